This design comes from an exercise in tuning for small area, a short achievable clock period and few clock cycles on the open sky130 flow, not from production work. At most, simulation tests tie the RTL to the original design; equivalence was not proved. The runs stand in the order in which they began. Some may have run side by side, so a run need not build on the results above it, and the first need not be the original design. Not every run is shown, and edits may drop behaviour that the tests do not exercise. No functional check of the RTL was part of runs 8 and 9. No activity file was given, so power comes from the tool's default toggle rates.

$ cat flow/design.v
module bq_encoder (
    input  wire        clk,
    input  wire        rst,           
    input  wire        start,
    output wire        start_ready,
    input  wire [3:0]  cfg_w,         
    input  wire [3:0]  cfg_h,         
    input  wire [3:0]  cfg_d,         
    input  wire [3:0]  cfg_c,         
    input  wire        pix_valid,
    output wire        pix_ready,
    input  wire [23:0] pix_data,
    output reg         res_valid,
    output reg  [7:0]  res_data,
    output reg         done,
    output reg  [7:0]  base_y,
    output reg  [7:0]  max_delta,
    output reg  [3:0]  rbn,
    output reg  [2:0]  shift,
    output reg  [7:0]  avg_cr,
    output reg  [7:0]  avg_cb,
    output reg  [6:0]  csize
);
    localparam S_IDLE = 3'd0;
    localparam S_LOAD = 3'd1;
    localparam S_CALC = 3'd2;
    localparam S_OUT  = 3'd3;
    localparam S_DONE = 3'd4;
    reg  [2:0]  state;
    reg  [3:0]  d_q, c_q;
    reg  [6:0]  n_q;            
    reg  [6:0]  idx;            
    reg  [7:0]  ybuf [0:63];    
    reg  [7:0]  min_y, max_y;
    reg  [13:0] sum_cr, sum_cb;
    assign start_ready = (state == S_IDLE);
    assign pix_ready   = (state == S_LOAD);
    wire [7:0]  pr = pix_data[23:16];
    wire [7:0]  pg = pix_data[15:8];
    wire [7:0]  pb = pix_data[7:0];
    wire [17:0] y_num  = 18'd299 * pr + 18'd587 * pg + 18'd114 * pb;
    wire [7:0]  pix_y  = y_num / 18'd1000;
    wire [18:0] cr_num = 19'd128000 + 19'd713 * pr - 19'd713 * pix_y;
    wire [18:0] cb_num = 19'd128000 + 19'd564 * pb - 19'd564 * pix_y;
    wire [7:0]  pix_cr = cr_num / 19'd1000;
    wire [7:0]  pix_cb = cb_num / 19'd1000;
    wire [7:0]  delta = max_y - min_y;
    reg  [3:0]  rbn_c;
    integer k;
    always @(*) begin
        rbn_c = 4'd0;
        for (k = 0; k < 8; k = k + 1)
            if (delta > (8'd1 << k))
                rbn_c = k[3:0] + 4'd1;
    end
    wire [3:0]  shift_c  = (rbn_c > d_q) ? (rbn_c - d_q) : 4'd0;
    wire [13:0] mean_cr  = sum_cr / n_q;
    wire [13:0] mean_cb  = sum_cb / n_q;
    wire [9:0]  nd       = n_q * d_q;
    wire [6:0]  csize_c  = (delta != 8'd0) ? (7'd4 + ((nd + 10'd7) >> 3)) : 7'd4;
    always @(posedge clk) begin
        if (rst) begin
            state     <= S_IDLE;
            res_valid <= 1'b0;
            done      <= 1'b0;
        end else begin
            res_valid <= 1'b0;
            done      <= 1'b0;
            case (state)
                S_IDLE: begin
                    if (start) begin
                        d_q    <= cfg_d;
                        c_q    <= cfg_c;
                        n_q    <= cfg_w[3:0] * cfg_h[3:0];
                        idx    <= 7'd0;
                        min_y  <= 8'd255;
                        max_y  <= 8'd0;
                        sum_cr <= 14'd0;
                        sum_cb <= 14'd0;
                        state  <= S_LOAD;
                    end
                end
                S_LOAD: begin
                    if (pix_valid) begin
                        ybuf[idx[5:0]] <= pix_y;
                        if (pix_y < min_y) min_y <= pix_y;
                        if (pix_y > max_y) max_y <= pix_y;
                        sum_cr <= sum_cr + pix_cr;
                        sum_cb <= sum_cb + pix_cb;
                        idx    <= idx + 7'd1;
                        if (idx == n_q - 7'd1)
                            state <= S_CALC;
                    end
                end
                S_CALC: begin
                    base_y    <= min_y;
                    max_delta <= delta;
                    rbn       <= rbn_c;
                    shift     <= shift_c[2:0];
                    avg_cr    <= mean_cr[7:0] >> (4'd8 - c_q);
                    avg_cb    <= mean_cb[7:0] >> (4'd8 - c_q);
                    csize     <= csize_c;
                    idx       <= 7'd0;
                    state     <= S_OUT;
                end
                S_OUT: begin
                    res_valid <= 1'b1;
                    res_data  <= (ybuf[idx[5:0]] - base_y) >> shift;
                    idx       <= idx + 7'd1;
                    if (idx == n_q - 7'd1)
                        state <= S_DONE;
                end
                S_DONE: begin
                    done  <= 1'b1;
                    state <= S_IDLE;
                end
                default: state <= S_IDLE;
            endcase
        end
    end
endmodule
$ cat flow/config.mk
export PLATFORM = sky130hd
export DESIGN_NAME = bq_encoder
export DESIGN_NICKNAME = bq_encoder
export VERILOG_FILES = /design/flow/design.v
export SDC_FILE = /design/flow/constraint.sdc
export NUM_CORES = 4
export LEC_CHECK = 0
export CAP_MARGIN = 20
export CORE_MARGIN = 2
export CORE_UTILIZATION = 40
export SLEW_MARGIN = 20
$ cat flow/constraint.sdc
create_clock -name core_clock -period 33.0 [get_ports {clk}]
set_input_delay 6.6000 -clock core_clock [delete_from_list [all_inputs] [get_ports {clk}]]
set_output_delay 6.6000 -clock core_clock [all_outputs]
set_load 0.01 [all_outputs]
$ cat flow/run.sh
#!/bin/bash
# synth_recipe.tcl (not shown) runs the flow's synth.tcl, then flattens the netlist and writes it again
# the make line also repeats each setting of config.mk as NAME=value (left out here)
make -C /OpenROAD-flow-scripts/flow DESIGN_CONFIG=/design/flow/config.mk WORK_HOME=/design/flow/orfs CLKGATE_MAP_FILE= SYNTH_SCRIPT=/design/flow/synth_recipe.tcl finish
==> implementation parameters, run 1 <==
Parameter                              Value

Timing
  Part of the cycle the worst path needs    between 90% and 100%
  Final worst path period need    31370 ps
  Slew at the pin closest to its max-slew limit    939 ps
  Peak Freq    approximately 0.032 GHz
  Max-slew violation total from the final report    0
  Number of setup violations in the final report    0
  Final Hold Vio Count    0
  Final worst slack    1630 ps
  Clock skew after layout    20.2 ps
  Slew margin rel.    36.8%
  Min Hold Slack    just under 500 ps

Detailed routing
  Router iterations before antenna repair    8
  Routed vias/inst    ~5.7
  Post-route DRC violation count    0
  Total Routed Length    132000 µm
  Number of DRC violations after detailed-routing iteration 0    roughly 2800
  Wire length per cell    19.6 µm
  Vias    38300
  Post-detailed-route count of antenna-violating nets    0

Setup path
  Slack of the worst reg-to-reg path    4070 ps
  Type of element capturing the critical path    register
  Launching point of the worst reg2reg path    n_q[0]$_DFFE_PP_
  R2r worst-path depth    119
  Type of origin of the critical path    input pin
  CP max FO    11
  Arrival time of the worst setup path    31740 ps
  Master of the slowest instance on the critical path    sky130_fd_sc_hd__or4_4
  Max incr delay on CP    between 600 and 700 ps
  Required arrival time at the worst endpoint    33360 ps
  Reg-to-reg endpoint    avg_cr[0]$_SDFFCE_PP0P_
  Kind of critical path    input pin to register

Synth
  Fraction of the yosys area taken by sequential cells    36.3%
  Number of distinct library cells after synthesis    around 140
  Leading register cell type out of synthesis    sky130_fd_sc_hd__edfxtp_1
  Most common library cells after synthesis    632 x sky130_fd_sc_hd__edfxtp_1, 523 x sky130_fd_sc_hd__ha_1, 459 x sky130_fd_sc_hd__inv_1
  Cell Area, Synth    roughly 0.053 mm²
  Count of warnings emitted by yosys    1
  Number of synthesized flops with an enable pin    roughly 630
  Async set or reset register ratio after synthesis    0%
  Library cell with the largest summed area after synthesis    sky130_fd_sc_hd__edfxtp_1
  Cells after synthesis    slightly below 5000
  Most used standard cell by instance count after synthesis    sky130_fd_sc_hd__edfxtp_1
  Post-Synthesis Mean Instance Area    10.9 µm²
  Top cells by area, synth    sky130_fd_sc_hd__edfxtp_1 36%, sky130_fd_sc_hd__ha_1 12%, sky130_fd_sc_hd__mux4_2 7.3%, sky130_fd_sc_hd__fa_1 6.5%, sky130_fd_sc_hd__inv_1 3.3%
  Post-synthesis net count    5584
  Register bit total from synthesis    643
  Share of Yosys cell area claimed by the top area cell type    35.9%

Die
  Core area    about 0.13 mm²
  Die boundary width    368 µm
  Die height    368 µm
  Initial Util    40.3%
  Count of boundary I/O pins    102
  Die area    approximately 0.14 mm²
  Site row count    133

Min path
  Startpoint of the tightest hold check path    min_y[2]$_SDFFCE_PN1P_
  Worst hold path class    register to register
  Cell count of the worst hold path    0
  Hold path endpoint    base_y[2]$_DFFE_PP_

Clock network
  Total clock buffers created by CTS    57
  CTS Buffer Depth    3
  CTS sink count    between 600 and 700
  Number of hold-repair buffers added at the cts stage    0
  CTS root buffer    sky130_fd_sc_hd__clkbuf_16
  TritonCTS clock tree    done
  H-tree depth    2
  Latest clock arrival within the worst-skew pair    640 ps
  Clock-pin slew on the worst setup and hold paths    ~70 ps

Finish
  Nets@finish    ~5700
  Final Instance Count excl. Fillers    6719
  Fraction of layout cells with a size suffix above 1    a little under an eighth
  Inserted Diodes    0
  Synth-to-Final Area Change    9.87%
  Number of fill cells in the layout    12200

GRT
  GRT Resource Usage Total    19.1%
  First-pass GRT wire length    208000 µm
  Vias in the first global route    37200
  Pin count of the biggest net entering global routing    89
  Grt total ovfl    0
  Antenna violations before repair    1

Outcome
  Status    complete, no violations

Run
  Max-cap violation count    0

Placed design
  Worst-case setup slack after placement    260 ps
  PortBufs    101
  Final Wtd Congestion    just over 0.9
  Instance count after placement with tap cells included    6609
  Final HPWL from detailed placement    about 98000 µm
worst max-delay path: cells and delay by family:
| family | cells | cell delay [ps] |
|---|---|---|
| fa+ha+maj | 18 | 6660 |
| mux | 4 | 1500 |
| compound gates | 35 | 7860 |
| buf+inv | 15 | 1900 |
| simple gates | 27 | 6370 |
| xor+xnor | 5 | 790 |
cells by family (layout without fill, tap and decap cells):
group,after synthesis,in the layout,share of synthesized area [%]
AO/OA/AOI/OAI,1088,1088,14.8
AND/OR/NAND/NOR,1275,1275,11.8
buffers and inverters,629,747,4.60
XOR/XNOR,218,218,3.69
multiplexers,289,289,9.76
flip-flops,643,643,36.3
adder cells (fa/ha/maj),704,704,19.0
cell usage in the layout (no fill, tap or decap), types with 40 or more instances in the layout:
| cell type | instances |
|---|---|
| sky130_fd_sc_hd__edfxtp_1 | 632 |
| sky130_fd_sc_hd__ha_1 | 522 |
| sky130_fd_sc_hd__inv_1 | 459 |
| sky130_fd_sc_hd__nor2_1 | 394 |
| sky130_fd_sc_hd__nand2_1 | 232 |
| sky130_fd_sc_hd__a21oi_1 | 219 |
| sky130_fd_sc_hd__nor3_1 | 178 |
| sky130_fd_sc_hd__mux4_2 | 172 |
| sky130_fd_sc_hd__fa_1 | 171 |
| sky130_fd_sc_hd__o21ai_0 | 155 |
| sky130_fd_sc_hd__xnor2_1 | 145 |
| sky130_fd_sc_hd__o21a_1 | 141 |
| sky130_fd_sc_hd__clkdlybuf4s50_1 | 100 |
| sky130_fd_sc_hd__nand3_1 | 95 |
| sky130_fd_sc_hd__a21o_1 | 76 |
| sky130_fd_sc_hd__buf_4 | 70 |
| sky130_fd_sc_hd__mux2_2 | 68 |
| sky130_fd_sc_hd__xor2_1 | 64 |
| sky130_fd_sc_hd__clkbuf_16 | 57 |
| sky130_fd_sc_hd__and2_1 | 50 |
| sky130_fd_sc_hd__a211oi_1 | 46 |
| sky130_fd_sc_hd__a31oi_1 | 44 |
| sky130_fd_sc_hd__o211ai_1 | 44 |
| sky130_fd_sc_hd__nand2b_1 | 43 |
| sky130_fd_sc_hd__nand4_1 | 40 |
| sky130_fd_sc_hd__mux2i_1 | 40 |
through the flow:
step                setup TNS (ps)  util [%]  cell area [µm²]
floorplan                        0         -            52900
global placement                 0      42.6            55900
detailed placement               0      42.6            55900
CTS                              0      44.0            57800
global route                 -34.7      44.2            58100
finish                           0      44.2            58100
cell type report:
type / count / area, µm² / area share [%]
Timing Repair Buffer: 172 / 1560 / 2.68
Clock buffer: 63 / 1450 / 2.49
Inverter: 472 / 1770 / 3.05
Tap cell: 1755 / 2200 / 3.78
Sequential cell: 643 / 19200 / 33.1
Clock inverter: 40 / 452 / 0.778
Multi-Input combinational cell: 3574 / 31400 / 54.1
flip-flops by register name, indices dropped and copies added (netlist names), 7 cells and up, named ones only:
name	cells
ybuf	512
sum_cb	14
sum_cr	14
avg_cb	8
avg_cr	8
base_y	8
max_delta	8
max_y	8
min_y	8
res_data	8
csize	7
idx	7
n_q	7
per-layer routing:
metal | up-vias | GRT usage, % | routed length, µm
met5 | - | 0 | 0
met4 | 0 | 3.75 | 2340
met3 | 164 | 1.68 | 6620
met2 | 1094 | 31.7 | 61300
met1 | 18700 | 27.3 | 61400
li1 | 18300 | - | -
worst max path at each step:
| stage | end | depth (start not counted) | startpoint | slack, ps |
|---|---|---|---|---|
| after floorplan | sum_cb[11]$_SDFFCE_PN0P_ | 110 | pix_data[1] | 250 |
| after global placement | sum_cb[12]$_SDFFCE_PN0P_ | 107 | pix_data[1] | 580 |
| after detailed placement | sum_cb[12]$_SDFFCE_PN0P_ | 107 | pix_data[1] | 260 |
| after CTS | sum_cb[12]$_SDFFCE_PN0P_ | 107 | pix_data[1] | 850 |
| after global routing | sum_cb[12]$_SDFFCE_PN0P_ | 111 | pix_data[2] | -20 |
| final | sum_cb[12]$_SDFFCE_PN0P_ | 104 | pix_data[2] | 1630 |
what timing repair did:
item / in CTS / in global routing
setup endpoints to repair: 0 / 19
resized for setup: 0 / 37
setup buffers: 0 / 7
Testbench counts, summed over its fixed seeds: cycles 20,170.
Power of run 1 is not shown: default switching activity piles up to over one toggle a cycle in this logic, so the estimate is an artifact.
==> run 2: changes to the inputs <==
==> flow/design.v (replaced) <==
module bq_encoder (
    input  wire        clk,
    input  wire        rst,           
    input  wire        start,
    output wire        start_ready,
    input  wire [3:0]  cfg_w,         
    input  wire [3:0]  cfg_h,         
    input  wire [3:0]  cfg_d,         
    input  wire [3:0]  cfg_c,         
    input  wire        pix_valid,
    output wire        pix_ready,
    input  wire [23:0] pix_data,
    output reg         res_valid,
    output reg  [7:0]  res_data,
    output reg         done,
    output reg  [7:0]  base_y,
    output reg  [7:0]  max_delta,
    output reg  [3:0]  rbn,
    output reg  [2:0]  shift,
    output reg  [7:0]  avg_cr,
    output reg  [7:0]  avg_cb,
    output reg  [6:0]  csize
);
    reg        in_active;       
    reg        start_ready_r, pix_ready_r;
    reg  [2:0] wm1, hm1;        
    reg  [2:0] col, row;        
    reg  [3:0] d_in, c_in;      
    reg  [3:0] d_blk, c_blk;    
    assign start_ready = start_ready_r;
    assign pix_ready   = pix_ready_r;
    wire st_acc   = start & start_ready_r;
    wire px_acc   = pix_valid & pix_ready_r;
    wire is_first = (col == 3'd0) & (row == 3'd0);
    wire is_last  = (col == wm1) & (row == hm1);
    reg [23:0] p0;  reg v0, f0, l0;
    reg [7:0]  y1, r1, b1;  reg v1, f1, l1;
    reg        cons;            
    reg  [6:0]  cnt;
    reg  [7:0]  min_y, max_y;
    reg  [13:0] sum_cr, sum_cb;
    reg  [7:0]  ybuf [0:63];
    reg  [6:0]  rd_n, rptr;
    reg  [3:0]  div_cnt;
    reg  [5:0]  rem_cr, rem_cb;
    reg  [7:0]  dlo_cr, dlo_cb;
    wire rd_en = (rptr != rd_n);
    wire [2:0] col_inc = (col == wm1) ? 3'd0 : col + 3'd1;
    wire [2:0] row_inc = (col == wm1) ? row + 3'd1 : row;
    wire       last_after_acc = (col_inc == wm1) & (row_inc == hm1);
    wire       last_after_st  = (cfg_w == 4'd1) & (cfg_h == 4'd1);
    wire [6:0] rd_left = rd_n - rptr;
    wire       ok_last = ~(v0 & l0) & ~(v1 & l1) & ~cons &
                         (rd_left <= 7'd5) & (div_cnt <= 4'd4);
    wire in_active_n = st_acc ? 1'b1 : (px_acc & is_last) ? 1'b0 : in_active;
    wire is_last_n   = st_acc ? last_after_st : px_acc ? last_after_acc : is_last;
    always @(posedge clk) begin
        if (rst) begin
            in_active     <= 1'b0;
            start_ready_r <= 1'b1;
            pix_ready_r   <= 1'b0;
        end else begin
            in_active     <= in_active_n;
            start_ready_r <= ~in_active_n;
            pix_ready_r   <= in_active_n & (~is_last_n | ok_last);
        end
        if (st_acc) begin
            wm1  <= cfg_w[2:0] - 3'd1;
            hm1  <= cfg_h[2:0] - 3'd1;
            col  <= 3'd0;
            row  <= 3'd0;
            d_in <= cfg_d;
            c_in <= cfg_c;
        end else if (px_acc) begin
            col <= col_inc;
            row <= row_inc;
        end
        if (px_acc & is_last) begin
            d_blk <= d_in;
            c_blk <= c_in;
        end
    end
    wire [25:0] y_acc = 26'd78381 * p0[23:16] + 26'd153878 * p0[15:8] +
                        26'd29884 * p0[7:0] + 26'd256;
    always @(posedge clk) begin
        p0 <= pix_data;
        f0 <= is_first;
        l0 <= is_last;
        y1 <= y_acc[25:18];
        r1 <= p0[23:16];
        b1 <= p0[7:0];
        f1 <= f0;
        l1 <= l0;
        if (rst) begin
            v0   <= 1'b0;
            v1   <= 1'b0;
            cons <= 1'b0;
        end else begin
            v0   <= px_acc;
            v1   <= v0;
            cons <= v1 & l1;
        end
    end
    wire [21:0] cr_num = 22'd5841 * ({14'd0, r1} - {14'd0, y1}) + 22'h100000;
    wire [21:0] cb_num = 22'd4621 * ({14'd0, b1} - {14'd0, y1}) + 22'h100000;
    wire [7:0]  cr = cr_num[20:13];
    wire [7:0]  cb = cb_num[20:13];
    always @(posedge clk) begin
        if (v1) begin
            ybuf[cnt[5:0]] <= y1;
            if (f1 | (y1 < min_y)) min_y <= y1;
            if (f1 | (y1 > max_y)) max_y <= y1;
            sum_cr <= (f1 ? 14'd0 : sum_cr) + {6'd0, cr};
            sum_cb <= (f1 ? 14'd0 : sum_cb) + {6'd0, cb};
        end
        if (rst | cons)
            cnt <= 7'd0;
        else if (v1)
            cnt <= cnt + 7'd1;
    end
    wire [7:0] delta = max_y - min_y;
    reg  [3:0] rbn_c;
    integer k;
    always @(*) begin
        rbn_c = 4'd0;
        for (k = 0; k < 8; k = k + 1)
            if (delta > (8'd1 << k))
                rbn_c = k[3:0] + 4'd1;
    end
    wire [3:0] shift_c = (rbn_c > d_blk) ? (rbn_c - d_blk) : 4'd0;
    wire [9:0] nd      = cnt * d_blk;
    wire [6:0] csize_c = (delta != 8'd0) ? (7'd4 + nd[9:3] + {6'd0, (nd[2:0] != 3'd0)}) : 7'd4;
    wire [6:0] rem2_cr = {rem_cr, dlo_cr[7]};
    wire [6:0] rem2_cb = {rem_cb, dlo_cb[7]};
    wire       ge_cr   = (rem2_cr >= rd_n);
    wire       ge_cb   = (rem2_cb >= rd_n);
    wire [6:0] sub_cr  = rem2_cr - rd_n;
    wire [6:0] sub_cb  = rem2_cb - rd_n;
    wire [7:0] rd_y = ybuf[rptr[5:0]];
    wire [7:0] rd_d = rd_y - base_y;
    always @(posedge clk) begin
        if (cons) begin
            base_y    <= min_y;
            max_delta <= delta;
            rbn       <= rbn_c;
            shift     <= shift_c[2:0];
            csize     <= csize_c;
            rem_cr    <= sum_cr[13:8];
            rem_cb    <= sum_cb[13:8];
            dlo_cr    <= sum_cr[7:0];
            dlo_cb    <= sum_cb[7:0];
            avg_cr    <= 8'd0;
            avg_cb    <= 8'd0;
        end else if (div_cnt != 4'd0) begin
            rem_cr <= ge_cr ? sub_cr[5:0] : rem2_cr[5:0];
            rem_cb <= ge_cb ? sub_cb[5:0] : rem2_cb[5:0];
            dlo_cr <= {dlo_cr[6:0], 1'b0};
            dlo_cb <= {dlo_cb[6:0], 1'b0};
            avg_cr <= {avg_cr[6:0], ge_cr};
            avg_cb <= {avg_cb[6:0], ge_cb};
        end
        res_data <= rd_d >> shift;
        if (rst) begin
            rd_n      <= 7'd0;
            rptr      <= 7'd0;
            div_cnt   <= 4'd0;
            done      <= 1'b0;
            res_valid <= 1'b0;
        end else begin
            res_valid <= rd_en;
            done      <= (div_cnt == 4'd1);
            if (cons) begin
                rd_n    <= cnt;
                rptr    <= 7'd0;
                div_cnt <= c_blk;
            end else begin
                if (rd_en) rptr <= rptr + 7'd1;
                if (div_cnt != 4'd0) div_cnt <= div_cnt - 4'd1;
            end
        end
    end
endmodule
==> implementation parameters, run 2 <==
Parameter                              Value

Synth
  Library cell with the largest summed area after synthesis    sky130_fd_sc_hd__edfxtp_1
  Share of Yosys cell area claimed by the top area cell type    44.8% (+8.9 points)
  Top cells by area, synth    sky130_fd_sc_hd__edfxtp_1 45%, sky130_fd_sc_hd__ha_1 13%, sky130_fd_sc_hd__mux4_2 8.2%, sky130_fd_sc_hd__fa_1 7.8%, sky130_fd_sc_hd__dfxtp_1 5.7%
  Number of distinct library cells after synthesis    75 (-45%)
  Area fraction in compound gates after synthesis    4.86% (-9.9 points)
  Cells after synthesis    3098 (-36%)
  Post-Synthesis Mean Instance Area    13.7 µm² (+26%)
  Async set or reset register ratio after synthesis    0% (unchanged)
  Multiplexer share of the synthesized area    10.0% (+0.28 points)
  Post-synthesis net count    3754 (-33%)
  Number of synthesized flops with an enable pin    636 (+0.63%)
  Most used standard cell by instance count after synthesis    sky130_fd_sc_hd__edfxtp_1
  Post-synthesis share of cell area spent on full adders, half adders and majority gates    20.9% (+1.9 points)
  Leading register cell type out of synthesis    sky130_fd_sc_hd__edfxtp_1
  Cell Area, Synth    0.0426 mm² (-19%)
  Count of warnings emitted by yosys    1 (unchanged)
  Fraction of the yosys area taken by sequential cells    50.5% (+14 points)
  Most common library cells after synthesis    636 x sky130_fd_sc_hd__edfxtp_1, 445 x sky130_fd_sc_hd__ha_1, 437 x sky130_fd_sc_hd__inv_1
  Register bit total from synthesis    757 (+18%)
  Post-synthesis simple-gate area fraction    6.10% (-5.7 points)
  Largest family of logic cells by synthesized area    adder cells
  Post-synthesis xor/xnor area fraction    2.96% (-0.73 points)

Die
  Die area    0.109 mm² (-19%)
  Site row count    119 (-11%)
  Die boundary width    330 µm (-10%)
  Die height    330 µm (-10%)
  Core area    0.105 mm² (-20%)
  Initial Util    40.4% (+0.14 points)
  Count of boundary I/O pins    102 (unchanged)

Setup path
  Master of the slowest instance on the critical path    sky130_fd_sc_hd__clkdlybuf4s50_1
  R2r worst-path depth    32 (-73%)
  Type of origin of the critical path    register
  Arrival time of the worst setup path    1870 ps (-29870 ps)
  Slack of the worst reg-to-reg path    24610 ps (+20540 ps)
  Critical path, cell by cell    clkdlybuf4s50_1
  Launching point of the worst reg2reg path    y1[1]$_DFF_P_
  Reg-to-reg endpoint    sum_cr[12]$_DFFE_PP_
  Max incr delay on CP    630 ps (about the same)
  CP max FO    13 (+2)
  Top Family by Delay on Critical Path    buffers and inverters
  Type of element capturing the critical path    output pin
  Number of buffer and inverter stages on the critical path    1 (-14)
  Kind of critical path    register to output pin
  Required arrival time at the worst endpoint    26400 ps (-6960 ps)

Timing
  Final Hold Vio Count    0 (unchanged)
  Max-slew violation total from the final report    0 (unchanged)
  Clock skew after layout    35.4 ps (+15.2 ps)
  Final worst path period need    8470 ps (-22900 ps)
  Peak Freq    0.118 GHz (+270%)
  Slew at the pin closest to its max-slew limit    968 ps (+28.7 ps)
  Number of setup violations in the final report    0 (unchanged)
  Slew margin rel.    35.2% (-1.6 points)
  RSZ-0062 raised after global routing    no
  Part of the cycle the worst path needs    25.7% (-69 points)
  Accumulated negative setup slack    0 ps (unchanged)

Placed design
  PortBufs    101 (unchanged)
  Final HPWL from detailed placement    62900 µm (-36%)
  Final Wtd Congestion    0.788 (-14%)

Clock network
  CTS root buffer    sky130_fd_sc_hd__clkbuf_16
  Clock-pin slew on the worst setup and hold paths    60 ps (about the same)
  Post CTS Setup Buffer Count    0 (unchanged)
  CTS Buffer Depth    3 (unchanged)
  TritonCTS clock tree    done
  Number of gates resized after cts    0 (unchanged)
  Latest clock arrival within the worst-skew pair    650 ps (about the same)
  H-tree depth    3 (+1)
  Total clock buffers created by CTS    83 (+46%)
  Number of hold-repair buffers added at the cts stage    0 (unchanged)
  CTS sink count    757 (+18%)

GRT
  Vias in the first global route    25100 (-33%)
  Grt total ovfl    0 (unchanged)
  GRT Resource Usage Total    16.8% (-2.3 points)
  Pin count of the biggest net entering global routing    92 (+3.4%)
  First-pass GRT wire length    141000 µm (-32%)
  Antenna violations before repair    2 (+1)

Finish
  Nets@finish    3890 (-31%)
  Most frequent standard cell in the layout excluding fill and tap cells    sky130_fd_sc_hd__edfxtp_1
  Most frequent cells in the layout    636 x sky130_fd_sc_hd__edfxtp_1, 445 x sky130_fd_sc_hd__ha_1, 437 x sky130_fd_sc_hd__inv_1
  Flip-flop count of the largest register after layout    512 (unchanged)
  Synth-to-Final Area Change    12.8%
  Final core occ    45.6% (+1.3 points)
  Fraction of layout cells with a size suffix above 1    10.8% (-0.86 points)
  Inserted Diodes    0 (unchanged)

Detailed routing
  Vias    24100 (-37%)
  Router iterations before antenna repair    16 (+8)
  Post-route DRC violation count    0 (unchanged)
  Total Routed Length    89400 µm (-32%)
  Wire length per cell    19.0 µm (-2.8%)
  Routed vias/inst    5.15 (-9.7%)
  Number of DRC violations after detailed-routing iteration 0    1474 (-48%)
  Post-detailed-route count of antenna-violating nets    0 (unchanged)

Min path
  Cell count of the worst hold path    0 (unchanged)
  Worst hold path class    register to register
  Hold path endpoint    f1$_DFF_P_
  Startpoint of the tightest hold check path    f0$_DFF_P_

Outcome
  Status    complete, no violations

Run
  Max-cap violation count    0 (unchanged)
-- run 2: logic make-up (layout without fill, tap and decap cells) --
| kind of cell | count (synthesis) | count (layout) |
|---|---|---|
| multiplexers | 215 | 215 |
| AND/OR/NAND/NOR | 533 | 533 |
| AO/OA/AOI/OAI | 324 | 324 |
| adder cells (fa/ha/maj) | 612 | 612 |
| buffers and inverters | 513 | 715 |
| flip-flops | 757 | 757 |
| XOR/XNOR | 144 | 144 |
-- run 2: through the flow --
stage / worst slack, ps / hold slack, ps / instances / area (µm²)
floorplan: 24860 / 310 / 3098 / 42600
finish: 24530 / 331 / 4691 / 48000
global route: 23790 / 352 / 4691 / 48000
global placement: 24620 / 318 / 4540 / 45300
CTS: 24480 / 334 / 4691 / 48000
detailed placement: 24560 / 318 / 4540 / 45300
-- run 2: worst max path at each step --
stage                                 to  cells past startpoint                   start  slack [ps]
floorplan           sum_cr[10]$_DFFE_PP_                     31           y1[1]$_DFF_P_       24860
global placement    sum_cr[10]$_DFFE_PP_                     32           y1[1]$_DFF_P_       24620
detailed placement  sum_cr[13]$_DFFE_PP_                     34           y1[1]$_DFF_P_       24560
CTS                             shift[0]                      1  shift[0]$_SDFFCE_PP0P_       24480
global route        sum_cr[10]$_DFFE_PP_                     35           y1[1]$_DFF_P_       23790
finish                          shift[0]                      1  shift[0]$_SDFFCE_PP0P_       24530
-- run 2: area by class of cell --
cell class | count | area [µm²]
multi-input combinational | 1828 | 19100
timing repair buffer | 125 | 1200
inverter | 439 | 1650
fill | 9547 | 57400
clock buffer | 97 | 2200
sequential | 757 | 21500
clock inverter | 54 | 583
tap | 1391 | 1740
-- run 2: routing by layer --
metal  part of all wire [%]  up-vias  wire [µm]  GRT usage (%)
met5                      0        -          0              0
li1                       -    11500          -              -
met4                    2.2        0       1950           4.29
met1                     45    12100      40200           22.6
met3                    4.1      131       3670           2.59
met2                     49      442      43600           28.5
Testbench counts for the RTL of run 2, summed over its fixed seeds: cycles 12,063.
Power of run 2 is left out for the same reason.
==> run 3: changes to the inputs <==
--- a/flow/design.v
+++ b/flow/design.v
@@ -23,2 +23,3 @@
 );
+    localparam Q = 3;           
     reg        in_active;       
@@ -42,3 +43,9 @@
     reg  [7:0]  ybuf [0:63];
-    reg  [6:0]  rd_n, rptr;
+    reg  [5:0]  wptr, rptr;
+    reg  [6:0]  occ;            
+    reg  [6:0]  rdy;            
+    reg  [16:0] dq [0:Q-1];
+    reg  [1:0]  dq_wp, dq_rp;
+    reg  [2:0]  dq_n;
+    reg  [6:0]  div_n;
     reg  [3:0]  div_cnt;
@@ -46,3 +53,3 @@
     reg  [7:0]  dlo_cr, dlo_cb;
-    wire rd_en = (rptr != rd_n);
+    wire rd_en = (rdy != 7'd0);
     wire [2:0] col_inc = (col == wm1) ? 3'd0 : col + 3'd1;
@@ -51,7 +58,17 @@
     wire       last_after_st  = (cfg_w == 4'd1) & (cfg_h == 4'd1);
-    wire [6:0] rd_left = rd_n - rptr;
-    wire       ok_last = ~(v0 & l0) & ~(v1 & l1) & ~cons &
-                         (rd_left <= 7'd5) & (div_cnt <= 4'd4);
     wire in_active_n = st_acc ? 1'b1 : (px_acc & is_last) ? 1'b0 : in_active;
     wire is_last_n   = st_acc ? last_after_st : px_acc ? last_after_acc : is_last;
+    wire [6:0] rdy_n   = rdy - {6'd0, rd_en} + (cons ? cnt : 7'd0);
+    wire [6:0] occ_n0  = occ - {6'd0, rd_en};
+    wire       cons_n  = v1 & l1;
+    wire       s1l_n   = v0 & l0;
+    wire       n2_n    = (cnt != 7'd0);         
+    wire       e0 = (rdy_n >= 7'd1);
+    wire       e1 = (rdy_n >= 7'd2) | cons_n;
+    wire       e2 = (rdy_n >= 7'd3) | s1l_n | (cons_n & n2_n);
+    wire [1:0] g  = {1'b0, e0} + {1'b0, e1} + {1'b0, e2};
+    wire [6:0] lim = 7'd63 + {5'd0, g};
+    wire       occ_ok = px_acc ? (occ_n0 + 7'd1 <= lim) : (occ_n0 <= lim);
+    wire       last_ok = ~(v0 & l0) & ~(v1 & l1) & ~cons &
+                         (div_cnt <= 4'd4) & (dq_n < Q);
     always @(posedge clk) begin
@@ -64,3 +81,3 @@
             start_ready_r <= ~in_active_n;
-            pix_ready_r   <= in_active_n & (~is_last_n | ok_last);
+            pix_ready_r   <= in_active_n & occ_ok & (~is_last_n | last_ok);
         end
@@ -82,4 +99,7 @@
     end
-    wire [25:0] y_acc = 26'd78381 * p0[23:16] + 26'd153878 * p0[15:8] +
-                        26'd29884 * p0[7:0] + 26'd256;
+    wire [25:0] pr = p0[23:16], pg = p0[15:8], pb = p0[7:0];
+    wire [25:0] y_acc = (pr<<16)+(pr<<13)+(pr<<12)+(pr<<9)+(pr<<5)+(pr<<3)+(pr<<2)+pr
+                      + (pg<<17)+(pg<<14)+(pg<<12)+(pg<<11)+(pg<<8)+(pg<<4)+(pg<<2)+(pg<<1)
+                      + (pb<<14)+(pb<<13)+(pb<<12)+(pb<<10)+(pb<<7)+(pb<<5)+(pb<<4)+(pb<<3)+(pb<<2)
+                      + 26'd256;
     always @(posedge clk) begin
@@ -103,4 +123,7 @@
     end
-    wire [21:0] cr_num = 22'd5841 * ({14'd0, r1} - {14'd0, y1}) + 22'h100000;
-    wire [21:0] cb_num = 22'd4621 * ({14'd0, b1} - {14'd0, y1}) + 22'h100000;
+    wire [8:0]  tr = {1'b0, r1} + {1'b0, ~y1} + 9'd1;
+    wire [8:0]  tb = {1'b0, b1} + {1'b0, ~y1} + 9'd1;
+    wire [21:0] TR = {13'd0, tr}, TB = {13'd0, tb};
+    wire [21:0] cr_num = (TR<<12)+(TR<<10)+(TR<<9)+(TR<<7)+(TR<<6)+(TR<<4)+TR + 22'd3747584;
+    wire [21:0] cb_num = (TB<<12)+(TB<<9)+(TB<<3)+(TB<<2)+TB + 22'd4059904;
     wire [7:0]  cr = cr_num[20:13];
@@ -109,3 +132,3 @@
         if (v1) begin
-            ybuf[cnt[5:0]] <= y1;
+            ybuf[wptr] <= y1;
             if (f1 | (y1 < min_y)) min_y <= y1;
@@ -134,8 +157,6 @@
     wire [6:0] rem2_cb = {rem_cb, dlo_cb[7]};
-    wire       ge_cr   = (rem2_cr >= rd_n);
-    wire       ge_cb   = (rem2_cb >= rd_n);
-    wire [6:0] sub_cr  = rem2_cr - rd_n;
-    wire [6:0] sub_cb  = rem2_cb - rd_n;
-    wire [7:0] rd_y = ybuf[rptr[5:0]];
-    wire [7:0] rd_d = rd_y - base_y;
+    wire       ge_cr   = (rem2_cr >= div_n);
+    wire       ge_cb   = (rem2_cb >= div_n);
+    wire [6:0] sub_cr  = rem2_cr - div_n;
+    wire [6:0] sub_cb  = rem2_cb - div_n;
     always @(posedge clk) begin
@@ -147,2 +168,3 @@
             csize     <= csize_c;
+            div_n     <= cnt;
             rem_cr    <= sum_cr[13:8];
@@ -161,20 +183,40 @@
         end
-        res_data <= rd_d >> shift;
-        if (rst) begin
-            rd_n      <= 7'd0;
-            rptr      <= 7'd0;
-            div_cnt   <= 4'd0;
-            done      <= 1'b0;
+        if (rst) begin
+            div_cnt <= 4'd0;
+            done    <= 1'b0;
+        end else begin
+            done <= (div_cnt == 4'd1);
+            if (cons)
+                div_cnt <= c_blk;
+            else if (div_cnt != 4'd0)
+                div_cnt <= div_cnt - 4'd1;
+        end
+    end
+    wire [16:0] head     = dq[dq_rp];
+    wire [7:0]  rd_y     = ybuf[rptr];
+    wire [7:0]  rd_d     = rd_y - head[16:9];
+    wire        blk_end  = (rptr == head[5:0]);
+    wire        dq_pop   = rd_en & blk_end;
+    always @(posedge clk) begin
+        res_data <= rd_d >> head[8:6];
+        if (cons)
+            dq[dq_wp] <= {min_y, shift_c[2:0], wptr - 6'd1};
+        if (rst) begin
             res_valid <= 1'b0;
+            wptr      <= 6'd0;
+            rptr      <= 6'd0;
+            occ       <= 7'd0;
+            rdy       <= 7'd0;
+            dq_wp     <= 2'd0;
+            dq_rp     <= 2'd0;
+            dq_n      <= 3'd0;
         end else begin
             res_valid <= rd_en;
-            done      <= (div_cnt == 4'd1);
-            if (cons) begin
-                rd_n    <= cnt;
-                rptr    <= 7'd0;
-                div_cnt <= c_blk;
-            end else begin
-                if (rd_en) rptr <= rptr + 7'd1;
-                if (div_cnt != 4'd0) div_cnt <= div_cnt - 4'd1;
-            end
+            if (v1) wptr <= wptr + 6'd1;
+            if (rd_en) rptr <= rptr + 6'd1;
+            occ <= occ + {6'd0, px_acc} - {6'd0, rd_en};
+            rdy <= rdy_n;
+            if (cons) dq_wp <= (dq_wp == Q - 1) ? 2'd0 : dq_wp + 2'd1;
+            if (dq_pop) dq_rp <= (dq_rp == Q - 1) ? 2'd0 : dq_rp + 2'd1;
+            dq_n <= dq_n + {2'd0, cons} - {2'd0, dq_pop};
         end
==> implementation parameters, run 3 <==
Parameter                              Value

Outcome
  Status    complete, no violations

GRT
  Antenna violations before repair    0 (-2)
  Vias in the first global route    24700 (-1.5%)
  Grt total ovfl    0 (unchanged)
  GRT Resource Usage Total    17.0% (+0.24 points)
  First-pass GRT wire length    147000 µm (+3.7%)
  Pin count of the biggest net entering global routing    69 (-25%)

Synth
  Most common library cells after synthesis    694 x sky130_fd_sc_hd__edfxtp_1, 305 x sky130_fd_sc_hd__inv_1, 282 x sky130_fd_sc_hd__ha_1
  Number of distinct library cells after synthesis    74 (-1.3%)
  Most used standard cell by instance count after synthesis    sky130_fd_sc_hd__edfxtp_1
  Library cell with the largest summed area after synthesis    sky130_fd_sc_hd__edfxtp_1
  Share of Yosys cell area claimed by the top area cell type    48.1% (+3.2 points)
  Register bit total from synthesis    836 (+10%)
  Leading register cell type out of synthesis    sky130_fd_sc_hd__edfxtp_1
  Post-Synthesis Mean Instance Area    14.3 µm² (+4.0%)
  Async set or reset register ratio after synthesis    0% (unchanged)
  Count of warnings emitted by yosys    1 (unchanged)
  Number of synthesized flops with an enable pin    694 (+9.1%)
  Cell Area, Synth    0.0434 mm² (+1.8%)
  Fraction of the yosys area taken by sequential cells    54.6% (+4.1 points)
  Cells after synthesis    3034 (-2.1%)
  Top cells by area, synth    sky130_fd_sc_hd__edfxtp_1 48%, sky130_fd_sc_hd__fa_1 9.1%, sky130_fd_sc_hd__ha_1 8.1%, sky130_fd_sc_hd__mux4_2 7.9%, sky130_fd_sc_hd__dfxtp_1 6.6%
  Post-synthesis net count    3557 (-5.2%)

Setup path
  Critical path, cell by cell    clkdlybuf4s50_1 -> nand2_1 -> inv_1 -> ha_1 -> inv_1 -> fa_1 -> o21bai_1 -> a21oi_1 -> nor2_1 -> nor2_1 -> nor2_1 -> or3_1 -> a21oi_1
  CP dominant cell by count    sky130_fd_sc_hd__nor2_1
  Max incr delay on CP    390 ps (-240 ps)
  Type of element capturing the critical path    register
  Required arrival time at the worst endpoint    33570 ps (+7170 ps)
  Kind of critical path    input pin to register
  Type of origin of the critical path    input pin
  Number of buffer and inverter stages on the critical path    3 (+2)
  Top Family by Delay on Critical Path    simple AND/OR/NAND/NOR gates
  Master of the slowest instance on the critical path    sky130_fd_sc_hd__clkdlybuf4s50_1
  Arrival time of the worst setup path    8930 ps (+7060 ps)
  CP max FO    11 (-2)

Clock network
  TritonCTS clock tree    done
  Number of hold-repair buffers added at the cts stage    0 (unchanged)
  Total clock buffers created by CTS    88 (+6.0%)
  CTS root buffer    sky130_fd_sc_hd__clkbuf_16
  H-tree depth    3 (unchanged)
  CTS sink count    836 (+10%)
  Post CTS Setup Buffer Count    0 (unchanged)
  Number of gates resized after cts    0 (unchanged)
  Clock-pin slew on the worst setup and hold paths    50 ps (about the same)
  Latest clock arrival within the worst-skew pair    650 ps (about the same)
  CTS Buffer Depth    3 (unchanged)

Die
  Initial Util    40.4% (about the same)
  Die boundary width    333 µm (+0.89%)
  Die area    0.111 mm² (+1.8%)
  Die height    333 µm (+0.89%)
  Site row count    120 (+0.84%)
  Core area    0.107 mm² (+1.8%)
  Count of boundary I/O pins    102 (unchanged)

Timing
  Max-slew violation total from the final report    0 (unchanged)
  Clock skew after layout    40.7 ps (+5.28 ps)
  RSZ-0062 raised after global routing    no
  Part of the cycle the worst path needs    25.3% (-0.34 points)
  Slew margin rel.    29.9% (-5.3 points)
  Final worst path period need    8360 ps (-111 ps)
  Final Hold Vio Count    0 (unchanged)
  Slew at the pin closest to its max-slew limit    1050 ps (+79.8 ps)
  Final worst slack    24640 ps (+111 ps)
  Accumulated negative setup slack    0 ps (unchanged)
  Number of setup violations in the final report    0 (unchanged)
  Peak Freq    0.120 GHz (+1.3%)

Placed design
  Worst-case setup slack after placement    23980 ps (-578 ps)
  Final HPWL from detailed placement    62400 µm (-0.75%)
  Final Wtd Congestion    0.792 (+0.51%)
  Area after detailed placement    0.0460 mm² (+1.7%)
  PortBufs    101 (unchanged)

Detailed routing
  Wire length per cell    20.1 µm (+5.3%)
  Post-detailed-route count of antenna-violating nets    0 (unchanged)
  Total Routed Length    93000 µm (+4.1%)
  Number of DRC violations after detailed-routing iteration 0    1576 (+6.9%)
  Post-route DRC violation count    0 (unchanged)
  Routed vias/inst    5.16 (+0.19%)
  Router iterations before antenna repair    8 (-8)
  Vias    23900 (-0.94%)

Finish
  Fraction of layout cells with a size suffix above 1    11.3% (+0.50 points)
  Synth-to-Final Area Change    12.8% (about the same)
  Final core occ    45.6% (about the same)
  Nets@finish    3687 (-5.2%)
  Flip-flop count of the largest register after layout    512 (unchanged)
  Final Cell Area    0.0489 mm² (+1.8%)
  Inserted Diodes    0 (unchanged)
  Number of fill cells in the layout    9510 (-0.39%)
  Most frequent standard cell in the layout excluding fill and tap cells    sky130_fd_sc_hd__edfxtp_1
  Most frequent cells in the layout    694 x sky130_fd_sc_hd__edfxtp_1, 305 x sky130_fd_sc_hd__inv_1, 282 x sky130_fd_sc_hd__ha_1

Min path
  Worst hold path class    register to register

Run
  Max-cap violation count    0 (unchanged)
run 3: cell count changes in the layout (fill, tap and decap cells not counted), moves of 12 or more:
cell                       previous run  this run
sky130_fd_sc_hd__clkbuf_1             9        21
sky130_fd_sc_hd__edfxtp_1           636       694
sky130_fd_sc_hd__nor2_1             180       194
sky130_fd_sc_hd__nand2_1            105       145
sky130_fd_sc_hd__inv_1              437       305
sky130_fd_sc_hd__nand4_1              9        24
sky130_fd_sc_hd__mux2i_1             30        57
sky130_fd_sc_hd__fa_1               167       197
sky130_fd_sc_hd__ha_1               445       282
sky130_fd_sc_hd__o21a_1               9        22
sky130_fd_sc_hd__dfxtp_1            108       129
sky130_fd_sc_hd__a22oi_1              0        16
run 3: path summary, 6_finish.rpt:
path / start / end / slack [ps] / depth (start not counted)
max: pix_valid / occ[6]$_SDFF_PP0_ / 24640 / 13
min: f0$_DFF_P_ / f1$_DFF_P_ / 330 / 0
max reg2reg: y1[0]$_DFF_P_ / sum_cr[12]$_DFFE_PP_ / 25380 / 32
min reg2reg: f0$_DFF_P_ / f1$_DFF_P_ / 330 / 0
run 3: kinds of logic (layout without fill, tap and decap cells):
family	after synthesis	in the layout	share of synthesized area, %
AND/OR/NAND/NOR	595	595	6.56
AO/OA/AOI/OAI	336	336	4.91
adder cells (fa/ha/maj)	480	480	17.3
buffers and inverters	400	601	3.53
flip-flops	836	836	54.6
XOR/XNOR	158	158	3.40
multiplexers	229	229	9.73
run 3: cell type report:
type | instances | area [µm²] | share of cell area (%)
clock buffers | 116 | 2400 | 4.91
repair buffers | 133 | 1250 | 2.55
clock inverters | 45 | 479 | 0.980
inverters | 307 | 1150 | 2.36
well taps | 1403 | 1760 | 3.59
flip-flops and latches | 836 | 23700 | 48.5
multi-input cells | 1798 | 18200 | 37.1
run 3: through the flow:
step,hold slack (ps),cells
floorplan,310,3034
global placement,313,4477
detailed placement,320,4477
CTS,331,4638
global route,345,4638
finish,330,4638
run 3: per-layer routing:
layer | up-vias | wire (µm) | track usage, %
li1 | 11300 | - | -
met1 | 12000 | 43400 | 24.3
met2 | 484 | 44000 | 27.9
met3 | 116 | 3900 | 2.06
met4 | 0 | 1810 | 4.11
met5 | - | 0 | 0
Testbench counts for the RTL of run 3, summed over its fixed seeds: cycles 10,665.
Power of run 3 is left out for the same reason.
==> run 4: changes to the inputs <==
--- a/flow/design.v
+++ b/flow/design.v
@@ -24,2 +24,3 @@
     localparam Q = 3;           
+    reg        rs;
     reg        in_active;       
@@ -37,3 +38,3 @@
     reg [23:0] p0;  reg v0, f0, l0;
-    reg [7:0]  y1, r1, b1;  reg v1, f1, l1;
+    reg [7:0]  y1;  reg [8:0] tr1, tb1;  reg v1, f1, l1;
     reg        cons;            
@@ -58,6 +59,5 @@
     wire       last_after_st  = (cfg_w == 4'd1) & (cfg_h == 4'd1);
-    wire in_active_n = st_acc ? 1'b1 : (px_acc & is_last) ? 1'b0 : in_active;
-    wire is_last_n   = st_acc ? last_after_st : px_acc ? last_after_acc : is_last;
     wire [6:0] rdy_n   = rdy - {6'd0, rd_en} + (cons ? cnt : 7'd0);
     wire [6:0] occ_n0  = occ - {6'd0, rd_en};
+    wire [6:0] occ_n1  = occ_n0 + 7'd1;
     wire       cons_n  = v1 & l1;
@@ -70,16 +70,20 @@
     wire [6:0] lim = 7'd63 + {5'd0, g};
-    wire       occ_ok = px_acc ? (occ_n0 + 7'd1 <= lim) : (occ_n0 <= lim);
+    wire       occ_ok0 = (occ_n0 <= lim);
+    wire       occ_ok1 = (occ_n1 <= lim);
     wire       last_ok = ~(v0 & l0) & ~(v1 & l1) & ~cons &
                          (div_cnt <= 4'd4) & (dq_n < Q);
-    always @(posedge clk) begin
-        if (rst) begin
-            in_active     <= 1'b0;
-            start_ready_r <= 1'b1;
-            pix_ready_r   <= 1'b0;
-        end else begin
-            in_active     <= in_active_n;
-            start_ready_r <= ~in_active_n;
-            pix_ready_r   <= in_active_n & occ_ok & (~is_last_n | last_ok);
-        end
-        if (st_acc) begin
+    wire pr_st = occ_ok0 & (~last_after_st | last_ok);
+    wire pr_px = ~is_last & occ_ok1 & (~last_after_acc | last_ok);
+    wire pr_no = in_active & occ_ok0 & (~is_last | last_ok);
+    always @(posedge clk) begin
+        rs            <= rst;
+        start_ready_r <= ~rst & (rs | (st_acc ? 1'b0 : (px_acc & is_last) ? 1'b1 : start_ready_r));
+        pix_ready_r   <= ~rst & ~rs & (st_acc ? pr_st : px_acc ? pr_px : pr_no);
+        if (rs)
+            in_active <= 1'b0;
+        else if (st_acc)
+            in_active <= 1'b1;
+        else if (px_acc & is_last)
+            in_active <= 1'b0;
+        if (start_ready_r) begin
             wm1  <= cfg_w[2:0] - 3'd1;
@@ -94,3 +98,3 @@
         end
-        if (px_acc & is_last) begin
+        if (pix_ready_r & is_last) begin
             d_blk <= d_in;
@@ -104,13 +108,14 @@
                       + 26'd256;
-    always @(posedge clk) begin
-        p0 <= pix_data;
-        f0 <= is_first;
-        l0 <= is_last;
-        y1 <= y_acc[25:18];
-        r1 <= p0[23:16];
-        b1 <= p0[7:0];
-        f1 <= f0;
-        l1 <= l0;
-        if (rst) begin
-            v0   <= 1'b0;
+    wire [7:0]  y0 = y_acc[25:18];
+    always @(posedge clk) begin
+        p0  <= pix_data;
+        f0  <= is_first;
+        l0  <= is_last;
+        y1  <= y0;
+        tr1 <= {1'b0, p0[23:16]} + {1'b0, ~y0} + 9'd1;
+        tb1 <= {1'b0, p0[7:0]}   + {1'b0, ~y0} + 9'd1;
+        f1  <= f0;
+        l1  <= l0;
+        v0  <= px_acc & ~rs;
+        if (rs) begin
             v1   <= 1'b0;
@@ -118,3 +123,2 @@
         end else begin
-            v0   <= px_acc;
             v1   <= v0;
@@ -123,5 +127,3 @@
     end
-    wire [8:0]  tr = {1'b0, r1} + {1'b0, ~y1} + 9'd1;
-    wire [8:0]  tb = {1'b0, b1} + {1'b0, ~y1} + 9'd1;
-    wire [21:0] TR = {13'd0, tr}, TB = {13'd0, tb};
+    wire [21:0] TR = {13'd0, tr1}, TB = {13'd0, tb1};
     wire [21:0] cr_num = (TR<<12)+(TR<<10)+(TR<<9)+(TR<<7)+(TR<<6)+(TR<<4)+TR + 22'd3747584;
@@ -138,3 +140,3 @@
         end
-        if (rst | cons)
+        if (rs | cons)
             cnt <= 7'd0;
@@ -183,12 +185,9 @@
         end
-        if (rst) begin
+        done <= ~rst & ~rs & (div_cnt == 4'd1);
+        if (rs)
             div_cnt <= 4'd0;
-            done    <= 1'b0;
-        end else begin
-            done <= (div_cnt == 4'd1);
-            if (cons)
-                div_cnt <= c_blk;
-            else if (div_cnt != 4'd0)
-                div_cnt <= div_cnt - 4'd1;
-        end
+        else if (cons)
+            div_cnt <= c_blk;
+        else if (div_cnt != 4'd0)
+            div_cnt <= div_cnt - 4'd1;
     end
@@ -200,19 +199,18 @@
     always @(posedge clk) begin
-        res_data <= rd_d >> head[8:6];
+        res_data  <= rd_d >> head[8:6];
+        res_valid <= ~rst & ~rs & rd_en;
         if (cons)
             dq[dq_wp] <= {min_y, shift_c[2:0], wptr - 6'd1};
-        if (rst) begin
-            res_valid <= 1'b0;
-            wptr      <= 6'd0;
-            rptr      <= 6'd0;
-            occ       <= 7'd0;
-            rdy       <= 7'd0;
-            dq_wp     <= 2'd0;
-            dq_rp     <= 2'd0;
-            dq_n      <= 3'd0;
+        if (rs) begin
+            wptr  <= 6'd0;
+            rptr  <= 6'd0;
+            occ   <= 7'd0;
+            rdy   <= 7'd0;
+            dq_wp <= 2'd0;
+            dq_rp <= 2'd0;
+            dq_n  <= 3'd0;
         end else begin
-            res_valid <= rd_en;
             if (v1) wptr <= wptr + 6'd1;
             if (rd_en) rptr <= rptr + 6'd1;
-            occ <= occ + {6'd0, px_acc} - {6'd0, rd_en};
+            occ <= px_acc ? occ_n1 : occ_n0;
             rdy <= rdy_n;
==> flow/flow/run.sh (new file) <==
#!/bin/bash
# The standard layout, with stronger port buffers than buffer_ports picks by
# default (it picks a slow delay cell when timing has slack to spare).
set -euo pipefail
export BUFFER_PORTS_ARGS="-buffer_cell sky130_fd_sc_hd__buf_4"
bash standard.sh > standard.log 2>&1
==> flow/standard.sh (new file) <==
#!/bin/bash
# synth_recipe.tcl (not shown) runs the flow's synth.tcl, then flattens the netlist and writes it again
# the make line also repeats each setting of config.mk as NAME=value (left out here)
make -C /OpenROAD-flow-scripts/flow DESIGN_CONFIG=/design/flow/config.mk WORK_HOME=/design/flow/orfs CLKGATE_MAP_FILE= SYNTH_SCRIPT=/design/flow/synth_recipe.tcl "${@:-finish}"
removed: flow/run.sh
==> implementation parameters, run 4 <==
Parameter                              Value

Outcome
  Status    complete, no violations

Setup path
  CP max FO    7 (-4)
  R2r worst-path depth    24 (-25%)
  Arrival time of the worst setup path    1270 ps (-7660 ps)
  Required arrival time at the worst endpoint    26400 ps (-7170 ps)
  Top Family by Delay on Critical Path    flip-flops
  Type of origin of the critical path    register
  Launching point of the worst reg2reg path    p0[6]$_DFF_P_
  Number of buffer and inverter stages on the critical path    1 (-2)
  Reg-to-reg endpoint    tr1[8]$_DFF_P_
  Max incr delay on CP    450 ps (+60 ps)
  Slack of the worst reg-to-reg path    25540 ps (+160 ps)
  Master of the slowest instance on the critical path    sky130_fd_sc_hd__dfxtp_1
  Critical path, cell by cell    buf_4
  Type of element capturing the critical path    output pin
  Kind of critical path    register to output pin

Detailed routing
  Wire length per cell    19.5 µm (-2.6%)
  Total Routed Length    89500 µm (-3.8%)
  Post-detailed-route count of antenna-violating nets    0 (unchanged)
  Number of DRC violations after detailed-routing iteration 0    1424 (-9.6%)
  Vias    23200 (-3.2%)
  Router iterations before antenna repair    5 (-3)
  Post-route DRC violation count    0 (unchanged)
  Routed vias/inst    5.06 (-2.0%)

Synth
  Most used standard cell by instance count after synthesis    sky130_fd_sc_hd__edfxtp_1
  Cells after synthesis    2974 (-2.0%)
  Share of Yosys cell area claimed by the top area cell type    48.6% (+0.49 points)
  Post-synthesis net count    3490 (-1.9%)
  Register bit total from synthesis    839 (+0.36%)
  Top cells by area, synth    sky130_fd_sc_hd__edfxtp_1 49%, sky130_fd_sc_hd__fa_1 9.4%, sky130_fd_sc_hd__mux4_2 8.3%, sky130_fd_sc_hd__ha_1 7.9%, sky130_fd_sc_hd__dfxtp_1 6.8%
  Cell Area, Synth    0.0429 mm² (-1.0%)
  Number of distinct library cells after synthesis    68 (-8.1%)
  Number of synthesized flops with an enable pin    694 (unchanged)
  Library cell with the largest summed area after synthesis    sky130_fd_sc_hd__edfxtp_1
  Async set or reset register ratio after synthesis    0% (unchanged)
  Most common library cells after synthesis    694 x sky130_fd_sc_hd__edfxtp_1, 352 x sky130_fd_sc_hd__inv_1, 271 x sky130_fd_sc_hd__ha_1
  Leading register cell type out of synthesis    sky130_fd_sc_hd__edfxtp_1
  Post-Synthesis Mean Instance Area    14.4 µm² (+0.98%)
  Fraction of the yosys area taken by sequential cells    55.3% (+0.70 points)
  Count of warnings emitted by yosys    1 (unchanged)

Finish
  Flip-flop count of the largest register after layout    512 (unchanged)
  Synth-to-Final Area Change    12.4%
  Number of fill cells in the layout    9522 (+0.13%)
  Most frequent cells in the layout    694 x sky130_fd_sc_hd__edfxtp_1, 352 x sky130_fd_sc_hd__inv_1, 271 x sky130_fd_sc_hd__ha_1
  Most frequent standard cell in the layout excluding fill and tap cells    sky130_fd_sc_hd__edfxtp_1
  Fraction of layout cells with a size suffix above 1    14.9% (+3.5 points)
  Inserted Diodes    0 (unchanged)
  Nets@finish    3623 (-1.7%)

Timing
  Peak Freq    0.127 GHz (+6.2%)
  Number of setup violations in the final report    0 (unchanged)
  Slew at the pin closest to its max-slew limit    948 ps (-99.4 ps)
  Max-slew violation total from the final report    0 (unchanged)
  RSZ-0062 raised after global routing    no
  Accumulated negative setup slack    0 ps (unchanged)
  Final Hold Vio Count    0 (unchanged)
  Part of the cycle the worst path needs    23.9% (-1.5 points)
  Final worst path period need    7870 ps (-490 ps)
  Clock skew after layout    56.5 ps (+15.9 ps)
  Slew margin rel.    36.6% (+6.7 points)

Placed design
  PortBufs    101 (unchanged)
  Final Wtd Congestion    0.811 (+2.4%)
  Final HPWL from detailed placement    60200 µm (-3.7%)

Min path
  Cell count of the worst hold path    0 (unchanged)
  Startpoint of the tightest hold check path    f0$_DFF_P_
  Hold path endpoint    f1$_DFF_P_
  Worst hold path class    register to register

Clock network
  Number of gates resized after cts    0 (unchanged)
  CTS root buffer    sky130_fd_sc_hd__clkbuf_16
  CTS sink count    839 (+0.36%)
  Clock-pin slew on the worst setup and hold paths    60 ps (about the same)
  Post CTS Setup Buffer Count    0 (unchanged)
  H-tree depth    3 (unchanged)
  Number of hold-repair buffers added at the cts stage    0 (unchanged)
  Latest clock arrival within the worst-skew pair    670 ps (+20 ps)
  TritonCTS clock tree    done
  Total clock buffers created by CTS    88 (unchanged)
  CTS Buffer Depth    3 (unchanged)

Die
  Initial Util    40.2% (-0.19 points)
  Core area    0.107 mm² (-0.56%)
  Die height    332 µm (-0.50%)
  Die boundary width    332 µm (-0.50%)
  Die area    0.110 mm² (-1.0%)
  Site row count    120 (unchanged)
  Count of boundary I/O pins    102 (unchanged)

GRT
  Grt total ovfl    0 (unchanged)
  GRT Resource Usage Total    16.5% (-0.49 points)
  Pin count of the biggest net entering global routing    69 (unchanged)
  Vias in the first global route    24100 (-2.3%)
  Antenna violations before repair    0 (unchanged)
  First-pass GRT wire length    141000 µm (-3.6%)

Run
  Max-cap violation count    0 (unchanged)
-- run 4: cell types whose count changed in the layout (fill, tap and decap cells not counted), moves of 11 or more --
| cell | delta |
|---|---|
| sky130_fd_sc_hd__a21o_1 | +12 |
| sky130_fd_sc_hd__a22oi_1 | -13 |
| sky130_fd_sc_hd__buf_4 | +101 |
| sky130_fd_sc_hd__clkdlybuf4s50_1 | -100 |
| sky130_fd_sc_hd__ha_1 | -11 |
| sky130_fd_sc_hd__inv_1 | +47 |
| sky130_fd_sc_hd__mux2i_1 | -13 |
| sky130_fd_sc_hd__nand2_1 | -16 |
| sky130_fd_sc_hd__nor2b_1 | -18 |
| sky130_fd_sc_hd__o21ai_0 | -12 |
| sky130_fd_sc_hd__xnor2_1 | +12 |
-- run 4: layout make-up --
cell class	instances	area (µm²)	area share, %
flip-flops and latches	839	23800	49.2
multi-input cells	1692	17500	36.2
clock buffers	108	2360	4.89
well taps	1403	1760	3.64
inverters	353	1330	2.75
repair buffers	133	998	2.07
clock inverters	52	566	1.17
-- run 4: stage by stage --
step                      utilization (%)  hold WS [ps]  setup slack [ps]  std cells  instance area, µm²
after floorplan                         -           310             25060       2974               42900
after global placement               42.5           314             24780       4419               45300
after detailed placement             42.5           321             24730       4420               45300
after CTS                            45.2           335             25080       4580               48300
after global routing                 45.2           343             25040       4580               48300
final                                45.2           335             25130       4580               48300
-- run 4: cells by family after synthesis --
group | synth area share [%]
compound gates | 4.43
xor+xnor | 3.16
fa+ha+maj | 17.4
buf+inv | 3.98
flops | 55.3
mux | 9.96
simple gates | 5.78
-- run 4: how the worst max path moves through the flow --
stage	startpoint	endpoint	cells after the start	slack (ps)
finish	pix_ready_r$_DFF_P_	pix_ready	1	25130
global route	pix_ready_r$_DFF_P_	pix_ready	1	25040
CTS	pix_ready_r$_DFF_P_	pix_ready	1	25080
detailed placement	cfg_h[1]	pix_ready_r$_DFF_P_	7	24730
global placement	cfg_h[1]	pix_ready_r$_DFF_P_	7	24780
floorplan	cfg_h[1]	pix_ready_r$_DFF_P_	6	25060
-- run 4: worst reg2reg max path, delay by kind of cell (launching register included) --
| family | cells | cell delay, ps |
|---|---|---|
| xor+xnor | 1 | 370 |
| simple gates | 1 | 170 |
| buf+inv | 5 | 480 |
| flops | 1 | 650 |
| compound gates | 8 | 1760 |
| fa+ha+maj | 9 | 3920 |
-- run 4: per-layer routing --
layer	wire length, µm	up-vias	GRT usage, %
li1	-	11000	-
met1	40500	11700	22.4
met2	43900	401	28.2
met3	3430	106	2.42
met4	1670	0	3.80
met5	0	-	0
Testbench counts for the RTL of run 4, summed over its fixed seeds: cycles 10,665.
Power of run 4 is not shown: the default activity estimate is doubtful for this run.
==> run 5: changes to the inputs <==
--- a/flow/config.mk
+++ b/flow/config.mk
@@ -10,2 +10,4 @@
 export CORE_UTILIZATION = 40
+export CTS_BUF_LIST = sky130_fd_sc_hd__clkbuf_4 sky130_fd_sc_hd__clkbuf_8
+export CTS_CLUSTER_SIZE = 40
 export SLEW_MARGIN = 20
==> implementation parameters, run 5 <==
Parameter                              Value

Outcome
  Status    complete, no violations

Clock network
  Clock-pin slew on the worst setup and hold paths    60 ps (about the same)
  CTS root buffer    sky130_fd_sc_hd__clkbuf_8
  Latest clock arrival within the worst-skew pair    800 ps (+130 ps)
  H-tree depth    4 (+1)
  Number of gates resized after cts    0 (unchanged)
  TritonCTS clock tree    done
  Number of hold-repair buffers added at the cts stage    0 (unchanged)
  Total clock buffers created by CTS    140 (+59%)
  Post CTS Setup Buffer Count    0 (unchanged)
  CTS Buffer Depth    3 (unchanged)
  CTS sink count    839 (unchanged)

Die
  Count of boundary I/O pins    102 (unchanged)
  Die area    0.110 mm² (unchanged)
  Core area    0.107 mm² (unchanged)
  Die height    332 µm (unchanged)
  Initial Util    40.2% (unchanged)
  Die boundary width    332 µm (unchanged)
  Site row count    120 (unchanged)

Setup path
  Arrival time of the worst setup path    1410 ps (+140 ps)
  Top Family by Delay on Critical Path    flip-flops
  Number of buffer and inverter stages on the critical path    1 (unchanged)
  Required arrival time at the worst endpoint    26400 ps (about the same)
  Max incr delay on CP    450 ps (about the same)
  Kind of critical path    register to output pin
  Critical path, cell by cell    buf_4
  Master of the slowest instance on the critical path    sky130_fd_sc_hd__dfxtp_1
  Type of origin of the critical path    register
  Type of element capturing the critical path    output pin
  CP max FO    7 (unchanged)

Finish
  Nets@finish    3675 (+1.4%)
  Synth-to-Final Area Change    12.2%
  Flip-flop count of the largest register after layout    512 (unchanged)
  Fraction of layout cells with a size suffix above 1    17.4% (+2.5 points)
  Most frequent cells in the layout    694 x sky130_fd_sc_hd__edfxtp_1, 352 x sky130_fd_sc_hd__inv_1, 271 x sky130_fd_sc_hd__ha_1
  Most frequent standard cell in the layout excluding fill and tap cells    sky130_fd_sc_hd__edfxtp_1

Synth
  Share of Yosys cell area claimed by the top area cell type    48.6% (unchanged)
  Cell Area, Synth    0.0429 mm² (unchanged)
  Number of synthesized flops with an enable pin    694 (unchanged)
  Count of warnings emitted by yosys    1 (unchanged)
  Top cells by area, synth    sky130_fd_sc_hd__edfxtp_1 49%, sky130_fd_sc_hd__fa_1 9.4%, sky130_fd_sc_hd__mux4_2 8.3%, sky130_fd_sc_hd__ha_1 7.9%, sky130_fd_sc_hd__dfxtp_1 6.8%
  Most used standard cell by instance count after synthesis    sky130_fd_sc_hd__edfxtp_1
  Cells after synthesis    2974 (unchanged)
  Async set or reset register ratio after synthesis    0% (unchanged)
  Leading register cell type out of synthesis    sky130_fd_sc_hd__edfxtp_1
  Most common library cells after synthesis    694 x sky130_fd_sc_hd__edfxtp_1, 352 x sky130_fd_sc_hd__inv_1, 271 x sky130_fd_sc_hd__ha_1
  Fraction of the yosys area taken by sequential cells    55.3% (unchanged)
  Register bit total from synthesis    839 (unchanged)
  Library cell with the largest summed area after synthesis    sky130_fd_sc_hd__edfxtp_1
  Number of distinct library cells after synthesis    68 (unchanged)
  Post-Synthesis Mean Instance Area    14.4 µm² (unchanged)
  Post-synthesis net count    3490 (unchanged)

Timing
  RSZ-0062 raised after global routing    no
  Max-slew violation total from the final report    0 (unchanged)
  Peak Freq    0.125 GHz (-1.7%)
  Final worst path period need    8010 ps (+133 ps)
  Slew margin rel.    34.8% (-1.7 points)
  Final Hold Vio Count    0 (unchanged)
  Accumulated negative setup slack    0 ps (unchanged)
  Clock skew after layout    40.5 ps (-16.0 ps)
  Number of setup violations in the final report    0 (unchanged)
  Min Hold Slack    333 ps (-1.84 ps)
  Slew at the pin closest to its max-slew limit    974 ps (+26.1 ps)
  Part of the cycle the worst path needs    24.3% (+0.40 points)

Placed design
  PortBufs    101 (unchanged)
  Final HPWL from detailed placement    60200 µm (unchanged)
  Final Wtd Congestion    0.811 (unchanged)

Detailed routing
  Post-detailed-route count of antenna-violating nets    0 (unchanged)
  Post-route DRC violation count    0 (unchanged)
  Total Routed Length    90000 µm (+0.63%)
  Router iterations before antenna repair    5 (unchanged)
  Vias    23500 (+1.5%)
  Number of DRC violations after detailed-routing iteration 0    1486 (+4.4%)
  Routed vias/inst    5.03 (-0.45%)
  Wire length per cell    19.3 µm (-1.3%)

GRT
  Antenna violations before repair    1 (+1)
  Vias in the first global route    24700 (+2.1%)
  Pin count of the biggest net entering global routing    69 (unchanged)
  Grt total ovfl    0 (unchanged)
  GRT Resource Usage Total    16.8% (+0.25 points)
  First-pass GRT wire length    142000 µm (+0.81%)

Min path
  Worst hold path class    register to register

Run
  Max-cap violation count    0 (unchanged)
-- run 5: metrics by stage --
| stage | instance area [µm²] | utilization (%) | std cells | setup WS (ps) |
|---|---|---|---|---|
| 6_report | 48200 | 45.1 | 4669 | 24990 |
| 5_1_grt | 48200 | 45.1 | 4669 | 24890 |
| 4_1_cts | 48100 | 45.1 | 4668 | 24900 |
| 3_5_place_dp | 45300 | 42.5 | 4420 | 24730 |
| 3_3_place_gp | 45300 | 42.5 | 4419 | 24780 |
| 2_1_floorplan | 42900 | - | 2974 | 25060 |
-- run 5: worst paths after layout --
path | start | end | slack, ps | depth (start not counted)
setup / recovery | pix_ready_r$_DFF_P_ | pix_ready | 24990 | 1
hold / removal | f0$_DFF_P_ | f1$_DFF_P_ | 330 | 0
setup reg to reg | p0[4]$_DFF_P_ | tr1[8]$_DFF_P_ | 25520 | 24
hold reg to reg | f0$_DFF_P_ | f1$_DFF_P_ | 330 | 0
-- run 5: cell families (layout without fill, tap and decap cells) --
family / after synthesis / after routing / share of synthesized area [%]
AND/OR/NAND/NOR: 534 / 534 / 5.78
buffers and inverters: 443 / 734 / 3.98
adder cells (fa/ha/maj): 476 / 476 / 17.4
XOR/XNOR: 154 / 154 / 3.16
flip-flops: 839 / 839 / 55.3
multiplexers: 224 / 224 / 9.96
other: 0 / 1 / 0
AO/OA/AOI/OAI: 304 / 304 / 4.43
-- run 5: cell type report --
class / count / area [µm²]
Antenna cell: 1 / 2.50
Tap cell: 1403 / 1760
Sequential cell: 839 / 23800
Timing Repair Buffer: 133 / 998
Clock buffer: 197 / 2420
Fill cell: 9566 / 58600
Multi-Input combinational cell: 1692 / 17500
Clock inverter: 51 / 394
Inverter: 353 / 1330
-- run 5: layer usage --
layer	GRT usage (%)	vias to the layer above	routed length [µm]
li1	-	11100	-
met5	0	-	0
met2	28.2	440	44200
met3	2.92	117	3910
met4	4.58	0	1610
met1	22.5	11900	40300
Power of run 5 is not shown: the default activity estimate is doubtful for this run.
==> run 6: changes to the inputs <==
--- a/flow/config.mk
+++ b/flow/config.mk
@@ -10,4 +10,4 @@
 export CORE_UTILIZATION = 40
-export CTS_BUF_LIST = sky130_fd_sc_hd__clkbuf_4 sky130_fd_sc_hd__clkbuf_8
-export CTS_CLUSTER_SIZE = 40
+export CTS_CLUSTER_DIAMETER = 80
+export CTS_CLUSTER_SIZE = 30
 export SLEW_MARGIN = 20
==> implementation parameters, run 6 <==
Parameter                              Value

Outcome
  Status    complete, no violations

Synth
  Cell Area, Synth    0.0429 mm² (unchanged)
  Register bit total from synthesis    839 (unchanged)
  Cells after synthesis    2974 (unchanged)
  Fraction of the yosys area taken by sequential cells    55.3% (unchanged)
  Async set or reset register ratio after synthesis    0% (unchanged)
  Number of synthesized flops with an enable pin    694 (unchanged)
  Top cells by area, synth    sky130_fd_sc_hd__edfxtp_1 49%, sky130_fd_sc_hd__fa_1 9.4%, sky130_fd_sc_hd__mux4_2 8.3%, sky130_fd_sc_hd__ha_1 7.9%, sky130_fd_sc_hd__dfxtp_1 6.8%
  Most used standard cell by instance count after synthesis    sky130_fd_sc_hd__edfxtp_1
  Count of warnings emitted by yosys    1 (unchanged)
  Number of distinct library cells after synthesis    68 (unchanged)
  Leading register cell type out of synthesis    sky130_fd_sc_hd__edfxtp_1
  Post-Synthesis Mean Instance Area    14.4 µm² (unchanged)
  Library cell with the largest summed area after synthesis    sky130_fd_sc_hd__edfxtp_1
  Most common library cells after synthesis    694 x sky130_fd_sc_hd__edfxtp_1, 352 x sky130_fd_sc_hd__inv_1, 271 x sky130_fd_sc_hd__ha_1
  Post-synthesis net count    3490 (unchanged)
  Share of Yosys cell area claimed by the top area cell type    48.6% (unchanged)

Setup path
  Required arrival time at the worst endpoint    26400 ps (about the same)
  Kind of critical path    register to output pin
  Top Family by Delay on Critical Path    flip-flops
  Type of origin of the critical path    register
  Number of buffer and inverter stages on the critical path    1 (unchanged)
  R2r worst-path depth    24 (unchanged)
  Launching point of the worst reg2reg path    p0[4]$_DFF_P_
  Slack of the worst reg-to-reg path    25510 ps (about the same)
  Type of element capturing the critical path    output pin
  CP max FO    7 (unchanged)
  Master of the slowest instance on the critical path    sky130_fd_sc_hd__dfxtp_1
  Arrival time of the worst setup path    1260 ps (-150 ps)
  Critical path, cell by cell    buf_4
  Reg-to-reg endpoint    tr1[8]$_DFF_P_
  Max incr delay on CP    460 ps (about the same)

Finish
  Number of fill cells in the layout    9633 (+0.70%)
  Most frequent cells in the layout    694 x sky130_fd_sc_hd__edfxtp_1, 352 x sky130_fd_sc_hd__inv_1, 271 x sky130_fd_sc_hd__ha_1
  Final core occ    43.8% (-1.3 points)
  Fraction of layout cells with a size suffix above 1    13.1% (-4.3 points)
  Area occupied by multi-input gates    0.0175 mm² (unchanged)
  Most frequent standard cell in the layout excluding fill and tap cells    sky130_fd_sc_hd__edfxtp_1
  Synth-to-Final Area Change    9.04%
  Nets@finish    3577 (-2.7%)
  Flip-flop and latch area    0.0238 mm² (unchanged)
  Inserted Diodes    0 (-1)
  Flip-flop count of the largest register after layout    512 (unchanged)
  Final Instance Count excl. Fillers    4492 (-3.8%)

Die
  Count of boundary I/O pins    102 (unchanged)
  Die height    332 µm (unchanged)
  Initial Util    40.2% (unchanged)
  Die boundary width    332 µm (unchanged)
  Die area    0.110 mm² (unchanged)
  Core area    0.107 mm² (unchanged)
  Site row count    120 (unchanged)

Timing
  Final worst path period need    7860 ps (-150 ps)
  Clock skew after layout    36.9 ps (-3.64 ps)
  Slew at the pin closest to its max-slew limit    977 ps (+2.42 ps)
  Part of the cycle the worst path needs    23.8% (-0.45 points)
  Peak Freq    0.127 GHz (+1.9%)
  Max-slew violation total from the final report    0 (unchanged)
  Final Hold Vio Count    0 (unchanged)
  Number of setup violations in the final report    0 (unchanged)
  RSZ-0062 raised after global routing    no
  Min Hold Slack    344 ps (+10.1 ps)
  Accumulated negative setup slack    0 ps (unchanged)
  Slew margin rel.    34.7% (-0.16 points)

GRT
  Antenna violations before repair    1 (unchanged)
  First-pass GRT wire length    139000 µm (-2.3%)
  Grt total ovfl    0 (unchanged)
  GRT Resource Usage Total    16.3% (-0.47 points)
  Vias in the first global route    23700 (-3.9%)
  Pin count of the biggest net entering global routing    69 (unchanged)

Min path
  Startpoint of the tightest hold check path    f0$_DFF_P_
  Worst hold path class    register to register
  Hold path endpoint    f1$_DFF_P_
  Cell count of the worst hold path    0 (unchanged)

Run
  Max-cap violation count    0 (unchanged)

Placed design
  Final HPWL from detailed placement    60200 µm (unchanged)
  Instance count after placement with tap cells included    4420 (unchanged)
  Final Wtd Congestion    0.811 (unchanged)
  PortBufs    101 (unchanged)

Clock network
  Clock-pin slew on the worst setup and hold paths    100 ps (+40 ps)
  Total clock buffers created by CTS    42 (-70%)
  Number of gates resized after cts    0 (unchanged)
  Number of hold-repair buffers added at the cts stage    0 (unchanged)
  CTS sink count    839 (unchanged)
  CTS Buffer Depth    3 (unchanged)
  H-tree depth    2 (-2)
  Post CTS Setup Buffer Count    0 (unchanged)
  Latest clock arrival within the worst-skew pair    650 ps (-150 ps)
  CTS root buffer    sky130_fd_sc_hd__clkbuf_16
  TritonCTS clock tree    done

Detailed routing
  Routed vias/inst    5.09 (+1.2%)
  Post-detailed-route count of antenna-violating nets    0 (unchanged)
  Vias    22900 (-2.6%)
  Wire length per cell    19.7 µm (+2.1%)
  Router iterations before antenna repair    5 (unchanged)
  Post-route DRC violation count    0 (unchanged)
  Total Routed Length    88500 µm (-1.7%)
  Number of DRC violations after detailed-routing iteration 0    1509 (+1.5%)
==> run 6: cell counts after synthesis <==
Identical to the previous run, type by type.
==> run 6: routing by layer <==
| layer | global-route usage, % | wire [µm] | vias up |
|---|---|---|---|
| met5 | 0 | 13 | - |
| met4 | 3.83 | 1920 | 2 |
| met3 | 2.39 | 3700 | 104 |
| met2 | 27.6 | 43000 | 378 |
| met1 | 22.3 | 39900 | 11600 |
| li1 | - | - | 10800 |
==> run 6: worst max path at each step <==
stage | from | endpoint | slack, ps | cells after the start
after floorplan | cfg_h[1] | pix_ready_r$_DFF_P_ | 25060 | 6
after global placement | cfg_h[1] | pix_ready_r$_DFF_P_ | 24780 | 7
after detailed placement | cfg_h[1] | pix_ready_r$_DFF_P_ | 24730 | 7
after CTS | pix_ready_r$_DFF_P_ | pix_ready | 25080 | 1
after global routing | p0[6]$_DFF_P_ | tr1[8]$_DFF_P_ | 25030 | 24
final | pix_ready_r$_DFF_P_ | pix_ready | 25140 | 1
==> run 6: layout make-up <==
| cell class | count | share of cell area, % |
|---|---|---|
| Tap cell | 1403 | 3.75 |
| Inverter | 353 | 2.83 |
| Timing Repair Buffer | 133 | 2.13 |
| Clock inverter | 22 | 0.762 |
| Multi-Input combinational cell | 1692 | 37.4 |
| Sequential cell | 839 | 50.8 |
| Clock buffer | 50 | 2.38 |
==> run 6: cell families after synthesis <==
kind of cell	Yosys count	synth area share (%)
DFF	839	55.3
and+or+nand+nor	534	5.78
adders and majority gates	476	17.4
buffers and inverters	443	3.98
AOI/OAI and AO/OA	304	4.43
muxes	224	9.96
xor gates and xnor gates	154	3.16
==> run 6: stage by stage <==
step	area, µm²	setup slack [ps]
floorplan	42900	25060
global placement	45300	24780
detailed placement	45300	24730
CTS	46800	25080
global route	46800	25030
finish	46800	25140
Power of run 6 is not shown: the default activity estimate is doubtful for this run.
==> run 7: changes to the inputs <==
--- a/flow/config.mk
+++ b/flow/config.mk
@@ -9,5 +9,6 @@
 export CORE_MARGIN = 2
-export CORE_UTILIZATION = 40
+export CORE_UTILIZATION = 60
 export CTS_CLUSTER_DIAMETER = 80
 export CTS_CLUSTER_SIZE = 30
+export PLACE_DENSITY = 0.7
 export SLEW_MARGIN = 20
==> implementation parameters, run 7 <==
Parameter                              Value

Timing
  Part of the cycle the worst path needs    23.9% (+0.076 points)
  Slew margin rel.    33.0% (-1.6 points)
  Max-slew violation total from the final report    0 (unchanged)
  Clock skew after layout    34.3 ps (-2.63 ps)
  Final worst path period need    7880 ps (+25.2 ps)
  Peak Freq    0.127 GHz (-0.32%)
  RSZ-0062 raised after global routing    no
  Final Hold Vio Count    0 (unchanged)
  Slew at the pin closest to its max-slew limit    1000 ps (+24.1 ps)
  Number of setup violations in the final report    0 (unchanged)
  Accumulated negative setup slack    0 ps (unchanged)

Synth
  Library cell with the largest summed area after synthesis    sky130_fd_sc_hd__edfxtp_1
  Cells after synthesis    2974 (unchanged)
  Leading register cell type out of synthesis    sky130_fd_sc_hd__edfxtp_1
  Number of synthesized flops with an enable pin    694 (unchanged)
  Most common library cells after synthesis    694 x sky130_fd_sc_hd__edfxtp_1, 352 x sky130_fd_sc_hd__inv_1, 271 x sky130_fd_sc_hd__ha_1
  Top cells by area, synth    sky130_fd_sc_hd__edfxtp_1 49%, sky130_fd_sc_hd__fa_1 9.4%, sky130_fd_sc_hd__mux4_2 8.3%, sky130_fd_sc_hd__ha_1 7.9%, sky130_fd_sc_hd__dfxtp_1 6.8%
  Fraction of the yosys area taken by sequential cells    55.3% (unchanged)
  Register bit total from synthesis    839 (unchanged)
  Share of Yosys cell area claimed by the top area cell type    48.6% (unchanged)
  Post-synthesis net count    3490 (unchanged)
  Async set or reset register ratio after synthesis    0% (unchanged)
  Count of warnings emitted by yosys    1 (unchanged)
  Most used standard cell by instance count after synthesis    sky130_fd_sc_hd__edfxtp_1
  Number of distinct library cells after synthesis    68 (unchanged)
  Cell Area, Synth    0.0429 mm² (unchanged)
  Post-Synthesis Mean Instance Area    14.4 µm² (unchanged)

Setup path
  CP max FO    7 (unchanged)
  Number of buffer and inverter stages on the critical path    1 (unchanged)
  Max incr delay on CP    500 ps (+40 ps)
  Required arrival time at the worst endpoint    26400 ps (about the same)
  Type of element capturing the critical path    output pin
  Top Family by Delay on Critical Path    flip-flops
  Critical path, cell by cell    buf_4
  Arrival time of the worst setup path    1280 ps (+20 ps)
  Kind of critical path    register to output pin
  Type of origin of the critical path    register
  Master of the slowest instance on the critical path    sky130_fd_sc_hd__dfxtp_1

Finish
  Most frequent standard cell in the layout excluding fill and tap cells    sky130_fd_sc_hd__edfxtp_1
  Area occupied by multi-input gates    0.0175 mm² (about the same)
  Most frequent cells in the layout    694 x sky130_fd_sc_hd__edfxtp_1, 352 x sky130_fd_sc_hd__inv_1, 271 x sky130_fd_sc_hd__ha_1
  Synth-to-Final Area Change    7.19%
  Number of fill cells in the layout    5182 (-46%)
  Nets@finish    3567 (-0.28%)
  Flip-flop count of the largest register after layout    512 (unchanged)
  Fraction of layout cells with a size suffix above 1    12.8% (-0.36 points)
  Flip-flop and latch area    0.0238 mm² (unchanged)

Clock network
  TritonCTS clock tree    done
  CTS root buffer    sky130_fd_sc_hd__clkbuf_16
  Latest clock arrival within the worst-skew pair    620 ps (-30 ps)
  Clock-pin slew on the worst setup and hold paths    110 ps (about the same)
  CTS Buffer Depth    3 (unchanged)
  H-tree depth    2 (unchanged)
  Number of hold-repair buffers added at the cts stage    0 (unchanged)
  CTS sink count    839 (unchanged)
  Post CTS Setup Buffer Count    0 (unchanged)
  Total clock buffers created by CTS    39 (-7.1%)
  Number of gates resized after cts    0 (unchanged)

Die
  Core area    0.0711 mm² (-33%)
  Site row count    98 (-18%)
  Die area    0.0737 mm² (-33%)
  Die boundary width    271 µm (-18%)
  Die height    271 µm (-18%)
  Initial Util    60.4% (+20 points)
  Count of boundary I/O pins    102 (unchanged)

GRT
  Vias in the first global route    24300 (+2.6%)
  Antenna violations before repair    1 (unchanged)
  GRT Resource Usage Total    23.9% (+7.6 points)
  Grt total ovfl    0 (unchanged)
  First-pass GRT wire length    136000 µm (-2.3%)
  Pin count of the biggest net entering global routing    69 (unchanged)

Placed design
  Final HPWL from detailed placement    59500 µm (-1.1%)
  Final Wtd Congestion    0.874 (+7.8%)
  PortBufs    101 (unchanged)

Detailed routing
  Post-detailed-route count of antenna-violating nets    0 (unchanged)
  Number of DRC violations after detailed-routing iteration 0    2093 (+39%)
  Routed vias/inst    5.83 (+14%)
  Vias    23500 (+2.7%)
  Router iterations before antenna repair    5 (unchanged)
  Post-route DRC violation count    0 (unchanged)
  Total Routed Length    86300 µm (-2.5%)
  Wire length per cell    21.4 µm (+8.7%)

Min path
  Worst hold path class    register to register

Outcome
  Status    complete, no violations

Run
  Max-cap violation count    0 (unchanged)
run 7: area by class of cell:
| cell class | count | share of cell area, % |
|---|---|---|
| Multi-Input combinational cell | 1692 | 38.0 |
| Sequential cell | 839 | 51.7 |
| Clock buffer | 49 | 2.20 |
| Timing Repair Buffer | 126 | 2.06 |
| Tap cell | 950 | 2.58 |
| Antenna cell | 1 | 0.00544 |
| Clock inverter | 22 | 0.593 |
| Inverter | 353 | 2.88 |
run 7: final timing paths:
check / to / cells past startpoint / start / slack [ps]
max: pix_ready / 1 / pix_ready_r$_DFF_P_ / 25120
min: f1$_DFF_P_ / 0 / f0$_DFF_P_ / 340
max reg2reg: tr1[8]$_DFF_P_ / 24 / p0[6]$_DFF_P_ / 25500
min reg2reg: f1$_DFF_P_ / 0 / f0$_DFF_P_ / 340
run 7: kinds of logic after synthesis:
logic type | share of synthesized area (%)
AOI/OAI and AO/OA | 4.43
xor gates and xnor gates | 3.16
adders and majority gates | 17.4
buffers and inverters | 3.98
DFF | 55.3
muxes | 9.96
and+or+nand+nor | 5.78
run 7: routing by layer:
| layer | wire length [µm] | up-vias | track usage [%] | share of wire (%) |
|---|---|---|---|---|
| met5 | 13 | - | 0 | 0.015 |
| met4 | 1800 | 2 | 5.45 | 2.1 |
| met3 | 5180 | 119 | 3.56 | 6.0 |
| met2 | 42300 | 635 | 40.2 | 49 |
| met1 | 37000 | 11900 | 33.6 | 43 |
| li1 | - | 10800 | - | - |
run 7: stage by stage:
stage                     setup WS [ps]  area (µm²)  hold slack [ps]  cells  util, %
final                             25120       46000              341   4032     64.7
after global routing              25070       46000              361   4031     64.7
after CTS                         25100       46000              347   4031     64.7
after detailed placement          24670       44700              318   3960     62.9
after global placement            24660       44700              318   3960     62.9
after floorplan                   25060       42900              310   2974        -
Power of run 7 is not shown: the default activity estimate is doubtful for this run.
==> run 8: changes to the inputs <==
--- a/flow/design.v
+++ b/flow/design.v
@@ -53,3 +53,2 @@
     reg  [5:0]  rem_cr, rem_cb;
-    reg  [7:0]  dlo_cr, dlo_cb;
     wire rd_en = (rdy != 7'd0);
@@ -157,4 +156,5 @@
     wire [6:0] csize_c = (delta != 8'd0) ? (7'd4 + nd[9:3] + {6'd0, (nd[2:0] != 3'd0)}) : 7'd4;
-    wire [6:0] rem2_cr = {rem_cr, dlo_cr[7]};
-    wire [6:0] rem2_cb = {rem_cb, dlo_cb[7]};
+    wire [7:0] keep    = ~(8'hff >> c_blk);       
+    wire [6:0] rem2_cr = {rem_cr, avg_cr[7]};
+    wire [6:0] rem2_cb = {rem_cb, avg_cb[7]};
     wire       ge_cr   = (rem2_cr >= div_n);
@@ -173,6 +173,4 @@
             rem_cb    <= sum_cb[13:8];
-            dlo_cr    <= sum_cr[7:0];
-            dlo_cb    <= sum_cb[7:0];
-            avg_cr    <= 8'd0;
-            avg_cb    <= 8'd0;
+            avg_cr    <= sum_cr[7:0] & keep;
+            avg_cb    <= sum_cb[7:0] & keep;
         end else if (div_cnt != 4'd0) begin
@@ -180,4 +178,2 @@
             rem_cb <= ge_cb ? sub_cb[5:0] : rem2_cb[5:0];
-            dlo_cr <= {dlo_cr[6:0], 1'b0};
-            dlo_cb <= {dlo_cb[6:0], 1'b0};
             avg_cr <= {avg_cr[6:0], ge_cr};
--- a/flow/config.mk
+++ b/flow/config.mk
@@ -9,6 +9,5 @@
 export CORE_MARGIN = 2
-export CORE_UTILIZATION = 60
+export CORE_UTILIZATION = 40
 export CTS_CLUSTER_DIAMETER = 80
-export CTS_CLUSTER_SIZE = 30
-export PLACE_DENSITY = 0.7
+export CTS_CLUSTER_SIZE = 25
 export SLEW_MARGIN = 20
==> implementation parameters, run 8 <==
Parameter                              Value

Clock network
  TritonCTS clock tree    done
  CTS root buffer    sky130_fd_sc_hd__clkbuf_16
  Number of gates resized after cts    0 (unchanged)
  H-tree depth    2 (unchanged)
  Total clock buffers created by CTS    47 (+21%)
  Clock-pin slew on the worst setup and hold paths    100 ps (about the same)
  CTS Buffer Depth    3 (unchanged)
  CTS sink count    823 (-1.9%)
  Number of hold-repair buffers added at the cts stage    0 (unchanged)
  Latest clock arrival within the worst-skew pair    670 ps (+50 ps)
  Post CTS Setup Buffer Count    0 (unchanged)

Setup path
  Top Family by Delay on Critical Path    flip-flops
  Arrival time of the worst setup path    1850 ps (+570 ps)
  Type of origin of the critical path    register
  Critical path, cell by cell    buf_4
  Master of the slowest instance on the critical path    sky130_fd_sc_hd__dfxtp_1
  Kind of critical path    register to output pin
  CP max FO    23 (+16)
  Max incr delay on CP    930 ps (+430 ps)
  Required arrival time at the worst endpoint    26400 ps (about the same)
  Number of buffer and inverter stages on the critical path    1 (unchanged)
  Type of element capturing the critical path    output pin

Placed design
  Final Wtd Congestion    0.811 (-7.2%)
  PortBufs    101 (unchanged)
  Final HPWL from detailed placement    60100 µm (+1.1%)

Detailed routing
  Number of DRC violations after detailed-routing iteration 0    1676 (-20%)
  Total Routed Length    87800 µm (+1.8%)
  Routed vias/inst    5.15 (-12%)
  Wire length per cell    19.7 µm (-8.2%)
  Vias    23000 (-2.0%)
  Router iterations before antenna repair    7 (+2)
  Post-route DRC violation count    0 (unchanged)
  Post-detailed-route count of antenna-violating nets    0 (unchanged)

Synth
  Library cell with the largest summed area after synthesis    sky130_fd_sc_hd__edfxtp_1
  Count of warnings emitted by yosys    1 (unchanged)
  Most common library cells after synthesis    694 x sky130_fd_sc_hd__edfxtp_1, 369 x sky130_fd_sc_hd__inv_1, 271 x sky130_fd_sc_hd__ha_1
  Cells after synthesis    2948 (-0.87%)
  Post-synthesis net count    3464 (-0.74%)
  Number of distinct library cells after synthesis    80 (+18%)
  Register bit total from synthesis    823 (-1.9%)
  Fraction of the yosys area taken by sequential cells    54.9% (-0.45 points)
  Post-Synthesis Mean Instance Area    14.5 µm² (+0.33%)
  Most used standard cell by instance count after synthesis    sky130_fd_sc_hd__edfxtp_1
  Share of Yosys cell area claimed by the top area cell type    48.8% (+0.27 points)
  Async set or reset register ratio after synthesis    0% (unchanged)
  Cell Area, Synth    0.0427 mm² (-0.55%)
  Number of synthesized flops with an enable pin    694 (unchanged)
  Top cells by area, synth    sky130_fd_sc_hd__edfxtp_1 49%, sky130_fd_sc_hd__fa_1 9.4%, sky130_fd_sc_hd__mux4_2 8.4%, sky130_fd_sc_hd__ha_1 7.9%, sky130_fd_sc_hd__dfxtp_1 6.0%
  Leading register cell type out of synthesis    sky130_fd_sc_hd__edfxtp_1

Die
  Die height    331 µm (+22%)
  Die area    0.109 mm² (+48%)
  Core area    0.106 mm² (+48%)
  Site row count    119 (+21%)
  Initial Util    40.4% (-20 points)
  Die boundary width    331 µm (+22%)
  Count of boundary I/O pins    102 (unchanged)

Finish
  Most frequent cells in the layout    694 x sky130_fd_sc_hd__edfxtp_1, 369 x sky130_fd_sc_hd__inv_1, 271 x sky130_fd_sc_hd__ha_1
  Fraction of layout cells with a size suffix above 1    12.9% (+0.12 points)
  Nets@finish    3556 (-0.31%)
  Flip-flop count of the largest register after layout    512 (unchanged)
  Synth-to-Final Area Change    9.26%
  Inserted Diodes    0 (-1)
  Area occupied by multi-input gates    0.0175 mm² (about the same)
  Most frequent standard cell in the layout excluding fill and tap cells    sky130_fd_sc_hd__edfxtp_1
  Number of fill cells in the layout    9499 (+83%)
  Flip-flop and latch area    0.0234 mm² (-1.3%)

Timing
  Part of the cycle the worst path needs    25.6% (+1.7 points)
  RSZ-0062 raised after global routing    no
  Accumulated negative setup slack    0 ps (unchanged)
  Number of setup violations in the final report    0 (unchanged)
  Clock skew after layout    47.4 ps (+13.1 ps)
  Slew at the pin closest to its max-slew limit    1000 ps (-0.857 ps)
  Slew margin rel.    33.1% (+0.057 points)
  Final worst path period need    8450 ps (+564 ps)
  Max-slew violation total from the final report    0 (unchanged)
  Final Hold Vio Count    0 (unchanged)
  Peak Freq    0.118 GHz (-6.7%)

GRT
  Vias in the first global route    23500 (-3.4%)
  Pin count of the biggest net entering global routing    69 (unchanged)
  Grt total ovfl    0 (unchanged)
  Antenna violations before repair    1 (unchanged)
  GRT Resource Usage Total    16.4% (-7.6 points)
  First-pass GRT wire length    138000 µm (+1.4%)

Run
  Max-cap violation count    0 (unchanged)

Outcome
  Status    complete, no violations

Min path
  Worst hold path class    register to register
==> run 8: cell count changes after synthesis, sizes merged, moves of 11 or more <==
cell / previous run / this run
o2bb2ai: 1 / 12
a21o: 45 / 33
a21oi: 110 / 88
nand2: 129 / 111
o21ai: 55 / 77
mux2: 20 / 8
xor2: 61 / 48
nor2: 198 / 187
dfxtp: 145 / 129
inv: 352 / 371
==> run 8: cells by family after synthesis <==
kind of cell | Yosys count | synth area share (%)
AO/OA/AOI/OAI | 315 | 4.80
XOR/XNOR | 136 | 2.86
adder cells (fa/ha/maj) | 474 | 17.4
buffers and inverters | 457 | 4.15
flip-flops | 823 | 54.9
multiplexers | 218 | 10.1
AND/OR/NAND/NOR | 525 | 5.82
==> run 8: through the flow <==
step | util (%) | cells | setup WS (ps) | hold slack [ps] | cell area (µm²)
after CTS | 44.2 | 4467 | 24460 | 340 | 46600
final | 44.2 | 4467 | 24550 | 336 | 46600
after floorplan | - | 2948 | 25550 | 310 | 42700
after global routing | 44.2 | 4467 | 24400 | 355 | 46600
after global placement | 42.7 | 4382 | 25220 | 311 | 45100
after detailed placement | 42.7 | 4382 | 25210 | 315 | 45100
==> run 8: final cells by class <==
class / count / area share (%)
sequential: 823 / 50.3
tap: 1391 / 3.73
clock buffer: 62 / 2.69
multi-input combinational: 1668 / 37.5
inverter: 371 / 2.99
timing repair buffer: 129 / 2.08
clock inverter: 23 / 0.716
==> run 8: final timing paths <==
check / startpoint / end / slack, ps / depth (start not counted)
setup / recovery: start_ready_r$_DFF_P_ / start_ready / 24550 / 1
hold / removal: f0$_DFF_P_ / f1$_DFF_P_ / 340 / 0
setup reg to reg: p0[6]$_DFF_P_ / tr1[7]$_DFF_P_ / 25510 / 27
hold reg to reg: f0$_DFF_P_ / f1$_DFF_P_ / 340 / 0
==> run 8: layer usage <==
metal / track usage (%) / share of wire (%)
met4: 3.50 / 1.6
met3: 2.04 / 4.4
met2: 27.0 / 48
met5: 0 / 0
met1: 23.4 / 46
==> run 8: worst reg2reg max path: stages, from the launching register on <==
cell and delay (ps):
sky130_fd_sc_hd__dfxtp_1 630, sky130_fd_sc_hd__inv_1 210, sky130_fd_sc_hd__fa_1 580, sky130_fd_sc_hd__inv_1 90, sky130_fd_sc_hd__fa_1 520, sky130_fd_sc_hd__fa_1 520
sky130_fd_sc_hd__fa_1 540, sky130_fd_sc_hd__inv_1 50, sky130_fd_sc_hd__fa_1 520, sky130_fd_sc_hd__inv_1 40, sky130_fd_sc_hd__ha_1 180, sky130_fd_sc_hd__a211oi_1 260
sky130_fd_sc_hd__o211ai_1 130, sky130_fd_sc_hd__o211ai_1 430, sky130_fd_sc_hd__nand2b_1 110, sky130_fd_sc_hd__a21oi_1 230, sky130_fd_sc_hd__nor2b_1 70, sky130_fd_sc_hd__nor2_1 180
sky130_fd_sc_hd__xor2_1 450, sky130_fd_sc_hd__ha_1 320, sky130_fd_sc_hd__nor2b_1 120, sky130_fd_sc_hd__o21ai_0 210, sky130_fd_sc_hd__a21boi_1 120, sky130_fd_sc_hd__o21ai_0 200
sky130_fd_sc_hd__nor3b_1 280, sky130_fd_sc_hd__o21bai_1 90, sky130_fd_sc_hd__a21oi_1 200, sky130_fd_sc_hd__xnor2_1 130
Power of run 8 is not shown: the default activity estimate is doubtful for this run.
==> run 9: changes to the inputs <==
--- a/flow/flow/run.sh
+++ b/flow/flow/run.sh
@@ -5,2 +5,3 @@
 export BUFFER_PORTS_ARGS="-buffer_cell sky130_fd_sc_hd__buf_4"
+export SETUP_SLACK_MARGIN=25.4
 bash standard.sh > standard.log 2>&1
==> implementation parameters, run 9 <==
Parameter                              Value

Outcome
  Status    complete, no violations

Finish
  Nets@finish    3577 (+0.59%)
  Flip-flop count of the largest register after layout    512 (unchanged)
  Synth-to-Final Area Change    10.2%
  Fraction of layout cells with a size suffix above 1    14.0% (+1.1 points)
  Most frequent standard cell in the layout excluding fill and tap cells    sky130_fd_sc_hd__edfxtp_1
  Inserted Diodes    0 (unchanged)
  Most frequent cells in the layout    694 x sky130_fd_sc_hd__edfxtp_1, 368 x sky130_fd_sc_hd__inv_1, 271 x sky130_fd_sc_hd__ha_1
  Number of fill cells in the layout    9458 (-0.43%)

Die
  Count of boundary I/O pins    102 (unchanged)
  Die area    0.109 mm² (unchanged)
  Core area    0.106 mm² (unchanged)
  Die boundary width    331 µm (unchanged)
  Initial Util    40.4% (unchanged)
  Site row count    119 (unchanged)
  Die height    331 µm (unchanged)

Setup path
  Number of buffer and inverter stages on the critical path    1 (unchanged)
  R2r worst-path depth    27 (unchanged)
  Type of element capturing the critical path    output pin
  Top Family by Delay on Critical Path    flip-flops
  CP max FO    2 (-91%)
  Reg-to-reg endpoint    tr1[7]$_DFF_P_
  Master of the slowest instance on the critical path    sky130_fd_sc_hd__edfxtp_1
  Max incr delay on CP    450 ps (-480 ps)
  Critical path, cell by cell    buf_6
  Launching point of the worst reg2reg path    p0[21]$_DFF_P_
  Slack of the worst reg-to-reg path    25840 ps (+330 ps)
  Kind of critical path    register to output pin
  Type of origin of the critical path    register
  Arrival time of the worst setup path    1280 ps (-570 ps)
  Required arrival time at the worst endpoint    26400 ps (about the same)

GRT
  Grt total ovfl    0 (unchanged)
  Antenna violations before repair    1 (unchanged)
  First-pass GRT wire length    138000 µm (+0.20%)
  Pin count of the biggest net entering global routing    69 (unchanged)
  GRT Resource Usage Total    16.4% (+0.036 points)
  Vias in the first global route    23500 (+0.37%)

Synth
  Leading register cell type out of synthesis    sky130_fd_sc_hd__edfxtp_1
  Number of synthesized flops with an enable pin    694 (unchanged)
  Register bit total from synthesis    823 (unchanged)
  Library cell with the largest summed area after synthesis    sky130_fd_sc_hd__edfxtp_1
  Number of distinct library cells after synthesis    80 (unchanged)
  Cell Area, Synth    0.0427 mm² (unchanged)
  Most common library cells after synthesis    694 x sky130_fd_sc_hd__edfxtp_1, 369 x sky130_fd_sc_hd__inv_1, 271 x sky130_fd_sc_hd__ha_1
  Top cells by area, synth    sky130_fd_sc_hd__edfxtp_1 49%, sky130_fd_sc_hd__fa_1 9.4%, sky130_fd_sc_hd__mux4_2 8.4%, sky130_fd_sc_hd__ha_1 7.9%, sky130_fd_sc_hd__dfxtp_1 6.0%
  Most used standard cell by instance count after synthesis    sky130_fd_sc_hd__edfxtp_1
  Post-Synthesis Mean Instance Area    14.5 µm² (unchanged)
  Share of Yosys cell area claimed by the top area cell type    48.8% (unchanged)
  Fraction of the yosys area taken by sequential cells    54.9% (unchanged)
  Post-synthesis net count    3464 (unchanged)
  Count of warnings emitted by yosys    1 (unchanged)
  Cells after synthesis    2948 (unchanged)
  Async set or reset register ratio after synthesis    0% (unchanged)

Timing
  Final worst path period need    7880 ps (-567 ps)
  Clock skew after layout    48.1 ps (+0.773 ps)
  Accumulated negative setup slack    0 ps (unchanged)
  Number of setup violations in the final report    0 (unchanged)
  Slew margin rel.    31.2% (-1.9 points)
  Min Hold Slack    336 ps (-0.168 ps)
  Final Hold Vio Count    0 (unchanged)
  Slew at the pin closest to its max-slew limit    1030 ps (+28.2 ps)
  RSZ-0062 raised after global routing    yes
  Peak Freq    0.127 GHz (+7.2%)
  Final worst slack    25120 ps (+567 ps)
  Max-slew violation total from the final report    0 (unchanged)
  Part of the cycle the worst path needs    23.9% (-1.7 points)

Clock network
  Number of hold-repair buffers added at the cts stage    0 (unchanged)
  CTS Buffer Depth    3 (unchanged)
  CTS sink count    823 (unchanged)
  TritonCTS clock tree    done
  Clock-pin slew on the worst setup and hold paths    100 ps (about the same)
  CTS root buffer    sky130_fd_sc_hd__clkbuf_16
  Latest clock arrival within the worst-skew pair    670 ps (about the same)
  Total clock buffers created by CTS    47 (unchanged)
  H-tree depth    2 (unchanged)

Detailed routing
  Post-route DRC violation count    0 (unchanged)
  Number of DRC violations after detailed-routing iteration 0    1608 (-4.1%)
  Router iterations before antenna repair    7 (unchanged)
  Routed vias/inst    5.13 (-0.39%)
  Post-detailed-route count of antenna-violating nets    0 (unchanged)
  Total Routed Length    88100 µm (+0.35%)
  Vias    23000 (+0.083%)
  Wire length per cell    19.6 µm (-0.12%)

Placed design
  PortBufs    101 (unchanged)
  Final HPWL from detailed placement    60100 µm (unchanged)
  Final Wtd Congestion    0.811 (unchanged)
  Worst-case setup slack after placement    25210 ps (unchanged)

Min path
  Startpoint of the tightest hold check path    f0$_DFF_P_
  Cell count of the worst hold path    0 (unchanged)
  Worst hold path class    register to register
  Hold path endpoint    f1$_DFF_P_

Run
  Max-cap violation count    0 (unchanged)
[run 9: cell counts after synthesis]
No cell type changed its count.
[run 9: area by class of cell]
class	count	area, µm²	share of cell area (%)
flip-flops and latches	823	23500	49.9
clock inverters	23	334	0.710
well taps	1391	1740	3.70
repair buffers	150	1330	2.83
multi-input cells	1668	17500	37.2
inverters	371	1400	2.97
clock buffers	62	1250	2.67
[run 9: cell families after synthesis]
| family | Yosys count | synth area share [%] |
|---|---|---|
| fa+ha+maj | 474 | 17.4 |
| simple gates | 525 | 5.82 |
| buf+inv | 457 | 4.15 |
| mux | 218 | 10.1 |
| flops | 823 | 54.9 |
| xor+xnor | 136 | 2.86 |
| compound gates | 315 | 4.80 |
[run 9: per-layer routing]
| layer | global-route usage (%) | up-vias | wire length [µm] |
|---|---|---|---|
| met2 | 27.0 | 482 | 42000 |
| met1 | 23.5 | 11600 | 40700 |
| met4 | 3.50 | 0 | 1400 |
| met3 | 2.05 | 83 | 4010 |
| met5 | 0 | - | 0 |
| li1 | - | 10900 | - |
[run 9: stage by stage]
| stage | instances | utilization [%] | instance area (µm²) |
|---|---|---|---|
| final | 4488 | 44.6 | 47000 |
| after global routing | 4488 | 44.6 | 47000 |
| after CTS | 4480 | 44.4 | 46900 |
| after detailed placement | 4382 | 42.7 | 45100 |
| after global placement | 4382 | 42.7 | 45100 |
| after floorplan | 2948 | - | 42700 |
[run 9: how the worst max path moves through the flow]
stage | from | end | depth (start not counted)
floorplan | pix_valid | pix_ready_r$_DFF_P_ | 5
global placement | start_ready_r$_DFF_P_ | start_ready | 1
detailed placement | start_ready_r$_DFF_P_ | start_ready | 1
CTS | avg_cb[0]$_DFFE_PP_ | avg_cb[0] | 1
global route | avg_cb[0]$_DFFE_PP_ | avg_cb[0] | 1
finish | avg_cb[0]$_DFFE_PP_ | avg_cb[0] | 1
[run 9: worst register-to-register path: cells and delay by family (launching register included)]
kind / cells / cell delay, ps
compound gates: 9 / 1760
xor+xnor: 2 / 450
fa+ha+maj: 7 / 3040
buf+inv: 4 / 190
flops: 1 / 900
simple gates: 5 / 750
[run 9: timing repair]
action | in CTS | in global routing
endpoints found under the setup margin | 59 | 63
resized for setup | 41 | 31
hold endpoints to repair | 0 | 0
setup buffers | 13 | 8
cloned | 0 | 0
pin swaps | 0 | 1
Power of run 9 is not shown: the default activity estimate is doubtful for this run.
==> run 10: changes to the inputs <==
--- a/flow/design.v
+++ b/flow/design.v
@@ -86,3 +86,3 @@
             in_active <= 1'b0;
-        if (start_ready_r) begin
+        if (~in_active) begin
             wm1  <= cfg_w[2:0] - 3'd1;
@@ -136,5 +136,5 @@
             if (f1 | (y1 > max_y)) max_y <= y1;
-            sum_cr <= (f1 ? 14'd0 : sum_cr) + {6'd0, cr};
-            sum_cb <= (f1 ? 14'd0 : sum_cb) + {6'd0, cb};
-        end
+        end
+        sum_cr <= ((v1 & f1) ? 14'd0 : sum_cr) + {6'd0, cr & {8{v1}}};
+        sum_cb <= ((v1 & f1) ? 14'd0 : sum_cb) + {6'd0, cb & {8{v1}}};
         if (rs | cons)
@@ -190,3 +190,9 @@
     wire [16:0] head     = dq[dq_rp];
-    wire [7:0]  rd_y     = ybuf[rptr];
+    reg  [7:0]  rd_y;
+    integer ri;
+    always @(*) begin
+        rd_y = 8'd0;
+        for (ri = 0; ri < 64; ri = ri + 1)
+            rd_y = rd_y | (ybuf[ri] & {8{rptr == ri[5:0]}});
+    end
     wire [7:0]  rd_d     = rd_y - head[16:9];
--- a/flow/flow/run.sh
+++ b/flow/flow/run.sh
@@ -5,3 +5,2 @@
 export BUFFER_PORTS_ARGS="-buffer_cell sky130_fd_sc_hd__buf_4"
-export SETUP_SLACK_MARGIN=25.4
 bash standard.sh > standard.log 2>&1
==> implementation parameters, run 10 <==
Parameter                              Value

Outcome
  Status    complete, no violations

Synth
  Cell Area, Synth    0.0417 mm² (-2.3%)
  Async set or reset register ratio after synthesis    0% (unchanged)
  Leading register cell type out of synthesis    sky130_fd_sc_hd__edfxtp_1
  Number of distinct library cells after synthesis    95 (+19%)
  Register bit total from synthesis    817 (-0.73%)
  Fraction of the yosys area taken by sequential cells    55.2% (+0.34 points)
  Post-Synthesis Mean Instance Area    13.0 µm² (-10%)
  Top cells by area, synth    sky130_fd_sc_hd__edfxtp_1 48%, sky130_fd_sc_hd__fa_1 9.6%, sky130_fd_sc_hd__ha_1 8.4%, sky130_fd_sc_hd__dfxtp_1 7.2%, sky130_fd_sc_hd__inv_1 3.2%
  Count of warnings emitted by yosys    1 (unchanged)
  Library cell with the largest summed area after synthesis    sky130_fd_sc_hd__edfxtp_1
  Most used standard cell by instance count after synthesis    sky130_fd_sc_hd__edfxtp_1
  Number of synthesized flops with an enable pin    666 (-4.0%)
  Cells after synthesis    3213 (+9.0%)
  Share of Yosys cell area claimed by the top area cell type    48.0% (-0.86 points)
  Most common library cells after synthesis    666 x sky130_fd_sc_hd__edfxtp_1, 353 x sky130_fd_sc_hd__inv_1, 279 x sky130_fd_sc_hd__ha_1
  Post-synthesis net count    3737 (+7.9%)

Finish
  Synth-to-Final Area Change    10.7%
  Flip-flop count of the largest register after layout    512 (unchanged)
  Most frequent standard cell in the layout excluding fill and tap cells    sky130_fd_sc_hd__edfxtp_1
  Most frequent cells in the layout    666 x sky130_fd_sc_hd__edfxtp_1, 353 x sky130_fd_sc_hd__inv_1, 279 x sky130_fd_sc_hd__ha_1
  Nets@finish    3910 (+9.3%)
  Fraction of layout cells with a size suffix above 1    9.93% (-4.0 points)

Timing
  Clock skew after layout    66.8 ps (+18.7 ps)
  Final Hold Vio Count    0 (unchanged)
  RSZ-0062 raised after global routing    no
  Slew margin rel.    16.5% (-15 points)
  Slew at the pin closest to its max-slew limit    1250 ps (+220 ps)
  Number of setup violations in the final report    0 (unchanged)
  Peak Freq    0.127 GHz (+0.27%)
  Max-slew violation total from the final report    0 (unchanged)
  Part of the cycle the worst path needs    23.8% (-0.064 points)
  Accumulated negative setup slack    0 ps (unchanged)
  Final worst path period need    7860 ps (-21.0 ps)

GRT
  Pin count of the biggest net entering global routing    69 (unchanged)
  GRT Resource Usage Total    22.1% (+5.6 points)
  Vias in the first global route    25700 (+9.3%)
  Antenna violations before repair    3 (+2)
  First-pass GRT wire length    174000 µm (+26%)
  Grt total ovfl    0 (unchanged)

Setup path
  R2r worst-path depth    25 (-7.4%)
  Number of buffer and inverter stages on the critical path    1 (unchanged)
  Type of origin of the critical path    register
  Master of the slowest instance on the critical path    sky130_fd_sc_hd__edfxtp_1
  Required arrival time at the worst endpoint    26400 ps (about the same)
  Kind of critical path    register to output pin
  Max incr delay on CP    440 ps (about the same)
  Reg-to-reg endpoint    tr1[8]$_DFF_P_
  Launching point of the worst reg2reg path    p0[17]$_DFF_P_
  Critical path launch point    avg_cb[7]$_DFFE_PP_
  Type of element capturing the critical path    output pin
  CP max FO    3 (+1)
  Depth of the critical timing path with buffers and inverters included    1 (unchanged)
  Top Family by Delay on Critical Path    flip-flops
  Arrival time of the worst setup path    1260 ps (-20 ps)
  Critical path, cell by cell    buf_4
  CP endpoint    avg_cb[7]
  Slack of the worst reg-to-reg path    25960 ps (+120 ps)

Placed design
  Final HPWL from detailed placement    84100 µm (+40%)
  Final Wtd Congestion    0.963 (+19%)
  PortBufs    101 (unchanged)

Clock network
  CTS root buffer    sky130_fd_sc_hd__clkbuf_16
  Number of gates resized after cts    0 (-100%)
  Number of hold-repair buffers added at the cts stage    0 (unchanged)
  Clock-pin slew on the worst setup and hold paths    90 ps (about the same)
  CTS sink count    817 (-0.73%)
  Post CTS Setup Buffer Count    0 (-13)
  Total clock buffers created by CTS    45 (-4.3%)
  Latest clock arrival within the worst-skew pair    700 ps (+30 ps)
  CTS Buffer Depth    3 (unchanged)
  TritonCTS clock tree    done
  H-tree depth    2 (unchanged)

Pwr
  Power Density    101 mW/mm²
  PnR Total Power    4.66 mW
  IR drop worst, VDD    around 280 µV
  Reported leakage power    17.7 nW

Min path
  Startpoint of the tightest hold check path    f0$_DFF_P_
  Worst hold path class    register to register

Die
  Count of boundary I/O pins    102 (unchanged)
  Die height    327 µm (-1.1%)
  Die boundary width    327 µm (-1.1%)
  Initial Util    40.3% (-0.14 points)
  Core area    0.103 mm² (-2.0%)
  Die area    0.107 mm² (-2.3%)
  Site row count    118 (-0.84%)

Detailed routing
  Router iterations before antenna repair    6 (-1)
  Routed vias/inst    5.56 (+8.4%)
  Post-detailed-route count of antenna-violating nets    0 (unchanged)
  Vias    26700 (+16%)
  Number of DRC violations after detailed-routing iteration 0    3256 (+100%)
  Post-route DRC violation count    0 (unchanged)
  Wire length per cell    24.7 µm (+26%)
  Total Routed Length    118000 µm (+34%)

Run
  Max-cap violation count    0 (unchanged)
==> run 10: cells by family after synthesis <==
| family | after synthesis | synth area share (%) |
|---|---|---|
| AND/OR/NAND/NOR | 710 | 8.14 |
| XOR/XNOR | 150 | 3.22 |
| flip-flops | 817 | 55.2 |
| adder cells (fa/ha/maj) | 480 | 18.0 |
| AO/OA/AOI/OAI | 567 | 9.91 |
| multiplexers | 56 | 1.39 |
| buffers and inverters | 433 | 4.12 |
==> run 10: final cells by class <==
cell class,instances,area (µm²)
fillers,9390,57300
flip-flops and latches,817,23000
multi-input cells,1963,17000
well taps,1380,1730
repair buffers,204,1530
inverters,355,1330
clock buffers,61,1200
clock inverters,23,313
diodes,2,5.00
==> run 10: per-stage QoR <==
step | std cells | instance area (µm²) | hold WS [ps] | utilization (%) | worst slack, ps
4_1_cts | 4802 | 46100 | 337 | 44.6 | 25110
5_1_grt | 4803 | 46200 | 341 | 44.6 | 25110
6_report | 4805 | 46200 | 334 | 44.6 | 25140
3_3_place_gp | 4716 | 44600 | 312 | 43.1 | 25140
2_1_floorplan | 3213 | 41700 | 310 | - | 25540
3_5_place_dp | 4718 | 44600 | 316 | 43.1 | 25140
==> run 10: report_power, final <==
group | internal (mW) | switching (mW)
Clock | 0.281 | 0.373
Sequential | 1.32 | 0.0840
Combinational | 1.11 | 1.49
Total | 2.72 | 1.95
==> run 10: how the worst min path moves through the flow <==
stage	to	slack, ps	cells after the start
after global routing	f1$_DFF_P_	340	0
after detailed placement	f1$_DFF_P_	320	0
after global placement	f1$_DFF_P_	310	0
after floorplan	f1$_DFF_P_	310	0
final	f1$_DFF_P_	330	0
after CTS	f1$_DFF_P_	340	0
==> run 10: per-layer routing <==
layer / vias up / GRT usage (%) / wire, µm
li1: 11900 / - / -
met1: 13300 / 30.0 / 48100
met2: 1251 / 34.5 / 53500
met3: 255 / 5.10 / 11700
met4: 4 / 8.36 / 5100
met5: - / 0 / 31
Testbench counts for the RTL of run 10, summed over its fixed seeds: cycles 10,665.
==> run 11: changes to the inputs <==
--- a/flow/config.mk
+++ b/flow/config.mk
@@ -9,5 +9,6 @@
 export CORE_MARGIN = 2
-export CORE_UTILIZATION = 40
-export CTS_CLUSTER_DIAMETER = 80
+export CORE_UTILIZATION = 60
+export CTS_CLUSTER_DIAMETER = 60
 export CTS_CLUSTER_SIZE = 25
+export PLACE_DENSITY = 0.72
 export SLEW_MARGIN = 20
==> implementation parameters, run 11 <==
Parameter                              Value

Detailed routing
  Router iterations before antenna repair    6 (unchanged)
  Highest routing layer actually used    met5
  Wire length on met1    44400 µm (-7.6%)
  Vias    27400 (+2.6%)
  Wire length on met3    14200 µm (+21%)
  Routed met2 length    54100 µm (+1.1%)
  Post-route DRC violation count    0 (unchanged)
  Routed vias/inst    6.29 (+13%)
  Total Routed Length    118000 µm (-0.39%)
  Wire length per cell    27.1 µm (+9.9%)
  Post-detailed-route count of antenna-violating nets    0 (unchanged)
  Number of DRC violations after detailed-routing iteration 0    3596 (+10%)

Clock network
  Number of hold-repair buffers added at the cts stage    0 (unchanged)
  H-tree depth    2 (unchanged)
  Clock-pin slew on the worst setup and hold paths    80 ps (about the same)
  TritonCTS clock tree    done
  CTS sink count    817 (unchanged)
  Latest clock arrival within the worst-skew pair    670 ps (-30 ps)
  CTS Buffer Depth    3 (unchanged)
  Total clock buffers created by CTS    53 (+18%)
  CTS root buffer    sky130_fd_sc_hd__clkbuf_16
  Number of gates resized after cts    0 (unchanged)
  Post CTS Setup Buffer Count    0 (unchanged)

Setup path
  Max incr delay on CP    460 ps (+20 ps)
  Slack of the worst reg-to-reg path    25980 ps (+20 ps)
  Launching point of the worst reg2reg path    p0[7]$_DFF_P_
  Required arrival time at the worst endpoint    26400 ps (about the same)
  Type of origin of the critical path    register
  Kind of critical path    register to output pin
  Master of the slowest instance on the critical path    sky130_fd_sc_hd__dfxtp_1
  Critical path, cell by cell    buf_4
  Type of element capturing the critical path    output pin
  Top Family by Delay on Critical Path    flip-flops
  Number of buffer and inverter stages on the critical path    1 (unchanged)
  Reg-to-reg endpoint    tr1[8]$_DFF_P_
  Arrival time of the worst setup path    1270 ps (about the same)
  CP max FO    4 (+1)
  R2r worst-path depth    25 (unchanged)

Synth
  Count of warnings emitted by yosys    1 (unchanged)
  Register bit total from synthesis    817 (unchanged)
  Most common library cells after synthesis    666 x sky130_fd_sc_hd__edfxtp_1, 353 x sky130_fd_sc_hd__inv_1, 279 x sky130_fd_sc_hd__ha_1
  Share of Yosys cell area claimed by the top area cell type    48.0% (unchanged)
  Fraction of the yosys area taken by sequential cells    55.2% (unchanged)
  Library cell with the largest summed area after synthesis    sky130_fd_sc_hd__edfxtp_1
  Async set or reset register ratio after synthesis    0% (unchanged)
  Number of synthesized flops with an enable pin    666 (unchanged)
  Leading register cell type out of synthesis    sky130_fd_sc_hd__edfxtp_1
  Most used standard cell by instance count after synthesis    sky130_fd_sc_hd__edfxtp_1
  Cell Area, Synth    0.0417 mm² (unchanged)
  Top cells by area, synth    sky130_fd_sc_hd__edfxtp_1 48%, sky130_fd_sc_hd__fa_1 9.6%, sky130_fd_sc_hd__ha_1 8.4%, sky130_fd_sc_hd__dfxtp_1 7.2%, sky130_fd_sc_hd__inv_1 3.2%
  Post-synthesis net count    3737 (unchanged)
  Post-Synthesis Mean Instance Area    13.0 µm² (unchanged)
  Number of distinct library cells after synthesis    95 (unchanged)
  Cells after synthesis    3213 (unchanged)

Min path
  Worst hold path class    register to register
  Cell count of the worst hold path    0 (unchanged)
  Hold path endpoint    f1$_DFF_P_
  Startpoint of the tightest hold check path    f0$_DFF_P_

Finish
  Most frequent standard cell in the layout excluding fill and tap cells    sky130_fd_sc_hd__edfxtp_1
  Final Cell Area    0.0460 mm² (-0.47%)
  Synth-to-Final Area Change    10.2%
  Flip-flop count of the largest register after layout    512 (unchanged)
  Nets@finish    3907 (-0.077%)
  Fraction of layout cells with a size suffix above 1    10.4% (+0.43 points)
  Most frequent cells in the layout    666 x sky130_fd_sc_hd__edfxtp_1, 353 x sky130_fd_sc_hd__inv_1, 279 x sky130_fd_sc_hd__ha_1

Timing
  Max-slew violation total from the final report    0 (unchanged)
  Final Hold Vio Count    0 (unchanged)
  RSZ-0062 raised after global routing    no
  Part of the cycle the worst path needs    23.8% (+0.029 points)
  Slew at the pin closest to its max-slew limit    1320 ps (+70.6 ps)
  Min Hold Slack    338 ps (+3.27 ps)
  Number of setup violations in the final report    0 (unchanged)
  Final worst path period need    7870 ps (+9.60 ps)
  Accumulated negative setup slack    0 ps (unchanged)
  Clock skew after layout    44.5 ps (-22.3 ps)
  Slew margin rel.    11.8% (-4.7 points)
  Peak Freq    0.127 GHz (-0.12%)

GRT
  Grt total ovfl    0 (unchanged)
  Vias in the first global route    27100 (+5.3%)
  First-pass GRT wire length    173000 µm (-0.42%)
  Pin count of the biggest net entering global routing    74 (+7.2%)
  GRT Resource Usage Total    33.3% (+11 points)
  Antenna violations before repair    4 (+1)

Outcome
  Status    complete, no violations

Die
  Die height    268 µm (-18%)
  Die area    0.0716 mm² (-33%)
  Count of boundary I/O pins    102 (unchanged)
  Core area    0.0687 mm² (-34%)
  Initial Util    60.7% (+20 points)
  Die boundary width    268 µm (-18%)
  Site row count    96 (-19%)

Placed design
  Final Wtd Congestion    0.984 (+2.2%)
  Area after detailed placement    0.0440 mm² (-1.4%)
  PortBufs    101 (unchanged)
  Final HPWL from detailed placement    84200 µm (about the same)

Run
  Max-cap violation count    0 (unchanged)
==> run 11: routing by layer <==
| metal | global-route usage [%] | vias up |
|---|---|---|
| met1 | 44.3 | 13500 |
| met2 | 52.9 | 1662 |
| met4 | 12.7 | 6 |
| met5 | 0 | - |
| li1 | - | 11900 |
| met3 | 8.72 | 284 |
==> run 11: cell type report <==
| class | count | area [µm²] |
|---|---|---|
| inverter | 355 | 1330 |
| fill | 5010 | 22800 |
| clock inverter | 39 | 510 |
| antenna | 1 | 2.50 |
| sequential | 817 | 23000 |
| tap | 931 | 1160 |
| timing repair buffer | 193 | 1450 |
| multi-input combinational | 1963 | 17000 |
| clock buffer | 58 | 1420 |
==> run 11: cell families after synthesis <==
| kind of cell | Yosys count | share of synthesized area [%] |
|---|---|---|
| simple gates | 710 | 8.14 |
| compound gates | 567 | 9.91 |
| xor+xnor | 150 | 3.22 |
| mux | 56 | 1.39 |
| fa+ha+maj | 480 | 18.0 |
| flops | 817 | 55.2 |
| buf+inv | 433 | 4.12 |
==> run 11: worst max-delay path by stage <==
stage / startpoint / end / slack (ps) / cells after the start
2_1_floorplan: cfg_h[1] / pix_ready_r$_DFF_P_ / 25540 / 8
3_3_place_gp: cfg_h[1] / pix_ready_r$_DFF_P_ / 25100 / 9
3_5_place_dp: cfg_h[1] / pix_ready_r$_DFF_P_ / 25140 / 9
4_1_cts: avg_cb[7]$_DFFE_PP_ / avg_cb[7] / 25100 / 1
5_1_grt: avg_cb[7]$_DFFE_PP_ / avg_cb[7] / 25100 / 1
6_report: pix_ready_r$_DFF_P_ / pix_ready / 25130 / 1
==> run 11: through the flow <==
step / std cells / setup slack, ps / utilization (%)
after global routing: 4356 / 25100 / 66.9
after floorplan: 3213 / 25540 / -
after CTS: 4356 / 25100 / 66.9
final: 4357 / 25130 / 66.9
after global placement: 4258 / 25100 / 64.0
after detailed placement: 4259 / 25140 / 64.1
Power of run 11 is not shown: the default activity estimate is doubtful for this run.
==> run 12: changes to the inputs <==
--- a/flow/design.v
+++ b/flow/design.v
@@ -102,7 +102,346 @@
     end
-    wire [25:0] pr = p0[23:16], pg = p0[15:8], pb = p0[7:0];
-    wire [25:0] y_acc = (pr<<16)+(pr<<13)+(pr<<12)+(pr<<9)+(pr<<5)+(pr<<3)+(pr<<2)+pr
-                      + (pg<<17)+(pg<<14)+(pg<<12)+(pg<<11)+(pg<<8)+(pg<<4)+(pg<<2)+(pg<<1)
-                      + (pb<<14)+(pb<<13)+(pb<<12)+(pb<<10)+(pb<<7)+(pb<<5)+(pb<<4)+(pb<<3)+(pb<<2)
-                      + 26'd256;
+    wire [7:0] pr = p0[23:16], pg = p0[15:8], pb = p0[7:0];
+    wire ys_1 = pr[0] ^ pr[2] ^ pr[3];
+    wire ys_2 = (pr[0] & pr[2]) | (pr[0] & pr[3]) | (pr[2] & pr[3]);
+    wire ys_3 = pr[1] ^ pr[3] ^ pr[4];
+    wire ys_4 = (pr[1] & pr[3]) | (pr[1] & pr[4]) | (pr[3] & pr[4]);
+    wire ys_5 = pr[6] ^ pg[2];
+    wire ys_6 = pr[6] & pg[2];
+    wire ys_7 = pr[2] ^ pr[4] ^ pr[5];
+    wire ys_8 = (pr[2] & pr[4]) | (pr[2] & pr[5]) | (pr[4] & pr[5]);
+    wire ys_9 = pr[7] ^ pg[3] ^ pg[5];
+    wire ys_10 = (pr[7] & pg[3]) | (pr[7] & pg[5]) | (pg[3] & pg[5]);
+    wire ys_11 = pg[6] ^ pb[0];
+    wire ys_12 = pg[6] & pb[0];
+    wire ys_13 = pr[3] ^ pr[5] ^ pr[6];
+    wire ys_14 = (pr[3] & pr[5]) | (pr[3] & pr[6]) | (pr[5] & pr[6]);
+    wire ys_15 = pg[0] ^ pg[4] ^ pg[6];
+    wire ys_16 = (pg[0] & pg[4]) | (pg[0] & pg[6]) | (pg[4] & pg[6]);
+    wire ys_17 = pg[7] ^ pb[1] ^ pb[3];
+    wire ys_18 = (pg[7] & pb[1]) | (pg[7] & pb[3]) | (pb[1] & pb[3]);
+    wire ys_19 = pb[4] ^ pb[5];
+    wire ys_20 = pb[4] & pb[5];
+    wire ys_21 = pr[0] ^ pr[4] ^ pr[6];
+    wire ys_22 = (pr[0] & pr[4]) | (pr[0] & pr[6]) | (pr[4] & pr[6]);
+    wire ys_23 = pr[7] ^ pg[1] ^ pg[5];
+    wire ys_24 = (pr[7] & pg[1]) | (pr[7] & pg[5]) | (pg[1] & pg[5]);
+    wire ys_25 = pg[7] ^ pb[2] ^ pb[4];
+    wire ys_26 = (pg[7] & pb[2]) | (pg[7] & pb[4]) | (pb[2] & pb[4]);
+    wire ys_27 = pb[5] ^ pb[6];
+    wire ys_28 = pb[5] & pb[6];
+    wire ys_29 = pr[1] ^ pr[5] ^ pr[7];
+    wire ys_30 = (pr[1] & pr[5]) | (pr[1] & pr[7]) | (pr[5] & pr[7]);
+    wire ys_31 = pg[2] ^ pg[6] ^ pb[0];
+    wire ys_32 = (pg[2] & pg[6]) | (pg[2] & pb[0]) | (pg[6] & pb[0]);
+    wire ys_33 = pb[3] ^ pb[5];
+    wire ys_34 = pb[3] & pb[5];
+    wire ys_35 = pr[2] ^ pr[6] ^ pg[0];
+    wire ys_36 = (pr[2] & pr[6]) | (pr[2] & pg[0]) | (pr[6] & pg[0]);
+    wire ys_37 = pg[3] ^ pg[7];
+    wire ys_38 = pg[3] & pg[7];
+    wire ys_39 = pr[0] ^ pr[3] ^ pr[7];
+    wire ys_40 = (pr[0] & pr[3]) | (pr[0] & pr[7]) | (pr[3] & pr[7]);
+    wire ys_41 = pg[0] ^ pg[1];
+    wire ys_42 = pg[0] & pg[1];
+    wire ys_43 = pr[0] ^ pr[1] ^ pr[4];
+    wire ys_44 = (pr[0] & pr[1]) | (pr[0] & pr[4]) | (pr[1] & pr[4]);
+    wire ys_45 = pg[1] ^ pg[2];
+    wire ys_46 = pg[1] & pg[2];
+    wire ys_47 = pr[1] ^ pr[2] ^ pr[5];
+    wire ys_48 = (pr[1] & pr[2]) | (pr[1] & pr[5]) | (pr[2] & pr[5]);
+    wire ys_49 = pg[0] ^ pg[2] ^ pg[3];
+    wire ys_50 = (pg[0] & pg[2]) | (pg[0] & pg[3]) | (pg[2] & pg[3]);
+    wire ys_51 = pg[6] ^ pb[0];
+    wire ys_52 = pg[6] & pb[0];
+    wire ys_53 = pr[2] ^ pr[3] ^ pr[6];
+    wire ys_54 = (pr[2] & pr[3]) | (pr[2] & pr[6]) | (pr[3] & pr[6]);
+    wire ys_55 = pg[1] ^ pg[3] ^ pg[4];
+    wire ys_56 = (pg[1] & pg[3]) | (pg[1] & pg[4]) | (pg[3] & pg[4]);
+    wire ys_57 = pg[7] ^ pb[1];
+    wire ys_58 = pg[7] & pb[1];
+    wire ys_59 = pr[0] ^ pr[3] ^ pr[4];
+    wire ys_60 = (pr[0] & pr[3]) | (pr[0] & pr[4]) | (pr[3] & pr[4]);
+    wire ys_61 = pr[7] ^ pg[2] ^ pg[4];
+    wire ys_62 = (pr[7] & pg[2]) | (pr[7] & pg[4]) | (pg[2] & pg[4]);
+    wire ys_63 = pg[5] ^ pb[2];
+    wire ys_64 = pg[5] & pb[2];
+    wire ys_65 = pr[1] ^ pr[4] ^ pr[5];
+    wire ys_66 = (pr[1] & pr[4]) | (pr[1] & pr[5]) | (pr[4] & pr[5]);
+    wire ys_67 = pg[0] ^ pg[3] ^ pg[5];
+    wire ys_68 = (pg[0] & pg[3]) | (pg[0] & pg[5]) | (pg[3] & pg[5]);
+    wire ys_69 = pg[6] ^ pb[3];
+    wire ys_70 = pg[6] & pb[3];
+    wire ys_71 = pr[2] ^ pr[5] ^ pr[6];
+    wire ys_72 = (pr[2] & pr[5]) | (pr[2] & pr[6]) | (pr[5] & pr[6]);
+    wire ys_73 = pg[1] ^ pg[4] ^ pg[6];
+    wire ys_74 = (pg[1] & pg[4]) | (pg[1] & pg[6]) | (pg[4] & pg[6]);
+    wire ys_75 = pr[3] ^ pr[6] ^ pr[7];
+    wire ys_76 = (pr[3] & pr[6]) | (pr[3] & pr[7]) | (pr[6] & pr[7]);
+    wire ys_77 = pr[0] ^ pr[1];
+    wire ys_78 = pr[0] & pr[1];
+    wire ys_79 = pr[1] ^ pr[2] ^ pr[4];
+    wire ys_80 = (pr[1] & pr[2]) | (pr[1] & pr[4]) | (pr[2] & pr[4]);
+    wire ys_81 = pg[0] ^ pg[2] ^ pg[3];
+    wire ys_82 = (pg[0] & pg[2]) | (pg[0] & pg[3]) | (pg[2] & pg[3]);
+    wire ys_83 = pr[5] ^ pg[1] ^ pg[3];
+    wire ys_84 = (pr[5] & pg[1]) | (pr[5] & pg[3]) | (pg[1] & pg[3]);
+    wire ys_85 = pg[4] ^ pb[0] ^ pb[1];
+    wire ys_86 = (pg[4] & pb[0]) | (pg[4] & pb[1]) | (pb[0] & pb[1]);
+    wire ys_87 = pb[2] ^ pb[3];
+    wire ys_88 = pb[2] & pb[3];
+    wire ys_89 = pg[4] ^ pg[5] ^ pb[1];
+    wire ys_90 = (pg[4] & pg[5]) | (pg[4] & pb[1]) | (pg[5] & pb[1]);
+    wire ys_91 = pb[2] ^ pb[3] ^ pb[4];
+    wire ys_92 = (pb[2] & pb[3]) | (pb[2] & pb[4]) | (pb[3] & pb[4]);
+    wire ys_93 = ys_3 ^ ys_5 ^ ys_2;
+    wire ys_94 = (ys_3 & ys_5) | (ys_3 & ys_2) | (ys_5 & ys_2);
+    wire ys_95 = pb[2] ^ pb[3] ^ pb[4];
+    wire ys_96 = (pb[2] & pb[3]) | (pb[2] & pb[4]) | (pb[3] & pb[4]);
+    wire ys_97 = pb[5] ^ ys_7 ^ ys_9;
+    wire ys_98 = (pb[5] & ys_7) | (pb[5] & ys_9) | (ys_7 & ys_9);
+    wire ys_99 = ys_11 ^ ys_4 ^ ys_6;
+    wire ys_100 = (ys_11 & ys_4) | (ys_11 & ys_6) | (ys_4 & ys_6);
+    wire ys_101 = pb[6] ^ 1'b1 ^ ys_13;
+    wire ys_102 = (pb[6] & 1'b1) | (pb[6] & ys_13) | (1'b1 & ys_13);
+    wire ys_103 = ys_15 ^ ys_17 ^ ys_19;
+    wire ys_104 = (ys_15 & ys_17) | (ys_15 & ys_19) | (ys_17 & ys_19);
+    wire ys_105 = ys_8 ^ ys_10 ^ ys_12;
+    wire ys_106 = (ys_8 & ys_10) | (ys_8 & ys_12) | (ys_10 & ys_12);
+    wire ys_107 = pb[7] ^ ys_21 ^ ys_23;
+    wire ys_108 = (pb[7] & ys_21) | (pb[7] & ys_23) | (ys_21 & ys_23);
+    wire ys_109 = ys_25 ^ ys_27 ^ ys_14;
+    wire ys_110 = (ys_25 & ys_27) | (ys_25 & ys_14) | (ys_27 & ys_14);
+    wire ys_111 = ys_16 ^ ys_18 ^ ys_20;
+    wire ys_112 = (ys_16 & ys_18) | (ys_16 & ys_20) | (ys_18 & ys_20);
+    wire ys_113 = pb[6] ^ pb[7] ^ ys_29;
+    wire ys_114 = (pb[6] & pb[7]) | (pb[6] & ys_29) | (pb[7] & ys_29);
+    wire ys_115 = ys_31 ^ ys_33 ^ ys_22;
+    wire ys_116 = (ys_31 & ys_33) | (ys_31 & ys_22) | (ys_33 & ys_22);
+    wire ys_117 = ys_24 ^ ys_26 ^ ys_28;
+    wire ys_118 = (ys_24 & ys_26) | (ys_24 & ys_28) | (ys_26 & ys_28);
+    wire ys_119 = pb[1] ^ pb[4] ^ pb[6];
+    wire ys_120 = (pb[1] & pb[4]) | (pb[1] & pb[6]) | (pb[4] & pb[6]);
+    wire ys_121 = pb[7] ^ ys_35 ^ ys_37;
+    wire ys_122 = (pb[7] & ys_35) | (pb[7] & ys_37) | (ys_35 & ys_37);
+    wire ys_123 = ys_30 ^ ys_32 ^ ys_34;
+    wire ys_124 = (ys_30 & ys_32) | (ys_30 & ys_34) | (ys_32 & ys_34);
+    wire ys_125 = pg[4] ^ pb[0] ^ pb[2];
+    wire ys_126 = (pg[4] & pb[0]) | (pg[4] & pb[2]) | (pb[0] & pb[2]);
+    wire ys_127 = pb[5] ^ pb[7] ^ ys_39;
+    wire ys_128 = (pb[5] & pb[7]) | (pb[5] & ys_39) | (pb[7] & ys_39);
+    wire ys_129 = ys_41 ^ ys_36 ^ ys_38;
+    wire ys_130 = (ys_41 & ys_36) | (ys_41 & ys_38) | (ys_36 & ys_38);
+    wire ys_131 = pg[5] ^ pb[0] ^ pb[1];
+    wire ys_132 = (pg[5] & pb[0]) | (pg[5] & pb[1]) | (pb[0] & pb[1]);
+    wire ys_133 = pb[3] ^ pb[6] ^ ys_43;
+    wire ys_134 = (pb[3] & pb[6]) | (pb[3] & ys_43) | (pb[6] & ys_43);
+    wire ys_135 = ys_45 ^ ys_40 ^ ys_42;
+    wire ys_136 = (ys_45 & ys_40) | (ys_45 & ys_42) | (ys_40 & ys_42);
+    wire ys_137 = pb[1] ^ pb[2] ^ pb[4];
+    wire ys_138 = (pb[1] & pb[2]) | (pb[1] & pb[4]) | (pb[2] & pb[4]);
+    wire ys_139 = pb[7] ^ ys_47 ^ ys_49;
+    wire ys_140 = (pb[7] & ys_47) | (pb[7] & ys_49) | (ys_47 & ys_49);
+    wire ys_141 = ys_51 ^ ys_44 ^ ys_46;
+    wire ys_142 = (ys_51 & ys_44) | (ys_51 & ys_46) | (ys_44 & ys_46);
+    wire ys_143 = pb[2] ^ pb[3] ^ pb[5];
+    wire ys_144 = (pb[2] & pb[3]) | (pb[2] & pb[5]) | (pb[3] & pb[5]);
+    wire ys_145 = ys_53 ^ ys_55 ^ ys_57;
+    wire ys_146 = (ys_53 & ys_55) | (ys_53 & ys_57) | (ys_55 & ys_57);
+    wire ys_147 = ys_48 ^ ys_50 ^ ys_52;
+    wire ys_148 = (ys_48 & ys_50) | (ys_48 & ys_52) | (ys_50 & ys_52);
+    wire ys_149 = pb[3] ^ pb[4] ^ pb[6];
+    wire ys_150 = (pb[3] & pb[4]) | (pb[3] & pb[6]) | (pb[4] & pb[6]);
+    wire ys_151 = ys_59 ^ ys_61 ^ ys_63;
+    wire ys_152 = (ys_59 & ys_61) | (ys_59 & ys_63) | (ys_61 & ys_63);
+    wire ys_153 = ys_54 ^ ys_56 ^ ys_58;
+    wire ys_154 = (ys_54 & ys_56) | (ys_54 & ys_58) | (ys_56 & ys_58);
+    wire ys_155 = pb[4] ^ pb[5] ^ pb[7];
+    wire ys_156 = (pb[4] & pb[5]) | (pb[4] & pb[7]) | (pb[5] & pb[7]);
+    wire ys_157 = ys_65 ^ ys_67 ^ ys_69;
+    wire ys_158 = (ys_65 & ys_67) | (ys_65 & ys_69) | (ys_67 & ys_69);
+    wire ys_159 = ys_60 ^ ys_62 ^ ys_64;
+    wire ys_160 = (ys_60 & ys_62) | (ys_60 & ys_64) | (ys_62 & ys_64);
+    wire ys_161 = pg[7] ^ pb[4] ^ pb[5];
+    wire ys_162 = (pg[7] & pb[4]) | (pg[7] & pb[5]) | (pb[4] & pb[5]);
+    wire ys_163 = pb[6] ^ ys_71 ^ ys_73;
+    wire ys_164 = (pb[6] & ys_71) | (pb[6] & ys_73) | (ys_71 & ys_73);
+    wire ys_165 = ys_66 ^ ys_68 ^ ys_70;
+    wire ys_166 = (ys_66 & ys_68) | (ys_66 & ys_70) | (ys_68 & ys_70);
+    wire ys_167 = pg[2] ^ pg[5] ^ pg[7];
+    wire ys_168 = (pg[2] & pg[5]) | (pg[2] & pg[7]) | (pg[5] & pg[7]);
+    wire ys_169 = pb[5] ^ pb[6] ^ pb[7];
+    wire ys_170 = (pb[5] & pb[6]) | (pb[5] & pb[7]) | (pb[6] & pb[7]);
+    wire ys_171 = ys_75 ^ ys_72 ^ ys_74;
+    wire ys_172 = (ys_75 & ys_72) | (ys_75 & ys_74) | (ys_72 & ys_74);
+    wire ys_173 = pr[4] ^ pr[7] ^ pg[3];
+    wire ys_174 = (pr[4] & pr[7]) | (pr[4] & pg[3]) | (pr[7] & pg[3]);
+    wire ys_175 = pg[6] ^ pb[6] ^ pb[7];
+    wire ys_176 = (pg[6] & pb[6]) | (pg[6] & pb[7]) | (pb[6] & pb[7]);
+    wire ys_177 = pr[0] ^ pr[2];
+    wire ys_178 = pr[0] & pr[2];
+    wire ys_179 = pr[3] ^ pg[1] ^ pg[2];
+    wire ys_180 = (pr[3] & pg[1]) | (pr[3] & pg[2]) | (pg[1] & pg[2]);
+    wire ys_181 = pb[0] ^ pb[1];
+    wire ys_182 = pb[0] & pb[1];
+    wire ys_183 = pb[0] ^ pb[1] ^ pb[2];
+    wire ys_184 = (pb[0] & pb[1]) | (pb[0] & pb[2]) | (pb[1] & pb[2]);
+    wire ys_185 = ys_79 ^ ys_81 ^ ys_78;
+    wire ys_186 = (ys_79 & ys_81) | (ys_79 & ys_78) | (ys_81 & ys_78);
+    wire ys_187 = ys_1 ^ ys_83 ^ ys_85;
+    wire ys_188 = (ys_1 & ys_83) | (ys_1 & ys_85) | (ys_83 & ys_85);
+    wire ys_189 = ys_87 ^ ys_80 ^ ys_82;
+    wire ys_190 = (ys_87 & ys_80) | (ys_87 & ys_82) | (ys_80 & ys_82);
+    wire ys_191 = ys_89 ^ ys_91 ^ ys_93;
+    wire ys_192 = (ys_89 & ys_91) | (ys_89 & ys_93) | (ys_91 & ys_93);
+    wire ys_193 = ys_84 ^ ys_86 ^ ys_88;
+    wire ys_194 = (ys_84 & ys_86) | (ys_84 & ys_88) | (ys_86 & ys_88);
+    wire ys_195 = ys_95 ^ ys_97 ^ ys_99;
+    wire ys_196 = (ys_95 & ys_97) | (ys_95 & ys_99) | (ys_97 & ys_99);
+    wire ys_197 = ys_90 ^ ys_92 ^ ys_94;
+    wire ys_198 = (ys_90 & ys_92) | (ys_90 & ys_94) | (ys_92 & ys_94);
+    wire ys_199 = ys_101 ^ ys_103 ^ ys_105;
+    wire ys_200 = (ys_101 & ys_103) | (ys_101 & ys_105) | (ys_103 & ys_105);
+    wire ys_201 = ys_96 ^ ys_98 ^ ys_100;
+    wire ys_202 = (ys_96 & ys_98) | (ys_96 & ys_100) | (ys_98 & ys_100);
+    wire ys_203 = ys_107 ^ ys_109 ^ ys_111;
+    wire ys_204 = (ys_107 & ys_109) | (ys_107 & ys_111) | (ys_109 & ys_111);
+    wire ys_205 = ys_102 ^ ys_104 ^ ys_106;
+    wire ys_206 = (ys_102 & ys_104) | (ys_102 & ys_106) | (ys_104 & ys_106);
+    wire ys_207 = ys_113 ^ ys_115 ^ ys_117;
+    wire ys_208 = (ys_113 & ys_115) | (ys_113 & ys_117) | (ys_115 & ys_117);
+    wire ys_209 = ys_108 ^ ys_110 ^ ys_112;
+    wire ys_210 = (ys_108 & ys_110) | (ys_108 & ys_112) | (ys_110 & ys_112);
+    wire ys_211 = ys_119 ^ ys_121 ^ ys_123;
+    wire ys_212 = (ys_119 & ys_121) | (ys_119 & ys_123) | (ys_121 & ys_123);
+    wire ys_213 = ys_114 ^ ys_116 ^ ys_118;
+    wire ys_214 = (ys_114 & ys_116) | (ys_114 & ys_118) | (ys_116 & ys_118);
+    wire ys_215 = ys_125 ^ ys_127 ^ ys_129;
+    wire ys_216 = (ys_125 & ys_127) | (ys_125 & ys_129) | (ys_127 & ys_129);
+    wire ys_217 = ys_120 ^ ys_122 ^ ys_124;
+    wire ys_218 = (ys_120 & ys_122) | (ys_120 & ys_124) | (ys_122 & ys_124);
+    wire ys_219 = ys_131 ^ ys_133 ^ ys_135;
+    wire ys_220 = (ys_131 & ys_133) | (ys_131 & ys_135) | (ys_133 & ys_135);
+    wire ys_221 = ys_126 ^ ys_128 ^ ys_130;
+    wire ys_222 = (ys_126 & ys_128) | (ys_126 & ys_130) | (ys_128 & ys_130);
+    wire ys_223 = ys_137 ^ ys_139 ^ ys_141;
+    wire ys_224 = (ys_137 & ys_139) | (ys_137 & ys_141) | (ys_139 & ys_141);
+    wire ys_225 = ys_132 ^ ys_134 ^ ys_136;
+    wire ys_226 = (ys_132 & ys_134) | (ys_132 & ys_136) | (ys_134 & ys_136);
+    wire ys_227 = ys_143 ^ ys_145 ^ ys_147;
+    wire ys_228 = (ys_143 & ys_145) | (ys_143 & ys_147) | (ys_145 & ys_147);
+    wire ys_229 = ys_138 ^ ys_140 ^ ys_142;
+    wire ys_230 = (ys_138 & ys_140) | (ys_138 & ys_142) | (ys_140 & ys_142);
+    wire ys_231 = ys_149 ^ ys_151 ^ ys_153;
+    wire ys_232 = (ys_149 & ys_151) | (ys_149 & ys_153) | (ys_151 & ys_153);
+    wire ys_233 = ys_144 ^ ys_146 ^ ys_148;
+    wire ys_234 = (ys_144 & ys_146) | (ys_144 & ys_148) | (ys_146 & ys_148);
+    wire ys_235 = ys_155 ^ ys_157 ^ ys_159;
+    wire ys_236 = (ys_155 & ys_157) | (ys_155 & ys_159) | (ys_157 & ys_159);
+    wire ys_237 = ys_150 ^ ys_152 ^ ys_154;
+    wire ys_238 = (ys_150 & ys_152) | (ys_150 & ys_154) | (ys_152 & ys_154);
+    wire ys_239 = ys_161 ^ ys_163 ^ ys_165;
+    wire ys_240 = (ys_161 & ys_163) | (ys_161 & ys_165) | (ys_163 & ys_165);
+    wire ys_241 = ys_156 ^ ys_158 ^ ys_160;
+    wire ys_242 = (ys_156 & ys_158) | (ys_156 & ys_160) | (ys_158 & ys_160);
+    wire ys_243 = ys_167 ^ ys_169 ^ ys_171;
+    wire ys_244 = (ys_167 & ys_169) | (ys_167 & ys_171) | (ys_169 & ys_171);
+    wire ys_245 = ys_162 ^ ys_164 ^ ys_166;
+    wire ys_246 = (ys_162 & ys_164) | (ys_162 & ys_166) | (ys_164 & ys_166);
+    wire ys_247 = ys_76 ^ ys_173 ^ ys_175;
+    wire ys_248 = (ys_76 & ys_173) | (ys_76 & ys_175) | (ys_173 & ys_175);
+    wire ys_249 = ys_168 ^ ys_170 ^ ys_172;
+    wire ys_250 = (ys_168 & ys_170) | (ys_168 & ys_172) | (ys_170 & ys_172);
+    wire ys_251 = pr[5] ^ pg[4] ^ pg[7];
+    wire ys_252 = (pr[5] & pg[4]) | (pr[5] & pg[7]) | (pg[4] & pg[7]);
+    wire ys_253 = pb[7] ^ ys_174 ^ ys_176;
+    wire ys_254 = (pb[7] & ys_174) | (pb[7] & ys_176) | (ys_174 & ys_176);
+    wire ys_255 = pg[0] ^ pg[1];
+    wire ys_256 = pg[0] & pg[1];
+    wire ys_257 = ys_77 ^ ys_179 ^ ys_181;
+    wire ys_258 = (ys_77 & ys_179) | (ys_77 & ys_181) | (ys_179 & ys_181);
+    wire ys_259 = ys_183 ^ ys_185 ^ ys_180;
+    wire ys_260 = (ys_183 & ys_185) | (ys_183 & ys_180) | (ys_185 & ys_180);
+    wire ys_261 = ys_187 ^ ys_189 ^ ys_184;
+    wire ys_262 = (ys_187 & ys_189) | (ys_187 & ys_184) | (ys_189 & ys_184);
+    wire ys_263 = ys_191 ^ ys_193 ^ ys_188;
+    wire ys_264 = (ys_191 & ys_193) | (ys_191 & ys_188) | (ys_193 & ys_188);
+    wire ys_265 = ys_195 ^ ys_197 ^ ys_192;
+    wire ys_266 = (ys_195 & ys_197) | (ys_195 & ys_192) | (ys_197 & ys_192);
+    wire ys_267 = ys_199 ^ ys_201 ^ ys_196;
+    wire ys_268 = (ys_199 & ys_201) | (ys_199 & ys_196) | (ys_201 & ys_196);
+    wire ys_269 = ys_203 ^ ys_205 ^ ys_200;
+    wire ys_270 = (ys_203 & ys_205) | (ys_203 & ys_200) | (ys_205 & ys_200);
+    wire ys_271 = ys_207 ^ ys_209 ^ ys_204;
+    wire ys_272 = (ys_207 & ys_209) | (ys_207 & ys_204) | (ys_209 & ys_204);
+    wire ys_273 = ys_211 ^ ys_213 ^ ys_208;
+    wire ys_274 = (ys_211 & ys_213) | (ys_211 & ys_208) | (ys_213 & ys_208);
+    wire ys_275 = ys_215 ^ ys_217 ^ ys_212;
+    wire ys_276 = (ys_215 & ys_217) | (ys_215 & ys_212) | (ys_217 & ys_212);
+    wire ys_277 = ys_219 ^ ys_221 ^ ys_216;
+    wire ys_278 = (ys_219 & ys_221) | (ys_219 & ys_216) | (ys_221 & ys_216);
+    wire ys_279 = ys_223 ^ ys_225 ^ ys_220;
+    wire ys_280 = (ys_223 & ys_225) | (ys_223 & ys_220) | (ys_225 & ys_220);
+    wire ys_281 = ys_227 ^ ys_229 ^ ys_224;
+    wire ys_282 = (ys_227 & ys_229) | (ys_227 & ys_224) | (ys_229 & ys_224);
+    wire ys_283 = ys_231 ^ ys_233 ^ ys_228;
+    wire ys_284 = (ys_231 & ys_233) | (ys_231 & ys_228) | (ys_233 & ys_228);
+    wire ys_285 = ys_235 ^ ys_237 ^ ys_232;
+    wire ys_286 = (ys_235 & ys_237) | (ys_235 & ys_232) | (ys_237 & ys_232);
+    wire ys_287 = ys_239 ^ ys_241 ^ ys_236;
+    wire ys_288 = (ys_239 & ys_241) | (ys_239 & ys_236) | (ys_241 & ys_236);
+    wire ys_289 = ys_243 ^ ys_245 ^ ys_240;
+    wire ys_290 = (ys_243 & ys_245) | (ys_243 & ys_240) | (ys_245 & ys_240);
+    wire ys_291 = ys_247 ^ ys_249 ^ ys_244;
+    wire ys_292 = (ys_247 & ys_249) | (ys_247 & ys_244) | (ys_249 & ys_244);
+    wire ys_293 = ys_251 ^ ys_253 ^ ys_248;
+    wire ys_294 = (ys_251 & ys_253) | (ys_251 & ys_248) | (ys_253 & ys_248);
+    wire ys_295 = pr[6] ^ pg[5] ^ ys_252;
+    wire ys_296 = (pr[6] & pg[5]) | (pr[6] & ys_252) | (pg[5] & ys_252);
+    wire ys_297 = pb[0] ^ ys_177;
+    wire ys_298 = pb[0] & ys_177;
+    wire ys_299 = ys_178 ^ ys_257 ^ ys_256;
+    wire ys_300 = (ys_178 & ys_257) | (ys_178 & ys_256) | (ys_257 & ys_256);
+    wire ys_301 = ys_182 ^ ys_259 ^ ys_258;
+    wire ys_302 = (ys_182 & ys_259) | (ys_182 & ys_258) | (ys_259 & ys_258);
+    wire ys_303 = ys_186 ^ ys_261 ^ ys_260;
+    wire ys_304 = (ys_186 & ys_261) | (ys_186 & ys_260) | (ys_261 & ys_260);
+    wire ys_305 = ys_190 ^ ys_263 ^ ys_262;
+    wire ys_306 = (ys_190 & ys_263) | (ys_190 & ys_262) | (ys_263 & ys_262);
+    wire ys_307 = ys_194 ^ ys_265 ^ ys_264;
+    wire ys_308 = (ys_194 & ys_265) | (ys_194 & ys_264) | (ys_265 & ys_264);
+    wire ys_309 = ys_198 ^ ys_267 ^ ys_266;
+    wire ys_310 = (ys_198 & ys_267) | (ys_198 & ys_266) | (ys_267 & ys_266);
+    wire ys_311 = ys_202 ^ ys_269 ^ ys_268;
+    wire ys_312 = (ys_202 & ys_269) | (ys_202 & ys_268) | (ys_269 & ys_268);
+    wire ys_313 = ys_206 ^ ys_271 ^ ys_270;
+    wire ys_314 = (ys_206 & ys_271) | (ys_206 & ys_270) | (ys_271 & ys_270);
+    wire ys_315 = ys_210 ^ ys_273 ^ ys_272;
+    wire ys_316 = (ys_210 & ys_273) | (ys_210 & ys_272) | (ys_273 & ys_272);
+    wire ys_317 = ys_214 ^ ys_275 ^ ys_274;
+    wire ys_318 = (ys_214 & ys_275) | (ys_214 & ys_274) | (ys_275 & ys_274);
+    wire ys_319 = ys_218 ^ ys_277 ^ ys_276;
+    wire ys_320 = (ys_218 & ys_277) | (ys_218 & ys_276) | (ys_277 & ys_276);
+    wire ys_321 = ys_222 ^ ys_279 ^ ys_278;
+    wire ys_322 = (ys_222 & ys_279) | (ys_222 & ys_278) | (ys_279 & ys_278);
+    wire ys_323 = ys_226 ^ ys_281 ^ ys_280;
+    wire ys_324 = (ys_226 & ys_281) | (ys_226 & ys_280) | (ys_281 & ys_280);
+    wire ys_325 = ys_230 ^ ys_283 ^ ys_282;
+    wire ys_326 = (ys_230 & ys_283) | (ys_230 & ys_282) | (ys_283 & ys_282);
+    wire ys_327 = ys_234 ^ ys_285 ^ ys_284;
+    wire ys_328 = (ys_234 & ys_285) | (ys_234 & ys_284) | (ys_285 & ys_284);
+    wire ys_329 = ys_238 ^ ys_287 ^ ys_286;
+    wire ys_330 = (ys_238 & ys_287) | (ys_238 & ys_286) | (ys_287 & ys_286);
+    wire ys_331 = ys_242 ^ ys_289 ^ ys_288;
+    wire ys_332 = (ys_242 & ys_289) | (ys_242 & ys_288) | (ys_289 & ys_288);
+    wire ys_333 = ys_246 ^ ys_291 ^ ys_290;
+    wire ys_334 = (ys_246 & ys_291) | (ys_246 & ys_290) | (ys_291 & ys_290);
+    wire ys_335 = ys_250 ^ ys_293 ^ ys_292;
+    wire ys_336 = (ys_250 & ys_293) | (ys_250 & ys_292) | (ys_293 & ys_292);
+    wire ys_337 = ys_254 ^ ys_295 ^ ys_294;
+    wire ys_338 = (ys_254 & ys_295) | (ys_254 & ys_294) | (ys_295 & ys_294);
+    wire ys_339 = pr[7] ^ pg[6] ^ ys_296;
+    wire ys_340 = (pr[7] & pg[6]) | (pr[7] & ys_296) | (pg[6] & ys_296);
+    wire [25:0] ys_a = {1'b0, pg[7], ys_339, ys_337, ys_335, ys_333, ys_331, ys_329, ys_327, ys_325, ys_323, ys_321, ys_319, ys_317, ys_315, ys_313, ys_311, ys_309, ys_307, ys_305, ys_303, ys_301, ys_299, ys_255, pr[1], pr[0]};
+    wire [25:0] ys_b = {1'b0, ys_340, ys_338, ys_336, ys_334, ys_332, ys_330, ys_328, ys_326, ys_324, ys_322, ys_320, ys_318, ys_316, ys_314, ys_312, ys_310, ys_308, ys_306, ys_304, ys_302, ys_300, ys_298, ys_297, pg[0], 1'b0};
+    wire [25:0] y_acc = ys_a + ys_b;
     wire [7:0]  y0 = y_acc[25:18];
@@ -126,5 +465,130 @@
     end
-    wire [21:0] TR = {13'd0, tr1}, TB = {13'd0, tb1};
-    wire [21:0] cr_num = (TR<<12)+(TR<<10)+(TR<<9)+(TR<<7)+(TR<<6)+(TR<<4)+TR + 22'd3747584;
-    wire [21:0] cb_num = (TB<<12)+(TB<<9)+(TB<<3)+(TB<<2)+TB + 22'd4059904;
+    wire crs_1 = tr1[1] ^ tr1[2];
+    wire crs_2 = tr1[1] & tr1[2];
+    wire crs_3 = tr1[0] ^ tr1[2] ^ tr1[3];
+    wire crs_4 = (tr1[0] & tr1[2]) | (tr1[0] & tr1[3]) | (tr1[2] & tr1[3]);
+    wire crs_5 = tr1[0] ^ tr1[1] ^ tr1[3];
+    wire crs_6 = (tr1[0] & tr1[1]) | (tr1[0] & tr1[3]) | (tr1[1] & tr1[3]);
+    wire crs_7 = tr1[4] ^ tr1[6];
+    wire crs_8 = tr1[4] & tr1[6];
+    wire crs_9 = tr1[1] ^ tr1[2] ^ tr1[4];
+    wire crs_10 = (tr1[1] & tr1[2]) | (tr1[1] & tr1[4]) | (tr1[2] & tr1[4]);
+    wire crs_11 = tr1[5] ^ tr1[7] ^ 1'b1;
+    wire crs_12 = (tr1[5] & tr1[7]) | (tr1[5] & 1'b1) | (tr1[7] & 1'b1);
+    wire crs_13 = tr1[0] ^ tr1[2] ^ tr1[3];
+    wire crs_14 = (tr1[0] & tr1[2]) | (tr1[0] & tr1[3]) | (tr1[2] & tr1[3]);
+    wire crs_15 = tr1[5] ^ tr1[6] ^ tr1[8];
+    wire crs_16 = (tr1[5] & tr1[6]) | (tr1[5] & tr1[8]) | (tr1[6] & tr1[8]);
+    wire crs_17 = tr1[1] ^ tr1[3] ^ tr1[4];
+    wire crs_18 = (tr1[1] & tr1[3]) | (tr1[1] & tr1[4]) | (tr1[3] & tr1[4]);
+    wire crs_19 = tr1[6] ^ tr1[7] ^ 1'b1;
+    wire crs_20 = (tr1[6] & tr1[7]) | (tr1[6] & 1'b1) | (tr1[7] & 1'b1);
+    wire crs_21 = tr1[2] ^ tr1[4] ^ tr1[5];
+    wire crs_22 = (tr1[2] & tr1[4]) | (tr1[2] & tr1[5]) | (tr1[4] & tr1[5]);
+    wire crs_23 = tr1[7] ^ tr1[8];
+    wire crs_24 = tr1[7] & tr1[8];
+    wire crs_25 = tr1[3] ^ tr1[5] ^ tr1[6];
+    wire crs_26 = (tr1[3] & tr1[5]) | (tr1[3] & tr1[6]) | (tr1[5] & tr1[6]);
+    wire crs_27 = tr1[4] ^ tr1[6];
+    wire crs_28 = tr1[4] & tr1[6];
+    wire crs_29 = tr1[0] ^ tr1[1];
+    wire crs_30 = tr1[0] & tr1[1];
+    wire crs_31 = tr1[4] ^ tr1[8] ^ 1'b1;
+    wire crs_32 = (tr1[4] & tr1[8]) | (tr1[4] & 1'b1) | (tr1[8] & 1'b1);
+    wire crs_33 = tr1[5] ^ 1'b1 ^ crs_3;
+    wire crs_34 = (tr1[5] & 1'b1) | (tr1[5] & crs_3) | (1'b1 & crs_3);
+    wire crs_35 = 1'b1 ^ crs_5 ^ crs_7;
+    wire crs_36 = (1'b1 & crs_5) | (1'b1 & crs_7) | (crs_5 & crs_7);
+    wire crs_37 = crs_9 ^ crs_11 ^ crs_6;
+    wire crs_38 = (crs_9 & crs_11) | (crs_9 & crs_6) | (crs_11 & crs_6);
+    wire crs_39 = crs_13 ^ crs_15 ^ crs_10;
+    wire crs_40 = (crs_13 & crs_15) | (crs_13 & crs_10) | (crs_15 & crs_10);
+    wire crs_41 = crs_17 ^ crs_19 ^ crs_14;
+    wire crs_42 = (crs_17 & crs_19) | (crs_17 & crs_14) | (crs_19 & crs_14);
+    wire crs_43 = crs_21 ^ crs_23 ^ crs_18;
+    wire crs_44 = (crs_21 & crs_23) | (crs_21 & crs_18) | (crs_23 & crs_18);
+    wire crs_45 = tr1[8] ^ crs_25 ^ crs_22;
+    wire crs_46 = (tr1[8] & crs_25) | (tr1[8] & crs_22) | (crs_25 & crs_22);
+    wire crs_47 = tr1[7] ^ 1'b1 ^ crs_27;
+    wire crs_48 = (tr1[7] & 1'b1) | (tr1[7] & crs_27) | (1'b1 & crs_27);
+    wire crs_49 = tr1[5] ^ tr1[7] ^ tr1[8];
+    wire crs_50 = (tr1[5] & tr1[7]) | (tr1[5] & tr1[8]) | (tr1[7] & tr1[8]);
+    wire crs_51 = tr1[0] ^ tr1[2];
+    wire crs_52 = tr1[0] & tr1[2];
+    wire crs_53 = tr1[3] ^ tr1[7] ^ crs_29;
+    wire crs_54 = (tr1[3] & tr1[7]) | (tr1[3] & crs_29) | (tr1[7] & crs_29);
+    wire crs_55 = crs_1 ^ crs_31 ^ crs_30;
+    wire crs_56 = (crs_1 & crs_31) | (crs_1 & crs_30) | (crs_31 & crs_30);
+    wire crs_57 = crs_2 ^ crs_33 ^ crs_32;
+    wire crs_58 = (crs_2 & crs_33) | (crs_2 & crs_32) | (crs_33 & crs_32);
+    wire crs_59 = crs_4 ^ crs_35 ^ crs_34;
+    wire crs_60 = (crs_4 & crs_35) | (crs_4 & crs_34) | (crs_35 & crs_34);
+    wire crs_61 = crs_8 ^ crs_37 ^ crs_36;
+    wire crs_62 = (crs_8 & crs_37) | (crs_8 & crs_36) | (crs_37 & crs_36);
+    wire crs_63 = crs_12 ^ crs_39 ^ crs_38;
+    wire crs_64 = (crs_12 & crs_39) | (crs_12 & crs_38) | (crs_39 & crs_38);
+    wire crs_65 = crs_16 ^ crs_41 ^ crs_40;
+    wire crs_66 = (crs_16 & crs_41) | (crs_16 & crs_40) | (crs_41 & crs_40);
+    wire crs_67 = crs_20 ^ crs_43 ^ crs_42;
+    wire crs_68 = (crs_20 & crs_43) | (crs_20 & crs_42) | (crs_43 & crs_42);
+    wire crs_69 = crs_24 ^ crs_45 ^ crs_44;
+    wire crs_70 = (crs_24 & crs_45) | (crs_24 & crs_44) | (crs_45 & crs_44);
+    wire crs_71 = crs_26 ^ crs_47 ^ crs_46;
+    wire crs_72 = (crs_26 & crs_47) | (crs_26 & crs_46) | (crs_47 & crs_46);
+    wire crs_73 = crs_28 ^ crs_49 ^ crs_48;
+    wire crs_74 = (crs_28 & crs_49) | (crs_28 & crs_48) | (crs_49 & crs_48);
+    wire crs_75 = tr1[6] ^ tr1[8] ^ crs_50;
+    wire crs_76 = (tr1[6] & tr1[8]) | (tr1[6] & crs_50) | (tr1[8] & crs_50);
+    wire crs_77 = tr1[7] ^ 1'b1;
+    wire crs_78 = tr1[7] & 1'b1;
+    wire crs_79 = tr1[8] ^ 1'b1;
+    wire crs_80 = tr1[8] & 1'b1;
+    wire [21:0] crs_a = {1'b1, crs_79, crs_77, crs_75, crs_73, crs_71, crs_69, crs_67, crs_65, crs_63, crs_61, crs_59, crs_57, crs_55, crs_53, tr1[6], tr1[1], tr1[0], tr1[3], tr1[2], tr1[1], tr1[0]};
+    wire [21:0] crs_b = {crs_80, crs_78, crs_76, crs_74, crs_72, crs_70, crs_68, crs_66, crs_64, crs_62, crs_60, crs_58, crs_56, crs_54, crs_52, crs_51, tr1[5], tr1[4], 1'b0, 1'b0, 1'b0, 1'b0};
+    wire cbs_1 = tb1[5] ^ tb1[6];
+    wire cbs_2 = tb1[5] & tb1[6];
+    wire cbs_3 = tb1[0] ^ tb1[6] ^ tb1[7];
+    wire cbs_4 = (tb1[0] & tb1[6]) | (tb1[0] & tb1[7]) | (tb1[6] & tb1[7]);
+    wire cbs_5 = tb1[1] ^ tb1[7];
+    wire cbs_6 = tb1[1] & tb1[7];
+    wire cbs_7 = tb1[0] ^ tb1[1];
+    wire cbs_8 = tb1[0] & tb1[1];
+    wire cbs_9 = tb1[1] ^ tb1[2] ^ tb1[4];
+    wire cbs_10 = (tb1[1] & tb1[2]) | (tb1[1] & tb1[4]) | (tb1[2] & tb1[4]);
+    wire cbs_11 = tb1[2] ^ tb1[3] ^ tb1[5];
+    wire cbs_12 = (tb1[2] & tb1[3]) | (tb1[2] & tb1[5]) | (tb1[3] & tb1[5]);
+    wire cbs_13 = tb1[3] ^ tb1[4] ^ tb1[6];
+    wire cbs_14 = (tb1[3] & tb1[4]) | (tb1[3] & tb1[6]) | (tb1[4] & tb1[6]);
+    wire cbs_15 = tb1[4] ^ tb1[5] ^ tb1[7];
+    wire cbs_16 = (tb1[4] & tb1[5]) | (tb1[4] & tb1[7]) | (tb1[5] & tb1[7]);
+    wire cbs_17 = tb1[8] ^ 1'b1 ^ cbs_1;
+    wire cbs_18 = (tb1[8] & 1'b1) | (tb1[8] & cbs_1) | (1'b1 & cbs_1);
+    wire cbs_19 = 1'b1 ^ cbs_3 ^ cbs_2;
+    wire cbs_20 = (1'b1 & cbs_3) | (1'b1 & cbs_2) | (cbs_3 & cbs_2);
+    wire cbs_21 = tb1[8] ^ cbs_5 ^ cbs_4;
+    wire cbs_22 = (tb1[8] & cbs_5) | (tb1[8] & cbs_4) | (cbs_5 & cbs_4);
+    wire cbs_23 = tb1[2] ^ tb1[8] ^ cbs_6;
+    wire cbs_24 = (tb1[2] & tb1[8]) | (tb1[2] & cbs_6) | (tb1[8] & cbs_6);
+    wire cbs_25 = tb1[0] ^ tb1[3] ^ 1'b1;
+    wire cbs_26 = (tb1[0] & tb1[3]) | (tb1[0] & 1'b1) | (tb1[3] & 1'b1);
+    wire cbs_27 = tb1[1] ^ tb1[4] ^ 1'b1;
+    wire cbs_28 = (tb1[1] & tb1[4]) | (tb1[1] & 1'b1) | (tb1[4] & 1'b1);
+    wire cbs_29 = tb1[2] ^ tb1[5] ^ 1'b1;
+    wire cbs_30 = (tb1[2] & tb1[5]) | (tb1[2] & 1'b1) | (tb1[5] & 1'b1);
+    wire cbs_31 = tb1[3] ^ tb1[6] ^ 1'b1;
+    wire cbs_32 = (tb1[3] & tb1[6]) | (tb1[3] & 1'b1) | (tb1[6] & 1'b1);
+    wire cbs_33 = tb1[4] ^ tb1[7] ^ 1'b1;
+    wire cbs_34 = (tb1[4] & tb1[7]) | (tb1[4] & 1'b1) | (tb1[7] & 1'b1);
+    wire cbs_35 = tb1[5] ^ tb1[8];
+    wire cbs_36 = tb1[5] & tb1[8];
+    wire cbs_37 = tb1[6] ^ 1'b1;
+    wire cbs_38 = tb1[6] & 1'b1;
+    wire cbs_39 = tb1[7] ^ 1'b1;
+    wire cbs_40 = tb1[7] & 1'b1;
+    wire cbs_41 = tb1[8] ^ 1'b1;
+    wire cbs_42 = tb1[8] & 1'b1;
+    wire [21:0] cbs_a = {1'b1, cbs_41, cbs_39, cbs_37, cbs_35, cbs_33, cbs_31, cbs_29, cbs_27, cbs_25, cbs_23, cbs_21, cbs_19, cbs_17, cbs_15, cbs_13, cbs_11, cbs_9, tb1[3], tb1[0], tb1[1], tb1[0]};
+    wire [21:0] cbs_b = {cbs_42, cbs_40, cbs_38, cbs_36, cbs_34, cbs_32, cbs_30, cbs_28, cbs_26, cbs_24, cbs_22, cbs_20, cbs_18, cbs_16, cbs_14, cbs_12, cbs_10, cbs_8, cbs_7, tb1[2], 1'b0, 1'b0};
+    wire [21:0] cr_num = crs_a + crs_b;
+    wire [21:0] cb_num = cbs_a + cbs_b;
     wire [7:0]  cr = cr_num[20:13];
--- a/flow/config.mk
+++ b/flow/config.mk
@@ -9,6 +9,5 @@
 export CORE_MARGIN = 2
-export CORE_UTILIZATION = 60
-export CTS_CLUSTER_DIAMETER = 60
+export CORE_UTILIZATION = 40
+export CTS_CLUSTER_DIAMETER = 80
 export CTS_CLUSTER_SIZE = 25
-export PLACE_DENSITY = 0.72
 export SLEW_MARGIN = 20
==> implementation parameters, run 12 <==
Parameter                              Value

Synth
  Count of warnings emitted by yosys    1 (unchanged)
  Leading register cell type out of synthesis    sky130_fd_sc_hd__edfxtp_1
  Post-synthesis net count    3771 (+0.91%)
  Fraction of the yosys area taken by sequential cells    55.4% (+0.16 points)
  Cell Area, Synth    0.0416 mm² (-0.29%)
  Top cells by area, synth    sky130_fd_sc_hd__edfxtp_1 48%, sky130_fd_sc_hd__fa_1 9.7%, sky130_fd_sc_hd__ha_1 7.3%, sky130_fd_sc_hd__dfxtp_1 7.3%, sky130_fd_sc_hd__inv_1 3.7%
  Number of distinct library cells after synthesis    90 (-5.3%)
  Share of Yosys cell area claimed by the top area cell type    48.1% (+0.14 points)
  Number of synthesized flops with an enable pin    666 (unchanged)
  Library cell with the largest summed area after synthesis    sky130_fd_sc_hd__edfxtp_1
  Async set or reset register ratio after synthesis    0% (unchanged)
  Register bit total from synthesis    817 (unchanged)
  Cells after synthesis    3282 (+2.1%)
  Post-Synthesis Mean Instance Area    12.7 µm² (-2.4%)
  Most common library cells after synthesis    666 x sky130_fd_sc_hd__edfxtp_1, 411 x sky130_fd_sc_hd__inv_1, 269 x sky130_fd_sc_hd__nor2_1
  Most used standard cell by instance count after synthesis    sky130_fd_sc_hd__edfxtp_1

Timing
  Peak Freq    0.127 GHz (-0.19%)
  Final worst path period need    7880 ps (+15.0 ps)
  Final Hold Vio Count    0 (unchanged)
  Part of the cycle the worst path needs    23.9% (+0.045 points)
  Clock skew after layout    54.0 ps (+9.52 ps)
  RSZ-0062 raised after global routing    no
  Slew margin rel.    10.5% (-1.3 points)
  Accumulated negative setup slack    0 ps (unchanged)
  Max-slew violation total from the final report    0 (unchanged)
  Number of setup violations in the final report    0 (unchanged)
  Slew at the pin closest to its max-slew limit    1340 ps (+23.6 ps)

Setup path
  Launching point of the worst reg2reg path    p0[18]$_DFF_P_
  Top Family by Delay on Critical Path    flip-flops
  R2r worst-path depth    27 (+8.0%)
  Type of origin of the critical path    register
  Slack of the worst reg-to-reg path    25990 ps (about the same)
  Depth of the critical timing path with buffers and inverters included    1 (unchanged)
  Critical path, cell by cell    buf_4
  Master of the slowest instance on the critical path    sky130_fd_sc_hd__edfxtp_1
  CP max FO    3 (-1)
  Critical path launch point    avg_cb[7]$_DFFE_PP_
  Max incr delay on CP    430 ps (-30 ps)
  Reg-to-reg endpoint    tb1[8]$_DFF_P_
  CP endpoint    avg_cb[7]
  Type of element capturing the critical path    output pin
  Arrival time of the worst setup path    1280 ps (about the same)
  Number of buffer and inverter stages on the critical path    1 (unchanged)
  Required arrival time at the worst endpoint    26400 ps (about the same)
  Kind of critical path    register to output pin

Clock network
  CTS root buffer    sky130_fd_sc_hd__clkbuf_16
  H-tree depth    2 (unchanged)
  Number of gates resized after cts    0 (unchanged)
  TritonCTS clock tree    done
  Number of hold-repair buffers added at the cts stage    0 (unchanged)
  Post CTS Setup Buffer Count    0 (unchanged)
  CTS Buffer Depth    3 (unchanged)
  Latest clock arrival within the worst-skew pair    680 ps (about the same)
  CTS sink count    817 (unchanged)
  Clock-pin slew on the worst setup and hold paths    100 ps (+20 ps)
  Total clock buffers created by CTS    45 (-15%)

Die
  Core area    0.103 mm² (+50%)
  Initial Util    40.2% (-20 points)
  Die height    326 µm (+22%)
  Die boundary width    326 µm (+22%)
  Site row count    118 (+23%)
  Count of boundary I/O pins    102 (unchanged)
  Die area    0.107 mm² (+49%)

Outcome
  Status    complete, no violations

GRT
  Grt total ovfl    0 (unchanged)
  GRT Resource Usage Total    22.3% (-11 points)
  Met3 capacity usage during global routing    4.80% (-3.9 points)
  Met2 Use GR    34.7% (-18 points)
  Vias in the first global route    26500 (-2.3%)
  Top Usage Layer GRT    met2
  Pin count of the biggest net entering global routing    69 (-6.8%)
  Antenna violations before repair    1 (-3)
  Met1 track utilization from global routing    30.2% (-14 points)
  First-pass GRT wire length    175000 µm (+1.4%)

Detailed routing
  Post-detailed-route count of antenna-violating nets    0 (unchanged)
  Total Routed Length    119000 µm (+0.94%)
  Vias    27100 (-1.3%)
  Wire length per cell    24.5 µm (-9.5%)
  Post-route DRC violation count    0 (unchanged)
  Router iterations before antenna repair    8 (+2)
  Number of DRC violations after detailed-routing iteration 0    3242 (-9.8%)
  Routed vias/inst    5.57 (-11%)

Finish
  Fraction of layout cells with a size suffix above 1    9.17% (-1.2 points)
  Nets@finish    3939 (+0.82%)
  Flip-flop count of the largest register after layout    512 (unchanged)
  Synth-to-Final Area Change    10.6%
  Most frequent standard cell in the layout excluding fill and tap cells    sky130_fd_sc_hd__edfxtp_1
  Most frequent cells in the layout    666 x sky130_fd_sc_hd__edfxtp_1, 411 x sky130_fd_sc_hd__inv_1, 253 x sky130_fd_sc_hd__nor2_1
  Inserted Diodes    0 (-1)

Placed design
  Final Wtd Congestion    1.01 (+2.3%)
  PortBufs    101 (unchanged)
  Final HPWL from detailed placement    84600 µm (+0.47%)

Pwr
  Power Density    between 90 and 100 mW/mm²
  PnR Total Power    4.47 mW
  Reported leakage power    17.6 nW
  IR drop worst, VDD    around 120 µV

Min path
  Worst hold path class    register to register
  Cell count of the worst hold path    0 (unchanged)

Run
  Max-cap violation count    0 (unchanged)
[run 12: changes by cell type in the layout (fill, tap and decap cells not counted), moves of 13 or more]
cell,delta
sky130_fd_sc_hd__and2_1,-17
sky130_fd_sc_hd__a21oi_1,-14
sky130_fd_sc_hd__inv_1,+58
sky130_fd_sc_hd__a221oi_1,-30
sky130_fd_sc_hd__xnor2_1,-13
sky130_fd_sc_hd__ha_1,-36
sky130_fd_sc_hd__a22oi_1,+79
sky130_fd_sc_hd__nand2_1,+20
sky130_fd_sc_hd__nor3_1,+20
sky130_fd_sc_hd__a22o_1,-32
[run 12: layout make-up]
type / instances / area [µm²]
clock buffers: 54 / 1160
clock inverters: 21 / 287
fillers: 9453 / 57400
inverters: 412 / 1550
multi-input cells: 1975 / 16700
flip-flops and latches: 817 / 23000
well taps: 1380 / 1730
repair buffers: 199 / 1500
[run 12: per-stage QoR]
step	hold slack [ps]	instances	worst slack (ps)	util, %	instance area (µm²)
2_1_floorplan	310	3282	25570	-	41600
3_3_place_gp	310	4781	24930	43.0	44500
3_5_place_dp	323	4782	24950	43.1	44500
4_1_cts	344	4857	25060	44.5	45900
5_1_grt	353	4858	25040	44.5	46000
6_report	341	4858	25120	44.5	46000
[run 12: worst min-delay path by stage]
stage,start,endpoint,slack (ps)
after detailed placement,f0$_DFF_P_,f1$_DFF_P_,320
after global routing,f0$_DFF_P_,f1$_DFF_P_,350
final,f0$_DFF_P_,f1$_DFF_P_,340
after floorplan,f0$_DFF_P_,f1$_DFF_P_,310
after CTS,f0$_DFF_P_,f1$_DFF_P_,340
after global placement,f0$_DFF_P_,f1$_DFF_P_,310
[run 12: kinds of logic (layout without fill, tap and decap cells)]
family / after synthesis / after routing / synth area share (%)
mux: 46 / 46 / 1.11
simple gates: 782 / 782 / 9.14
buf+inv: 490 / 686 / 4.59
flops: 817 / 817 / 55.4
fa+ha+maj: 445 / 445 / 17.0
compound gates: 577 / 577 / 10.1
xor+xnor: 125 / 125 / 2.67
[run 12: where the power goes]
group,internal (mW),switching [mW]
Combinational,1.03,1.41
Clock,0.274,0.366
Sequential,1.32,0.0736
[run 12: per-layer routing]
| metal | part of all wire (%) | up-vias |
|---|---|---|
| li1 | - | 12100 |
| met1 | 41 | 13500 |
| met2 | 45 | 1219 |
| met3 | 9.1 | 256 |
| met4 | 4.9 | 2 |
| met5 | 0.013 | - |
Testbench counts for the RTL of run 12, summed over its fixed seeds: cycles 10,665.
==> run 13: changes to the inputs <==
--- a/flow/flow/run.sh
+++ b/flow/flow/run.sh
@@ -4,3 +4,3 @@
 set -euo pipefail
-export BUFFER_PORTS_ARGS="-buffer_cell sky130_fd_sc_hd__buf_4"
+export BUFFER_PORTS_ARGS="-buffer_cell sky130_fd_sc_hd__buf_2"
 bash standard.sh > standard.log 2>&1
==> implementation parameters, run 13 <==
Parameter                              Value

Outcome
  Status    complete, no violations

Timing
  RSZ-0062 raised after global routing    no
  Final worst path period need    7870 ps (-10.5 ps)
  Slew margin rel.    18.5% (+8.0 points)
  Peak Freq    0.127 GHz (+0.13%)
  Accumulated negative setup slack    0 ps (unchanged)
  Max-slew violation total from the final report    0 (unchanged)
  Number of setup violations in the final report    0 (unchanged)
  Final worst slack    25130 ps (+10.5 ps)
  Slew at the pin closest to its max-slew limit    1220 ps (-124 ps)
  Part of the cycle the worst path needs    23.9% (-0.032 points)
  Clock skew after layout    62.5 ps (+8.46 ps)
  Final Hold Vio Count    0 (unchanged)

Placed design
  Final HPWL from detailed placement    84400 µm (-0.28%)
  Instance count after placement with tap cells included    4800 (+0.38%)
  Final Wtd Congestion    0.987 (-2.0%)
  Area after detailed placement    0.0444 mm² (-0.28%)
  PortBufs    101 (unchanged)
  Worst-case setup slack after placement    24970 ps (+19.6 ps)

Synth
  Most common library cells after synthesis    666 x sky130_fd_sc_hd__edfxtp_1, 411 x sky130_fd_sc_hd__inv_1, 269 x sky130_fd_sc_hd__nor2_1
  Most used standard cell by instance count after synthesis    sky130_fd_sc_hd__edfxtp_1
  Count of warnings emitted by yosys    1 (unchanged)
  Async set or reset register ratio after synthesis    0% (unchanged)
  Number of synthesized flops with an enable pin    666 (unchanged)
  Top cells by area, synth    sky130_fd_sc_hd__edfxtp_1 48%, sky130_fd_sc_hd__fa_1 9.7%, sky130_fd_sc_hd__ha_1 7.3%, sky130_fd_sc_hd__dfxtp_1 7.3%, sky130_fd_sc_hd__inv_1 3.7%
  Register bit total from synthesis    817 (unchanged)
  Cells after synthesis    3282 (unchanged)
  Cell Area, Synth    0.0416 mm² (unchanged)
  Share of Yosys cell area claimed by the top area cell type    48.1% (unchanged)
  Post-synthesis net count    3771 (unchanged)
  Number of distinct library cells after synthesis    90 (unchanged)
  Fraction of the yosys area taken by sequential cells    55.4% (unchanged)
  Leading register cell type out of synthesis    sky130_fd_sc_hd__edfxtp_1
  Library cell with the largest summed area after synthesis    sky130_fd_sc_hd__edfxtp_1
  Post-Synthesis Mean Instance Area    12.7 µm² (unchanged)

Die
  Core area    0.103 mm² (unchanged)
  Die boundary width    326 µm (unchanged)
  Die height    326 µm (unchanged)
  Die area    0.107 mm² (unchanged)
  Count of boundary I/O pins    102 (unchanged)
  Initial Util    40.2% (unchanged)
  Site row count    118 (unchanged)

Finish
  Nets@finish    3956 (+0.43%)
  Area occupied by multi-input gates    0.0167 mm² (about the same)
  Flip-flop count of the largest register after layout    512 (unchanged)
  Fraction of layout cells with a size suffix above 1    9.58% (+0.41 points)
  Flip-flop and latch area    0.0230 mm² (unchanged)
  Synth-to-Final Area Change    10.3%
  Number of fill cells in the layout    9518 (+0.69%)
  Most frequent standard cell in the layout excluding fill and tap cells    sky130_fd_sc_hd__edfxtp_1
  Final Cell Area    0.0459 mm² (-0.20%)
  Most frequent cells in the layout    666 x sky130_fd_sc_hd__edfxtp_1, 411 x sky130_fd_sc_hd__inv_1, 256 x sky130_fd_sc_hd__nor2_1
  Final Instance Count excl. Fillers    4877 (+0.39%)

GRT
  Pin count of the biggest net entering global routing    69 (unchanged)
  Vias in the first global route    26200 (-0.95%)
  First-pass GRT wire length    176000 µm (+0.20%)
  Antenna violations before repair    2 (+1)
  GRT Resource Usage Total    22.3% (about the same)
  Grt total ovfl    0 (unchanged)

Detailed routing
  Vias    27000 (-0.10%)
  Router iterations before antenna repair    5 (-3)
  Total Routed Length    119000 µm (-0.30%)
  Number of DRC violations after detailed-routing iteration 0    3062 (-5.6%)
  Post-route DRC violation count    0 (unchanged)
  Routed vias/inst    5.54 (-0.49%)
  Post-detailed-route count of antenna-violating nets    0 (unchanged)
  Wire length per cell    24.4 µm (-0.68%)

Clock network
  TritonCTS clock tree    done
  Post CTS Setup Buffer Count    0 (unchanged)
  Clock-pin slew on the worst setup and hold paths    100 ps (about the same)
  H-tree depth    2 (unchanged)
  Latest clock arrival within the worst-skew pair    670 ps (about the same)
  Number of hold-repair buffers added at the cts stage    0 (unchanged)
  CTS Buffer Depth    3 (unchanged)
  Number of gates resized after cts    0 (unchanged)
  Total clock buffers created by CTS    45 (unchanged)
  CTS root buffer    sky130_fd_sc_hd__clkbuf_16
  CTS sink count    817 (unchanged)

Pwr
  Switching Share    41.1% (-0.22 points)
  Switching power    1.83 mW (-1.0%)
  Reported leakage power    17.6 nW (+0.18%)
  Logic pwr share    54.3% (-0.2 points)
  Share of power burned in the clock network    14.5% (+0.2 points)
  IR drop worst, VDD    141 µV (+16%)
  Cell Int Power    2.62 mW (-0.11%)
  Relative contribution of sequential cells to total power    31.1% (about the same)
  PnR Total Power    4.45 mW (-0.49%)
  Power Density    97.0 mW/mm² (-0.28%)

Min path
  Startpoint of the tightest hold check path    f0$_DFF_P_
  Hold path endpoint    f1$_DFF_P_
  Worst hold path class    register to register
  Cell count of the worst hold path    0 (unchanged)

Setup path
  Reg-to-reg endpoint    tb1[8]$_DFF_P_
  Top Family by Delay on Critical Path    flip-flops
  Number of buffer and inverter stages on the critical path    1 (unchanged)
  Master of the slowest instance on the critical path    sky130_fd_sc_hd__edfxtp_1
  Type of origin of the critical path    register
  Max incr delay on CP    430 ps (about the same)
  Required arrival time at the worst endpoint    26400 ps (about the same)
  CP max FO    3 (unchanged)
  Type of element capturing the critical path    output pin
  Slack of the worst reg-to-reg path    26010 ps (+20 ps)
  Launching point of the worst reg2reg path    p0[18]$_DFF_P_
  Arrival time of the worst setup path    1270 ps (about the same)
  Critical path, cell by cell    buf_2
  Kind of critical path    register to output pin
  R2r worst-path depth    27 (unchanged)

Run
  Max-cap violation count    0 (unchanged)
## run 13: cell counts after synthesis
Identical to the previous run, type by type.
## run 13: metal layers
layer,GRT usage [%],part of all wire (%),vias up,routed length (µm)
met5,0,0.023,-,27
met4,7.80,3.9,4,4580
met3,4.27,9.3,213,11000
met2,34.9,45,1136,53800
met1,31.0,42,13500,49400
li1,-,-,12200,-
## run 13: layout make-up
type                    count  share of cell area, %
well taps                1380                   3.76
diodes                      1                0.00545
multi-input cells        1975                   36.4
flip-flops and latches    817                   50.2
inverters                 412                   3.37
repair buffers            216                   2.98
clock buffers              58                   2.70
clock inverters            18                  0.559
## run 13: how the worst max path moves through the flow
stage / from / end / slack, ps / cells past startpoint
detailed placement: cfg_h[1] / pix_ready_r$_DFF_P_ / 24970 / 6
CTS: avg_cb[7]$_DFFE_PP_ / avg_cb[7] / 25070 / 1
global placement: cfg_h[1] / pix_ready_r$_DFF_P_ / 24960 / 6
floorplan: cfg_h[1] / pix_ready_r$_DFF_P_ / 25570 / 5
finish: avg_cb[7]$_DFFE_PP_ / avg_cb[7] / 25130 / 1
global route: avg_cb[7]$_DFFE_PP_ / avg_cb[7] / 25060 / 1
## run 13: through the flow
stage | utilization [%] | hold slack, ps
6_report | 44.4 | 337
5_1_grt | 44.4 | 356
4_1_cts | 44.4 | 336
3_5_place_dp | 42.9 | 312
3_3_place_gp | 42.9 | 314
2_1_floorplan | - | 310
## run 13: worst reg2reg max path, cell delays in order (launching register included)
cell and delay, ps:
sky130_fd_sc_hd__dfxtp_1 820, sky130_fd_sc_hd__inv_1 220, sky130_fd_sc_hd__fa_1 570, sky130_fd_sc_hd__inv_1 50
sky130_fd_sc_hd__fa_1 520, sky130_fd_sc_hd__inv_1 50, sky130_fd_sc_hd__fa_1 480, sky130_fd_sc_hd__fa_1 540
sky130_fd_sc_hd__inv_1 50, sky130_fd_sc_hd__fa_1 440, sky130_fd_sc_hd__ha_1 230, sky130_fd_sc_hd__nor3_1 290
sky130_fd_sc_hd__nand3_1 100, sky130_fd_sc_hd__a31oi_1 340, sky130_fd_sc_hd__nand2_1 100, sky130_fd_sc_hd__a21oi_1 180
sky130_fd_sc_hd__xnor2_1 240, sky130_fd_sc_hd__ha_1 250, sky130_fd_sc_hd__inv_1 50, sky130_fd_sc_hd__fa_1 390
sky130_fd_sc_hd__nand2_1 90, sky130_fd_sc_hd__nand2_1 50, sky130_fd_sc_hd__a21oi_1 220, sky130_fd_sc_hd__o21bai_1 100
sky130_fd_sc_hd__a21oi_1 230, sky130_fd_sc_hd__nor2b_1 70, sky130_fd_sc_hd__o21ai_0 160, sky130_fd_sc_hd__nand2b_1 70
## run 13: logic make-up (layout without fill, tap and decap cells)
group / Yosys count / count (layout) / synth area share [%]
flops: 817 / 817 / 55.4
simple gates: 782 / 782 / 9.14
compound gates: 577 / 577 / 10.1
buf+inv: 490 / 704 / 4.59
fa+ha+maj: 445 / 445 / 17.0
xor+xnor: 125 / 125 / 2.67
mux: 46 / 46 / 1.11
other cells: 0 / 1 / 0
## run 13: power by group through the flow
stage	sequential [mW]	clock [mW]	combinational, mW
floorplan	1.44	0	1.78
global placement	1.41	0	2.39
detailed placement	1.41	0	2.41
CTS	1.39	0.659	2.44
global route	1.40	0.691	2.79
finish	1.38	0.647	2.42
==> run 14: changes to the inputs <==
--- a/flow/design.v
+++ b/flow/design.v
@@ -71,4 +71,5 @@
     wire       occ_ok1 = (occ_n1 <= lim);
+    wire [5:0] hd_left = dq[dq_rp][5:0] - rptr;    
     wire       last_ok = ~(v0 & l0) & ~(v1 & l1) & ~cons &
-                         (div_cnt <= 4'd4) & (dq_n < Q);
+                         (div_cnt <= 4'd4) & ((dq_n < Q) | (hd_left <= 6'd4));
     wire pr_st = occ_ok0 & (~last_after_st | last_ok);
==> flow/flow/run.sh (replaced) <==
#!/bin/bash
# The standard layout, with buf_2 port buffers instead of the cell buffer_ports picks by
# default (it picks a slow delay cell when timing has slack to spare).
set -euo pipefail
export BUFFER_PORTS_ARGS="-buffer_cell sky130_fd_sc_hd__buf_2"
bash standard.sh > standard.log 2>&1
==> implementation parameters, run 14 <==
Parameter                              Value

Outcome
  Status    complete, no violations

GRT
  Antenna violations before repair    2 (unchanged)
  Vias in the first global route    26200 (-0.095%)
  Grt total ovfl    0 (unchanged)
  First-pass GRT wire length    175000 µm (-0.60%)
  Pin count of the biggest net entering global routing    69 (unchanged)
  GRT Resource Usage Total    22.1% (-0.11 points)

Synth
  Library cell with the largest summed area after synthesis    sky130_fd_sc_hd__edfxtp_1
  Number of synthesized flops with an enable pin    666 (unchanged)
  Fraction of the yosys area taken by sequential cells    55.3% (-0.057 points)
  Async set or reset register ratio after synthesis    0% (unchanged)
  Post-synthesis net count    3781 (+0.27%)
  Leading register cell type out of synthesis    sky130_fd_sc_hd__edfxtp_1
  Most common library cells after synthesis    666 x sky130_fd_sc_hd__edfxtp_1, 409 x sky130_fd_sc_hd__inv_1, 252 x sky130_fd_sc_hd__nor2_1
  Post-Synthesis Mean Instance Area    12.7 µm² (about the same)
  Count of warnings emitted by yosys    1 (unchanged)
  Register bit total from synthesis    817 (unchanged)
  Cell Area, Synth    0.0416 mm² (+0.10%)
  Cells after synthesis    3287 (+0.15%)
  Top cells by area, synth    sky130_fd_sc_hd__edfxtp_1 48%, sky130_fd_sc_hd__fa_1 9.7%, sky130_fd_sc_hd__ha_1 7.5%, sky130_fd_sc_hd__dfxtp_1 7.3%, sky130_fd_sc_hd__inv_1 3.7%
  Number of distinct library cells after synthesis    87 (-3.3%)
  Share of Yosys cell area claimed by the top area cell type    48.0% (-0.049 points)
  Most used standard cell by instance count after synthesis    sky130_fd_sc_hd__edfxtp_1

Timing
  Final worst slack    25040 ps (-87.4 ps)
  Max-slew violation total from the final report    0 (unchanged)
  Slew margin rel.    18.8% (+0.36 points)
  Part of the cycle the worst path needs    24.1% (+0.26 points)
  Clock skew after layout    49.6 ps (-12.8 ps)
  Min Hold Slack    334 ps (-2.46 ps)
  Peak Freq    0.126 GHz (-1.1%)
  Accumulated negative setup slack    0 ps (unchanged)
  Final Hold Vio Count    0 (unchanged)
  RSZ-0062 raised after global routing    no
  Slew at the pin closest to its max-slew limit    1210 ps (-5.37 ps)
  Final worst path period need    7960 ps (+87.4 ps)
  Number of setup violations in the final report    0 (unchanged)

Finish
  Nets@finish    3951 (-0.13%)
  Final core occ    44.4% (about the same)
  Flip-flop count of the largest register after layout    512 (unchanged)
  Most frequent cells in the layout    666 x sky130_fd_sc_hd__edfxtp_1, 409 x sky130_fd_sc_hd__inv_1, 248 x sky130_fd_sc_hd__ha_1
  Final Instance Count excl. Fillers    4876 (-0.021%)
  Fraction of layout cells with a size suffix above 1    9.50% (-0.080 points)
  Most frequent standard cell in the layout excluding fill and tap cells    sky130_fd_sc_hd__edfxtp_1
  Synth-to-Final Area Change    10.3% (about the same)

Placed design
  Worst-case setup slack after placement    25110 ps (+136 ps)
  PortBufs    101 (unchanged)
  Final Wtd Congestion    0.982 (-0.50%)
  Instance count after placement with tap cells included    4788 (-0.25%)
  Final HPWL from detailed placement    85200 µm (+1.0%)

Detailed routing
  Post-detailed-route count of antenna-violating nets    0 (unchanged)
  Routed vias/inst    5.56 (+0.31%)
  Total Routed Length    120000 µm (+0.63%)
  Number of DRC violations after detailed-routing iteration 0    3135 (+2.4%)
  Post-route DRC violation count    0 (unchanged)
  Wire length per cell    24.5 µm (+0.65%)
  Vias    27100 (+0.29%)
  Router iterations before antenna repair    8 (+3)

Clock network
  CTS Buffer Depth    3 (unchanged)
  Number of hold-repair buffers added at the cts stage    0 (unchanged)
  Latest clock arrival within the worst-skew pair    680 ps (about the same)
  CTS sink count    817 (unchanged)
  Post CTS Setup Buffer Count    0 (unchanged)
  Total clock buffers created by CTS    46 (+2.2%)
  Clock-pin slew on the worst setup and hold paths    100 ps (about the same)
  H-tree depth    2 (unchanged)
  Number of gates resized after cts    0 (unchanged)
  CTS root buffer    sky130_fd_sc_hd__clkbuf_16
  TritonCTS clock tree    done

Min path
  Worst hold path class    register to register

Setup path
  Slack of the worst reg-to-reg path    25820 ps (-190 ps)
  Critical path launch point    start_ready_r$_DFF_P_
  CP max FO    3 (unchanged)
  Launching point of the worst reg2reg path    p0[20]$_DFF_P_
  Type of origin of the critical path    register
  Reg-to-reg endpoint    tr1[8]$_DFF_P_
  Depth of the critical timing path with buffers and inverters included    1 (unchanged)
  Top Family by Delay on Critical Path    flip-flops
  Number of buffer and inverter stages on the critical path    1 (unchanged)
  Arrival time of the worst setup path    1360 ps (+90 ps)
  R2r worst-path depth    26 (-3.7%)
  CP endpoint    start_ready
  Critical path, cell by cell    buf_2
  Kind of critical path    register to output pin
  Max incr delay on CP    510 ps (+80 ps)
  Type of element capturing the critical path    output pin
  Required arrival time at the worst endpoint    26400 ps (about the same)
  Master of the slowest instance on the critical path    sky130_fd_sc_hd__dfxtp_1

Die
  Site row count    118 (unchanged)
  Die height    327 µm (about the same)
  Count of boundary I/O pins    102 (unchanged)
  Initial Util    40.3% (+0.041 points)
  Core area    0.103 mm² (unchanged)
  Die area    0.107 mm² (+0.10%)
  Die boundary width    327 µm (about the same)

Pwr
  Power Density    96.4 mW/mm² (-0.57%)
  Reported leakage power    17.6 nW (about the same)
  IR drop worst, VDD    130 µV (-7.9%)

Run
  Max-cap violation count    0 (unchanged)
## run 14: cell count changes after synthesis, sizes merged, moves of 7 or more
cell,before,now
a21oi,94,105
o21a,28,15
nor3,48,41
a22oi,141,123
nand3,51,75
and2,27,41
mux2i,44,37
nor2,275,253
a22o,44,55
nand4,58,43
a221oi,46,57
## run 14: cell families (layout without fill, tap and decap cells)
family	Yosys count	in the layout	share of synthesized area [%]
compound gates	577	577	9.95
xor+xnor	125	125	2.73
fa+ha+maj	450	450	17.2
buf+inv	492	699	4.59
flops	817	817	55.3
mux	41	41	1.04
other cells	0	2	0
simple gates	785	785	9.22
## run 14: cell type report
| cell class | instances | area, µm² |
|---|---|---|
| fillers | 9435 | 57500 |
| flip-flops and latches | 817 | 23000 |
| clock inverters | 23 | 334 |
| clock buffers | 62 | 1220 |
| diodes | 2 | 5.00 |
| well taps | 1380 | 1730 |
| multi-input cells | 1978 | 16700 |
| repair buffers | 205 | 1290 |
| inverters | 409 | 1540 |
## run 14: layer usage
metal  track usage (%)  up-vias  routed length, µm
met3              4.73      233              12100
met4              7.32        0               4280
met2              34.7     1320              54000
li1                  -    12200                  -
met5                 0        -                  0
met1              30.7    13400              49200
## run 14: where the power goes
part	internal [mW]	total, mW	switching [mW]
registers	1.32	1.39	0.0759
logic	0.998	2.37	1.37
clock network	0.289	0.664	0.376
total	2.60	4.43	1.82
## run 14: how the worst min path moves through the flow
stage                    start          to  slack [ps]  depth (start not counted)
detailed placement  f0$_DFF_P_  f1$_DFF_P_         310                          0
finish              f0$_DFF_P_  f1$_DFF_P_         330                          0
global placement    f0$_DFF_P_  f1$_DFF_P_         310                          0
CTS                 f0$_DFF_P_  f1$_DFF_P_         330                          0
global route        f0$_DFF_P_  f1$_DFF_P_         340                          0
floorplan           f0$_DFF_P_  f1$_DFF_P_         310                          0
## run 14: stage by stage
| stage | instance area, µm² | total power [mW] |
|---|---|---|
| after floorplan | 41600 | 3.16 |
| after global placement | 44300 | 3.76 |
| after detailed placement | 44300 | 3.80 |
| after CTS | 45900 | 4.47 |
| after global routing | 45900 | 4.84 |
| final | 45900 | 4.43 |
Testbench counts for the RTL of run 14, summed over its fixed seeds: cycles 10,641.
==> run 15: changes to the inputs <==
--- a/flow/design.v
+++ b/flow/design.v
@@ -33,3 +33,3 @@
     assign pix_ready   = pix_ready_r;
-    wire st_acc   = start & start_ready_r;
+    wire st_acc   = start & ~in_active & ~rs;
     wire px_acc   = pix_valid & pix_ready_r;
@@ -53,2 +53,3 @@
     reg  [5:0]  rem_cr, rem_cb;
+    reg         nb_cr, nb_cb;       
     wire rd_en = (rdy != 7'd0);
@@ -79,3 +80,3 @@
         rs            <= rst;
-        start_ready_r <= ~rst & (rs | (st_acc ? 1'b0 : (px_acc & is_last) ? 1'b1 : start_ready_r));
+        start_ready_r <= ~rst & (rs | (st_acc ? 1'b0 : (px_acc & is_last) ? 1'b1 : ~in_active));
         pix_ready_r   <= ~rst & ~rs & (st_acc ? pr_st : px_acc ? pr_px : pr_no);
@@ -622,4 +623,4 @@
     wire [7:0] keep    = ~(8'hff >> c_blk);       
-    wire [6:0] rem2_cr = {rem_cr, avg_cr[7]};
-    wire [6:0] rem2_cb = {rem_cb, avg_cb[7]};
+    wire [6:0] rem2_cr = {rem_cr, nb_cr};
+    wire [6:0] rem2_cb = {rem_cb, nb_cb};
     wire       ge_cr   = (rem2_cr >= div_n);
@@ -640,2 +641,4 @@
             avg_cb    <= sum_cb[7:0] & keep;
+            nb_cr     <= sum_cr[7];
+            nb_cb     <= sum_cb[7];
         end else if (div_cnt != 4'd0) begin
@@ -644,2 +647,4 @@
             avg_cr <= {avg_cr[6:0], ge_cr};
+            nb_cr  <= avg_cr[6];
+            nb_cb  <= avg_cb[6];
             avg_cb <= {avg_cb[6:0], ge_cb};
==> flow/flow/run.sh (replaced) <==
#!/bin/bash
# The standard layout, with buf_4 port buffers instead of the cell buffer_ports picks by
# default (it picks a slow delay cell when timing has slack to spare).
set -euo pipefail
export BUFFER_PORTS_ARGS="-buffer_cell sky130_fd_sc_hd__buf_4"
bash standard.sh > standard.log 2>&1
==> implementation parameters, run 15 <==
Parameter                              Value

Timing
  Final worst slack    25160 ps (+117 ps)
  Number of setup violations in the final report    0 (unchanged)
  Clock skew after layout    52.8 ps (+3.21 ps)
  Slew margin rel.    16.2% (-2.6 points)
  Part of the cycle the worst path needs    23.8% (-0.35 points)
  Peak Freq    0.128 GHz (+1.5%)
  Final Hold Vio Count    0 (unchanged)
  RSZ-0062 raised after global routing    no
  Final worst path period need    7840 ps (-117 ps)
  Accumulated negative setup slack    0 ps (unchanged)
  Max-slew violation total from the final report    0 (unchanged)
  Slew at the pin closest to its max-slew limit    1250 ps (+39.6 ps)

Clock network
  Number of hold-repair buffers added at the cts stage    0 (unchanged)
  CTS Buffer Depth    3 (unchanged)
  Latest clock arrival within the worst-skew pair    670 ps (about the same)
  Post CTS Setup Buffer Count    0 (unchanged)
  H-tree depth    2 (unchanged)
  Total clock buffers created by CTS    43 (-6.5%)
  TritonCTS clock tree    done
  CTS root buffer    sky130_fd_sc_hd__clkbuf_16
  CTS sink count    819 (+0.24%)
  Number of gates resized after cts    0 (unchanged)
  Clock-pin slew on the worst setup and hold paths    100 ps (about the same)

Run
  Max-cap violation count    0 (unchanged)

Synth
  Top cells by area, synth    sky130_fd_sc_hd__edfxtp_1 48%, sky130_fd_sc_hd__fa_1 9.8%, sky130_fd_sc_hd__ha_1 7.5%, sky130_fd_sc_hd__dfxtp_1 7.3%, sky130_fd_sc_hd__inv_1 3.6%
  Register bit total from synthesis    819 (+0.24%)
  Share of Yosys cell area claimed by the top area cell type    48.4% (+0.35 points)
  Most used standard cell by instance count after synthesis    sky130_fd_sc_hd__edfxtp_1
  Cell Area, Synth    0.0415 mm² (-0.41%)
  Async set or reset register ratio after synthesis    0% (unchanged)
  Post-synthesis net count    3728 (-1.4%)
  Count of warnings emitted by yosys    1 (unchanged)
  Number of synthesized flops with an enable pin    668 (+0.30%)
  Most common library cells after synthesis    668 x sky130_fd_sc_hd__edfxtp_1, 395 x sky130_fd_sc_hd__inv_1, 256 x sky130_fd_sc_hd__nor2_1
  Library cell with the largest summed area after synthesis    sky130_fd_sc_hd__edfxtp_1
  Fraction of the yosys area taken by sequential cells    55.7% (+0.38 points)
  Number of distinct library cells after synthesis    88 (+1.1%)
  Leading register cell type out of synthesis    sky130_fd_sc_hd__edfxtp_1
  Cells after synthesis    3234 (-1.6%)
  Post-Synthesis Mean Instance Area    12.8 µm² (+1.2%)

Detailed routing
  Wire length per cell    24.8 µm (+0.96%)
  Vias    26700 (-1.7%)
  Post-detailed-route count of antenna-violating nets    0 (unchanged)
  Total Routed Length    119000 µm (-0.14%)
  Routed vias/inst    5.53 (-0.63%)
  Router iterations before antenna repair    7 (-1)
  Number of DRC violations after detailed-routing iteration 0    3067 (-2.2%)
  Post-route DRC violation count    0 (unchanged)

Placed design
  Final Wtd Congestion    1.01 (+2.8%)
  Final HPWL from detailed placement    85800 µm (+0.66%)
  PortBufs    101 (unchanged)
  Worst-case setup slack after placement    25370 ps (+262 ps)

Finish
  Most frequent cells in the layout    668 x sky130_fd_sc_hd__edfxtp_1, 395 x sky130_fd_sc_hd__inv_1, 248 x sky130_fd_sc_hd__ha_1
  Most frequent standard cell in the layout excluding fill and tap cells    sky130_fd_sc_hd__edfxtp_1
  Synth-to-Final Area Change    10.5%
  Final core occ    44.4% (about the same)
  Fraction of layout cells with a size suffix above 1    9.57% (+0.065 points)
  Nets@finish    3906 (-1.1%)
  Flip-flop count of the largest register after layout    512 (unchanged)

Setup path
  Type of element capturing the critical path    output pin
  Arrival time of the worst setup path    1240 ps (-120 ps)
  Number of buffer and inverter stages on the critical path    1 (unchanged)
  Launching point of the worst reg2reg path    p0[20]$_DFF_P_
  Master of the slowest instance on the critical path    sky130_fd_sc_hd__edfxtp_1
  CP max FO    2 (-1)
  Type of origin of the critical path    register
  Critical path, cell by cell    buf_4
  Kind of critical path    register to output pin
  Required arrival time at the worst endpoint    26400 ps (about the same)
  Top Family by Delay on Critical Path    flip-flops
  Reg-to-reg endpoint    tr1[8]$_DFF_P_
  Max incr delay on CP    440 ps (-70 ps)
  R2r worst-path depth    25 (-3.8%)
  Slack of the worst reg-to-reg path    25750 ps (-70 ps)

Pwr
  Power Density    95.9 mW/mm² (-0.51%)
  PnR Total Power    4.40 mW (-0.69%)
  IR drop worst, VDD    159 µV (+22%)
  Reported leakage power    17.7 nW (+0.24%)

GRT
  GRT Resource Usage Total    22.3% (+0.15 points)
  Grt total ovfl    0 (unchanged)
  Antenna violations before repair    5 (+3)
  First-pass GRT wire length    175000 µm (+0.35%)
  Vias in the first global route    26300 (+0.20%)
  Pin count of the biggest net entering global routing    68 (-1.4%)

Min path
  Hold path endpoint    f1$_DFF_P_
  Startpoint of the tightest hold check path    f0$_DFF_P_
  Cell count of the worst hold path    0 (unchanged)
  Worst hold path class    register to register

Die
  Initial Util    40.2% (-0.11 points)
  Core area    0.103 mm² (-0.14%)
  Die area    0.106 mm² (-0.41%)
  Site row count    118 (unchanged)
  Die boundary width    326 µm (-0.21%)
  Die height    326 µm (-0.21%)
  Count of boundary I/O pins    102 (unchanged)

Outcome
  Status    complete, no violations
[run 15: cell types whose count changed after synthesis, moves of 14 or more]
cell	previous run	this run
sky130_fd_sc_hd__a22oi_1	123	84
sky130_fd_sc_hd__nand3_1	75	48
sky130_fd_sc_hd__a21oi_1	104	121
sky130_fd_sc_hd__nand2_1	162	146
sky130_fd_sc_hd__inv_1	409	395
[run 15: worst reg2reg max path: cells and delay by family (launching register included)]
family / cells / cell delay (ps)
simple gates: 6 / 570
fa+ha+maj: 8 / 3520
xor+xnor: 1 / 280
compound gates: 7 / 1750
flops: 1 / 820
buf+inv: 3 / 170
[run 15: kinds of logic (layout without fill, tap and decap cells)]
| group | after synthesis | count (layout) | synth area share (%) |
|---|---|---|---|
| fa+ha+maj | 450 | 450 | 17.2 |
| compound gates | 575 | 575 | 9.83 |
| xor+xnor | 133 | 133 | 2.85 |
| other cells | 0 | 4 | 0 |
| buf+inv | 472 | 677 | 4.43 |
| flops | 819 | 819 | 55.7 |
| mux | 52 | 52 | 1.32 |
| simple gates | 733 | 733 | 8.65 |
[run 15: report_power, final]
part | internal, mW | switching [mW] | leakage [nW]
clock | 0.259 | 0.353 | 0.651
combinational | 0.991 | 1.38 | 9.71
sequential | 1.33 | 0.0822 | 7.30
total | 2.58 | 1.82 | 17.7
[run 15: area by class of cell]
cell class | count | area, µm²
clock buffers | 52 | 1110
well taps | 1380 | 1730
fillers | 9393 | 57400
inverters | 400 | 1500
diodes | 4 | 10.0
multi-input cells | 1943 | 16600
clock inverters | 20 | 245
repair buffers | 205 | 1550
flip-flops and latches | 819 | 23100
[run 15: routing by layer]
layer	track usage (%)	vias to the layer above	part of all wire [%]
met2	35.5	1220	46
li1	-	12000	-
met1	29.8	13200	40
met4	8.86	6	4.5
met5	0	-	0.031
met3	4.82	269	9.6
[run 15: worst max-delay path by stage]
stage / startpoint / to / cells after the start
6_report: avg_cr[2]$_DFFE_PP_ / avg_cr[2] / 1
5_1_grt: avg_cr[1]$_DFFE_PP_ / avg_cr[1] / 1
4_1_cts: avg_cr[2]$_DFFE_PP_ / avg_cr[2] / 1
3_5_place_dp: cfg_w[1] / pix_ready_r$_DFF_P_ / 7
3_3_place_gp: cfg_h[1] / pix_ready_r$_DFF_P_ / 7
2_1_floorplan: cfg_h[1] / pix_ready_r$_DFF_P_ / 6
[run 15: through the flow]
step	hold slack (ps)	instances	area, µm²
after floorplan	310	3234	41500
after global placement	313	4745	44400
after detailed placement	318	4746	44400
after CTS	341	4818	45800
after global routing	353	4819	45800
final	340	4823	45800
Testbench counts for the RTL of run 15, summed over its fixed seeds: cycles 10,641.
==> run 16: changes to the inputs <==
--- a/flow/flow/run.sh
+++ b/flow/flow/run.sh
@@ -5,2 +5,3 @@
 export BUFFER_PORTS_ARGS="-buffer_cell sky130_fd_sc_hd__buf_4"
+export SETUP_SLACK_MARGIN=25.5
 bash standard.sh > standard.log 2>&1
==> implementation parameters, run 16 <==
Parameter                              Value

Outcome
  Status    complete, no violations

Finish
  Final Cell Area    0.0461 mm² (+0.73%)
  Most frequent cells in the layout    668 x sky130_fd_sc_hd__edfxtp_1, 395 x sky130_fd_sc_hd__inv_1, 248 x sky130_fd_sc_hd__ha_1
  Most frequent standard cell in the layout excluding fill and tap cells    sky130_fd_sc_hd__edfxtp_1
  Synth-to-Final Area Change    11.3%
  Flip-flop count of the largest register after layout    512 (unchanged)
  Nets@finish    3921 (+0.38%)
  Fraction of layout cells with a size suffix above 1    10.3% (+0.77 points)

Timing
  Max-slew violation total from the final report    0 (unchanged)
  Final Hold Vio Count    0 (unchanged)
  Accumulated negative setup slack    0 ps (unchanged)
  Peak Freq    0.128 GHz (+0.43%)
  Clock skew after layout    54.4 ps (+1.58 ps)
  Number of setup violations in the final report    0 (unchanged)
  Min Hold Slack    337 ps (-3.21 ps)
  Part of the cycle the worst path needs    23.7% (-0.10 points)
  Slew margin rel.    16.0% (-0.24 points)
  Slew at the pin closest to its max-slew limit    1260 ps (+3.62 ps)
  Final worst slack    25190 ps (+33.4 ps)
  RSZ-0062 raised after global routing    yes
  Final worst path period need    7810 ps (-33.4 ps)

Synth
  Most common library cells after synthesis    668 x sky130_fd_sc_hd__edfxtp_1, 395 x sky130_fd_sc_hd__inv_1, 256 x sky130_fd_sc_hd__nor2_1
  Share of Yosys cell area claimed by the top area cell type    48.4% (unchanged)
  Cell Area, Synth    0.0415 mm² (unchanged)
  Number of distinct library cells after synthesis    88 (unchanged)
  Post-Synthesis Mean Instance Area    12.8 µm² (unchanged)
  Top cells by area, synth    sky130_fd_sc_hd__edfxtp_1 48%, sky130_fd_sc_hd__fa_1 9.8%, sky130_fd_sc_hd__ha_1 7.5%, sky130_fd_sc_hd__dfxtp_1 7.3%, sky130_fd_sc_hd__inv_1 3.6%
  Number of synthesized flops with an enable pin    668 (unchanged)
  Register bit total from synthesis    819 (unchanged)
  Async set or reset register ratio after synthesis    0% (unchanged)
  Post-synthesis net count    3728 (unchanged)
  Most used standard cell by instance count after synthesis    sky130_fd_sc_hd__edfxtp_1
  Cells after synthesis    3234 (unchanged)
  Fraction of the yosys area taken by sequential cells    55.7% (unchanged)
  Leading register cell type out of synthesis    sky130_fd_sc_hd__edfxtp_1
  Count of warnings emitted by yosys    1 (unchanged)
  Library cell with the largest summed area after synthesis    sky130_fd_sc_hd__edfxtp_1

Setup path
  Number of buffer and inverter stages on the critical path    1 (unchanged)
  CP max FO    2 (unchanged)
  Arrival time of the worst setup path    1210 ps (-30 ps)
  Top Family by Delay on Critical Path    flip-flops
  Launching point of the worst reg2reg path    p0[12]$_DFF_P_
  Depth of the critical timing path with buffers and inverters included    1 (unchanged)
  Type of origin of the critical path    register
  Critical path launch point    avg_cr[0]$_DFFE_PP_
  CP endpoint    avg_cr[0]
  Max incr delay on CP    440 ps (about the same)
  Slack of the worst reg-to-reg path    26020 ps (+270 ps)
  Kind of critical path    register to output pin
  Critical path, cell by cell    buf_6
  Reg-to-reg endpoint    tr1[8]$_DFF_P_
  Master of the slowest instance on the critical path    sky130_fd_sc_hd__edfxtp_1
  Required arrival time at the worst endpoint    26400 ps (about the same)
  R2r worst-path depth    24 (-4.0%)
  Type of element capturing the critical path    output pin

Die
  Site row count    118 (unchanged)
  Die height    326 µm (unchanged)
  Initial Util    40.2% (unchanged)
  Die boundary width    326 µm (unchanged)
  Count of boundary I/O pins    102 (unchanged)
  Core area    0.103 mm² (unchanged)
  Die area    0.106 mm² (unchanged)

Detailed routing
  Post-route DRC violation count    0 (unchanged)
  Total Routed Length    120000 µm (+0.31%)
  Number of DRC violations after detailed-routing iteration 0    3011 (-1.8%)
  Routed vias/inst    5.54 (+0.19%)
  Wire length per cell    24.8 µm (about the same)
  Post-detailed-route count of antenna-violating nets    0 (unchanged)
  Vias    26800 (+0.48%)
  Router iterations before antenna repair    8 (+1)

GRT
  Vias in the first global route    26300 (+0.22%)
  First-pass GRT wire length    176000 µm (+0.12%)
  GRT Resource Usage Total    22.3% (+0.024 points)
  Pin count of the biggest net entering global routing    68 (unchanged)
  Grt total ovfl    0 (unchanged)
  Antenna violations before repair    5 (unchanged)

Pwr
  Share of power burned in the clock network    13.9% (about the same)
  IR drop worst, VDD    158 µV (-0.49%)
  Cell Int Power    2.60 mW (+0.73%)
  Switching power    1.82 mW (+0.33%)
  Power Density    95.8 mW/mm² (-0.16%)
  PnR Total Power    4.42 mW (+0.56%)
  Logic pwr share    54.2% (+0.2 points)
  Reported leakage power    17.8 nW (+0.81%)
  Relative contribution of sequential cells to total power    31.9% (about the same)
  Switching Share    41.3% (-0.098 points)

Clock network
  TritonCTS clock tree    done
  Total clock buffers created by CTS    43 (unchanged)
  Clock-pin slew on the worst setup and hold paths    100 ps (about the same)
  CTS Buffer Depth    3 (unchanged)
  CTS sink count    819 (unchanged)
  Number of hold-repair buffers added at the cts stage    0 (unchanged)
  H-tree depth    2 (unchanged)
  CTS root buffer    sky130_fd_sc_hd__clkbuf_16
  Latest clock arrival within the worst-skew pair    670 ps (about the same)

Placed design
  PortBufs    101 (unchanged)
  Area after detailed placement    0.0444 mm² (unchanged)
  Worst-case setup slack after placement    25370 ps (unchanged)
  Final Wtd Congestion    1.01 (unchanged)
  Final HPWL from detailed placement    85800 µm (unchanged)

Min path
  Worst hold path class    register to register

Run
  Max-cap violation count    0 (unchanged)
==> run 16: cell counts after synthesis <==
Identical to the previous run, type by type.
==> run 16: worst min-delay path by stage <==
stage / from / endpoint / slack [ps] / cells past startpoint
2_1_floorplan: f0$_DFF_P_ / f1$_DFF_P_ / 310 / 0
3_3_place_gp: f0$_DFF_P_ / f1$_DFF_P_ / 310 / 0
3_5_place_dp: f0$_DFF_P_ / f1$_DFF_P_ / 320 / 0
4_1_cts: f0$_DFF_P_ / f1$_DFF_P_ / 340 / 0
5_1_grt: f0$_DFF_P_ / f1$_DFF_P_ / 350 / 0
6_report: f0$_DFF_P_ / f1$_DFF_P_ / 340 / 0
==> run 16: layout make-up <==
| type | count | area, µm² |
|---|---|---|
| clock inverter | 20 | 245 |
| timing repair buffer | 220 | 1870 |
| inverter | 400 | 1500 |
| clock buffer | 52 | 1110 |
| sequential | 819 | 23100 |
| antenna | 3 | 7.51 |
| multi-input combinational | 1943 | 16600 |
| tap | 1380 | 1730 |
| fill | 9346 | 57100 |
==> run 16: metrics by stage <==
step                      std cells  utilization (%)
after global placement         4745             43.0
after global routing           4834             44.7
after CTS                      4826             44.6
after detailed placement       4746             43.1
after floorplan                3234                -
final                          4837             44.7
==> run 16: routing by layer <==
| layer | track usage (%) | vias to the layer above | wire, µm |
|---|---|---|---|
| met3 | 4.82 | 269 | 11800 |
| li1 | - | 12000 | - |
| met5 | 0 | - | 26 |
| met4 | 8.86 | 4 | 5410 |
| met1 | 29.8 | 13300 | 47500 |
| met2 | 35.6 | 1205 | 55000 |
==> run 16: repair_timing <==
| action | 4_1_cts | 5_1_grt |
|---|---|---|
| endpoints found under the setup margin | 58 | 64 |
| gates cloned | 0 | 0 |
| setup buffers | 8 | 7 |
| gates resized for setup | 40 | 29 |
==> run 16: logic make-up (layout without fill, tap and decap cells) <==
family | after synthesis | in the layout | synth area share (%)
and+or+nand+nor | 733 | 733 | 8.65
other | 0 | 3 | 0
AOI/OAI and AO/OA | 575 | 575 | 9.83
buffers and inverters | 472 | 692 | 4.43
xor gates and xnor gates | 133 | 133 | 2.85
DFF | 819 | 819 | 55.7
adders and majority gates | 450 | 450 | 17.2
muxes | 52 | 52 | 1.32
==> run 16: power groups by stage <==
stage	logic, mW	registers [mW]	clock network (mW)
floorplan	1.71	1.45	0
global placement	2.36	1.43	0
detailed placement	2.39	1.43	0
CTS	2.42	1.41	0.622
global route	2.75	1.42	0.653
finish	2.40	1.41	0.612
==> run 17: changes to the inputs <==
--- a/flow/flow/run.sh
+++ b/flow/flow/run.sh
@@ -5,3 +5,2 @@
 export BUFFER_PORTS_ARGS="-buffer_cell sky130_fd_sc_hd__buf_4"
-export SETUP_SLACK_MARGIN=25.5
 bash standard.sh > standard.log 2>&1
--- a/flow/config.mk
+++ b/flow/config.mk
@@ -7,3 +7,3 @@
 export LEC_CHECK = 0
-export CAP_MARGIN = 20
+export CAP_MARGIN = 0
 export CORE_MARGIN = 2
@@ -12,2 +12,2 @@
 export CTS_CLUSTER_SIZE = 25
-export SLEW_MARGIN = 20
+export SLEW_MARGIN = 0
==> implementation parameters, run 17 <==
Parameter                              Value

Detailed routing
  Number of DRC violations after detailed-routing iteration 0    3091 (+2.7%)
  Post-route DRC violation count    0 (unchanged)
  Vias    26800 (+0.011%)
  Routed vias/inst    5.55 (+0.30%)
  Router iterations before antenna repair    8 (unchanged)
  Post-detailed-route count of antenna-violating nets    0 (unchanged)
  Wire length per cell    24.8 µm (about the same)
  Total Routed Length    119000 µm (-0.25%)

Finish
  Nets@finish    3906 (-0.38%)
  Most frequent cells in the layout    668 x sky130_fd_sc_hd__edfxtp_1, 395 x sky130_fd_sc_hd__inv_1, 248 x sky130_fd_sc_hd__ha_1
  Fraction of layout cells with a size suffix above 1    9.60% (-0.74 points)
  Number of fill cells in the layout    9385 (+0.42%)
  Flip-flop count of the largest register after layout    512 (unchanged)
  Final Cell Area    0.0459 mm² (-0.47%)
  Most frequent standard cell in the layout excluding fill and tap cells    sky130_fd_sc_hd__edfxtp_1
  Synth-to-Final Area Change    10.8%

GRT
  Pin count of the biggest net entering global routing    68 (unchanged)
  Grt total ovfl    0 (unchanged)
  Vias in the first global route    26400 (+0.27%)
  Antenna violations before repair    2 (-3)
  GRT Resource Usage Total    22.5% (+0.16 points)
  First-pass GRT wire length    176000 µm (+0.41%)

Clock network
  Post CTS Setup Buffer Count    0 (-8)
  H-tree depth    2 (unchanged)
  CTS Buffer Depth    3 (unchanged)
  Total clock buffers created by CTS    45 (+4.7%)
  Clock-pin slew on the worst setup and hold paths    100 ps (about the same)
  Number of hold-repair buffers added at the cts stage    0 (unchanged)
  TritonCTS clock tree    done
  Number of gates resized after cts    0 (-100%)
  CTS sink count    819 (unchanged)
  CTS root buffer    sky130_fd_sc_hd__clkbuf_16
  Latest clock arrival within the worst-skew pair    680 ps (about the same)

Setup path
  Kind of critical path    register to output pin
  Required arrival time at the worst endpoint    26400 ps (about the same)
  Top Family by Delay on Critical Path    flip-flops
  Type of origin of the critical path    register
  CP max FO    2 (unchanged)
  Master of the slowest instance on the critical path    sky130_fd_sc_hd__edfxtp_1
  Critical path, cell by cell    buf_4
  Max incr delay on CP    440 ps (about the same)
  Arrival time of the worst setup path    1250 ps (+40 ps)
  Type of element capturing the critical path    output pin
  Number of buffer and inverter stages on the critical path    1 (unchanged)

Synth
  Area fraction in compound gates after synthesis    9.83% (unchanged)
  Post-Synthesis Mean Instance Area    12.8 µm² (unchanged)
  Most used standard cell by instance count after synthesis    sky130_fd_sc_hd__edfxtp_1
  Leading register cell type out of synthesis    sky130_fd_sc_hd__edfxtp_1
  Post-synthesis xor/xnor area fraction    2.85% (unchanged)
  Fraction of the yosys area taken by sequential cells    55.7% (unchanged)
  Most common library cells after synthesis    668 x sky130_fd_sc_hd__edfxtp_1, 395 x sky130_fd_sc_hd__inv_1, 256 x sky130_fd_sc_hd__nor2_1
  Number of synthesized flops with an enable pin    668 (unchanged)
  Register bit total from synthesis    819 (unchanged)
  Cells after synthesis    3234 (unchanged)
  Post-synthesis simple-gate area fraction    8.65% (unchanged)
  Share of Yosys cell area claimed by the top area cell type    48.4% (unchanged)
  Async set or reset register ratio after synthesis    0% (unchanged)
  Post-synthesis share of cell area spent on full adders, half adders and majority gates    17.2% (unchanged)
  Largest family of logic cells by synthesized area    adder cells
  Post-synthesis net count    3728 (unchanged)
  Number of distinct library cells after synthesis    88 (unchanged)
  Library cell with the largest summed area after synthesis    sky130_fd_sc_hd__edfxtp_1
  Cell Area, Synth    0.0415 mm² (unchanged)
  Top cells by area, synth    sky130_fd_sc_hd__edfxtp_1 48%, sky130_fd_sc_hd__fa_1 9.8%, sky130_fd_sc_hd__ha_1 7.5%, sky130_fd_sc_hd__dfxtp_1 7.3%, sky130_fd_sc_hd__inv_1 3.6%
  Count of warnings emitted by yosys    1 (unchanged)
  Multiplexer share of the synthesized area    1.32% (unchanged)

Die
  Die area    0.106 mm² (unchanged)
  Initial Util    40.2% (unchanged)
  Die boundary width    326 µm (unchanged)
  Count of boundary I/O pins    102 (unchanged)
  Die height    326 µm (unchanged)
  Core area    0.103 mm² (unchanged)
  Site row count    118 (unchanged)

Placed design
  Final Wtd Congestion    1.01 (unchanged)
  PortBufs    101 (unchanged)
  Final HPWL from detailed placement    85900 µm (about the same)
  Area after detailed placement    0.0444 mm² (about the same)

Timing
  Final worst path period need    7850 ps (+39.5 ps)
  Max-slew violation total from the final report    0 (unchanged)
  Number of setup violations in the final report    0 (unchanged)
  Peak Freq    0.127 GHz (-0.50%)
  RSZ-0062 raised after global routing    no
  Part of the cycle the worst path needs    23.8% (+0.12 points)
  Accumulated negative setup slack    0 ps (unchanged)
  Slew at the pin closest to its max-slew limit    1280 ps (+24.2 ps)
  Slew margin rel.    14.3% (-1.6 points)
  Final Hold Vio Count    0 (unchanged)
  Clock skew after layout    71.4 ps (+17.0 ps)
  Min Hold Slack    336 ps (-1.24 ps)

Pwr
  IR drop worst, VDD    150 µV (-5.2%)
  Reported leakage power    17.7 nW (-0.54%)
  Power Density    96.4 mW/mm² (+0.58%)

Min path
  Worst hold path class    register to register

Outcome
  Status    complete, no violations

Run
  Max-cap violation count    0 (unchanged)
-- run 17: cell counts after synthesis --
No cell type changed its count.
-- run 17: layout make-up --
class | instances | area (µm²) | share of cell area, %
sequential | 819 | 23100 | 50.3
clock inverter | 21 | 335 | 0.730
tap | 1380 | 1730 | 3.76
clock buffer | 53 | 1160 | 2.52
antenna | 4 | 10.0 | 0.0218
timing repair buffer | 203 | 1520 | 3.32
inverter | 400 | 1500 | 3.27
multi-input combinational | 1943 | 16600 | 36.1
-- run 17: final timing paths --
check / start / endpoint / slack [ps] / depth (start not counted)
worst min-delay path: f0$_DFF_P_ / f1$_DFF_P_ / 340 / 0
worst max register to register: p0[20]$_DFF_P_ / tr1[8]$_DFF_P_ / 25790 / 21
worst max-delay path: avg_cr[2]$_DFFE_PP_ / avg_cr[2] / 25150 / 1
worst min register to register: f0$_DFF_P_ / f1$_DFF_P_ / 340 / 0
-- run 17: per-layer routing --
metal | share of wire, % | up-vias | global-route usage [%]
met5 | 0.010 | - | 0
met4 | 4.3 | 2 | 8.41
met3 | 9.7 | 258 | 4.46
met2 | 46 | 1215 | 36.0
met1 | 40 | 13300 | 30.3
li1 | - | 12000 | -
-- run 17: report_power, final --
group | internal [mW] | switching, mW
combinational | 0.990 | 1.38
clock | 0.282 | 0.366
sequential | 1.33 | 0.0815
total | 2.60 | 1.83
-- run 17: logic make-up (layout without fill, tap and decap cells) --
group,count (synthesis),count (layout)
muxes,52,52
adders and majority gates,450,450
buffers and inverters,472,677
other,0,4
xor gates and xnor gates,133,133
DFF,819,819
and+or+nand+nor,733,733
AOI/OAI and AO/OA,575,575
-- run 17: per-stage QoR --
stage | util [%] | power (mW) | setup WS (ps) | instances
floorplan | - | 3.16 | 25570 | 3234
global placement | 43.0 | 3.79 | 25330 | 4745
detailed placement | 43.0 | 3.82 | 25330 | 4745
CTS | 44.5 | 4.48 | 25110 | 4819
global route | 44.5 | 4.84 | 25090 | 4819
finish | 44.5 | 4.43 | 25150 | 4823
==> run 18: changes to the inputs <==
--- a/flow/config.mk
+++ b/flow/config.mk
@@ -7,3 +7,3 @@
 export LEC_CHECK = 0
-export CAP_MARGIN = 0
+export CAP_MARGIN = 20
 export CORE_MARGIN = 2
@@ -12,2 +12,4 @@
 export CTS_CLUSTER_SIZE = 25
-export SLEW_MARGIN = 0
+export GPL_ROUTABILITY_DRIVEN = 0
+export GPL_TIMING_DRIVEN = 0
+export SLEW_MARGIN = 20
==> implementation parameters, run 18 <==
Parameter                              Value

Pwr
  Logic pwr share    53.1% (-0.4 points)
  Relative contribution of sequential cells to total power    32.2% (+0.4 points)
  Reported leakage power    17.6 nW (-0.49%)
  Switching power    1.86 mW (+1.9%)
  Power Density    97.0 mW/mm² (+0.71%)
  Cell Int Power    2.62 mW (+0.72%)
  Share of power burned in the clock network    14.7% (about the same)
  IR drop worst, VDD    162 µV (+8.4%)
  Switching Share    41.5% (+0.29 points)

Setup path
  Type of element capturing the critical path    output pin
  Critical path launch point    avg_cr[2]$_DFFE_PP_
  CP max FO    2 (unchanged)
  R2r worst-path depth    26 (+24%)
  Critical path, cell by cell    buf_4
  Top Family by Delay on Critical Path    flip-flops
  Depth of the critical timing path with buffers and inverters included    1 (unchanged)
  Master of the slowest instance on the critical path    sky130_fd_sc_hd__edfxtp_1
  Max incr delay on CP    470 ps (+30 ps)
  Type of origin of the critical path    register
  Arrival time of the worst setup path    1290 ps (+40 ps)
  Kind of critical path    register to output pin
  Launching point of the worst reg2reg path    p0[19]$_DFF_P_
  Required arrival time at the worst endpoint    26400 ps (about the same)
  Number of buffer and inverter stages on the critical path    1 (unchanged)

Finish
  Most frequent cells in the layout    668 x sky130_fd_sc_hd__edfxtp_1, 395 x sky130_fd_sc_hd__inv_1, 248 x sky130_fd_sc_hd__ha_1
  Final core occ    44.7% (+0.22 points)
  Synth-to-Final Area Change    11.3%
  Flip-flop count of the largest register after layout    512 (unchanged)
  Nets@finish    3913 (+0.18%)
  Inserted Diodes    0 (-4)
  Final Cell Area    0.0462 mm² (+0.50%)
  Fraction of layout cells with a size suffix above 1    10.0% (+0.42 points)
  Most frequent standard cell in the layout excluding fill and tap cells    sky130_fd_sc_hd__edfxtp_1

Placed design
  Final HPWL from detailed placement    87200 µm (+1.6%)
  Worst-case setup slack after placement    25320 ps (-12.0 ps)
  PortBufs    101 (unchanged)
  Area after detailed placement    0.0446 mm² (+0.41%)

Synth
  Count of warnings emitted by yosys    1 (unchanged)
  Top cells by area, synth    sky130_fd_sc_hd__edfxtp_1 48%, sky130_fd_sc_hd__fa_1 9.8%, sky130_fd_sc_hd__ha_1 7.5%, sky130_fd_sc_hd__dfxtp_1 7.3%, sky130_fd_sc_hd__inv_1 3.6%
  Leading register cell type out of synthesis    sky130_fd_sc_hd__edfxtp_1
  Library cell with the largest summed area after synthesis    sky130_fd_sc_hd__edfxtp_1
  Post-synthesis net count    3728 (unchanged)
  Register bit total from synthesis    819 (unchanged)
  Cell Area, Synth    0.0415 mm² (unchanged)
  Number of distinct library cells after synthesis    88 (unchanged)
  Number of synthesized flops with an enable pin    668 (unchanged)
  Post-Synthesis Mean Instance Area    12.8 µm² (unchanged)
  Most used standard cell by instance count after synthesis    sky130_fd_sc_hd__edfxtp_1
  Most common library cells after synthesis    668 x sky130_fd_sc_hd__edfxtp_1, 395 x sky130_fd_sc_hd__inv_1, 256 x sky130_fd_sc_hd__nor2_1
  Async set or reset register ratio after synthesis    0% (unchanged)
  Fraction of the yosys area taken by sequential cells    55.7% (unchanged)
  Share of Yosys cell area claimed by the top area cell type    48.4% (unchanged)
  Cells after synthesis    3234 (unchanged)

Die
  Initial Util    40.2% (unchanged)
  Core area    0.103 mm² (unchanged)
  Site row count    118 (unchanged)
  Count of boundary I/O pins    102 (unchanged)
  Die boundary width    326 µm (unchanged)
  Die area    0.106 mm² (unchanged)
  Die height    326 µm (unchanged)

Detailed routing
  Post-route DRC violation count    0 (unchanged)
  Vias    26900 (+0.41%)
  Wire length on met1    48000 µm (+1.2%)
  Total Routed Length    120000 µm (+0.37%)
  Wire length on met3    11900 µm (+2.6%)
  Highest routing layer actually used    met4
  Post-detailed-route count of antenna-violating nets    0 (unchanged)
  Router iterations before antenna repair    8 (unchanged)
  Routed vias/inst    5.57 (+0.37%)
  Wire length per cell    24.8 µm (+0.33%)
  Routed met2 length    54700 µm (-1.0%)
  Number of DRC violations after detailed-routing iteration 0    3288 (+6.4%)

Min path
  Cell count of the worst hold path    0 (unchanged)
  Startpoint of the tightest hold check path    f0$_DFF_P_
  Worst hold path class    register to register

Clock network
  Number of hold-repair buffers added at the cts stage    0 (unchanged)
  Latest clock arrival within the worst-skew pair    690 ps (about the same)
  Clock-pin slew on the worst setup and hold paths    100 ps (about the same)
  H-tree depth    2 (unchanged)
  CTS root buffer    sky130_fd_sc_hd__clkbuf_16
  CTS Buffer Depth    3 (unchanged)
  TritonCTS clock tree    done
  CTS sink count    819 (unchanged)
  Total clock buffers created by CTS    46 (+2.2%)
  Number of gates resized after cts    0 (unchanged)
  Post CTS Setup Buffer Count    0 (unchanged)

Timing
  Final Hold Vio Count    0 (unchanged)
  Max-slew violation total from the final report    0 (unchanged)
  Accumulated negative setup slack    0 ps (unchanged)
  Slew at the pin closest to its max-slew limit    1310 ps (+29.9 ps)
  Min Hold Slack    335 ps (-0.200 ps)
  Final worst path period need    7890 ps (+42.9 ps)
  Clock skew after layout    72.9 ps (+1.51 ps)
  Slew margin rel.    12.3% (-2.0 points)
  RSZ-0062 raised after global routing    no
  Peak Freq    0.127 GHz (-0.54%)
  Final worst slack    25110 ps (-42.9 ps)
  Number of setup violations in the final report    0 (unchanged)
  Part of the cycle the worst path needs    23.9% (+0.13 points)

Run
  Max-cap violation count    0 (unchanged)

GRT
  GRT Resource Usage Total    22.4% (-0.063 points)
  First-pass GRT wire length    176000 µm (-0.36%)
  Antenna violations before repair    1 (-1)
  Grt total ovfl    0 (unchanged)
  Vias in the first global route    26400 (+0.13%)
  Pin count of the biggest net entering global routing    69 (+1.5%)

Outcome
  Status    complete, no violations
run 18: cells by family after synthesis:
family          synth area share (%)
buf+inv                         4.43
simple gates                    8.65
compound gates                  9.83
xor+xnor                        2.85
mux                             1.32
fa+ha+maj                       17.2
flops                           55.7
run 18: power by group through the flow:
stage	Sequential, mW	Clock (mW)	Combinational, mW
floorplan	1.45	0	1.71
global placement	1.54	0	2.27
detailed placement	1.47	0	2.40
CTS	1.44	0.665	2.42
global route	1.46	0.697	2.74
finish	1.44	0.658	2.38
run 18: final cells by class:
class / instances / area (µm²)
buffer: 72 / 335
clock buffer: 53 / 1200
clock inverter: 21 / 313
fill: 9364 / 57000
inverter: 400 / 1500
multi-input combinational: 1943 / 16700
sequential: 819 / 23100
tap: 1380 / 1730
timing repair buffer: 137 / 1240
run 18: per-stage QoR:
stage,power [mW],instances
2_1_floorplan,3.16,3234
3_3_place_gp,3.81,4715
3_5_place_dp,3.86,4748
4_1_cts,4.52,4822
5_1_grt,4.90,4825
6_report,4.48,4825
run 18: worst register-to-register path, stage by stage (launching register included):
cell                       delay [ps]
sky130_fd_sc_hd__dfxtp_1          800
sky130_fd_sc_hd__inv_1            250
sky130_fd_sc_hd__fa_1             560
sky130_fd_sc_hd__inv_1             60
sky130_fd_sc_hd__fa_1             540
sky130_fd_sc_hd__inv_1             50
sky130_fd_sc_hd__fa_1             480
sky130_fd_sc_hd__fa_1             550
sky130_fd_sc_hd__inv_1             50
sky130_fd_sc_hd__fa_1             450
sky130_fd_sc_hd__ha_1             300
sky130_fd_sc_hd__and3_1           150
sky130_fd_sc_hd__nand3_1          120
sky130_fd_sc_hd__a21oi_1          340
sky130_fd_sc_hd__nor2_1           130
sky130_fd_sc_hd__xnor2_1          470
sky130_fd_sc_hd__ha_1             250
sky130_fd_sc_hd__inv_1             60
sky130_fd_sc_hd__fa_1             400
sky130_fd_sc_hd__nand2_1           90
sky130_fd_sc_hd__nand2_1           50
sky130_fd_sc_hd__a21oi_1          220
sky130_fd_sc_hd__o21bai_1         100
sky130_fd_sc_hd__a21oi_1          240
sky130_fd_sc_hd__nor2b_1           80
sky130_fd_sc_hd__o21ai_0          170
sky130_fd_sc_hd__nand2b_1          90
run 18: routing by layer:
layer	global-route usage, %	vias up
li1	-	12000
met2	35.7	1279
met1	30.1	13400
met3	4.70	260
met5	0	-
met4	8.63	0
run 18: worst paths after layout:
| check | slack, ps | end |
|---|---|---|
| setup / recovery | 25110 | avg_cr[2] |
| hold / removal | 340 | f1$_DFF_P_ |
| setup reg to reg | 25820 | tb1[8]$_DFF_P_ |
| hold reg to reg | 340 | f1$_DFF_P_ |

separate check: timing with driven ports:
No port has a modelled driver above. Below, the same layouts with a new extraction and two added sets of constraints. Step 1, drivers: a clkbuf_16 drives clk and a buf_2 each remaining input, both assumed. Step 2 adds t to the input delays and takes it off the output delays; t is the mean of the earliest and latest rising clock arrival at the registers after step 1. Input paths then give back, and output paths get back, about the clock's delay inside the block. Three values: no drivers, after step 1, after step 2; two values: the first two.
run	t (ns)	setup WS [ns]	slew at the worst register clock pin (ns)
run 1	0.698	1.629 / 1.673 / 0.976	0.07 / 0.07
run 2	0.699	24.526 / 24.462 / 24.598	0.07 / 0.07
run 3	0.698	24.637 / 24.665 / 23.967	0.07 / 0.07
run 4	0.713	25.127 / 25.053 / 24.753	0.06 / 0.06
run 5	0.857	24.994 / 24.924 / 24.745	0.07 / 0.07
run 6	0.700	25.144 / 25.067 / 24.737	0.12 / 0.12
run 7	0.670	25.119 / 25.052 / 24.701	0.12 / 0.12
run 8	0.710	24.554 / 24.485 / 25.195	0.10 / 0.10
run 9	0.710	25.122 / 25.053 / 25.290	0.10 / 0.10
run 10	0.723	25.143 / 25.078 / 25.132	0.11 / 0.11
run 11	0.706	25.133 / 25.070 / 25.093	0.10 / 0.10
run 12	0.720	25.118 / 25.053 / 25.009	0.11 / 0.11
run 13	0.712	25.128 / 25.056 / 25.099	0.11 / 0.11
run 14	0.722	25.041 / 24.969 / 25.134	0.11 / 0.11
run 15	0.701	25.158 / 25.092 / 25.323	0.11 / 0.11
run 16	0.700	25.191 / 25.125 / 25.316	0.11 / 0.11
run 17	0.713	25.152 / 25.076 / 25.337	0.11 / 0.11
run 18	0.729	25.109 / 25.037 / 25.287	0.11 / 0.11
After both steps every run listed still meets setup and hold. The setup slack of run 3, which loses most, moves by +0.028 ns with the drivers and by -0.670 ns with both steps.
